Context: an optimization exercise on an open-source flow, tuned for small area, a short achievable clock period and few clock cycles per item. The choices shown serve that exercise and are no tape-out recipe. RTL that was checked went through simulation tests only; none was proved equivalent to the original. Runs are listed by start time; runs that overlapped did not see each other's results, and the first one shown may already differ from the original design. Not every run is shown, and edits may drop behaviour that the tests do not exercise. The RTL of runs 1, 3 to 10, 13 and 30 was laid out without a check of its function. Power is estimated from default activity; no workload was simulated.

--- flow/config.mk ---
export PLATFORM = sky130hd
export DESIGN_NAME = gf2m_fu
export DESIGN_NICKNAME = gf2m_fu
export VERILOG_FILES = /design/flow/design.v
export SDC_FILE = /design/flow/constraint.sdc
export NUM_CORES = 4
export LEC_CHECK = 0
export CAP_MARGIN = 20
export CORE_MARGIN = 2
export CORE_UTILIZATION = 40
export PLACE_DENSITY = 0.6
export SLEW_MARGIN = 20
--- flow/constraint.sdc ---
create_clock -name core_clock -period 7.0 [get_ports {clk}]
set_input_delay 1.4000 -clock core_clock [delete_from_list [all_inputs] [get_ports {clk}]]
set_output_delay 1.4000 -clock core_clock [all_outputs]
set_load 0.01 [all_outputs]
--- flow/design.v ---
module gf2m_fu (
    input  wire        clk,
    input  wire        rst,         
    input  wire        in_valid,
    output wire        in_ready,
    input  wire [2:0]  in_op,       
    input  wire [2:0]  in_pset,     
    input  wire [31:0] in_a,
    input  wire [31:0] in_b,
    output wire        out_valid,
    input  wire        out_ready,
    output wire [31:0] out_res,
    output wire [2:0]  out_err      
);
    localparam OP_ADD = 3'd1, OP_MUL = 3'd2, OP_SQ = 3'd3,
               OP_SQ4 = 3'd4, OP_INV = 3'd5, OP_DIV = 3'd6;
    localparam ERR_NONE = 3'd0, ERR_ILL = 3'd1, ERR_CFG = 3'd2, ERR_DOM = 3'd6;
    localparam S_IDLE = 2'd0, S_EXEC = 2'd1, S_DONE = 2'd2;
    localparam SRC_BASE = 3'd0, SRC_ACC = 3'd1, SRC_T1 = 3'd2,
               SRC_T2 = 3'd3, SRC_A = 3'd4, SRC_B = 3'd5;
    localparam DST_ACC = 2'd0, DST_T1 = 2'd1, DST_T2 = 2'd2;
    function [12:0] gf_mul;
        input [12:0] x;
        input [12:0] y;
        input        m13;
        reg   [24:0] p;
        integer i, k;
        begin
            p = 25'd0;
            for (i = 0; i < 13; i = i + 1)
                if (y[i]) p = p ^ ({12'd0, x} << i);
            if (m13) begin
                for (k = 24; k >= 13; k = k - 1)
                    if (p[k]) p = p ^ (25'h201B << (k - 13));
            end else begin
                for (k = 22; k >= 12; k = k - 1)
                    if (p[k]) p = p ^ (25'h1009 << (k - 12));
            end
            gf_mul = p[12:0];
        end
    endfunction
    reg [1:0]  state;
    reg [2:0]  op;
    reg        m13;
    reg [4:0]  step;
    reg [4:0]  nsteps;
    reg [12:0] ra, rb;        
    reg [12:0] acc, t1, t2;   
    reg [12:0] res;           
    reg [2:0]  err;
    reg        dom_err;       
    wire       in_fire  = in_valid && in_ready;
    wire       dec_ill  = (in_op == 3'd0) || (in_op == 3'd7);
    wire       dec_cfg  = (in_pset > 3'd4);
    wire       dec_m13  = (in_pset != 3'd0);
    wire       dec_bin  = (in_op == OP_ADD) || (in_op == OP_MUL) || (in_op == OP_DIV);
    wire       a_out    = dec_m13 ? (in_a[31:13] != 19'd0) : (in_a[31:12] != 20'd0);
    wire       b_out    = dec_m13 ? (in_b[31:13] != 19'd0) : (in_b[31:12] != 20'd0);
    wire       dec_dom  = a_out || (dec_bin && b_out);
    reg [4:0] dec_nsteps;
    always @(*) begin
        case (in_op)
            OP_ADD:  dec_nsteps = 5'd1;
            OP_MUL:  dec_nsteps = 5'd1;
            OP_SQ:   dec_nsteps = 5'd1;
            OP_SQ4:  dec_nsteps = 5'd2;
            OP_INV:  dec_nsteps = 5'd16;
            OP_DIV:  dec_nsteps = 5'd17;
            default: dec_nsteps = 5'd0;
        endcase
    end
    reg [2:0] src_x, src_y;
    reg [1:0] dst;
    always @(*) begin
        src_x = SRC_ACC;
        src_y = SRC_ACC;
        dst   = DST_ACC;
        case (op)
            OP_MUL: begin src_x = SRC_A; src_y = SRC_B; end
            OP_SQ:  begin src_x = SRC_A; src_y = SRC_A; end
            OP_SQ4: begin
                if (step == 5'd0) begin src_x = SRC_A; src_y = SRC_A; end
            end
            default: begin
                case (step)
                    5'd0:  begin src_x = SRC_BASE; src_y = SRC_BASE; end       
                    5'd1:  begin src_y = SRC_BASE; dst = DST_T1; end           
                    5'd2:  begin src_x = SRC_T1; src_y = SRC_T1; end           
                    5'd3:  ;                                                   
                    5'd4:  begin src_y = SRC_T1; dst = DST_T2; end             
                    5'd5:  begin src_x = SRC_T2; src_y = SRC_T2; end           
                    5'd6, 5'd7, 5'd8: ;                                        
                    5'd9:  src_y = SRC_T2;                                     
                    default: begin
                        if (m13) begin
                            if (step == 5'd14) src_y = SRC_T2;
                            if (step == 5'd16) begin src_x = SRC_A; end
                        end else begin
                            if (step == 5'd12) src_y = SRC_T1;
                            if (step == 5'd14) src_y = SRC_BASE;
                            if (step == 5'd16) begin src_x = SRC_A; end
                        end
                    end
                endcase
            end
        endcase
    end
    function [12:0] pick;
        input [2:0]  sel;
        input [12:0] base_v, acc_v, t1_v, t2_v, a_v, b_v;
        begin
            case (sel)
                SRC_BASE: pick = base_v;
                SRC_ACC:  pick = acc_v;
                SRC_T1:   pick = t1_v;
                SRC_T2:   pick = t2_v;
                SRC_A:    pick = a_v;
                default:  pick = b_v;
            endcase
        end
    endfunction
    wire [12:0] base = (op == OP_DIV) ? rb : ra;
    wire [12:0] mx   = pick(src_x, base, acc, t1, t2, ra, rb);
    wire [12:0] my   = pick(src_y, base, acc, t1, t2, ra, rb);
    wire [12:0] prod = gf_mul(mx, my, m13);
    wire        last_step = (step == nsteps - 5'd1);
    wire [12:0] step_res  = (op == OP_ADD) ? (ra ^ rb) : prod;
    always @(posedge clk) begin
        if (rst) begin
            state <= S_IDLE;
            res   <= 13'd0;
            err   <= ERR_NONE;
        end else begin
            case (state)
                S_IDLE: begin
                    if (in_fire) begin
                        op      <= in_op;
                        m13     <= dec_m13;
                        ra      <= in_a[12:0] & {dec_m13, 12'hFFF};
                        rb      <= in_b[12:0] & {dec_m13, 12'hFFF};
                        step    <= 5'd0;
                        nsteps  <= dec_nsteps;
                        dom_err <= dec_dom;
                        if (dec_ill) begin
                            err   <= ERR_ILL;
                            state <= S_DONE;
                        end else if (dec_cfg) begin
                            err   <= ERR_CFG;
                            state <= S_DONE;
                        end else begin
                            state <= S_EXEC;
                        end
                    end
                end
                S_EXEC: begin
                    case (dst)
                        DST_T1:  t1  <= prod;
                        DST_T2:  t2  <= prod;
                        default: acc <= prod;
                    endcase
                    step <= step + 5'd1;
                    if (last_step) begin
                        state <= S_DONE;
                        if (dom_err) begin
                            err <= ERR_DOM;
                        end else begin
                            err <= ERR_NONE;
                            res <= step_res;
                        end
                    end
                end
                default: begin
                    if (out_ready) state <= S_IDLE;
                end
            endcase
        end
    end
    assign in_ready  = (state == S_IDLE);
    assign out_valid = (state == S_DONE);
    assign out_res   = {19'd0, res};
    assign out_err   = err;
endmodule
--- flow/run.sh ---
#!/bin/bash
# synth_recipe.tcl (not shown) runs the flow's synth.tcl, then flattens the netlist and writes it again
# the make line also repeats each setting of config.mk as NAME=value (left out here)
make -C /OpenROAD-flow-scripts/flow DESIGN_CONFIG=/design/flow/config.mk WORK_HOME=/design/flow/orfs CLKGATE_MAP_FILE= SYNTH_SCRIPT=/design/flow/synth_recipe.tcl finish
==> run summary, run 1 <==
status timing/DRC/antenna clean; Synth Flop Type edfxtp_1; global-route wire length before repair between 40 and 50 mm; Fin. Hold Viols 0; Power Internal 2.973 mW; H-tree level count 3; Mapped Cells a little over 1000; initial antenna violation count 0; Initial Util 40.66%; postcts setup bufs 0; Die Wd 152.9 um; CP arrival 6240 ps; Clock Power Share around 8.8%; Net Sw Power 2.515 mW; Post-synth EDFFs between 70 and 80; drt pass-1 iters 5; top cells by count, synth 191 x nand2_1, 138 x xnor2_1, 94 x nor2_1; nets 1153; IO Pins 111; pwr/cell area 537.3 nW/um^2; hold endpoint res[7]; worst skew pair latency between 300 and 400 ps; min Tclk post-route 5952 ps; CTS resizes 0; Worst-path clk slew 70 ps; worst slew pin tran ~1100 ps; Routed WL roughly 29 mm; Seq pwr share 21.2%; IO Port Bufs 91; reg2reg start op[1]; Yosys warnings 1; Post-Syn Area 8874 um^2; Fin Clk Skew roughly 8 ps; critical path endpoint category register; Seq cells post-synth 96; core region area ~22000 um^2; share of post-route cells with drive strength above 1 under 10%; ANT cells 0; vias in the first global route 7297; max_slew headroom 29.34%; DRT iter0 DRCs 1063; hold_sp res[7]; Max-Cap Viols 0; final setup violation count 0; hpwl dp 21.75 mm; Sw Share 45.83%; Mean Syn Cell Area 8.742 um^2; share of the yosys chip area belonging to registers 30.46%; setup ws final 1048 ps; Routed Antenna Nets 0; Site Rows 54; kind of critical path register to register; Clock Path Buffers 2; Crit Path Max Fanout 21; largest net degree at the start of global routing 35; area grow syn2layout 15.10%; Die H about 150 um; Hold Path Depth 2; setup TNS 0 ps; RD Place Congestion 0.9866; Num Clock Sinks 96; fillcell total between 2000 and 2500; DRC Markers 0; RSZ-0062 raised after global routing false; post-cts hold buffer count 0; post-synth cell types 89; share of power burned in combinational logic 70.1%; leakage 3.785 nW; Hold Path Class register to register; fin crit share between 80 and 90%; Final Util 46.80%; asr flop ratio synth 0%; vias per cell 5.617; Overflow after GRT 0; required time of the worst setup path 7290 ps; Startpoint Class register; cell depth of the worst flop-to-flop path 15; Synth top area share 26.40%; Slew Limit Fails 0; maximum VDD drop 470.2 uV; Register-to-Register Setup Slack 1050 ps; Max Fclk 168.0 MHz; Area contributors post-synth edfxtp_1 26%, xnor2_1 14%, nand2_1 8.1%, xnor3_1 4.6%, mux2i_1 4.3%; Routed WL per cell around 21 um; Vias 7622; CTS tree built; TritonCTS buffer count 9; root buffer cell clkbuf_16; most common cell in the netlist nand2_1; Die ar. between 20000 and 25000 um^2; GR Util All Layers roughly 24%; Synth area leader edfxtp_1; Post-Place Setup Slack 1159 ps; R2R Path End res[6]
power by group through the flow:
stage          clock, mW  combinational (mW)  sequential, mW
2_1_floorplan          0                2.82            1.13
3_3_place_gp           0                3.78            1.17
3_5_place_dp           0                3.79            1.17
4_1_cts            0.487                3.82            1.16
5_1_grt            0.509                4.12            1.16
6_report           0.481                3.85            1.16
worst max-delay path: stages (launching register included):
cell and delay (ps):
edfxtp_1 650, nand2b_1 460, and4b_1 600, or3_1 610
a2bb2oi_1 220, o221ai_2 730, o21ai_1 180, xor2_1 240
xnor3_1 250, xnor3_1 490, xnor2_1 310, xnor2_1 170
nand2_1 90, xnor2_1 470, o211ai_1 210, a21oi_1 190
placed cells by master, fill, tap and decap left out, types with 4 or more instances in the layout:
cell type,synthesis,final
nand2_1,191,191
xnor2_1,138,138
nor2_1,94,93
clkdlybuf4s50_1,0,91
edfxtp_1,78,78
a21oi_1,47,47
mux2i_1,38,38
xor2_1,29,29
nor2b_1,22,22
o211ai_1,22,22
inv_1,20,20
conb_1,1,19
xnor3_1,18,18
dfxtp_1,18,18
nand3_1,17,17
nand2b_1,15,15
o21ai_0,15,15
buf_4,25,15
nor3_1,15,14
nor4_1,13,13
clkbuf_16,0,9
o21ai_1,8,8
ha_1,7,7
and2_1,6,6
and3_1,6,6
or3_1,5,5
or2_1,5,5
a31oi_1,5,5
o21ai_2,4,4
o221ai_1,4,4
o22ai_1,4,4
a221o_1,4,4
metrics by stage:
stage	power, mW	area (um^2)	hold WS, ps	std cells
after floorplan	3.952	8941	466.6	1033
after global placement	4.949	9897	446.2	1340
after detailed placement	4.956	9910	443.8	1341
after CTS	5.469	10200	462.2	1357
after global routing	5.794	10210	482.4	1357
final	5.488	10210	460.0	1357
layout make-up:
| cell class | instances | area (um^2) | share of cell area, % |
|---|---|---|---|
| clock buffer | 9 | 225.2 | 2.205 |
| clock inverter | 7 | 66.31 | 0.6493 |
| inverter | 20 | 75.07 | 0.7350 |
| multi-input combinational | 839 | 5771 | 56.50 |
| sequential | 96 | 2703 | 26.46 |
| tap | 280 | 350.3 | 3.430 |
| timing repair buffer | 106 | 1023 | 10.02 |
kinds of logic (layout without fill, tap and decap cells):
group,count (synthesis),after routing,synth area share [%]
AND/OR/NAND/NOR,421,421,22.22
XOR/XNOR,190,190,22.14
adder cells (fa/ha/maj),7,7,0.9870
AO/OA/AOI/OAI,162,162,13.89
other,1,19,0.04226
buffers and inverters,98,142,5.725
multiplexers,40,40,4.540
flip-flops,96,96,30.46
how the worst max path moves through the flow:
stage	from	depth (start not counted)	slack, ps	to
after floorplan	step[0]	18	2650	res[4]
after global placement	op[2]	15	1150	res[6]
after detailed placement	op[2]	15	1160	res[6]
after CTS	op[1]	15	1160	res[6]
after global routing	op[2]	15	720	res[6]
final	op[1]	15	1050	res[6]
sequential cells by signal, summed over array words and instances (netlist names), 2 cells and up:
name / flops
err: 3
res: 13
op: 3
t2: 13
nsteps: 3
t1: 13
rb: 13
state: 2
step: 5
ra: 13
acc: 13
layer usage:
| metal | global-route usage, % | routed length [um] |
|---|---|---|
| met1 | 35.54 | 12960 |
| met2 | 37.18 | 12490 |
| met3 | 4.395 | 2677 |
| met4 | 6.085 | 501 |
| met5 | 0 | 0 |
==> inputs of run 2 (changes only) <==
==> flow/design.v (replaced) <==
module gf2m_fu (
    input  wire        clk,
    input  wire        rst,         
    input  wire        in_valid,
    output wire        in_ready,
    input  wire [2:0]  in_op,       
    input  wire [2:0]  in_pset,     
    input  wire [31:0] in_a,
    input  wire [31:0] in_b,
    output wire        out_valid,
    input  wire        out_ready,
    output wire [31:0] out_res,
    output wire [2:0]  out_err      
);
    localparam OP_ADD = 3'd1, OP_MUL = 3'd2, OP_SQ = 3'd3,
               OP_SQ4 = 3'd4, OP_INV = 3'd5, OP_DIV = 3'd6;
    localparam ERR_NONE = 3'd0, ERR_ILL = 3'd1, ERR_CFG = 3'd2, ERR_DOM = 3'd6;
    localparam KD_ERR = 3'd0, KD_LIN = 3'd1, KD_SQ = 3'd2, KD_SQ4 = 3'd3,
               KD_CHAIN = 3'd4;
    localparam K0 = 3'd0, K1 = 3'd1, K2 = 3'd2, K3 = 3'd3, K5 = 3'd5, K6 = 3'd6;
    localparam Y_RB = 2'd0, Y_RA = 2'd1, Y_ACC = 2'd2;
    function [12:0] sq1_12;
        input [12:0] x;
        begin
            sq1_12[0] = x[0] ^ x[6];
            sq1_12[1] = x[11];
            sq1_12[2] = x[1] ^ x[7];
            sq1_12[3] = x[6];
            sq1_12[4] = x[2] ^ x[8] ^ x[11];
            sq1_12[5] = x[7];
            sq1_12[6] = x[3] ^ x[9];
            sq1_12[7] = x[8];
            sq1_12[8] = x[4] ^ x[10];
            sq1_12[9] = x[9];
            sq1_12[10] = x[5] ^ x[11];
            sq1_12[11] = x[10];
            sq1_12[12] = 1'b0;
        end
    endfunction
    function [12:0] sq2_12;
        input [12:0] x;
        begin
            sq2_12[0] = x[0] ^ x[3] ^ x[6] ^ x[9];
            sq2_12[1] = x[10];
            sq2_12[2] = x[8] ^ x[11];
            sq2_12[3] = x[3] ^ x[9];
            sq2_12[4] = x[1] ^ x[4] ^ x[7];
            sq2_12[5] = x[8];
            sq2_12[6] = x[6] ^ x[9];
            sq2_12[7] = x[4] ^ x[10];
            sq2_12[8] = x[2] ^ x[5] ^ x[8];
            sq2_12[9] = x[9];
            sq2_12[10] = x[7] ^ x[10];
            sq2_12[11] = x[5] ^ x[11];
            sq2_12[12] = 1'b0;
        end
    endfunction
    function [12:0] sq5_12;
        input [12:0] x;
        begin
            sq5_12[0] = x[0] ^ x[6];
            sq5_12[1] = x[5] ^ x[8] ^ x[11];
            sq5_12[2] = x[1] ^ x[4] ^ x[7];
            sq5_12[3] = x[6];
            sq5_12[4] = x[8] ^ x[11];
            sq5_12[5] = x[1] ^ x[4] ^ x[10];
            sq5_12[6] = x[3] ^ x[9];
            sq5_12[7] = x[2] ^ x[5] ^ x[8] ^ x[11];
            sq5_12[8] = x[1] ^ x[4];
            sq5_12[9] = x[9];
            sq5_12[10] = x[2] ^ x[11];
            sq5_12[11] = x[4] ^ x[7];
            sq5_12[12] = 1'b0;
        end
    endfunction
    function [12:0] sq1_13;
        input [12:0] x;
        begin
            sq1_13[0] = x[0] ^ x[11];
            sq1_13[1] = x[7] ^ x[11] ^ x[12];
            sq1_13[2] = x[1] ^ x[7];
            sq1_13[3] = x[8] ^ x[11] ^ x[12];
            sq1_13[4] = x[2] ^ x[7] ^ x[8] ^ x[11] ^ x[12];
            sq1_13[5] = x[7] ^ x[9];
            sq1_13[6] = x[3] ^ x[8] ^ x[9] ^ x[12];
            sq1_13[7] = x[8] ^ x[10];
            sq1_13[8] = x[4] ^ x[9] ^ x[10];
            sq1_13[9] = x[9] ^ x[11];
            sq1_13[10] = x[5] ^ x[10] ^ x[11];
            sq1_13[11] = x[10] ^ x[12];
            sq1_13[12] = x[6] ^ x[11] ^ x[12];
        end
    endfunction
    function [12:0] sq3_13;
        input [12:0] x;
        begin
            sq3_13[0] = x[0] ^ x[5] ^ x[6] ^ x[11];
            sq3_13[1] = x[3] ^ x[4] ^ x[8];
            sq3_13[2] = x[4] ^ x[5] ^ x[6] ^ x[8] ^ x[9];
            sq3_13[3] = x[2] ^ x[3] ^ x[7] ^ x[10] ^ x[12];
            sq3_13[4] = x[2] ^ x[3] ^ x[4] ^ x[5] ^ x[8] ^ x[9];
            sq3_13[5] = x[4] ^ x[5] ^ x[10] ^ x[12];
            sq3_13[6] = x[2] ^ x[3] ^ x[4] ^ x[5] ^ x[7] ^ x[10] ^ x[12];
            sq3_13[7] = x[2] ^ x[8] ^ x[10];
            sq3_13[8] = x[1] ^ x[4] ^ x[5] ^ x[6] ^ x[8] ^ x[9] ^ x[11];
            sq3_13[9] = x[5] ^ x[6] ^ x[9] ^ x[11];
            sq3_13[10] = x[6] ^ x[7] ^ x[8];
            sq3_13[11] = x[3] ^ x[5] ^ x[6] ^ x[7] ^ x[8] ^ x[10];
            sq3_13[12] = x[3] ^ x[4] ^ x[5] ^ x[6] ^ x[9] ^ x[10];
        end
    endfunction
    function [12:0] sq6_13;
        input [12:0] x;
        begin
            sq6_13[0] = x[0] ^ x[2] ^ x[8] ^ x[10] ^ x[11];
            sq6_13[1] = x[1] ^ x[6] ^ x[7] ^ x[10] ^ x[11] ^ x[12];
            sq6_13[2] = x[1] ^ x[5] ^ x[7] ^ x[9];
            sq6_13[3] = x[6] ^ x[8] ^ x[10] ^ x[12];
            sq6_13[4] = x[1] ^ x[5] ^ x[6] ^ x[7] ^ x[8];
            sq6_13[5] = x[2] ^ x[4] ^ x[5] ^ x[7] ^ x[12];
            sq6_13[6] = x[2] ^ x[3] ^ x[6] ^ x[9];
            sq6_13[7] = x[1] ^ x[6] ^ x[7] ^ x[8] ^ x[11];
            sq6_13[8] = x[1] ^ x[4] ^ x[6] ^ x[9] ^ x[10];
            sq6_13[9] = x[2] ^ x[8] ^ x[9] ^ x[10] ^ x[11];
            sq6_13[10] = x[1] ^ x[3] ^ x[6] ^ x[7] ^ x[9] ^ x[11] ^ x[12];
            sq6_13[11] = x[1] ^ x[2] ^ x[4] ^ x[5] ^ x[7] ^ x[8] ^ x[9] ^ x[11] ^ x[12];
            sq6_13[12] = x[2] ^ x[3] ^ x[4] ^ x[7] ^ x[10] ^ x[11] ^ x[12];
        end
    endfunction
    function [24:0] clmul;
        input [12:0] x;
        input [12:0] y;
        integer i;
        begin
            clmul = 25'd0;
            for (i = 0; i < 13; i = i + 1)
                clmul = clmul ^ ({12'd0, x & {13{y[i]}}} << i);
        end
    endfunction
    reg        cv;            
    reg [2:0]  kind;
    reg        m13;
    reg [2:0]  step;
    reg [2:0]  code;          
    reg [12:0] acc;           
    reg [12:0] ra;            
    reg [12:0] rb;            
    reg        ovalid;
    reg [2:0]  oerr;
    reg [12:0] res;           
    wire       dec_ill  = (in_op == 3'd0) || (in_op == 3'd7);
    wire       dec_cfg  = (in_pset > 3'd4);
    wire       dec_m13  = (in_pset != 3'd0);
    wire       dec_bin  = (in_op == OP_ADD) || (in_op == OP_MUL) || (in_op == OP_DIV);
    wire       a_out    = dec_m13 ? (in_a[31:13] != 19'd0) : (in_a[31:12] != 20'd0);
    wire       b_out    = dec_m13 ? (in_b[31:13] != 19'd0) : (in_b[31:12] != 20'd0);
    wire       dec_dom  = a_out || (dec_bin && b_out);
    reg [2:0] dec_kind;
    always @(*) begin
        case (in_op)
            OP_ADD, OP_MUL: dec_kind = KD_LIN;
            OP_SQ:          dec_kind = KD_SQ;
            OP_SQ4:         dec_kind = KD_SQ4;
            OP_INV, OP_DIV: dec_kind = KD_CHAIN;
            default:        dec_kind = KD_ERR;
        endcase
        if (dec_cfg) dec_kind = KD_ERR;
    end
    wire [2:0] dec_code = dec_ill ? ERR_ILL : dec_cfg ? ERR_CFG :
                          dec_dom ? ERR_DOM : ERR_NONE;
    wire [12:0] base_in  = (in_op == OP_DIV) ? in_b[12:0] :
                           (in_op == OP_ADD) ? (in_a[12:0] ^ in_b[12:0]) : in_a[12:0];
    wire [12:0] other_in = (in_op == OP_DIV) ? in_a[12:0] :
                           (in_op == OP_MUL) ? in_b[12:0] : 13'd1;
    reg [2:0] ksel;
    reg [1:0] ysel;
    reg       last;
    always @(*) begin
        ksel = K1;
        ysel = Y_RB;
        last = 1'b0;
        case (kind)
            KD_LIN: begin ksel = K0; last = 1'b1; end
            KD_SQ:  last = 1'b1;
            KD_SQ4: begin
                if (m13) last = (step != 3'd0);
                else begin ksel = K2; last = 1'b1; end
            end
            KD_CHAIN: begin
                if (m13) begin
                    case (step)
                        3'd0, 3'd1: ysel = Y_RA;
                        3'd2:       begin ksel = K3; ysel = Y_ACC; end
                        3'd3:       begin ksel = K6; ysel = Y_ACC; end
                        default:    last = 1'b1;
                    endcase
                end else begin
                    case (step)
                        3'd0, 3'd2, 3'd4: ysel = Y_RA;
                        3'd1:       begin ksel = K2; ysel = Y_ACC; end
                        3'd3:       begin ksel = K5; ysel = Y_ACC; end
                        default:    last = 1'b1;
                    endcase
                end
            end
            default: last = 1'b1;
        endcase
    end
    reg [12:0] mx;
    always @(*) begin
        case (ksel)
            K0:      mx = acc;
            K1:      mx = m13 ? sq1_13(acc) : sq1_12(acc);
            K2:      mx = sq2_12(acc);
            K3:      mx = sq3_13(acc);
            K5:      mx = sq5_12(acc);
            default: mx = sq6_13(acc);
        endcase
    end
    wire [12:0] my = (ysel == Y_ACC) ? acc : (ysel == Y_RA) ? ra : rb;
    wire [24:0] p = clmul(mx, my);
    reg  [24:0] r13;
    reg  [22:0] r12;
    integer k;
    always @(*) begin
        r13 = p;
        for (k = 24; k >= 13; k = k - 1)
            if (r13[k]) r13 = r13 ^ (25'h201B << (k - 13));
        r12 = p[22:0];
        for (k = 22; k >= 12; k = k - 1)
            if (r12[k]) r12 = r12 ^ (23'h1009 << (k - 12));
    end
    wire [12:0] prod = m13 ? r13[12:0] : {1'b0, r12[11:0]};
    wire finish  = cv && last && (!ovalid || out_ready);
    assign in_ready = !cv || finish;
    wire in_fire = in_valid && in_ready;
    always @(posedge clk) begin
        if (rst) begin
            cv     <= 1'b0;
            ovalid <= 1'b0;
            res    <= 13'd0;
        end else begin
            if (finish) begin
                ovalid <= 1'b1;
                oerr   <= code;
                if (code == ERR_NONE) res <= prod;
            end else if (out_ready) begin
                ovalid <= 1'b0;
            end
            if (in_fire) begin
                cv   <= 1'b1;
                kind <= dec_kind;
                m13  <= dec_m13;
                code <= dec_code;
                step <= 3'd0;
                acc  <= base_in;
                ra   <= base_in;
                rb   <= other_in;
            end else begin
                if (finish) cv <= 1'b0;
                if (cv && !last) begin
                    acc  <= prod;
                    step <= step + 3'd1;
                end
            end
        end
    end
    assign out_valid = ovalid;
    assign out_res   = {19'd0, res};
    assign out_err   = oerr;
endmodule
==> run summary, run 2 <==
post-cts hold buffer count 0 (unchanged); max_slew headroom 21.91% (-7.4 points); Fin Clk Skew 7.371 ps (-0.5931 ps); most common cell in the netlist nand2_1; share of the yosys chip area belonging to registers 22.48% (-8.0 points); worst slew pin tran 1171 ps (+116.0 ps); Site Rows 52 (-3.7%); vias per cell 5.575 (-0.75%); Post-Syn Area 8280 um^2 (-6.7%); CTS resizes 0 (unchanged); RD Place Congestion 0.9494 (-3.8%); H-tree level count 3 (unchanged); Fin. Hold Viols 0 (unchanged); worst skew pair latency 330 ps (-20 ps); Hold Path Class register to register; drt pass-1 iters 5 (unchanged); Die Wd 147.9 um (-3.3%); most frequent cells in the layout 167 x nand2_1, 158 x xnor2_1, 117 x nor2_1, 90 x clkdlybuf4s50_1, 69 x xor2_1; CTS tree built; TritonCTS buffer count 9 (unchanged); final setup violation count 0 (unchanged); Worst-path clk slew 60 ps (about the same); DRT iter0 DRCs 690 (-35%); Slew Limit Fails 0 (unchanged); fin crit share 83.01% (-2.0 points); Max Fclk 172.1 MHz (+2.4%); Area contributors post-synth edfxtp_1 19%, xnor2_1 17%, nand2_1 7.6%, xor2_1 7.3%, nor2_1 5.3%; Clock Path Buffers 2 (unchanged); top cells by count, synth 167 x nand2_1, 158 x xnor2_1, 118 x nor2_1; Mapped Cells 1002 (-1.3%); status timing/DRC/antenna clean; global-route wire length before repair 40.74 mm (-7.5%); required time of the worst setup path 7070 ps (-220 ps); Synth Flop Type edfxtp_1; Startpoint Class register; Crit Path Max Fanout 17 (-19%); root buffer cell clkbuf_16; postcts setup bufs 0 (unchanged); DRC Markers 0 (unchanged); area grow syn2layout 16.70%; Synth top area share 18.86% (-7.5 points); Yosys warnings 1 (unchanged); asr flop ratio synth 0% (unchanged); post-synth cell types 89 (unchanged); setup TNS 0 ps (unchanged); Overflow after GRT 0 (unchanged); Synth area leader edfxtp_1; IO Port Bufs 91 (unchanged); GR Util All Layers 23.87% (-0.42 points); Mean Syn Cell Area 8.264 um^2 (-5.5%); Seq cells post-synth 67 (-30%); critical path endpoint category register; initial antenna violation count 0 (unchanged); Initial Util 40.79% (+0.13 points); min Tclk post-route 5810 ps (-141.3 ps); Post-synth EDFFs 52 (-33%); Min Hold Slack 456.5 ps (-3.455 ps); Routed Antenna Nets 0 (unchanged); Vias 7481 (-1.8%); Die H 147.9 um (-3.3%); share of post-route cells with drive strength above 1 8.022% (+0.78 points); nets 1146 (-0.61%); Num Clock Sinks 67 (-30%); IO Pins 111 (unchanged); Final Util 47.60% (+0.80 points); commonest non-fill, non-tap cell in the layout nand2_1; Max-Cap Viols 0 (unchanged); kind of critical path register to register; largest net degree at the start of global routing 34 (-2.9%); placed insts 1325 (-1.2%); hpwl dp 19.78 mm (-9.1%); CP arrival 5880 ps (-360 ps); vias in the first global route 7213 (-1.2%); Routed WL 26.14 mm (-8.7%); core region area 20300 um^2 (-7.0%); Non-Filler Instances 1342 (-1.1%); RSZ-0062 raised after global routing false; ANT cells 0 (unchanged); Routed WL per cell 19.48 um (-7.7%); Die ar. 21870 um^2 (-6.5%)
[run 2: cell count changes after synthesis, sizes merged, moves of 16 or more]
cell / delta
nand2: -24
nor2: +23
xor2: +39
edfxtp: -26
mux2: +16
nor2b: -16
xnor2: +20
mux2i: -20
[run 2: through the flow]
stage	area (um^2)	setup slack (ps)
floorplan	8348	2449
global placement	9359	1374
detailed placement	9364	1347
CTS	9661	1324
global route	9663	830.0
finish	9663	1190
[run 2: cells by family (layout without fill, tap and decap cells)]
kind of cell	after synthesis	in the layout	share of synthesized area, %
simple gates	382	382	20.49
xor+xnor	256	256	31.88
compound gates	162	162	14.16
buf+inv	93	145	5.561
flops	67	67	22.48
mux	36	36	4.624
fa+ha+maj	5	5	0.7555
other cells	1	19	0.04529
[run 2: metal layers]
| layer | up-vias | wire (um) | GRT usage [%] |
|---|---|---|---|
| met5 | - | 0 | 0 |
| met4 | 0 | 584 | 7.190 |
| met3 | 44 | 2229 | 4.228 |
| met1 | 3535 | 11490 | 33.14 |
| li1 | 3539 | - | - |
| met2 | 363 | 11840 | 38.05 |
[run 2: final timing paths]
kind,cells past startpoint,endpoint,slack (ps),startpoint
min,2,res[0],460,res[0]
max reg2reg,16,acc[3],1190,step[2]
max,16,acc[3],1190,step[2]
min reg2reg,2,res[0],460,res[0]
[run 2: critical path, stage by stage (launching register included)]
cell and delay (ps):
edfxtp_1 590, inv_1 110, ha_1 430, nor4b_2 590, a311oi_4 130, nor2_2 360
o21ai_0 170, a211oi_2 900, nand2_1 150, xnor2_1 180, xnor2_1 430, xnor3_1 540
xnor3_1 260, xor2_1 150, a21oi_1 100, xnor2_1 310, a21oi_1 110
[run 2: final cells by class]
type                       instances  area, um^2
clock buffer                      12       267.8
clock inverter                     4       28.78
fill                            2011       10640
inverter                          15       56.30
multi-input combinational        860        6035
sequential                        67        1862
tap                              270       337.8
timing repair buffer             114        1076
Testbench counts for the RTL of run 2, summed over its fixed seeds: cycles 21,967, items 8,000.
Power of run 2 is left out: the tool's default activity adds up to more than one toggle a clock period on the data nets, which glitch-free logic cannot reach.
==> inputs of run 3 (changes only) <==
--- a/flow/design.v
+++ b/flow/design.v
@@ -19,4 +19,2 @@
                KD_CHAIN = 3'd4;
-    localparam K0 = 3'd0, K1 = 3'd1, K2 = 3'd2, K3 = 3'd3, K5 = 3'd5, K6 = 3'd6;
-    localparam Y_RB = 2'd0, Y_RA = 2'd1, Y_ACC = 2'd2;
     function [12:0] sq1_12;
@@ -174,48 +172,60 @@
                            (in_op == OP_MUL) ? in_b[12:0] : 13'd1;
-    reg [2:0] ksel;
-    reg [1:0] ysel;
+    localparam X_ID = 0, X_S1_12 = 1, X_S1_13 = 2, X_S2_12 = 3, X_S5_12 = 4,
+               X_S3_13 = 5, X_S6_13 = 6;
+    localparam Y_RB = 0, Y_RA = 1, Y_ACC = 2;
+    function [10:0] uop;
+        input [2:0] kd;
+        input       m;
+        input [2:0] st;
+        reg   [6:0] xs;
+        reg   [2:0] ys;
+        reg         l;
+        begin
+            xs = 7'd0;
+            xs[m ? X_S1_13 : X_S1_12] = 1'b1;
+            ys = 3'd0;
+            ys[Y_RB] = 1'b1;
+            l = 1'b0;
+            case (kd)
+                KD_LIN: begin xs = 7'd0; xs[X_ID] = 1'b1; l = 1'b1; end
+                KD_SQ:  l = 1'b1;
+                KD_SQ4: begin
+                    if (m) l = (st != 3'd0);
+                    else begin xs = 7'd0; xs[X_S2_12] = 1'b1; l = 1'b1; end
+                end
+                KD_CHAIN: begin
+                    if (m) begin
+                        case (st)
+                            3'd0, 3'd1: ys = 3'b010;
+                            3'd2:       begin xs = 7'd0; xs[X_S3_13] = 1'b1; ys = 3'b100; end
+                            3'd3:       begin xs = 7'd0; xs[X_S6_13] = 1'b1; ys = 3'b100; end
+                            default:    l = 1'b1;
+                        endcase
+                    end else begin
+                        case (st)
+                            3'd0, 3'd2, 3'd4: ys = 3'b010;
+                            3'd1:       begin xs = 7'd0; xs[X_S2_12] = 1'b1; ys = 3'b100; end
+                            3'd3:       begin xs = 7'd0; xs[X_S5_12] = 1'b1; ys = 3'b100; end
+                            default:    l = 1'b1;
+                        endcase
+                    end
+                end
+                default: l = 1'b1;
+            endcase
+            uop = {l, ys, xs};
+        end
+    endfunction
+    reg [6:0] xsel;
+    reg [2:0] ysel;
     reg       last;
-    always @(*) begin
-        ksel = K1;
-        ysel = Y_RB;
-        last = 1'b0;
-        case (kind)
-            KD_LIN: begin ksel = K0; last = 1'b1; end
-            KD_SQ:  last = 1'b1;
-            KD_SQ4: begin
-                if (m13) last = (step != 3'd0);
-                else begin ksel = K2; last = 1'b1; end
-            end
-            KD_CHAIN: begin
-                if (m13) begin
-                    case (step)
-                        3'd0, 3'd1: ysel = Y_RA;
-                        3'd2:       begin ksel = K3; ysel = Y_ACC; end
-                        3'd3:       begin ksel = K6; ysel = Y_ACC; end
-                        default:    last = 1'b1;
-                    endcase
-                end else begin
-                    case (step)
-                        3'd0, 3'd2, 3'd4: ysel = Y_RA;
-                        3'd1:       begin ksel = K2; ysel = Y_ACC; end
-                        3'd3:       begin ksel = K5; ysel = Y_ACC; end
-                        default:    last = 1'b1;
-                    endcase
-                end
-            end
-            default: last = 1'b1;
-        endcase
-    end
-    reg [12:0] mx;
-    always @(*) begin
-        case (ksel)
-            K0:      mx = acc;
-            K1:      mx = m13 ? sq1_13(acc) : sq1_12(acc);
-            K2:      mx = sq2_12(acc);
-            K3:      mx = sq3_13(acc);
-            K5:      mx = sq5_12(acc);
-            default: mx = sq6_13(acc);
-        endcase
-    end
-    wire [12:0] my = (ysel == Y_ACC) ? acc : (ysel == Y_RA) ? ra : rb;
+    wire [12:0] mx = ({13{xsel[X_ID]}}    & acc)
+                   | ({13{xsel[X_S1_12]}} & sq1_12(acc))
+                   | ({13{xsel[X_S1_13]}} & sq1_13(acc))
+                   | ({13{xsel[X_S2_12]}} & sq2_12(acc))
+                   | ({13{xsel[X_S5_12]}} & sq5_12(acc))
+                   | ({13{xsel[X_S3_13]}} & sq3_13(acc))
+                   | ({13{xsel[X_S6_13]}} & sq6_13(acc));
+    wire [12:0] my = ({13{ysel[Y_ACC]}} & acc)
+                   | ({13{ysel[Y_RA]}}  & ra)
+                   | ({13{ysel[Y_RB]}}  & rb);
     wire [24:0] p = clmul(mx, my);
@@ -255,2 +265,3 @@
                 step <= 3'd0;
+                {last, ysel, xsel} <= uop(dec_kind, dec_m13, 3'd0);
                 acc  <= base_in;
@@ -263,2 +274,3 @@
                     step <= step + 3'd1;
+                    {last, ysel, xsel} <= uop(kind, m13, step + 3'd1);
                 end
==> run summary, run 3 <==
drt pass-1 iters 5 (unchanged); reg2reg start acc[11]; cell depth of the worst flop-to-flop path 12 (-4); nets 1069 (-6.7%); root buffer cell clkbuf_16; Fin. Hold Viols 0 (unchanged); largest net degree at the start of global routing 34 (unchanged); Overflow after GRT 0 (unchanged); ANT cells 0 (unchanged); kind of critical path register to register; post-cts hold buffer count 0 (unchanged); critical path endpoint category register; hpwl dp 17.36 mm (-12%); CTS resizes 0 (unchanged); top cells by count, synth 185 x nor2_1, 154 x xnor2_1, 72 x nand2_1; worst slew pin tran 1080 ps (-91.79 ps); Post-Place Setup Slack 2039 ps (+692.2 ps); area grow syn2layout 16.46%; most frequent cells in the layout 184 x nor2_1, 154 x xnor2_1, 91 x clkdlybuf4s50_1, 72 x nand2_1, 63 x edfxtp_1; Synth Flop Type edfxtp_1; IO Pins 111 (unchanged); Routed Antenna Nets 0 (unchanged); Synth top area share 23.00% (+4.1 points); hold endpoint res[0]; Post-synth EDFFs 63 (+21%); Die Wd 147.4 um (-0.33%); Routed WL per cell 19.00 um (-2.5%); R2R Path End acc[4]; core region area 20230 um^2 (-0.32%); Mean Syn Cell Area 8.777 um^2 (+6.2%); share of post-route cells with drive strength above 1 5.327% (-2.7 points); dpl cell area 9273 um^2 (-0.98%); commonest non-fill, non-tap cell in the layout nor2_1; Die H 147.4 um (-0.33%); Hold Path Depth 2 (unchanged); CP arrival 5100 ps (-780 ps); WP depth 12 (-4); Fin Clk Skew 8.989 ps (+1.618 ps); DRT iter0 DRCs 592 (-14%); final setup violation count 0 (unchanged); required time of the worst setup path 7040 ps (-30 ps); status timing/DRC/antenna clean; Num Clock Sinks 78 (+16%); min Tclk post-route 5057 ps (-753.7 ps); RD Place Congestion 0.8802 (-7.3%); Vias 6904 (-7.7%); Mapped Cells 937 (-6.5%); Post-Syn Area 8224 um^2 (-0.68%); Synth area leader edfxtp_1; TritonCTS buffer count 9 (unchanged); fillcell total 1937 (-3.7%); Routed WL 24.03 mm (-8.1%); Site Rows 52 (unchanged); post-route cell area 9578 um^2 (-0.88%); share of the yosys chip area belonging to registers 26.65% (+4.2 points); max_slew headroom 27.43% (+5.5 points); placed insts 1249 (-5.7%); DRC Markers 0 (unchanged); cell mode on critical path xnor2_1; CP Buf/Inv Count 0 (-1); Startpoint Class register; hold_sp res[0]; CTS tree built; Die ar. 21720 um^2 (-0.66%); setup ws final 1943 ps (+753.7 ps); IO Port Bufs 91 (unchanged); most common cell in the netlist nor2_1; Area contributors post-synth edfxtp_1 23%, xnor2_1 16%, xnor3_1 9.3%, nor2_1 8.4%, xor2_1 6.3%; Initial Util 40.64% (-0.15 points); asr flop ratio synth 0% (unchanged); CP max-delay cell edfxtp_1; Register-to-Register Setup Slack 1940 ps (+750 ps); Max Fclk 197.8 MHz (+15%); Worst-path clk slew 70 ps (about the same); Non-Filler Instances 1265 (-5.7%); Seq cells post-synth 78 (+16%); RSZ-0062 raised after global routing false; post-synth cell types 61 (-31%); vias per cell 5.458 (-2.1%); Hold Path Class register to register; Slew Limit Fails 0 (unchanged); Max-Cap Viols 0 (unchanged); H-tree level count 3 (unchanged); initial antenna violation count 0 (unchanged); Clock Path Buffers 2 (unchanged); fin crit share 72.24% (-11 points); Worst path max stage delay 830 ps (-70 ps); global-route wire length before repair 37.49 mm (-8.0%); postcts setup bufs 0 (unchanged); Crit Path Max Fanout 16 (-1); vias in the first global route 6660 (-7.7%); Yosys warnings 1 (unchanged); worst skew pair latency 330 ps (about the same); Cell Chain, Critical Path xnor3_1 -> xnor3_1 -> nand2_1 -> a31oi_1 -> xnor2_1 -> xor2_1 -> xnor3_1 -> xnor3_2 -> xnor2_1 -> xnor2_1 -> xnor2_1 -> a21oi_1; setup TNS 0 ps (unchanged); Crit path max-delay family XOR/XNOR gates; GR Util All Layers 22.04% (-1.8 points)
==> run 3: cell types whose count changed in the layout (fill, tap and decap cells not counted), moves of 11 or more <==
cell,before,now
nand2_1,167,72
nor2_1,117,184
mux2_2,18,0
xnor3_1,18,34
a222oi_1,2,17
edfxtp_1,52,63
==> run 3: layout make-up <==
| cell class | count | area [um^2] | share of cell area, % |
|---|---|---|---|
| timing repair buffer | 113 | 1076 | 11.23 |
| inverter | 18 | 67.56 | 0.7054 |
| tap | 270 | 337.8 | 3.527 |
| clock inverter | 7 | 80.08 | 0.8361 |
| clock buffer | 9 | 225.2 | 2.351 |
| multi-input combinational | 770 | 5599 | 58.46 |
| sequential | 78 | 2192 | 22.89 |
==> run 3: worst max path at each step <==
stage / startpoint / to / slack (ps)
after floorplan: acc[10] / acc[0] / 2990
after global placement: acc[11] / acc[4] / 2000
after detailed placement: acc[11] / acc[4] / 2040
after CTS: acc[11] / acc[4] / 2000
after global routing: acc[11] / acc[4] / 1790
final: acc[11] / acc[4] / 1940
==> run 3: kinds of logic after synthesis <==
logic type / count (synthesis) / synth area share [%]
AOI/OAI and AO/OA: 147 / 12.73
DFF: 78 / 26.65
and+or+nand+nor: 325 / 16.70
muxes: 16 / 1.947
adders and majority gates: 5 / 0.7607
other: 1 / 0.04560
buffers and inverters: 107 / 6.238
xor gates and xnor gates: 258 / 34.92
==> run 3: tightest hold or removal path, delay by kind of cell, from the launching register on <==
family	cells	cell delay (ps)
AND/OR/NAND/NOR	1	50
AO/OA/AOI/OAI	1	50
flip-flops	1	310
==> run 3: per-layer routing <==
layer  global-route usage, %  wire, um  vias up
li1                        -         -     3269
met1                   30.47     10340     3294
met2                   36.10     11350      308
met3                   3.673      1852       33
met4                   5.769       488        0
met5                       0         0        -
==> run 3: per-stage QoR <==
stage	utilization, %	hold slack [ps]
global placement	45.83	441.7
finish	47.33	461.1
floorplan	-	441.8
CTS	47.33	463.3
detailed placement	45.83	450.2
global route	47.33	491.7
Power of run 3 is left out for the same reason.
==> inputs of run 4 (changes only) <==
--- a/flow/config.mk
+++ b/flow/config.mk
@@ -11,2 +11,3 @@
 export PLACE_DENSITY = 0.6
+export SETUP_SLACK_MARGIN = 3.0
 export SLEW_MARGIN = 20
==> run summary, run 4 <==
IO Pins 111 (unchanged); vias in the first global route 7098 (+6.6%); worst skew pair latency 340 ps (about the same); top cells by count, synth 185 x nor2_1, 154 x xnor2_1, 72 x nand2_1; global-route wire length before repair 39.00 mm (+4.0%); kind of critical path register to register; Synth Flop Type edfxtp_1; Max-Cap Viols 0 (unchanged); Yosys warnings 1 (unchanged); share of post-route cells with drive strength above 1 17.06% (+12 points); commonest non-fill, non-tap cell in the layout nor2_1; final setup violation count 0 (unchanged); Startpoint Class register; Mapped Cells 937 (unchanged); Initial Util 40.64% (unchanged); CP arrival 4080 ps (-1020 ps); post-route cell area 10620 um^2 (+11%); Site Rows 52 (unchanged); nets 1141 (+6.7%); initial antenna violation count 0 (unchanged); critical path endpoint category register; largest net degree at the start of global routing 34 (unchanged); Routed Antenna Nets 0 (unchanged); asr flop ratio synth 0% (unchanged); Synth top area share 23.00% (unchanged); status timing/DRC/antenna clean; core region area 20230 um^2 (unchanged); fillcell total 1817 (-6.2%); IO Port Bufs 91 (unchanged); Max Fclk 248.4 MHz (+26%); Routed WL 25.43 mm (+5.8%); DRC Markers 0 (unchanged); share of the yosys chip area belonging to registers 26.65% (unchanged); Fin. Hold Viols 0 (unchanged); Hold Path Class register to register; GR Util All Layers 22.87% (+0.83 points); fin crit share 57.50% (-15 points); DRT iter0 DRCs 719 (+21%); Clock Path Buffers 2 (unchanged); Routed WL per cell 19.01 um (about the same); Num Clock Sinks 78 (unchanged); vias per cell 5.487 (+0.53%); Synth area leader edfxtp_1; dpl cell area 9280 um^2 (about the same); Die Wd 147.4 um (unchanged); min Tclk post-route 4025 ps (-1031 ps); Crit Path Max Fanout 8 (-8); RSZ-0062 raised after global routing true; post-synth cell types 61 (unchanged); max_slew headroom 43.02% (+16 points); drt pass-1 iters 6 (+1); CTS tree built; Slew Limit Fails 0 (unchanged); area grow syn2layout 29.10%; Seq cells post-synth 78 (unchanged); cell depth of the worst flop-to-flop path 14 (+2); post-cts hold buffer count 0 (unchanged); Hold Path Depth 2 (unchanged); Die H 147.4 um (unchanged); Area contributors post-synth edfxtp_1 23%, xnor2_1 16%, xnor3_1 9.3%, nor2_1 8.4%, xor2_1 6.3%; setup TNS 0 ps (unchanged); most common cell in the netlist nor2_1; Post-synth EDFFs 63 (unchanged); root buffer cell clkbuf_16; Post-Syn Area 8224 um^2 (unchanged); TritonCTS buffer count 9 (unchanged); Overflow after GRT 0 (unchanged); hpwl dp 17.38 mm (+0.12%); H-tree level count 3 (unchanged); worst slew pin tran 852.6 ps (-226.9 ps); Die ar. 21720 um^2 (unchanged); most frequent cells in the layout 183 x nor2_1, 130 x xnor2_1, 90 x clkdlybuf4s50_1, 88 x buf_4, 70 x nand2_1; Mean Syn Cell Area 8.777 um^2 (unchanged); RD Place Congestion 0.8771 (-0.35%); Fin Clk Skew 4.967 ps (-4.022 ps); required time of the worst setup path 7050 ps (about the same); Final Util 52.47% (+5.1 points); Worst-path clk slew 70 ps (about the same); Vias 7341 (+6.3%)
## run 4: per-layer routing
metal	global-route usage, %	up-vias	share of wire, %
li1	-	3417	-
met1	30.83	3503	42
met2	37.69	354	48
met3	3.981	67	7.4
met4	7.163	0	3.2
met5	0	-	0
## run 4: timing repair
item / 4_1_cts / 5_1_grt
pin swaps: 12 / 14
hold endpoints to repair: 0 / 0
resized for setup: 43 / 34
setup endpoints to repair: 27 / 23
setup buffers: 56 / 15
cloned: 0 / 1
## run 4: worst paths after layout
kind / startpoint / endpoint / slack [ps]
min reg2reg: res[12] / res[12] / 460
max: acc[6] / acc[4] / 2970
min: res[12] / res[12] / 460
max reg2reg: acc[6] / acc[4] / 2970
## run 4: layout make-up
type                       instances  area [um^2]  area share, %
antenna                            1        2.502        0.02357
inverter                          18        67.56         0.6363
sequential                        78         2192          20.65
clock buffer                       9        225.2          2.121
clock inverter                     7        73.82         0.6953
tap                              270        337.8          3.182
multi-input combinational        770         6055          57.02
timing repair buffer             185         1664          15.67
## run 4: critical path, stage by stage, from the launching register on
cell and delay [ps]:
edfxtp_1 500, buf_4 210, buf_4 170, xor2_1 170, xnor2_1 140, a221oi_2 430, a21oi_1 160, xnor3_1 400
xnor3_1 400, xnor3_2 330, xnor2_2 210, xor2_1 160, nand2_1 120, xnor2_2 220, a21oi_1 90
## run 4: kinds of logic (layout without fill, tap and decap cells)
logic type | after synthesis | in the layout | synth area share (%)
AND/OR/NAND/NOR | 325 | 325 | 16.70
XOR/XNOR | 258 | 258 | 34.92
AO/OA/AOI/OAI | 147 | 147 | 12.73
buffers and inverters | 107 | 219 | 6.238
flip-flops | 78 | 78 | 26.65
multiplexers | 16 | 16 | 1.947
adder cells (fa/ha/maj) | 5 | 5 | 0.7607
other | 1 | 20 | 0.04560
## run 4: metrics by stage
stage | cells | setup WS, ps | hold slack [ps]
6_report | 1338 | 2975 | 457.4
5_1_grt | 1337 | 2880 | 490.0
4_1_cts | 1321 | 2989 | 460.1
3_5_place_dp | 1249 | 2005 | 449.6
3_3_place_gp | 1249 | 2127 | 445.5
2_1_floorplan | 955 | 3058 | 441.8
Power of run 4 is left out for the same reason.
==> inputs of run 5 (changes only) <==
--- a/flow/config.mk
+++ b/flow/config.mk
@@ -7,2 +7,3 @@
 export LEC_CHECK = 0
+export ABC_CLOCK_PERIOD_IN_PS = 3000
 export CAP_MARGIN = 20
@@ -11,3 +12,3 @@
 export PLACE_DENSITY = 0.6
-export SETUP_SLACK_MARGIN = 3.0
+export SETUP_SLACK_MARGIN = 4.0
 export SLEW_MARGIN = 20
==> run summary, run 5 <==
setup ws final 3039 ps (+64.03 ps); nets 1216 (+6.6%); final setup violation count 0 (unchanged); cell depth of the worst flop-to-flop path 15 (+1); Die H 147.4 um (unchanged); Site Rows 52 (unchanged); post-synth cell types 61 (unchanged); GR Util All Layers 25.00% (+2.1 points); Mean Syn Cell Area 8.777 um^2 (unchanged); Area contributors post-synth edfxtp_1 23%, xnor2_1 16%, xnor3_1 9.3%, nor2_1 8.4%, xor2_1 6.3%; DRT iter0 DRCs 887 (+23%); worst skew pair latency 330 ps (about the same); hold endpoint res[12]; Hold Path Class register to register; share of the yosys chip area belonging to registers 26.65% (unchanged); Post-Place Setup Slack 1914 ps (-90.25 ps); critical path endpoint category register; CTS tree built; most frequent cells in the layout 175 x nor2_1, 127 x buf_4, 105 x xnor2_1, 87 x clkdlybuf4s50_1, 65 x nand2_1; Num Clock Sinks 78 (unchanged); share of post-route cells with drive strength above 1 28.72% (+12 points); required time of the worst setup path 7170 ps (+120 ps); Cell Chain, Critical Path buf_6 -> xor2_4 -> xor3_1 -> a221o_2 -> nor2_4 -> nor2_2 -> xnor2_1 -> xnor3_1 -> xnor3_2 -> buf_4 -> xnor2_2 -> xnor2_2 -> xnor2_2 -> buf_4 -> a211oi_2; Max-Cap Viols 0 (unchanged); IO Port Bufs 91 (unchanged); Synth top area share 23.00% (unchanged); Synth Flop Type edfxtp_1; kind of critical path register to register; DRC Markers 0 (unchanged); Register-to-Register Setup Slack 3040 ps (+60 ps); Post-synth EDFFs 63 (unchanged); worst slew pin tran 1024 ps (+171.4 ps); Mapped Cells 937 (unchanged); Initial Util 40.64% (unchanged); Fin. Hold Viols 0 (unchanged); Clock Path Buffers 2 (unchanged); Crit Path Max Fanout 5 (-3); R2R Path End res[4]; Fin Clk Skew 8.626 ps (+3.659 ps); RSZ-0062 raised after global routing true; Routed WL 28.26 mm (+11%); Startpoint Class register; H-tree level count 3 (unchanged); status timing/DRC/antenna clean; max_slew headroom 31.52% (-12 points); hold_sp res[12]; CP max-delay cell a221o_2; IO Pins 111 (unchanged); Die ar. 21720 um^2 (unchanged); core region area 20230 um^2 (unchanged); Routed WL per cell 20.01 um (+5.3%); Synth area leader edfxtp_1; Max Fclk 252.4 MHz (+1.6%); top cells by count, synth 185 x nor2_1, 154 x xnor2_1, 72 x nand2_1; Yosys warnings 1 (unchanged); Min Hold Slack 475.1 ps (+17.65 ps); Slew Limit Fails 0 (unchanged); largest net degree at the start of global routing 34 (unchanged); root buffer cell clkbuf_16; vias per cell 5.596 (+2.0%); global-route wire length before repair 42.39 mm (+8.7%); Hold Path Depth 2 (unchanged); RD Place Congestion 0.8686 (-0.97%); drt pass-1 iters 6 (unchanged); Seq cells post-synth 78 (unchanged); reg2reg start acc[5]; initial antenna violation count 0 (unchanged); post-cts hold buffer count 0 (unchanged); cell mode on critical path xnor2_2; hpwl dp 17.94 mm (+3.2%); Die Wd 147.4 um (unchanged); ANT cells 0 (-1); vias in the first global route 7707 (+8.6%); Post-Syn Area 8224 um^2 (unchanged); setup TNS 0 ps (unchanged); Vias 7901 (+7.6%); Routed Antenna Nets 0 (unchanged); Overflow after GRT 0 (unchanged); commonest non-fill, non-tap cell in the layout nor2_1; most common cell in the netlist nor2_1; Worst-path clk slew 60 ps (about the same); CP arrival 4140 ps (+60 ps); TritonCTS buffer count 9 (unchanged); area grow syn2layout 45.28%; min Tclk post-route 3961 ps (-64.03 ps); Worst path max stage delay 490 ps (about the same); asr flop ratio synth 0% (unchanged); fin crit share 56.59% (-0.91 points)
## run 5: through the flow
stage               instances  area [um^2]  util [%]
floorplan                 955         8627         -
global placement         1247         9523     47.06
detailed placement       1247         9532     47.11
CTS                      1373        11280     55.76
global route             1412        11950     59.05
finish                   1412        11950     59.05
## run 5: layout make-up
type | instances | area (um^2)
clock buffer | 9 | 225.2
inverter | 18 | 67.56
sequential | 78 | 2192
tap | 270 | 337.8
clock inverter | 7 | 73.82
timing repair buffer | 260 | 2411
multi-input combinational | 770 | 6640
fill | 1644 | 8287
## run 5: cells by family after synthesis
kind of cell	synth area share, %
xor+xnor	34.92
mux	1.947
simple gates	16.70
fa+ha+maj	0.7607
flops	26.65
other cells	0.04560
compound gates	12.73
buf+inv	6.238
## run 5: how the worst max path moves through the flow
stage / start / slack [ps] / to / depth (start not counted)
floorplan: acc[5] / 3420 / acc[0] / 11
global placement: acc[8] / 1800 / acc[4] / 12
detailed placement: acc[8] / 1910 / acc[4] / 12
CTS: acc[9] / 3110 / res[4] / 14
global route: acc[5] / 2940 / res[3] / 14
finish: acc[5] / 3040 / res[4] / 15
## run 5: metal layers
metal / track usage, % / share of wire [%] / routed length, um
met5: 0 / 0 / 0
met4: 7.356 / 2.9 / 828
met3: 4.753 / 8.9 / 2522
met2: 42.90 / 49 / 13860
met1: 32.27 / 39 / 11040
## run 5: critical path: cells and delay by family (launching register included)
kind,cells,cell delay [ps]
XOR/XNOR,8,2100
AO/OA/AOI/OAI,2,540
buffers and inverters,3,510
flip-flops,1,380
AND/OR/NAND/NOR,2,270
## run 5: repair_timing
action,in CTS,in global routing
setup buffers,110,39
pin swaps,71,53
resized for setup,112,72
endpoints found under the setup margin,103,102
Power of run 5 is left out for the same reason.
==> inputs of run 6 (changes only) <==
--- a/flow/config.mk
+++ b/flow/config.mk
@@ -7,3 +7,2 @@
 export LEC_CHECK = 0
-export ABC_CLOCK_PERIOD_IN_PS = 3000
 export CAP_MARGIN = 20
==> run summary, run 6 <==
max_slew headroom 31.52% (unchanged); Routed WL 28.26 mm (unchanged); mux cell area share after synthesis 1.947% (unchanged); Yosys warnings 1 (unchanged); Worst-path clk slew 60 ps (about the same); fin crit share 56.59% (unchanged); final setup violation count 0 (unchanged); kind of critical path register to register; post-synth cell types 61 (unchanged); Synth area leader edfxtp_1; Die Wd 147.4 um (unchanged); Hold Path Class register to register; Die ar. 21720 um^2 (unchanged); setup TNS 0 ps (unchanged); ANT cells 0 (unchanged); global-route wire length before repair 42.39 mm (unchanged); Fin Clk Skew 8.626 ps (unchanged); post-cts hold buffer count 0 (unchanged); CTS tree built; area grow syn2layout 45.28% (unchanged); post-route cell area 11950 um^2 (unchanged); H-tree level count 3 (unchanged); Max Fclk 252.4 MHz (unchanged); area share of and/or/nand/nor cells after synthesis 16.70% (unchanged); worst slew pin tran 1024 ps (unchanged); Die H 147.4 um (unchanged); Mapped Cells 937 (unchanged); dpl cell area 9532 um^2 (unchanged); Post-Place Setup Slack 1914 ps (unchanged); setup ws final 3039 ps (unchanged); vias per cell 5.596 (unchanged); TritonCTS buffer count 9 (unchanged); asr flop ratio synth 0% (unchanged); Worst path max stage delay 490 ps (about the same); Compound-Gate Fraction of Synth Area 12.73% (unchanged); DRC Markers 0 (unchanged); initial antenna violation count 0 (unchanged); share of the yosys chip area belonging to registers 26.65% (unchanged); hpwl dp 17.94 mm (unchanged); min Tclk post-route 3961 ps (unchanged); root buffer cell clkbuf_16; Mean Syn Cell Area 8.777 um^2 (unchanged); DR top layer met4; cell mode on critical path xnor2_2; Routed WL per cell 20.01 um (unchanged); Area contributors post-synth edfxtp_1 23%, xnor2_1 16%, xnor3_1 9.3%, nor2_1 8.4%, xor2_1 6.3%; Non-Filler Instances 1412 (unchanged); commonest non-fill, non-tap cell in the layout nor2_1; Crit path max-delay family XOR/XNOR gates; Startpoint Class register; GR Util All Layers 25.00% (unchanged); Vias 7901 (unchanged); RSZ-0062 raised after global routing true; routed length on met1 11.04 mm (unchanged); nets 1216 (unchanged); met2 wire length 13.86 mm (unchanged); CP max-delay cell a221o_2; Num Clock Sinks 78 (unchanged); IO Port Bufs 91 (unchanged); largest net degree at the start of global routing 34 (unchanged); drt pass-1 iters 6 (unchanged); DRT iter0 DRCs 887 (unchanged); RD Place Congestion 0.8686 (unchanged); Fin. Hold Viols 0 (unchanged); Site Rows 52 (unchanged); DR WL met3 2.522 mm (unchanged); Max-Cap Viols 0 (unchanged); most common cell in the netlist nor2_1; area share of fa/ha/maj cells after synthesis 0.7607% (unchanged); XOR/XNOR Fraction of Synth Area 34.92% (unchanged); placed insts 1247 (unchanged); status timing/DRC/antenna clean; vias in the first global route 7707 (unchanged); core region area 20230 um^2 (unchanged); main combinational cell family by area after synthesis XOR/XNOR gates; IO Pins 111 (unchanged); Slew Limit Fails 0 (unchanged); Synth Flop Type edfxtp_1; CP Buf/Inv Count 3 (unchanged); critical path endpoint category register; Overflow after GRT 0 (unchanged); most frequent cells in the layout 175 x nor2_1, 127 x buf_4, 105 x xnor2_1, 87 x clkdlybuf4s50_1, 65 x nand2_1; share of post-route cells with drive strength above 1 28.72% (unchanged); Routed Antenna Nets 0 (unchanged); Initial Util 40.64% (unchanged); Post-Syn Area 8224 um^2 (unchanged); Seq cells post-synth 78 (unchanged); Crit Path Max Fanout 5 (unchanged); top cells by count, synth 185 x nor2_1, 154 x xnor2_1, 72 x nand2_1; worst skew pair latency 330 ps (about the same); required time of the worst setup path 7170 ps (about the same); Clock Path Buffers 2 (unchanged); Cell Chain, Critical Path buf_6 -> xor2_4 -> xor3_1 -> a221o_2 -> nor2_4 -> nor2_2 -> xnor2_1 -> xnor3_1 -> xnor3_2 -> buf_4 -> xnor2_2 -> xnor2_2 -> xnor2_2 -> buf_4 -> a211oi_2; CP arrival 4140 ps (about the same); Synth top area share 23.00% (unchanged); Post-synth EDFFs 63 (unchanged)
==> run 6: cell counts in the layout (fill, tap and decap cells not counted) <==
No cell type changed its count.
==> run 6: area by class of cell <==
class	count	area (um^2)
Sequential cell	78	2192
Fill cell	1644	8287
Multi-Input combinational cell	770	6640
Inverter	18	67.56
Clock inverter	7	73.82
Clock buffer	9	225.2
Tap cell	270	337.8
Timing Repair Buffer	260	2411
==> run 6: per-layer routing <==
| layer | vias up | track usage [%] |
|---|---|---|
| met1 | 3826 | 32.27 |
| li1 | 3567 | - |
| met2 | 435 | 42.90 |
| met3 | 73 | 4.753 |
| met4 | 0 | 7.356 |
| met5 | - | 0 |
==> run 6: what timing repair did <==
item / in CTS / in global routing
resized for setup: 112 / 72
cloned: 0 / 0
setup buffers: 110 / 39
setup endpoints to repair: 103 / 102
pin swaps: 71 / 53
==> run 6: worst reg2reg max path, stage by stage (launching register included) <==
cell	delay, ps
edfxtp_1	380
buf_6	170
xor2_4	170
xor3_1	420
a221o_2	490
nor2_4	210
nor2_2	60
xnor2_1	200
xnor3_1	450
xnor3_2	310
buf_4	180
xnor2_2	200
xnor2_2	120
xnor2_2	230
buf_4	160
a211oi_2	50
==> run 6: per-stage QoR <==
step	util, %	hold WS (ps)
finish	59.05	475.1
global route	59.05	494.2
CTS	55.76	474.5
detailed placement	47.11	463.8
global placement	47.06	443.0
floorplan	-	441.8
==> run 6: logic make-up after synthesis <==
family | Yosys count
AO/OA/AOI/OAI | 147
XOR/XNOR | 258
adder cells (fa/ha/maj) | 5
buffers and inverters | 107
flip-flops | 78
multiplexers | 16
other | 1
AND/OR/NAND/NOR | 325
==> run 6: final timing paths <==
kind / end / slack (ps) / start / cells past startpoint
setup / recovery: res[4] / 3040 / acc[5] / 15
setup reg to reg: res[4] / 3040 / acc[5] / 15
hold / removal: res[12] / 480 / res[12] / 2
hold reg to reg: res[12] / 480 / res[12] / 2
Power of run 6 is left out for the same reason.
==> inputs of run 7 (changes only) <==
--- a/flow/design.v
+++ b/flow/design.v
@@ -18,3 +18,3 @@
     localparam KD_ERR = 3'd0, KD_LIN = 3'd1, KD_SQ = 3'd2, KD_SQ4 = 3'd3,
-               KD_CHAIN = 3'd4;
+               KD_INV = 3'd4, KD_DIV = 3'd5;
     function [12:0] sq1_12;
@@ -55,18 +55,18 @@
     endfunction
-    function [12:0] sq5_12;
-        input [12:0] x;
-        begin
-            sq5_12[0] = x[0] ^ x[6];
-            sq5_12[1] = x[5] ^ x[8] ^ x[11];
-            sq5_12[2] = x[1] ^ x[4] ^ x[7];
-            sq5_12[3] = x[6];
-            sq5_12[4] = x[8] ^ x[11];
-            sq5_12[5] = x[1] ^ x[4] ^ x[10];
-            sq5_12[6] = x[3] ^ x[9];
-            sq5_12[7] = x[2] ^ x[5] ^ x[8] ^ x[11];
-            sq5_12[8] = x[1] ^ x[4];
-            sq5_12[9] = x[9];
-            sq5_12[10] = x[2] ^ x[11];
-            sq5_12[11] = x[4] ^ x[7];
-            sq5_12[12] = 1'b0;
+    function [12:0] sq6_12;
+        input [12:0] x;
+        begin
+            sq6_12[0] = x[0] ^ x[3] ^ x[6] ^ x[9];
+            sq6_12[1] = x[4] ^ x[7];
+            sq6_12[2] = x[2];
+            sq6_12[3] = x[3] ^ x[9];
+            sq6_12[4] = x[4];
+            sq6_12[5] = x[2] ^ x[5] ^ x[8] ^ x[11];
+            sq6_12[6] = x[6] ^ x[9];
+            sq6_12[7] = x[1] ^ x[4];
+            sq6_12[8] = x[2] ^ x[8];
+            sq6_12[9] = x[9];
+            sq6_12[10] = x[1] ^ x[7] ^ x[10];
+            sq6_12[11] = x[2] ^ x[11];
+            sq6_12[12] = 1'b0;
         end
@@ -109,18 +109,18 @@
     endfunction
-    function [12:0] sq6_13;
-        input [12:0] x;
-        begin
-            sq6_13[0] = x[0] ^ x[2] ^ x[8] ^ x[10] ^ x[11];
-            sq6_13[1] = x[1] ^ x[6] ^ x[7] ^ x[10] ^ x[11] ^ x[12];
-            sq6_13[2] = x[1] ^ x[5] ^ x[7] ^ x[9];
-            sq6_13[3] = x[6] ^ x[8] ^ x[10] ^ x[12];
-            sq6_13[4] = x[1] ^ x[5] ^ x[6] ^ x[7] ^ x[8];
-            sq6_13[5] = x[2] ^ x[4] ^ x[5] ^ x[7] ^ x[12];
-            sq6_13[6] = x[2] ^ x[3] ^ x[6] ^ x[9];
-            sq6_13[7] = x[1] ^ x[6] ^ x[7] ^ x[8] ^ x[11];
-            sq6_13[8] = x[1] ^ x[4] ^ x[6] ^ x[9] ^ x[10];
-            sq6_13[9] = x[2] ^ x[8] ^ x[9] ^ x[10] ^ x[11];
-            sq6_13[10] = x[1] ^ x[3] ^ x[6] ^ x[7] ^ x[9] ^ x[11] ^ x[12];
-            sq6_13[11] = x[1] ^ x[2] ^ x[4] ^ x[5] ^ x[7] ^ x[8] ^ x[9] ^ x[11] ^ x[12];
-            sq6_13[12] = x[2] ^ x[3] ^ x[4] ^ x[7] ^ x[10] ^ x[11] ^ x[12];
+    function [12:0] sq7_13;
+        input [12:0] x;
+        begin
+            sq7_13[0] = x[0] ^ x[1] ^ x[4] ^ x[5] ^ x[7] ^ x[9] ^ x[10] ^ x[12];
+            sq7_13[1] = x[3] ^ x[5] ^ x[6] ^ x[7] ^ x[9] ^ x[10] ^ x[11];
+            sq7_13[2] = x[8] ^ x[10] ^ x[12];
+            sq7_13[3] = x[3] ^ x[4] ^ x[5] ^ x[6] ^ x[8];
+            sq7_13[4] = x[3] ^ x[4] ^ x[9] ^ x[11];
+            sq7_13[5] = x[1] ^ x[2] ^ x[6] ^ x[7] ^ x[9] ^ x[10];
+            sq7_13[6] = x[1] ^ x[3] ^ x[7];
+            sq7_13[7] = x[3] ^ x[4] ^ x[7] ^ x[10] ^ x[11] ^ x[12];
+            sq7_13[8] = x[2] ^ x[3] ^ x[5] ^ x[10] ^ x[12];
+            sq7_13[9] = x[1] ^ x[4] ^ x[5] ^ x[7] ^ x[10] ^ x[12];
+            sq7_13[10] = x[3] ^ x[6] ^ x[7] ^ x[8] ^ x[12];
+            sq7_13[11] = x[1] ^ x[2] ^ x[4] ^ x[6] ^ x[9] ^ x[10];
+            sq7_13[12] = x[1] ^ x[2] ^ x[5] ^ x[6] ^ x[8] ^ x[10];
         end
@@ -161,3 +161,4 @@
             OP_SQ4:         dec_kind = KD_SQ4;
-            OP_INV, OP_DIV: dec_kind = KD_CHAIN;
+            OP_INV:         dec_kind = KD_INV;
+            OP_DIV:         dec_kind = KD_DIV;
             default:        dec_kind = KD_ERR;
@@ -171,7 +172,8 @@
     wire [12:0] other_in = (in_op == OP_DIV) ? in_a[12:0] :
-                           (in_op == OP_MUL) ? in_b[12:0] : 13'd1;
-    localparam X_ID = 0, X_S1_12 = 1, X_S1_13 = 2, X_S2_12 = 3, X_S5_12 = 4,
-               X_S3_13 = 5, X_S6_13 = 6;
-    localparam Y_RB = 0, Y_RA = 1, Y_ACC = 2;
-    function [10:0] uop;
+                           (in_op == OP_MUL) ? in_b[12:0] :
+                           (in_op == OP_INV && !dec_m13) ? sq1_12(in_a[12:0]) : 13'd1;
+    localparam X_ID = 0, X_S1_12 = 1, X_S1_13 = 2, X_S2_12 = 3, X_S6_12 = 4,
+               X_S3_13 = 5, X_S7_13 = 6;
+    localparam Y_RB = 0, Y_RA = 1, Y_ACC = 2, Y_S1_12 = 3, Y_S1_13 = 4;
+    function [12:0] uop;
         input [2:0] kd;
@@ -180,24 +182,22 @@
         reg   [6:0] xs;
-        reg   [2:0] ys;
+        reg   [4:0] ys;
         reg         l;
-        begin
-            xs = 7'd0;
-            xs[m ? X_S1_13 : X_S1_12] = 1'b1;
-            ys = 3'd0;
-            ys[Y_RB] = 1'b1;
-            l = 1'b0;
+        reg   [2:0] xk;    
+        reg   [1:0] yk;    
+        begin
+            xk = 3'd1;
+            yk = 2'd0;
+            l  = 1'b0;
             case (kd)
-                KD_LIN: begin xs = 7'd0; xs[X_ID] = 1'b1; l = 1'b1; end
+                KD_LIN: begin xk = 3'd0; l = 1'b1; end
                 KD_SQ:  l = 1'b1;
-                KD_SQ4: begin
-                    if (m) l = (st != 3'd0);
-                    else begin xs = 7'd0; xs[X_S2_12] = 1'b1; l = 1'b1; end
-                end
-                KD_CHAIN: begin
+                KD_SQ4: begin yk = 2'd3; l = 1'b1; end
+                KD_INV, KD_DIV: begin
                     if (m) begin
                         case (st)
-                            3'd0, 3'd1: ys = 3'b010;
-                            3'd2:       begin xs = 7'd0; xs[X_S3_13] = 1'b1; ys = 3'b100; end
-                            3'd3:       begin xs = 7'd0; xs[X_S6_13] = 1'b1; ys = 3'b100; end
-                            default:    l = 1'b1;
+                            3'd0:    yk = 2'd2;
+                            3'd1:    yk = 2'd1;
+                            3'd2:    begin xk = 3'd3; yk = 2'd2; end
+                            3'd3:    begin xk = 3'd7; yk = 2'd3; l = (kd == KD_INV); end
+                            default: begin xk = 3'd0; l = 1'b1; end
                         endcase
@@ -205,6 +205,11 @@
                         case (st)
-                            3'd0, 3'd2, 3'd4: ys = 3'b010;
-                            3'd1:       begin xs = 7'd0; xs[X_S2_12] = 1'b1; ys = 3'b100; end
-                            3'd3:       begin xs = 7'd0; xs[X_S5_12] = 1'b1; ys = 3'b100; end
-                            default:    l = 1'b1;
+                            3'd0:    yk = 2'd2;
+                            3'd1:    begin xk = 3'd2; yk = 2'd2; end
+                            3'd2:    yk = 2'd1;
+                            3'd3:    begin xk = 3'd6; yk = 2'd3; end
+                            3'd4:    begin
+                                if (kd == KD_INV) l = 1'b1;
+                                else begin xk = 3'd0; yk = 2'd1; end
+                            end
+                            default: l = 1'b1;
                         endcase
@@ -214,2 +219,18 @@
             endcase
+            xs = 7'd0;
+            case (xk)
+                3'd0:    xs[X_ID] = 1'b1;
+                3'd1:    xs[m ? X_S1_13 : X_S1_12] = 1'b1;
+                3'd2:    xs[X_S2_12] = 1'b1;
+                3'd3:    xs[X_S3_13] = 1'b1;
+                3'd6:    xs[X_S6_12] = 1'b1;
+                default: xs[X_S7_13] = 1'b1;
+            endcase
+            ys = 5'd0;
+            case (yk)
+                2'd0:    ys[Y_RB] = 1'b1;
+                2'd1:    ys[Y_RA] = 1'b1;
+                2'd2:    ys[Y_ACC] = 1'b1;
+                default: ys[m ? Y_S1_13 : Y_S1_12] = 1'b1;
+            endcase
             uop = {l, ys, xs};
@@ -218,14 +239,18 @@
     reg [6:0] xsel;
-    reg [2:0] ysel;
+    reg [4:0] ysel;
     reg       last;
+    wire [12:0] s1_12 = sq1_12(acc);
+    wire [12:0] s1_13 = sq1_13(acc);
     wire [12:0] mx = ({13{xsel[X_ID]}}    & acc)
-                   | ({13{xsel[X_S1_12]}} & sq1_12(acc))
-                   | ({13{xsel[X_S1_13]}} & sq1_13(acc))
+                   | ({13{xsel[X_S1_12]}} & s1_12)
+                   | ({13{xsel[X_S1_13]}} & s1_13)
                    | ({13{xsel[X_S2_12]}} & sq2_12(acc))
-                   | ({13{xsel[X_S5_12]}} & sq5_12(acc))
+                   | ({13{xsel[X_S6_12]}} & sq6_12(acc))
                    | ({13{xsel[X_S3_13]}} & sq3_13(acc))
-                   | ({13{xsel[X_S6_13]}} & sq6_13(acc));
-    wire [12:0] my = ({13{ysel[Y_ACC]}} & acc)
-                   | ({13{ysel[Y_RA]}}  & ra)
-                   | ({13{ysel[Y_RB]}}  & rb);
+                   | ({13{xsel[X_S7_13]}} & sq7_13(acc));
+    wire [12:0] my = ({13{ysel[Y_ACC]}}   & acc)
+                   | ({13{ysel[Y_RA]}}    & ra)
+                   | ({13{ysel[Y_RB]}}    & rb)
+                   | ({13{ysel[Y_S1_12]}} & s1_12)
+                   | ({13{ysel[Y_S1_13]}} & s1_13);
     wire [24:0] p = clmul(mx, my);
--- a/flow/config.mk
+++ b/flow/config.mk
@@ -11,3 +11,3 @@
 export PLACE_DENSITY = 0.6
-export SETUP_SLACK_MARGIN = 4.0
+export SETUP_SLACK_MARGIN = 3.0
 export SLEW_MARGIN = 20
==> run summary, run 7 <==
Num Clock Sinks 80 (+2.6%); ANT cells 0 (unchanged); kind of critical path register to register; Vias 8127 (+2.9%); max_slew headroom 47.92% (+16 points); nets 1244 (+2.3%); IO Port Bufs 91 (unchanged); R2R Path End acc[4]; Synth area leader edfxtp_1; post-cts hold buffer count 0 (unchanged); Seq cells post-synth 80 (+2.6%); worst setup path startpoint acc[1]; CP endpoint acc[4]; Area contributors post-synth edfxtp_1 21%, xnor2_1 14%, xnor3_1 7.4%, nor2_1 6.2%, xor2_1 5.3%; Site Rows 55 (+5.8%); commonest non-fill, non-tap cell in the layout nor2_1; Max Fclk 250.0 MHz (-0.97%); fin crit share 57.14% (+0.55 points); critical path endpoint category register; TritonCTS buffer count 9 (unchanged); Synth Flop Type edfxtp_1; drt pass-1 iters 5 (-1); Die Wd 155.1 um (+5.3%); Startpoint Class register; root buffer cell clkbuf_16; Post-Syn Area 9136 um^2 (+11%); Overflow after GRT 0 (unchanged); DRC Markers 0 (unchanged); vias per cell 5.589 (-0.11%); core region area 22500 um^2 (+11%); Register-to-Register Setup Slack 3000 ps (-40 ps); initial antenna violation count 0 (unchanged); setup TNS 0 ps (unchanged); Routed Antenna Nets 0 (unchanged); share of post-route cells with drive strength above 1 17.71% (-11 points); Max-Cap Viols 0 (unchanged); hpwl dp 20.09 mm (+12%); CTS tree built; Post-Place Setup Slack 1944 ps (+29.86 ps); Clock Path Buffers 2 (unchanged); Post-synth EDFFs 65 (+3.2%); Crit Path Max Fanout 8 (+3); Synth top area share 21.36% (-1.6 points); Mean Syn Cell Area 8.726 um^2 (-0.58%); RSZ-0062 raised after global routing true; Routed WL 29.28 mm (+3.6%); min Tclk post-route 4000 ps (+38.63 ps); placed insts 1356 (+8.7%); DRT iter0 DRCs 801 (-9.7%); largest net degree at the start of global routing 34 (unchanged); Worst-path clk slew 60 ps (about the same); RD Place Congestion 0.8668 (-0.21%); area grow syn2layout 26.23%; H-tree level count 3 (unchanged); required time of the worst setup path 7090 ps (-80 ps); worst slew pin tran 775.2 ps (-248.8 ps); cell depth of the worst flop-to-flop path 14 (-1); most frequent cells in the layout 150 x nor2_1, 122 x xnor2_1, 113 x nand2_1, 90 x clkdlybuf4s50_1, 86 x buf_4; reg2reg start acc[1]; Initial Util 40.60% (-0.044 points); most common cell in the netlist nor2_1; worst skew pair latency 340 ps (about the same); Hold Path Class register to register; share of the yosys chip area belonging to registers 24.65% (-2.0 points); Die ar. 24070 um^2 (+11%); CP arrival 4090 ps (-50 ps); Mapped Cells 1047 (+12%); post-synth cell types 76 (+25%); Routed WL per cell 20.14 um (+0.64%); top cells by count, synth 151 x nor2_1, 143 x xnor2_1, 115 x nand2_1; final setup violation count 0 (unchanged); Die H 155.1 um (+5.3%); vias in the first global route 7684 (-0.30%); Slew Limit Fails 0 (unchanged); IO Pins 111 (unchanged); status timing/DRC/antenna clean; hold_sp res[12]; Yosys warnings 1 (unchanged); Non-Filler Instances 1454 (+3.0%); Fin. Hold Viols 0 (unchanged); global-route wire length before repair 44.12 mm (+4.1%); asr flop ratio synth 0% (unchanged); Fin Clk Skew 7.499 ps (-1.127 ps); GR Util All Layers 23.75% (-1.3 points); setup ws final 3000 ps (-38.63 ps)
-- run 7: how the worst min path moves through the flow --
stage / end / slack (ps) / cells after the start
2_1_floorplan: oerr[1] / 440 / 0
3_3_place_gp: res[12] / 460 / 2
3_5_place_dp: res[12] / 460 / 2
4_1_cts: res[12] / 470 / 2
5_1_grt: res[6] / 500 / 2
6_report: res[12] / 470 / 2
-- run 7: cells by family (layout without fill, tap and decap cells) --
kind of cell	after synthesis	in the layout	synth area share, %
buf+inv	125	229	6.888
xor+xnor	262	262	33.88
mux	10	10	1.137
fa+ha+maj	6	6	0.8217
simple gates	358	358	17.01
other cells	1	19	0.04105
compound gates	205	205	15.57
flops	80	80	24.65
-- run 7: routing by layer --
metal	share of wire (%)	track usage (%)	wire [um]
met1	41	31.31	12050
met2	48	39.28	13970
met3	8.7	4.958	2562
met4	2.4	7.275	705
met5	0	0	0
-- run 7: what timing repair did --
item,in CTS,in global routing
cloned,0,1
pin swaps,6,30
setup endpoints to repair,39,24
setup buffers,44,37
gates resized for setup,27,45
-- run 7: stage by stage --
stage               util [%]  instance area (um^2)  hold slack [ps]
floorplan                  -                  9210            441.8
global placement       44.71                 10060            455.9
detailed placement     44.72                 10060            457.8
CTS                    48.82                 10990            470.5
global route           51.25                 11530            500.3
finish                 51.25                 11530            473.8
-- run 7: final cells by class --
class | instances | area [um^2]
Fill cell | 2032 | 10970
Multi-Input combinational cell | 860 | 6729
Sequential cell | 80 | 2252
Timing Repair Buffer | 188 | 1772
Tap cell | 285 | 356.6
Clock buffer | 9 | 225.2
Clock inverter | 7 | 103.9
Inverter | 25 | 93.84
-- run 7: worst max-delay path, stage by stage, from the launching register on --
cell and delay, ps:
edfxtp_1 610, buf_4 190, xnor3_1 210, xnor3_1 430, o2111ai_4 210, buf_4 220, or2_4 270, nand2b_1 100
xor2_1 190, xnor3_2 430, xor2_2 240, xor2_1 190, nand2_1 110, xnor2_2 240, a21oi_1 100
Power of run 7 is left out for the same reason.
==> inputs of run 8 (changes only) <==
--- a/flow/config.mk
+++ b/flow/config.mk
@@ -11,3 +11,3 @@
 export PLACE_DENSITY = 0.6
-export SETUP_SLACK_MARGIN = 3.0
+export SETUP_SLACK_MARGIN = 2.5
 export SLEW_MARGIN = 20
==> run summary, run 8 <==
Site Rows 55 (unchanged); hpwl dp 20.22 mm (+0.64%); Routed Antenna Nets 0 (unchanged); Clock Path Buffers 2 (unchanged); Synth area leader edfxtp_1; XOR/XNOR Fraction of Synth Area 33.88% (unchanged); Max-Cap Viols 0 (unchanged); Synth Flop Type edfxtp_1; share of post-route cells with drive strength above 1 10.21% (-7.5 points); Mean Syn Cell Area 8.726 um^2 (unchanged); Slew Limit Fails 0 (unchanged); Overflow after GRT 0 (unchanged); most frequent cells in the layout 150 x nor2_1, 142 x xnor2_1, 114 x nand2_1, 91 x clkdlybuf4s50_1, 65 x edfxtp_1; Hold Path Class register to register; kind of critical path register to register; asr flop ratio synth 0% (unchanged); CTS tree built; Vias 7789 (-4.2%); core region area 22500 um^2 (unchanged); largest net degree at the start of global routing 34 (unchanged); mux cell area share after synthesis 1.137% (unchanged); main combinational cell family by area after synthesis XOR/XNOR gates; post-synth cell types 76 (unchanged); Die H 155.1 um (unchanged); Crit Path Max Fanout 9 (+1); Compound-Gate Fraction of Synth Area 15.57% (unchanged); root buffer cell clkbuf_16; Max Fclk 232.2 MHz (-7.1%); TritonCTS buffer count 9 (unchanged); worst slew pin tran 954.8 ps (+179.6 ps); drt pass-1 iters 5 (unchanged); Routed WL 28.07 mm (-4.1%); Num Clock Sinks 80 (unchanged); commonest non-fill, non-tap cell in the layout nor2_1; Worst-path clk slew 70 ps (about the same); global-route wire length before repair 44.09 mm (about the same); CP arrival 4350 ps (+260 ps); Die ar. 24070 um^2 (unchanged); share of the yosys chip area belonging to registers 24.65% (unchanged); most common cell in the netlist nor2_1; Area contributors post-synth edfxtp_1 21%, xnor2_1 14%, xnor3_1 7.4%, nor2_1 6.2%, xor2_1 5.3%; DRT iter0 DRCs 821 (+2.5%); max_slew headroom 36.19% (-12 points); Fin. Hold Viols 0 (unchanged); Post-Syn Area 9136 um^2 (unchanged); initial antenna violation count 0 (unchanged); Synth top area share 21.36% (unchanged); top cells by count, synth 151 x nor2_1, 143 x xnor2_1, 115 x nand2_1; fin crit share 61.52% (+4.4 points); RD Place Congestion 0.8965 (+3.4%); Yosys warnings 1 (unchanged); H-tree level count 3 (unchanged); ANT cells 0 (unchanged); IO Port Bufs 91 (unchanged); area share of fa/ha/maj cells after synthesis 0.8217% (unchanged); required time of the worst setup path 7040 ps (-50 ps); final setup violation count 0 (unchanged); Fin Clk Skew 7.053 ps (-0.4461 ps); status timing/DRC/antenna clean; nets 1201 (-3.5%); setup TNS 0 ps (unchanged); worst skew pair latency 340 ps (about the same); GR Util All Layers 23.61% (-0.14 points); Initial Util 40.60% (unchanged); vias in the first global route 7682 (-0.026%); Post-synth EDFFs 65 (unchanged); area share of and/or/nand/nor cells after synthesis 17.01% (unchanged); Mapped Cells 1047 (unchanged); area grow syn2layout 17.87%; RSZ-0062 raised after global routing false; Die Wd 155.1 um (unchanged); Startpoint Class register; DRC Markers 0 (unchanged); min Tclk post-route 4306 ps (+306.2 ps); Routed WL per cell 19.89 um (-1.2%); vias per cell 5.520 (-1.2%); critical path endpoint category register; Seq cells post-synth 80 (unchanged); IO Pins 111 (unchanged)
-- run 8: through the flow --
| stage | cells | setup WS, ps | utilization [%] | cell area [um^2] | hold slack, ps |
|---|---|---|---|---|---|
| floorplan | 1065 | 2947 | - | 9204 | 441.8 |
| global placement | 1355 | 1911 | 44.68 | 10050 | 460.6 |
| detailed placement | 1355 | 1970 | 44.68 | 10050 | 463.8 |
| CTS | 1402 | 2632 | 47.48 | 10680 | 475.3 |
| global route | 1411 | 2525 | 47.86 | 10770 | 506.1 |
| finish | 1411 | 2694 | 47.86 | 10770 | 467.4 |
-- run 8: repair_timing --
action	CTS	global route
setup buffers	31	9
pin swaps	1	1
gates resized for setup	5	1
hold buffers	0	0
endpoints found under the setup margin	25	11
-- run 8: path summary, 6_finish.rpt --
check,startpoint,end,slack [ps],cells past startpoint
setup / recovery,acc[1],acc[5],2690,12
hold reg to reg,res[12],res[12],470,2
setup reg to reg,acc[1],acc[5],2690,12
hold / removal,res[12],res[12],470,2
-- run 8: area by class of cell --
class | instances | area (um^2)
fillers | 2148 | 11730
multi-input cells | 860 | 6389
flip-flops and latches | 80 | 2252
repair buffers | 145 | 1366
well taps | 285 | 356.6
clock buffers | 9 | 225.2
inverters | 25 | 93.84
clock inverters | 7 | 86.33
-- run 8: cells by family (layout without fill, tap and decap cells) --
| group | count (synthesis) | in the layout |
|---|---|---|
| AND/OR/NAND/NOR | 358 | 358 |
| XOR/XNOR | 262 | 262 |
| AO/OA/AOI/OAI | 205 | 205 |
| buffers and inverters | 125 | 186 |
| flip-flops | 80 | 80 |
| multiplexers | 10 | 10 |
| adder cells (fa/ha/maj) | 6 | 6 |
| other | 1 | 19 |
-- run 8: worst max-delay path, cell delays in order, from the launching register on --
cell	delay, ps
edfxtp_1	620
xnor2_2	440
xnor2_1	120
a222oi_1	600
and3_1	440
nor2_1	100
xnor3_1	380
xnor2_2	310
xnor2_2	190
xnor2_1	150
nand2_1	90
xnor2_1	410
a21oi_1	150
-- run 8: routing by layer --
layer	up-vias	global-route usage [%]	part of all wire (%)
met2	316	39.47	47
met4	0	7.760	3.4
met1	3706	30.95	43
met3	64	4.290	7.0
met5	-	0	0
li1	3703	-	-
Power of run 8 is left out for the same reason.
==> inputs of run 9 (changes only) <==
==> flow/design.v: back to that of run 3 <==
==> flow/flow/run.sh (new file) <==
#!/bin/bash
# The standard layout, with the port buffers made of the smallest buffer cell
# (sky130_fd_sc_hd__buf_1) instead of the delay cell buffer_ports picks.
set -euo pipefail
export BUFFER_PORTS_ARGS="-buffer_cell sky130_fd_sc_hd__buf_1"
bash standard.sh > standard_make.log 2>&1
==> flow/standard.sh (new file) <==
#!/bin/bash
# synth_recipe.tcl (not shown) runs the flow's synth.tcl, then flattens the netlist and writes it again
# the make line also repeats each setting of config.mk as NAME=value (left out here)
make -C /OpenROAD-flow-scripts/flow DESIGN_CONFIG=/design/flow/config.mk WORK_HOME=/design/flow/orfs CLKGATE_MAP_FILE= SYNTH_SCRIPT=/design/flow/synth_recipe.tcl "${@:-finish}"
--- a/flow/config.mk
+++ b/flow/config.mk
@@ -11,3 +11,3 @@
 export PLACE_DENSITY = 0.6
-export SETUP_SLACK_MARGIN = 2.5
+export SETUP_SLACK_MARGIN = 3.0
 export SLEW_MARGIN = 20
removed: flow/run.sh
==> run summary, run 9 <==
Mapped Cells 937 (-11%); Die Wd 147.4 um (-5.0%); Mean Syn Cell Area 8.777 um^2 (+0.58%); core region area 20230 um^2 (-10%); Clock Path Buffers 2 (unchanged); min Tclk post-route 4099 ps (-207.3 ps); DRC Markers 0 (unchanged); R2R Path End res[6]; post-cts hold buffer count 0 (unchanged); IO Port Bufs 91 (unchanged); ANT cells 0 (unchanged); Area contributors post-synth edfxtp_1 23%, xnor2_1 16%, xnor3_1 9.3%, nor2_1 8.4%, xor2_1 6.3%; required time of the worst setup path 7190 ps (+150 ps); vias in the first global route 7152 (-6.9%); Routed WL 26.18 mm (-6.7%); top cells by count, synth 185 x nor2_1, 154 x xnor2_1, 72 x nand2_1; Yosys warnings 1 (unchanged); hpwl dp 16.85 mm (-17%); RD Place Congestion 0.9068 (+1.1%); Min Hold Slack 463.2 ps (-4.192 ps); Hold Path Class register to register; most frequent cells in the layout 182 x nor2_1, 128 x xnor2_1, 109 x buf_4, 91 x buf_1, 69 x nand2_1; Fin Clk Skew 11.90 ps (+4.846 ps); Hold Path Depth 2 (unchanged); Slew Limit Fails 0 (unchanged); Worst-path clk slew 70 ps (about the same); Crit Path Max Fanout 6 (-3); hold endpoint res[12]; Overflow after GRT 0 (unchanged); Site Rows 52 (-5.5%); kind of critical path register to register; worst skew pair latency 340 ps (about the same); hold_sp res[12]; commonest non-fill, non-tap cell in the layout nor2_1; reg2reg start acc[10]; area grow syn2layout 25.68%; Die ar. 21720 um^2 (-9.7%); cell depth of the worst flop-to-flop path 16 (+4); setup TNS 0 ps (unchanged); Routed WL per cell 19.24 um (-3.3%); Max Fclk 244.0 MHz (+5.1%); worst slew pin tran 985.1 ps (+30.29 ps); global-route wire length before repair 39.59 mm (-10%); GR Util All Layers 23.22% (-0.38 points); Max-Cap Viols 0 (unchanged); Fin. Hold Viols 0 (unchanged); share of post-route cells with drive strength above 1 20.16% (+10 points); share of the yosys chip area belonging to registers 26.65% (+2.0 points); drt pass-1 iters 9 (+4); Post-Syn Area 8224 um^2 (-10%); CTS tree built; Seq cells post-synth 78 (-2.5%); CP arrival 4290 ps (-60 ps); Startpoint Class register; nets 1165 (-3.0%); final setup violation count 0 (unchanged); fin crit share 58.56% (-3.0 points); Routed Antenna Nets 0 (unchanged); Synth top area share 23.00% (+1.6 points); Die H 147.4 um (-5.0%); TritonCTS buffer count 9 (unchanged); Register-to-Register Setup Slack 2900 ps (+210 ps); critical path endpoint category register; DRT iter0 DRCs 946 (+15%); Vias 7495 (-3.8%); Initial Util 40.64% (+0.044 points); root buffer cell clkbuf_16; asr flop ratio synth 0% (unchanged); vias per cell 5.507 (-0.24%); Synth area leader edfxtp_1; initial antenna violation count 0 (unchanged); post-synth cell types 61 (-20%); max_slew headroom 34.32% (-1.9 points); H-tree level count 3 (unchanged); most common cell in the netlist nor2_1; largest net degree at the start of global routing 34 (unchanged); IO Pins 111 (unchanged); Post-synth EDFFs 63 (-3.1%); Synth Flop Type edfxtp_1; status timing/DRC/antenna clean; Num Clock Sinks 78 (-2.5%); RSZ-0062 raised after global routing true
==> run 9: changes by cell type after synthesis, sizes merged, moves of 12 or more <==
cell | previous run | this run
a22oi | 15 | 3
o21ai | 35 | 17
a21oi | 58 | 34
buf | 56 | 43
nand2 | 115 | 72
nor2 | 152 | 186
==> run 9: cell type report <==
type / instances / area [um^2]
Clock buffer: 9 / 225.2
Clock inverter: 7 / 96.34
Fill cell: 1794 / 9898
Inverter: 18 / 67.56
Multi-Input combinational cell: 770 / 6103
Sequential cell: 78 / 2192
Tap cell: 270 / 337.8
Timing Repair Buffer: 209 / 1314
==> run 9: worst max path at each step <==
stage	depth (start not counted)	slack [ps]	endpoint	start
finish	16	2900	res[6]	acc[10]
global route	16	2750	res[6]	acc[5]
CTS	15	2970	res[4]	acc[3]
detailed placement	12	2000	acc[4]	acc[8]
global placement	12	2100	acc[4]	acc[8]
floorplan	6	3060	code[0]	out_ready
==> run 9: per-stage QoR <==
| stage | utilization [%] | instances | setup slack (ps) | area [um^2] |
|---|---|---|---|---|
| global placement | 43.09 | 1250 | 2105 | 8718 |
| global route | 51.08 | 1361 | 2750 | 10340 |
| finish | 51.08 | 1361 | 2901 | 10340 |
| floorplan | - | 955 | 3058 | 8299 |
| detailed placement | 43.09 | 1250 | 1997 | 8718 |
| CTS | 47.85 | 1321 | 2968 | 9682 |
==> run 9: cells by family (layout without fill, tap and decap cells) <==
family                   after synthesis  in the layout  synth area share, %
other                                  1             19              0.04560
multiplexers                          16             16                1.947
buffers and inverters                107            243                6.238
flip-flops                            78             78                26.65
XOR/XNOR                             258            258                34.92
AO/OA/AOI/OAI                        147            147                12.73
adder cells (fa/ha/maj)                5              5               0.7607
AND/OR/NAND/NOR                      325            325                16.70
==> run 9: critical path, cell delays in order (launching register included) <==
cell,delay (ps)
edfxtp_1,480
buf_4,190
buf_4,160
xnor3_1,450
o221ai_1,130
a221oi_1,290
buf_4,230
nor2_1,60
xnor2_1,150
xnor3_1,220
xnor3_2,560
xor2_4,210
mux2i_1,240
xor2_1,190
buf_4,170
o21ai_1,70
nor2b_2,150
==> run 9: layer usage <==
layer	global-route usage [%]	vias to the layer above	part of all wire [%]
li1	-	3472	-
met1	30.85	3577	41
met2	38.57	378	49
met3	3.796	68	7.8
met4	8.173	0	2.8
met5	0	-	0
==> run 9: repair_timing <==
action                                  4_1_cts  5_1_grt
endpoints found under the setup margin       26       25
setup buffers                                55       40
gates resized for setup                      38       55
pin swaps                                    13       32
hold endpoints to repair                      0        0
Power of run 9 is left out for the same reason.
==> inputs of run 10 (changes only) <==
==> flow/design.v: back to that of run 7 <==
==> run summary, run 10 <==
status timing/DRC/antenna clean; critical path endpoint category register; Routed WL per cell 20.45 um (+6.3%); asr flop ratio synth 0% (unchanged); TritonCTS buffer count 9 (unchanged); core region area 22500 um^2 (+11%); Synth top area share 21.36% (-1.6 points); post-synth cell types 76 (+25%); Fin. Hold Viols 0 (unchanged); CTS tree built; max_slew headroom 35.73% (+1.4 points); Mapped Cells 1047 (+12%); worst skew pair latency 340 ps (about the same); Worst-path clk slew 60 ps (about the same); Cell Chain, Critical Path buf_6 -> buf_6 -> buf_6 -> xor2_2 -> a222oi_1 -> o2111ai_4 -> buf_4 -> o21bai_2 -> xnor2_1 -> xnor3_2 -> xnor2_4 -> xnor2_2 -> xnor2_1 -> nand2_1 -> xnor2_2 -> a21oi_1; Overflow after GRT 0 (unchanged); top cells by count, synth 151 x nor2_1, 143 x xnor2_1, 115 x nand2_1; H-tree level count 3 (unchanged); nets 1235 (+6.0%); share of post-route cells with drive strength above 1 17.41% (-2.8 points); cell mode on critical path buf_6; ANT cells 0 (unchanged); setup TNS 0 ps (unchanged); fillcell total 2108 (+18%); most frequent cells in the layout 150 x nor2_1, 124 x xnor2_1, 114 x nand2_1, 91 x buf_1, 77 x buf_4; Crit path max-delay family XOR/XNOR gates; Startpoint Class register; Seq cells post-synth 80 (+2.6%); Crit Path Max Fanout 6 (unchanged); Initial Util 40.60% (-0.044 points); initial antenna violation count 0 (unchanged); drt pass-1 iters 5 (-4); Yosys warnings 1 (unchanged); RD Place Congestion 0.8932 (-1.5%); placed insts 1356 (+8.5%); Fin Clk Skew 5.530 ps (-6.370 ps); vias in the first global route 7759 (+8.5%); Die Wd 155.1 um (+5.3%); root buffer cell clkbuf_16; Vias 8220 (+9.7%); CP arrival 4020 ps (-270 ps); fin crit share 56.77% (-1.8 points); Max Fclk 251.6 MHz (+3.1%); Synth area leader edfxtp_1; Routed Antenna Nets 0 (unchanged); Max-Cap Viols 0 (unchanged); Post-synth EDFFs 65 (+3.2%); IO Port Bufs 91 (unchanged); Worst path max stage delay 500 ps (-60 ps); Routed WL 29.55 mm (+13%); Mean Syn Cell Area 8.726 um^2 (-0.58%); RSZ-0062 raised after global routing true; GR Util All Layers 23.86% (+0.64 points); Area contributors post-synth edfxtp_1 21%, xnor2_1 14%, xnor3_1 7.4%, nor2_1 6.2%, xor2_1 5.3%; Clock Path Buffers 2 (unchanged); CP Buf/Inv Count 4 (unchanged); min Tclk post-route 3974 ps (-124.7 ps); vias per cell 5.689 (+3.3%); IO Pins 111 (unchanged); Die ar. 24070 um^2 (+11%); final setup violation count 0 (unchanged); Non-Filler Instances 1445 (+6.2%); Slew Limit Fails 0 (unchanged); post-route cell area 10920 um^2 (+5.6%); required time of the worst setup path 7050 ps (-140 ps); CP max-delay cell edfxtp_1; most common cell in the netlist nor2_1; area grow syn2layout 19.47%; dpl cell area 9498 um^2 (+8.9%); worst slew pin tran 963.0 ps (-22.09 ps); largest net degree at the start of global routing 30 (-12%); share of the yosys chip area belonging to registers 24.65% (-2.0 points); DRC Markers 0 (unchanged); hpwl dp 20.15 mm (+20%); kind of critical path register to register; Num Clock Sinks 80 (+2.6%); Hold Path Class register to register; DRT iter0 DRCs 759 (-20%); Die H 155.1 um (+5.3%); Site Rows 55 (+5.8%); Post-Syn Area 9136 um^2 (+11%); Synth Flop Type edfxtp_1; global-route wire length before repair 44.27 mm (+12%); commonest non-fill, non-tap cell in the layout nor2_1
[run 10: cell types whose count changed after synthesis, sizes merged, moves of 12 or more]
cell,before,now
a21oi,34,58
o21ai,17,35
a22oi,3,15
nor2,186,152
buf,43,56
nand2,72,115
[run 10: path summary, 6_finish.rpt]
check / startpoint / endpoint / slack, ps / cells after the start
setup / recovery: acc[10] / acc[5] / 3030 / 16
hold / removal: res[6] / res[6] / 470 / 2
setup reg to reg: acc[10] / acc[5] / 3030 / 16
hold reg to reg: res[6] / res[6] / 470 / 2
[run 10: cell families after synthesis]
kind of cell / synth area share, %
fa+ha+maj: 0.8217
compound gates: 15.57
simple gates: 17.01
other cells: 0.04105
xor+xnor: 33.88
mux: 1.137
flops: 24.65
buf+inv: 6.888
[run 10: cell type report]
cell class / count / area, um^2 / share of cell area (%)
timing repair buffer: 179 / 1070 / 9.801
clock buffer: 9 / 225.2 / 2.063
sequential: 80 / 2252 / 20.63
inverter: 25 / 93.84 / 0.8597
clock inverter: 7 / 120.1 / 1.100
multi-input combinational: 860 / 6798 / 62.28
tap: 285 / 356.6 / 3.267
[run 10: worst min-delay path: cells and delay by family, from the launching register on]
| family | cells | cell delay, ps |
|---|---|---|
| AO/OA/AOI/OAI | 1 | 60 |
| flip-flops | 1 | 310 |
| AND/OR/NAND/NOR | 1 | 60 |
[run 10: through the flow]
| step | hold WS (ps) | setup slack, ps | utilization [%] |
|---|---|---|---|
| finish | 474.2 | 3026 | 48.51 |
| global placement | 449.0 | 1952 | 42.15 |
| floorplan | 441.8 | 3427 | - |
| detailed placement | 455.8 | 1937 | 42.21 |
| CTS | 470.0 | 3000 | 46.21 |
| global route | 503.7 | 2851 | 48.51 |
[run 10: routing by layer]
layer / global-route usage (%) / vias to the layer above / share of wire, %
met1: 31.07 / 3968 / 41
met3: 3.593 / 63 / 7.9
met2: 40.19 / 417 / 48
met4: 8.995 / 0 / 3.0
li1: - / 3772 / -
met5: 0 / - / 0
[run 10: what timing repair did]
| action | in CTS | in global routing |
|---|---|---|
| hold buffers | 0 | 0 |
| pin swaps | 10 | 41 |
| endpoints found under the hold margin | 0 | 0 |
| setup buffers | 40 | 32 |
| gates resized for setup | 34 | 48 |
| cloned | 0 | 1 |
| endpoints found under the setup margin | 26 | 41 |
Power of run 10 is left out for the same reason.
==> inputs of run 11 (changes only) <==
--- a/flow/design.v
+++ b/flow/design.v
@@ -176,4 +176,4 @@
                X_S3_13 = 5, X_S7_13 = 6;
-    localparam Y_RB = 0, Y_RA = 1, Y_ACC = 2, Y_S1_12 = 3, Y_S1_13 = 4;
-    function [12:0] uop;
+    localparam Y_RB = 0, Y_RA = 1, Y_ACC = 2, Y_S1_12 = 3, Y_S1_13 = 4, Y_ONE = 5;
+    function [13:0] uop;
         input [2:0] kd;
@@ -182,3 +182,3 @@
         reg   [6:0] xs;
-        reg   [4:0] ys;
+        reg   [5:0] ys;
         reg         l;
@@ -228,3 +228,3 @@
             endcase
-            ys = 5'd0;
+            ys = 6'd0;
             case (yk)
@@ -238,4 +238,5 @@
     endfunction
+    localparam [13:0] UOP_HOLD = {1'b1, 6'b100000, 7'b0000001};
     reg [6:0] xsel;
-    reg [4:0] ysel;
+    reg [5:0] ysel;
     reg       last;
@@ -254,3 +255,4 @@
                    | ({13{ysel[Y_S1_12]}} & s1_12)
-                   | ({13{ysel[Y_S1_13]}} & s1_13);
+                   | ({13{ysel[Y_S1_13]}} & s1_13)
+                   | {12'd0, ysel[Y_ONE]};
     wire [24:0] p = clmul(mx, my);
@@ -284,21 +286,18 @@
             end
-            if (in_fire) begin
-                cv   <= 1'b1;
-                kind <= dec_kind;
-                m13  <= dec_m13;
-                code <= dec_code;
-                step <= 3'd0;
-                {last, ysel, xsel} <= uop(dec_kind, dec_m13, 3'd0);
-                acc  <= base_in;
-                ra   <= base_in;
-                rb   <= other_in;
-            end else begin
-                if (finish) cv <= 1'b0;
-                if (cv && !last) begin
-                    acc  <= prod;
-                    step <= step + 3'd1;
-                    {last, ysel, xsel} <= uop(kind, m13, step + 3'd1);
-                end
-            end
+            if (in_fire)     cv <= 1'b1;
+            else if (finish) cv <= 1'b0;
+        end
+    end
+    always @(posedge clk) begin
+        if (in_fire) begin
+            kind <= dec_kind;
+            m13  <= dec_m13;
+            code <= dec_code;
+            ra   <= base_in;
+            rb   <= other_in;
         end
+        acc  <= in_fire ? base_in : prod;
+        step <= in_fire ? 3'd0 : step + 3'd1;
+        {last, ysel, xsel} <= in_fire ? uop(dec_kind, dec_m13, 3'd0) :
+                              last    ? UOP_HOLD : uop(kind, m13, step + 3'd1);
     end
--- a/flow/config.mk
+++ b/flow/config.mk
@@ -9,4 +9,4 @@
 export CORE_MARGIN = 2
-export CORE_UTILIZATION = 40
-export PLACE_DENSITY = 0.6
+export CORE_UTILIZATION = 65
+export PLACE_DENSITY = 0.75
 export SETUP_SLACK_MARGIN = 3.0
==> run summary, run 11 <==
Routed WL 24.03 mm (-19%); Register-to-Register Setup Slack 3070 ps (+50 ps); Seq cells post-synth 81 (+1.3%); kind of critical path register to register; RD Place Congestion 0.9163 (+2.6%); post-synth cell types 70 (-7.9%); Num Clock Sinks 81 (+1.3%); status timing/DRC/antenna clean; top cells by count, synth 158 x xnor2_1, 157 x nor2_1, 101 x nand2_1; worst slew pin tran 906.4 ps (-56.66 ps); Worst-path clk slew 60 ps (about the same); cell depth of the worst flop-to-flop path 12 (-4); Initial Util 65.97% (+25 points); most frequent cells in the layout 156 x nor2_1, 150 x xnor2_1, 100 x nand2_1, 90 x buf_1, 72 x a21oi_1; Die ar. 14270 um^2 (-41%); CP arrival 4110 ps (+90 ps); Clock Path Buffers 2 (unchanged); Crit Path Max Fanout 13 (+7); area of the multi-input gates 6364 um^2 (-6.4%); Startpoint Class register; Hold Path Class register to register; CP max-delay cell xnor3_1; share of the yosys chip area belonging to registers 22.87% (-1.8 points); area grow syn2layout 10.35%; IO Pins 111 (unchanged); Fin Clk Skew 5.884 ps (+0.3544 ps); min Tclk post-route 3927 ps (-47.03 ps); largest net degree at the start of global routing 51 (+70%); Mean Syn Cell Area 8.326 um^2 (-4.6%); H-tree level count 3 (unchanged); global-route wire length before repair 37.40 mm (-16%); setup ws final 3073 ps (+47.03 ps); share of post-route cells with drive strength above 1 9.224% (-8.2 points); Cell Chain, Critical Path xor3_1 -> xor2_1 -> o2111ai_2 -> nor2b_1 -> xnor2_1 -> xnor2_1 -> xnor3_1 -> xor2_2 -> xnor2_1 -> nand2_1 -> xnor2_2 -> a21oi_1; Die Wd 119.5 um (-23%); Synth area leader xnor2_1; Hold Path Depth 2 (unchanged); commonest non-fill, non-tap cell in the layout nor2_1; core region area 13140 um^2 (-42%); max_slew headroom 39.57% (+3.8 points); initial antenna violation count 0 (unchanged); Post-Syn Area 8667 um^2 (-5.1%); post-cts hold buffer count 0 (unchanged); setup TNS 0 ps (unchanged); most common cell in the netlist xnor2_1; required time of the worst setup path 7180 ps (+130 ps); Fin. Hold Viols 0 (unchanged); Site Rows 42 (-24%); CTS tree built; Overflow after GRT 0 (unchanged); Routed Antenna Nets 0 (unchanged); Synth Flop Type dfxtp_1; critical path endpoint category register; hpwl dp 17.40 mm (-14%); fillcell total 1059 (-50%); Routed WL per cell 18.90 um (-7.6%); Crit path max-delay family XOR/XNOR gates; TritonCTS buffer count 9 (unchanged); Area contributors post-synth xnor2_1 16%, edfxtp_1 12%, dfxtp_1 10%, xnor3_1 7.5%, nor2_1 6.8%; Post-synth EDFFs 36 (-45%); GR Util All Layers 33.61% (+9.7 points); Die H 119.5 um (-23%); ANT cells 0 (unchanged); IO Port Bufs 91 (unchanged); Max-Cap Viols 0 (unchanged); Post-Place Setup Slack 2372 ps (+434.7 ps); Yosys warnings 1 (unchanged); drt pass-1 iters 6 (+1); Mapped Cells 1041 (-0.57%); Vias 7645 (-7.0%); fin crit share 56.10% (-0.67 points); Worst path max stage delay 530 ps (+30 ps); Synth top area share 15.97% (-5.4 points); RSZ-0062 raised after global routing true; root buffer cell clkbuf_16; worst skew pair latency 340 ps (about the same); Slew Limit Fails 0 (unchanged); FF+latch area 2024 um^2 (-10%); CP Buf/Inv Count 0 (-4); vias per cell 6.015 (+5.7%); WP depth 12 (-4); asr flop ratio synth 0% (unchanged); Max Fclk 254.6 MHz (+1.2%); vias in the first global route 6988 (-9.9%); DRT iter0 DRCs 844 (+11%); nets 1170 (-5.3%); final setup violation count 0 (unchanged); DRC Markers 0 (unchanged); cell mode on critical path xnor2_1
run 11: logic make-up after synthesis:
logic type,share of synthesized area [%]
buf+inv,6.366
simple gates,17.86
xor+xnor,34.75
mux,1.646
fa+ha+maj,0.8662
other cells,0.04327
flops,22.87
compound gates,15.61
run 11: cell type report:
type	count	share of cell area (%)
multi-input cells	860	66.54
flip-flops and latches	81	21.17
repair buffers	120	6.031
clock buffers	10	2.394
well taps	176	2.302
clock inverters	6	0.8634
inverters	18	0.7064
run 11: path summary, 6_finish.rpt:
check | startpoint | to
max | acc[12] | acc[5]
min reg2reg | res[12] | res[12]
max reg2reg | acc[12] | acc[5]
min | res[12] | res[12]
run 11: repair_timing:
action / in CTS / in global routing
endpoints found under the setup margin: 26 / 20
gates resized for setup: 34 / 20
pin swaps: 0 / 4
setup buffers: 4 / 11
run 11: worst register-to-register path: stages, from the launching register on:
cell,delay [ps]
dfxtp_4,510
xor3_1,530
xor2_1,190
o2111ai_2,490
nor2b_1,250
xnor2_1,160
xnor2_1,170
xnor3_1,530
xor2_2,270
xnor2_1,160
nand2_1,110
xnor2_2,290
a21oi_1,110
run 11: through the flow:
stage | instances | util, % | hold WS [ps] | instance area, um^2
after floorplan | 1059 | - | 441.8 | 8735
after global placement | 1240 | 67.96 | 454.2 | 8929
after detailed placement | 1240 | 67.96 | 463.6 | 8929
after CTS | 1260 | 71.55 | 472.0 | 9400
after global routing | 1271 | 72.80 | 494.7 | 9564
final | 1271 | 72.80 | 467.5 | 9564
run 11: per-layer routing:
metal	global-route usage [%]	wire (um)	share of wire (%)
met5	0	0	0
met4	16.91	1041	4.3
met3	5.508	1999	8.3
met2	53.32	11090	46
met1	44.46	9897	41
Testbench counts for the RTL of run 11, summed over its fixed seeds: cycles 20,141, items 8,000.
Power of run 11 is not shown: the default activity estimate is doubtful for this run.
==> inputs of run 12 (changes only) <==
--- a/flow/config.mk
+++ b/flow/config.mk
@@ -9,4 +9,4 @@
 export CORE_MARGIN = 2
-export CORE_UTILIZATION = 65
-export PLACE_DENSITY = 0.75
+export CORE_UTILIZATION = 40
+export PLACE_DENSITY = 0.6
 export SETUP_SLACK_MARGIN = 3.0
==> run summary, run 12 <==
Seq cells post-synth 81 (unchanged); Clock Path Buffers 2 (unchanged); max_slew headroom 39.18% (-0.39 points); Fin. Hold Viols 0 (unchanged); Routed WL per cell 18.74 um (-0.85%); Vias 7585 (-0.78%); CP arrival 4060 ps (-50 ps); Max Fclk 258.8 MHz (+1.6%); hpwl dp 18.38 mm (+5.6%); Crit Path Max Fanout 13 (unchanged); fillcell total 2025 (+91%); nets 1178 (+0.68%); Synth area leader xnor2_1; Post-Syn Area 8667 um^2 (unchanged); Max-Cap Viols 0 (unchanged); final setup violation count 0 (unchanged); commonest non-fill, non-tap cell in the layout nor2_1; Die ar. 22860 um^2 (+60%); most frequent cells in the layout 156 x nor2_1, 149 x xnor2_1, 100 x nand2_1, 91 x buf_1, 72 x a21oi_1; CTS tree built; Area contributors post-synth xnor2_1 16%, edfxtp_1 12%, dfxtp_1 10%, xnor3_1 7.5%, nor2_1 6.8%; Hold Path Class register to register; initial antenna violation count 0 (unchanged); largest net degree at the start of global routing 47 (-7.8%); Die H 151.2 um (+27%); RSZ-0062 raised after global routing true; CP max-delay cell dfxtp_4; Initial Util 40.97% (-25 points); Die Wd 151.2 um (+27%); Yosys warnings 1 (unchanged); Mapped Cells 1041 (unchanged); Site Rows 53 (+26%); Routed WL 25.83 mm (+7.5%); most common cell in the netlist xnor2_1; IO Port Bufs 91 (unchanged); post-cts hold buffer count 0 (unchanged); Post-synth EDFFs 36 (unchanged); area grow syn2layout 12.75%; asr flop ratio synth 0% (unchanged); Fin Clk Skew 9.703 ps (+3.819 ps); Worst-path clk slew 60 ps (about the same); core region area 21150 um^2 (+61%); R2R Path End res[3]; share of the yosys chip area belonging to registers 22.87% (unchanged); Cell Chain, Critical Path xor3_1 -> a22oi_1 -> and4_1 -> a21oi_1 -> xnor2_1 -> xnor2_2 -> xnor3_2 -> xnor2_4 -> xnor2_1 -> a211oi_2 -> o31ai_1 -> nor2b_1; TritonCTS buffer count 9 (unchanged); cell depth of the worst flop-to-flop path 12 (unchanged); vias in the first global route 7067 (+1.1%); Register-to-Register Setup Slack 3140 ps (+60 ps); DRC Markers 0 (unchanged); Routed Antenna Nets 0 (unchanged); RD Place Congestion 0.8902 (-2.8%); DRT iter0 DRCs 892 (+5.7%); kind of critical path register to register; vias per cell 5.504 (-8.5%); share of post-route cells with drive strength above 1 9.882% (+0.66 points); H-tree level count 3 (unchanged); min Tclk post-route 3865 ps (-62.61 ps); required time of the worst setup path 7190 ps (about the same); ANT cells 0 (unchanged); critical path endpoint category register; Worst path max stage delay 520 ps (about the same); Synth top area share 15.97% (unchanged); GR Util All Layers 22.59% (-11 points); root buffer cell clkbuf_16; global-route wire length before repair 39.69 mm (+6.1%); post-synth cell types 70 (unchanged); Hold Path Depth 2 (unchanged); setup TNS 0 ps (unchanged); Overflow after GRT 0 (unchanged); top cells by count, synth 158 x xnor2_1, 157 x nor2_1, 101 x nand2_1; status timing/DRC/antenna clean; Startpoint Class register; Mean Syn Cell Area 8.326 um^2 (unchanged); Synth Flop Type dfxtp_1; fin crit share 55.21% (-0.89 points); hold_sp res[12]; worst slew pin tran 912.3 ps (+5.875 ps); hold endpoint res[12]; Num Clock Sinks 81 (unchanged); Slew Limit Fails 0 (unchanged); drt pass-1 iters 6 (unchanged); IO Pins 111 (unchanged); reg2reg start acc[6]; cell mode on critical path xnor2_1; worst skew pair latency 340 ps (about the same)
## run 12: routing by layer
metal,vias to the layer above,part of all wire [%],track usage [%]
li1,3623,-,-
met1,3604,44,31.10
met2,314,47,36.43
met3,44,7.0,3.373
met4,0,2.3,7.243
met5,-,0,0
## run 12: worst max-delay path: cells and delay by family (launching register included)
kind             cells  cell delay, ps
AND/OR/NAND/NOR      2             580
AO/OA/AOI/OAI        4             740
flip-flops           1             520
XOR/XNOR             6            1850
## run 12: metrics by stage
stage / setup slack (ps) / area, um^2 / utilization [%] / instances / hold WS (ps)
6_report: 3135 / 9772 / 46.19 / 1378 / 465.5
5_1_grt: 2962 / 9772 / 46.19 / 1378 / 493.9
4_1_cts: 3004 / 9498 / 44.90 / 1363 / 466.0
3_5_place_dp: 2195 / 9067 / 42.86 / 1341 / 453.1
3_3_place_gp: 2130 / 9067 / 42.86 / 1341 / 448.3
2_1_floorplan: 3321 / 8735 / - / 1059 / 441.8
## run 12: kinds of logic (layout without fill, tap and decap cells)
logic type	Yosys count	in the layout	share of synthesized area, %
AND/OR/NAND/NOR	351	351	17.86
XOR/XNOR	267	267	34.75
AO/OA/AOI/OAI	203	203	15.61
buffers and inverters	118	162	6.366
flip-flops	81	81	22.87
multiplexers	14	14	1.646
adder cells (fa/ha/maj)	6	6	0.8662
other	1	19	0.04327
## run 12: cell type report
class                           instances  area (um^2)  area share (%)
Timing Repair Buffer                  128        639.4           6.543
Multi-Input combinational cell        860         6429           65.79
Tap cell                              275        344.1           3.521
Clock buffer                           10        229.0           2.343
Clock inverter                          6        48.80          0.4994
Sequential cell                        81         2014           20.61
Inverter                               18        67.56          0.6914
## run 12: how the worst max path moves through the flow
stage	from	end
2_1_floorplan	out_ready	code[0]
3_3_place_gp	acc[3]	acc[5]
3_5_place_dp	acc[3]	res[5]
4_1_cts	acc[4]	res[4]
5_1_grt	acc[11]	acc[3]
6_report	acc[6]	res[3]
## run 12: repair_timing
item                                    4_1_cts  5_1_grt
endpoints found under the setup margin       26       23
gates resized for setup                      27       28
setup buffers                                 6       15
cloned                                        0        0
pin swaps                                     3        3
Power of run 12 is not shown: the default activity estimate is doubtful for this run.
==> inputs of run 13 (changes only) <==
--- a/flow/design.v
+++ b/flow/design.v
@@ -148,2 +148,3 @@
     reg [12:0] res;           
+    reg        rz;            
     wire       dec_ill  = (in_op == 3'd0) || (in_op == 3'd7);
@@ -277,3 +278,3 @@
             ovalid <= 1'b0;
-            res    <= 13'd0;
+            rz     <= 1'b1;
         end else begin
@@ -282,3 +283,3 @@
                 oerr   <= code;
-                if (code == ERR_NONE) res <= prod;
+                if (code == ERR_NONE) rz <= 1'b0;
             end else if (out_ready) begin
@@ -291,2 +292,3 @@
     always @(posedge clk) begin
+        if (finish && code == ERR_NONE) res <= prod;
         if (in_fire) begin
@@ -304,3 +306,3 @@
     assign out_valid = ovalid;
-    assign out_res   = {19'd0, res};
+    assign out_res   = {19'd0, res & {13{!rz}}};
     assign out_err   = oerr;
==> run summary, run 13 <==
status timing/DRC/antenna clean; Synth Flop Type edfxtp_1; Num Clock Sinks 82 (+1.2%); vias per cell 5.518 (+0.25%); Startpoint Class register; H-tree level count 3 (unchanged); nets 1198 (+1.7%); most frequent cells in the layout 179 x nor2_1, 139 x xnor2_1, 91 x buf_1, 76 x nand2_1, 74 x buf_4; worst slew pin tran 899.8 ps (-12.42 ps); Mapped Cells 1008 (-3.2%); hpwl dp 17.99 mm (-2.1%); share of the yosys chip area belonging to registers 24.20% (+1.3 points); Post-synth EDFFs 49 (+36%); Fin Clk Skew 6.344 ps (-3.359 ps); kind of critical path register to register; area grow syn2layout 19.40%; Synth area leader edfxtp_1; Vias 7742 (+2.1%); critical path endpoint category register; area of the multi-input gates 6553 um^2 (+1.9%); Cell Chain, Critical Path buf_12 -> buf_12 -> xor3_2 -> xor3_2 -> buf_4 -> o211a_2 -> nor2_1 -> xnor2_1 -> xnor3_1 -> xor2_2 -> xnor2_1 -> nor2_1 -> xor2_2 -> mux2_2; fillcell total 2016 (-0.44%); vias in the first global route 7199 (+1.9%); IO Port Bufs 91 (unchanged); Mean Syn Cell Area 8.741 um^2 (+5.0%); Post-Syn Area 8811 um^2 (+1.7%); Worst-path clk slew 60 ps (about the same); ANT cells 0 (unchanged); drt pass-1 iters 6 (unchanged); worst skew pair latency 340 ps (about the same); core region area 21690 um^2 (+2.5%); Fin. Hold Viols 0 (unchanged); CP Buf/Inv Count 3 (+3); CTS tree built; largest net degree at the start of global routing 55 (+17%); Overflow after GRT 0 (unchanged); FF+latch area 2167 um^2 (+7.6%); Routed WL per cell 19.10 um (+1.9%); Area contributors post-synth edfxtp_1 17%, xnor2_1 15%, xnor3_1 7.9%, nor2_1 7.7%, dfxtp_1 7.5%; CP max-delay cell xnor3_1; Hold Path Class register to register; RD Place Congestion 0.9381 (+5.4%); DRC Markers 0 (unchanged); setup TNS 0 ps (unchanged); Register-to-Register Setup Slack 3050 ps (-90 ps); Routed Antenna Nets 0 (unchanged); commonest non-fill, non-tap cell in the layout nor2_1; Crit path max-delay family XOR/XNOR gates; cell depth of the worst flop-to-flop path 14 (+2); RSZ-0062 raised after global routing true; reg2reg start acc[7]; Max-Cap Viols 0 (unchanged); Site Rows 54 (+1.9%); Die H 152.4 um (+0.80%); Die ar. 23230 um^2 (+1.6%); Worst path max stage delay 530 ps (about the same); WP depth 14 (+2); Yosys warnings 1 (unchanged); initial antenna violation count 0 (unchanged); IO Pins 111 (unchanged); Crit Path Max Fanout 11 (-2); R2R Path End acc[6]; DRT iter0 DRCs 750 (-16%); Synth top area share 16.70% (+0.73 points); post-synth cell types 73 (+4.3%); worst setup path startpoint acc[7]; Initial Util 40.63% (-0.35 points); TritonCTS buffer count 9 (unchanged); share of post-route cells with drive strength above 1 18.08% (+8.2 points); Die Wd 152.4 um (+0.80%); asr flop ratio synth 0% (unchanged); Seq cells post-synth 82 (+1.2%); top cells by count, synth 181 x nor2_1, 153 x xnor2_1, 76 x nand2_1; root buffer cell clkbuf_16; Clock Path Buffers 2 (unchanged); GR Util All Layers 21.69% (-0.89 points); Max Fclk 252.9 MHz (-2.3%); fin crit share 56.48% (+1.3 points); global-route wire length before repair 40.38 mm (+1.7%); min Tclk post-route 3954 ps (+89.01 ps); final setup violation count 0 (unchanged); max_slew headroom 39.38% (+0.19 points); most common cell in the netlist nor2_1; Slew Limit Fails 0 (unchanged); post-cts hold buffer count 0 (unchanged); CP endpoint acc[6]; CP arrival 4180 ps (+120 ps); required time of the worst setup path 7220 ps (+30 ps); Routed WL 26.80 mm (+3.8%)
==> run 13: area by class of cell <==
| class | instances | area share, % |
|---|---|---|
| Clock buffer | 9 | 2.141 |
| Timing Repair Buffer | 174 | 9.895 |
| Clock inverter | 7 | 1.177 |
| Tap cell | 280 | 3.330 |
| Inverter | 16 | 0.5709 |
| Multi-Input combinational cell | 835 | 62.29 |
| Sequential cell | 82 | 20.60 |
==> run 13: kinds of logic (layout without fill, tap and decap cells) <==
kind of cell,count (synthesis),in the layout,synth area share [%]
multiplexers,26,26,3.138
buffers and inverters,110,206,6.433
other,1,19,0.04256
AND/OR/NAND/NOR,352,352,17.68
adder cells (fa/ha/maj),6,6,0.8520
AO/OA/AOI/OAI,162,163,13.04
flip-flops,82,82,24.20
XOR/XNOR,269,269,34.62
==> run 13: metrics by stage <==
step | util [%] | instances | instance area [um^2] | hold slack [ps] | worst slack [ps]
floorplan | - | 1026 | 8879 | 426.8 | 3399
global placement | 42.46 | 1321 | 9209 | 485.2 | 2228
detailed placement | 42.53 | 1322 | 9224 | 476.2 | 2203
CTS | 44.96 | 1345 | 9752 | 499.6 | 2994
global route | 48.51 | 1403 | 10520 | 517.6 | 2954
finish | 48.51 | 1403 | 10520 | 492.9 | 3046
==> run 13: tightest hold or removal path, cell delays in order, from the launching register on <==
cell	delay (ps)
dfxtp_1	330
nand2_1	60
a21oi_1	50
==> run 13: how the worst min path moves through the flow <==
stage / startpoint / endpoint / slack (ps) / depth (start not counted)
after floorplan: code[1] / oerr[1] / 430 / 0
after global placement: step[0] / step[0] / 490 / 1
after detailed placement: code[0] / oerr[0] / 480 / 0
after CTS: cv / ovalid / 500 / 2
after global routing: code[2] / oerr[2] / 520 / 0
final: cv / ovalid / 490 / 2
==> run 13: repair_timing <==
action,in CTS,in global routing
gates resized for setup,34,56
endpoints found under the setup margin,26,20
endpoints found under the hold margin,0,0
setup buffers,7,57
pin swaps,7,25
cloned,0,1
==> run 13: routing by layer <==
metal | vias to the layer above | GRT usage [%] | routed length, um
li1 | 3607 | - | -
met2 | 363 | 36.87 | 12970
met3 | 42 | 2.531 | 1973
met5 | - | 0 | 0
met4 | 0 | 4.938 | 480
met1 | 3730 | 29.78 | 11370
Power of run 13 is left out: the tool's default activity adds up to more than one toggle a clock period on the data nets, which glitch-free logic cannot reach.
==> inputs of run 14 (changes only) <==
--- a/flow/design.v
+++ b/flow/design.v
@@ -148,3 +148,2 @@
     reg [12:0] res;           
-    reg        rz;            
     wire       dec_ill  = (in_op == 3'd0) || (in_op == 3'd7);
@@ -278,3 +277,3 @@
             ovalid <= 1'b0;
-            rz     <= 1'b1;
+            res    <= 13'd0;
         end else begin
@@ -283,3 +282,3 @@
                 oerr   <= code;
-                if (code == ERR_NONE) rz <= 1'b0;
+                if (code == ERR_NONE) res <= prod;
             end else if (out_ready) begin
@@ -292,3 +291,2 @@
     always @(posedge clk) begin
-        if (finish && code == ERR_NONE) res <= prod;
         if (in_fire) begin
@@ -306,3 +304,3 @@
     assign out_valid = ovalid;
-    assign out_res   = {19'd0, res & {13{!rz}}};
+    assign out_res   = {19'd0, res};
     assign out_err   = oerr;
--- a/flow/config.mk
+++ b/flow/config.mk
@@ -11,3 +11,3 @@
 export PLACE_DENSITY = 0.6
-export SETUP_SLACK_MARGIN = 3.0
+export SETUP_SLACK_MARGIN = 3.4
 export SLEW_MARGIN = 20
==> run summary, run 14 <==
vias per cell 5.519 (about the same); Post-Syn Area 8667 um^2 (-1.6%); Area contributors post-synth xnor2_1 16%, edfxtp_1 12%, dfxtp_1 10%, xnor3_1 7.5%, nor2_1 6.8%; Startpoint Class register; Vias 8047 (+3.9%); Cell Chain, Critical Path buf_12 -> xnor3_1 -> xnor3_1 -> a2111oi_4 -> buf_4 -> buf_6 -> nor2_1 -> xor2_1 -> xnor2_1 -> xnor3_1 -> xor2_2 -> nor2_1 -> a211oi_2 -> o31ai_1 -> nor2b_1; Die Wd 151.2 um (-0.80%); initial antenna violation count 0 (unchanged); DRC Markers 0 (unchanged); max_slew headroom 36.41% (-3.0 points); Num Clock Sinks 81 (-1.2%); required time of the worst setup path 7190 ps (-30 ps); nets 1258 (+5.0%); Mean Syn Cell Area 8.326 um^2 (-4.8%); Crit Path Max Fanout 5 (-6); Max Fclk 268.2 MHz (+6.0%); post-cts hold buffer count 0 (unchanged); Hold Path Class register to register; most frequent cells in the layout 152 x nor2_1, 122 x xnor2_1, 99 x nand2_1, 91 x buf_1, 87 x buf_4; critical path endpoint category register; DRT iter0 DRCs 786 (+4.8%); RD Place Congestion 0.8754 (-6.7%); final setup violation count 0 (unchanged); vias in the first global route 7582 (+5.3%); Routed Antenna Nets 0 (unchanged); Fin Clk Skew 6.001 ps (-0.3436 ps); Die ar. 22860 um^2 (-1.6%); share of the yosys chip area belonging to registers 22.87% (-1.3 points); fin crit share 53.27% (-3.2 points); CTS tree built; top cells by count, synth 158 x xnor2_1, 157 x nor2_1, 101 x nand2_1; share of post-route cells with drive strength above 1 20.96% (+2.9 points); Register-to-Register Setup Slack 3270 ps (+220 ps); Site Rows 53 (-1.9%); area grow syn2layout 26.98%; CP max-delay cell xnor3_1; IO Pins 111 (unchanged); ANT cells 0 (unchanged); post-synth cell types 70 (-4.1%); Routed WL 27.89 mm (+4.1%); Clock Path Buffers 2 (unchanged); Synth area leader xnor2_1; IO Port Bufs 91 (unchanged); H-tree level count 3 (unchanged); drt pass-1 iters 6 (unchanged); worst slew pin tran 952.5 ps (+52.67 ps); setup TNS 0 ps (unchanged); RSZ-0062 raised after global routing true; Synth Flop Type dfxtp_1; reg2reg start acc[11]; GR Util All Layers 23.86% (+2.2 points); Mapped Cells 1041 (+3.3%); Fin. Hold Viols 0 (unchanged); Die H 151.2 um (-0.80%); Overflow after GRT 0 (unchanged); Max-Cap Viols 0 (unchanged); hpwl dp 18.74 mm (+4.2%); worst skew pair latency 330 ps (about the same); R2R Path End res[3]; Slew Limit Fails 0 (unchanged); Routed WL per cell 19.13 um (+0.16%); largest net degree at the start of global routing 45 (-18%); status timing/DRC/antenna clean; Worst path max stage delay 400 ps (-130 ps); Worst-path clk slew 60 ps (about the same); core region area 21150 um^2 (-2.5%); Post-synth EDFFs 36 (-27%); Synth top area share 15.97% (-0.73 points); min Tclk post-route 3729 ps (-224.6 ps); asr flop ratio synth 0% (unchanged); cell depth of the worst flop-to-flop path 15 (+1); CP arrival 3920 ps (-260 ps); Yosys warnings 1 (unchanged); CP endpoint res[3]; worst setup path startpoint acc[11]; Initial Util 40.97% (+0.35 points); root buffer cell clkbuf_16; kind of critical path register to register; commonest non-fill, non-tap cell in the layout nor2_1; Seq cells post-synth 81 (-1.2%); global-route wire length before repair 42.08 mm (+4.2%); cell mode on critical path xnor3_1; TritonCTS buffer count 9 (unchanged); most common cell in the netlist xnor2_1
-- run 14: changes by cell type after synthesis, sizes merged, moves of 11 or more --
cell	delta
nor2	-27
nand2	+25
dfxtp	+12
edfxtp	-13
clkbuf	+14
mux2	-11
a21oi	+36
-- run 14: worst min path at each step --
stage / from / endpoint / slack [ps] / depth (start not counted)
2_1_floorplan: code[1] / oerr[1] / 440 / 0
3_3_place_gp: res[12] / res[12] / 440 / 2
3_5_place_dp: res[6] / res[6] / 460 / 2
4_1_cts: res[6] / res[6] / 470 / 2
5_1_grt: res[6] / res[6] / 490 / 2
6_report: res[6] / res[6] / 460 / 2
-- run 14: what timing repair did --
action,CTS,global route
endpoints found under the setup margin,26,54
setup buffers,60,37
pin swaps,32,19
cloned,2,1
gates resized for setup,96,59
-- run 14: final cells by class --
type                    count  area [um^2]
flip-flops and latches     81         2023
multi-input cells         860         6797
inverters                  18        67.56
well taps                 275        344.1
repair buffers            208         1485
clock inverters             5        56.30
fillers                  1909        10150
clock buffers              11        232.7
-- run 14: critical path, delay by kind of cell, from the launching register on --
family / cells / cell delay (ps)
flops: 1 / 350
buf+inv: 3 / 460
xor+xnor: 6 / 1790
simple gates: 3 / 280
compound gates: 3 / 680
-- run 14: kinds of logic (layout without fill, tap and decap cells) --
group / count (synthesis) / in the layout / share of synthesized area [%]
DFF: 81 / 81 / 22.87
buffers and inverters: 118 / 242 / 6.366
muxes: 14 / 14 / 1.646
adders and majority gates: 6 / 6 / 0.8662
other: 1 / 19 / 0.04327
xor gates and xnor gates: 267 / 267 / 34.75
AOI/OAI and AO/OA: 203 / 203 / 15.61
and+or+nand+nor: 351 / 351 / 17.86
-- run 14: through the flow --
stage / setup WS, ps / instances / util [%] / hold slack (ps) / area (um^2)
4_1_cts: 3315 / 1420 / 49.03 / 466.8 / 10370
6_report: 3271 / 1458 / 52.03 / 465.0 / 11010
3_5_place_dp: 2132 / 1342 / 42.90 / 457.6 / 9075
2_1_floorplan: 3402 / 1059 / - / 441.8 / 8741
5_1_grt: 3107 / 1458 / 52.03 / 492.2 / 11010
3_3_place_gp: 2064 / 1342 / 42.90 / 443.2 / 9075
-- run 14: routing by layer --
metal / GRT usage [%] / wire (um) / share of wire (%) / vias up
met5: 0 / 0 / 0 / -
li1: - / - / - / 3777
met3: 4.729 / 2318 / 8.3 / 68
met1: 31.56 / 11650 / 42 / 3793
met2: 38.57 / 13110 / 47 / 409
met4: 8.879 / 820 / 2.9 / 0
Testbench counts for the RTL of run 14, summed over its fixed seeds: cycles 20,141, items 8,000.
Power of run 14 is not shown: the default activity estimate is doubtful for this run.
==> inputs of run 15 (changes only) <==
--- a/flow/design.v
+++ b/flow/design.v
@@ -17,4 +17,4 @@
     localparam ERR_NONE = 3'd0, ERR_ILL = 3'd1, ERR_CFG = 3'd2, ERR_DOM = 3'd6;
-    localparam KD_ERR = 3'd0, KD_LIN = 3'd1, KD_SQ = 3'd2, KD_SQ4 = 3'd3,
-               KD_INV = 3'd4, KD_DIV = 3'd5;
+    localparam KD_ERR = 3'd0, KD_ADD = 3'd1, KD_SQ = 3'd2, KD_SQ4 = 3'd3,
+               KD_INV = 3'd4, KD_DIV = 3'd5, KD_MUL = 3'd6;
     function [12:0] sq1_12;
@@ -37,36 +37,36 @@
     endfunction
-    function [12:0] sq2_12;
+    function [12:0] sq3_12;
         input [12:0] x;
         begin
-            sq2_12[0] = x[0] ^ x[3] ^ x[6] ^ x[9];
-            sq2_12[1] = x[10];
-            sq2_12[2] = x[8] ^ x[11];
-            sq2_12[3] = x[3] ^ x[9];
-            sq2_12[4] = x[1] ^ x[4] ^ x[7];
-            sq2_12[5] = x[8];
-            sq2_12[6] = x[6] ^ x[9];
-            sq2_12[7] = x[4] ^ x[10];
-            sq2_12[8] = x[2] ^ x[5] ^ x[8];
-            sq2_12[9] = x[9];
-            sq2_12[10] = x[7] ^ x[10];
-            sq2_12[11] = x[5] ^ x[11];
-            sq2_12[12] = 1'b0;
+            sq3_12[0] = x[0] ^ x[3];
+            sq3_12[1] = x[5] ^ x[11];
+            sq3_12[2] = x[4];
+            sq3_12[3] = x[6] ^ x[9];
+            sq3_12[4] = x[2];
+            sq3_12[5] = x[4] ^ x[10];
+            sq3_12[6] = x[3];
+            sq3_12[7] = x[2] ^ x[5] ^ x[8];
+            sq3_12[8] = x[1] ^ x[4] ^ x[10];
+            sq3_12[9] = x[9];
+            sq3_12[10] = x[5] ^ x[8] ^ x[11];
+            sq3_12[11] = x[7] ^ x[10];
+            sq3_12[12] = 1'b0;
         end
     endfunction
-    function [12:0] sq6_12;
+    function [12:0] sq5_12;
         input [12:0] x;
         begin
-            sq6_12[0] = x[0] ^ x[3] ^ x[6] ^ x[9];
-            sq6_12[1] = x[4] ^ x[7];
-            sq6_12[2] = x[2];
-            sq6_12[3] = x[3] ^ x[9];
-            sq6_12[4] = x[4];
-            sq6_12[5] = x[2] ^ x[5] ^ x[8] ^ x[11];
-            sq6_12[6] = x[6] ^ x[9];
-            sq6_12[7] = x[1] ^ x[4];
-            sq6_12[8] = x[2] ^ x[8];
-            sq6_12[9] = x[9];
-            sq6_12[10] = x[1] ^ x[7] ^ x[10];
-            sq6_12[11] = x[2] ^ x[11];
-            sq6_12[12] = 1'b0;
+            sq5_12[0] = x[0] ^ x[6];
+            sq5_12[1] = x[5] ^ x[8] ^ x[11];
+            sq5_12[2] = x[1] ^ x[4] ^ x[7];
+            sq5_12[3] = x[6];
+            sq5_12[4] = x[8] ^ x[11];
+            sq5_12[5] = x[1] ^ x[4] ^ x[10];
+            sq5_12[6] = x[3] ^ x[9];
+            sq5_12[7] = x[2] ^ x[5] ^ x[8] ^ x[11];
+            sq5_12[8] = x[1] ^ x[4];
+            sq5_12[9] = x[9];
+            sq5_12[10] = x[2] ^ x[11];
+            sq5_12[11] = x[4] ^ x[7];
+            sq5_12[12] = 1'b0;
         end
@@ -158,3 +158,4 @@
         case (in_op)
-            OP_ADD, OP_MUL: dec_kind = KD_LIN;
+            OP_ADD:         dec_kind = KD_ADD;
+            OP_MUL:         dec_kind = KD_MUL;
             OP_SQ:          dec_kind = KD_SQ;
@@ -169,8 +170,5 @@
                           dec_dom ? ERR_DOM : ERR_NONE;
-    wire [12:0] base_in  = (in_op == OP_DIV) ? in_b[12:0] :
-                           (in_op == OP_ADD) ? (in_a[12:0] ^ in_b[12:0]) : in_a[12:0];
-    wire [12:0] other_in = (in_op == OP_DIV) ? in_a[12:0] :
-                           (in_op == OP_MUL) ? in_b[12:0] :
-                           (in_op == OP_INV && !dec_m13) ? sq1_12(in_a[12:0]) : 13'd1;
-    localparam X_ID = 0, X_S1_12 = 1, X_S1_13 = 2, X_S2_12 = 3, X_S6_12 = 4,
+    wire [12:0] acc_in = (in_op == OP_DIV) ? in_b[12:0] :
+                         (in_op == OP_ADD) ? (in_a[12:0] ^ in_b[12:0]) : in_a[12:0];
+    localparam X_ID = 0, X_S1_12 = 1, X_S1_13 = 2, X_S3_12 = 3, X_S5_12 = 4,
                X_S3_13 = 5, X_S7_13 = 6;
@@ -185,11 +183,12 @@
         reg   [2:0] xk;    
-        reg   [1:0] yk;    
+        reg   [2:0] yk;    
         begin
             xk = 3'd1;
-            yk = 2'd0;
+            yk = 3'd4;
             l  = 1'b0;
             case (kd)
-                KD_LIN: begin xk = 3'd0; l = 1'b1; end
+                KD_ADD: begin xk = 3'd0; l = 1'b1; end
+                KD_MUL: begin xk = 3'd0; yk = 3'd0; l = 1'b1; end
                 KD_SQ:  l = 1'b1;
-                KD_SQ4: begin yk = 2'd3; l = 1'b1; end
+                KD_SQ4: begin yk = 3'd3; l = 1'b1; end
                 KD_INV, KD_DIV: begin
@@ -197,7 +196,7 @@
                         case (st)
-                            3'd0:    yk = 2'd2;
-                            3'd1:    yk = 2'd1;
-                            3'd2:    begin xk = 3'd3; yk = 2'd2; end
-                            3'd3:    begin xk = 3'd7; yk = 2'd3; l = (kd == KD_INV); end
-                            default: begin xk = 3'd0; l = 1'b1; end
+                            3'd0:    yk = 3'd2;
+                            3'd1:    yk = 3'd5;
+                            3'd2:    begin xk = 3'd3; yk = 3'd2; end
+                            3'd3:    begin xk = 3'd7; yk = 3'd3; l = (kd == KD_INV); end
+                            default: begin xk = 3'd0; yk = 3'd1; l = 1'b1; end
                         endcase
@@ -205,11 +204,8 @@
                         case (st)
-                            3'd0:    yk = 2'd2;
-                            3'd1:    begin xk = 3'd2; yk = 2'd2; end
-                            3'd2:    yk = 2'd1;
-                            3'd3:    begin xk = 3'd6; yk = 2'd3; end
-                            3'd4:    begin
-                                if (kd == KD_INV) l = 1'b1;
-                                else begin xk = 3'd0; yk = 2'd1; end
-                            end
-                            default: l = 1'b1;
+                            3'd0:    begin xk = 3'd5; yk = 3'd3; end
+                            3'd1:    begin xk = 3'd0; yk = 3'd5; end
+                            3'd2:    begin xk = 3'd3; yk = 3'd3; end
+                            3'd3:    begin xk = 3'd5; yk = 3'd5; end
+                            3'd4:    begin xk = 3'd5; yk = 3'd3; l = (kd == KD_INV); end
+                            default: begin xk = 3'd0; yk = 3'd1; l = 1'b1; end
                         endcase
@@ -223,5 +219,4 @@
                 3'd1:    xs[m ? X_S1_13 : X_S1_12] = 1'b1;
-                3'd2:    xs[X_S2_12] = 1'b1;
-                3'd3:    xs[X_S3_13] = 1'b1;
-                3'd6:    xs[X_S6_12] = 1'b1;
+                3'd3:    xs[m ? X_S3_13 : X_S3_12] = 1'b1;
+                3'd5:    xs[X_S5_12] = 1'b1;
                 default: xs[X_S7_13] = 1'b1;
@@ -230,6 +225,8 @@
             case (yk)
-                2'd0:    ys[Y_RB] = 1'b1;
-                2'd1:    ys[Y_RA] = 1'b1;
-                2'd2:    ys[Y_ACC] = 1'b1;
-                default: ys[m ? Y_S1_13 : Y_S1_12] = 1'b1;
+                3'd0:    ys[Y_RB] = 1'b1;
+                3'd1:    ys[Y_RA] = 1'b1;
+                3'd2:    ys[Y_ACC] = 1'b1;
+                3'd3:    ys[m ? Y_S1_13 : Y_S1_12] = 1'b1;
+                3'd4:    ys[Y_ONE] = 1'b1;
+                default: ys[(kd == KD_DIV) ? Y_RB : Y_RA] = 1'b1;
             endcase
@@ -247,4 +244,4 @@
                    | ({13{xsel[X_S1_13]}} & s1_13)
-                   | ({13{xsel[X_S2_12]}} & sq2_12(acc))
-                   | ({13{xsel[X_S6_12]}} & sq6_12(acc))
+                   | ({13{xsel[X_S3_12]}} & sq3_12(acc))
+                   | ({13{xsel[X_S5_12]}} & sq5_12(acc))
                    | ({13{xsel[X_S3_13]}} & sq3_13(acc))
@@ -295,6 +292,6 @@
             code <= dec_code;
-            ra   <= base_in;
-            rb   <= other_in;
+            ra   <= in_a[12:0];
+            rb   <= in_b[12:0];
         end
-        acc  <= in_fire ? base_in : prod;
+        acc  <= in_fire ? acc_in : prod;
         step <= in_fire ? 3'd0 : step + 3'd1;
--- a/flow/config.mk
+++ b/flow/config.mk
@@ -11,3 +11,3 @@
 export PLACE_DENSITY = 0.6
-export SETUP_SLACK_MARGIN = 3.4
+export SETUP_SLACK_MARGIN = 3.0
 export SLEW_MARGIN = 20
==> run summary, run 15 <==
status timing/DRC/antenna clean; setup ws final 3111 ps (-159.9 ps); Crit Path Max Fanout 13 (+8); M3 GR Usage 3.110% (-1.6 points); M1 GR Usage 30.03% (-1.5 points); global-route wire length before repair 39.62 mm (-5.9%); hold_sp res[0]; placed insts 1306 (-2.7%); Die H 149.5 um (-1.1%); final setup violation count 0 (unchanged); asr flop ratio synth 0% (unchanged); Die Wd 149.5 um (-1.1%); min Tclk post-route 3889 ps (+159.9 ps); Vias 7342 (-8.8%); root buffer cell clkbuf_16; setup TNS 0 ps (unchanged); CTS tree built; Synth area leader xnor2_1; Startpoint Class register; vias per cell 5.471 (-0.87%); reg2reg start acc[3]; gr busiest metal met2; RSZ-0062 raised after global routing true; worst slew pin tran 937.3 ps (-15.24 ps); Non-Filler Instances 1342 (-8.0%); core region area 20890 um^2 (-1.3%); most common cell in the netlist xnor2_1; Register-to-Register Setup Slack 3110 ps (-160 ps); Synth top area share 14.47% (-1.5 points); DRT iter0 DRCs 766 (-2.5%); Fin Clk Skew 10.68 ps (+4.679 ps); critical path endpoint category register; Max Fclk 257.1 MHz (-4.1%); hold endpoint res[0]; Worst-path clk slew 70 ps (about the same); share of the yosys chip area belonging to registers 23.39% (+0.52 points); Area contributors post-synth xnor2_1 14%, edfxtp_1 13%, dfxtp_1 11%, xnor3_1 8.2%, xor2_1 6.4%; initial antenna violation count 0 (unchanged); Num Clock Sinks 81 (unchanged); Post-Place Setup Slack 2290 ps (+157.9 ps); Worst path max stage delay 560 ps (+160 ps); Overflow after GRT 0 (unchanged); Min Hold Slack 465.8 ps (+0.8740 ps); hpwl dp 18.92 mm (+0.96%); IO Port Bufs 91 (unchanged); Fin. Hold Viols 0 (unchanged); cell mode on critical path xnor2_1; required time of the worst setup path 7190 ps (about the same); cell depth of the worst flop-to-flop path 13 (-2); max_slew headroom 37.04% (+0.62 points); largest net degree at the start of global routing 46 (+2.2%); DRC Markers 0 (unchanged); GR Util All Layers 22.98% (-0.88 points); commonest non-fill, non-tap cell in the layout nand2_1; Clock Path Buffers 2 (unchanged); R2R Path End res[4]; Cell Chain, Critical Path xnor2_1 -> xnor3_1 -> a211oi_4 -> buf_4 -> and2_2 -> nor2_1 -> xnor2_1 -> xnor3_2 -> xnor2_2 -> xnor2_1 -> nand2_1 -> xnor2_2 -> a211oi_2; Yosys warnings 1 (unchanged); Site Rows 53 (unchanged); drt pass-1 iters 5 (-1); worst skew pair latency 340 ps (about the same); Max-Cap Viols 0 (unchanged); Post-Syn Area 8473 um^2 (-2.2%); post-synth cell types 76 (+8.6%); H-tree level count 3 (unchanged); Routed Antenna Nets 0 (unchanged); IO Pins 111 (unchanged); Hold Path Class register to register; Slew Limit Fails 0 (unchanged); Synth Flop Type dfxtp_1; area grow syn2layout 12.52%; top cells by count, synth 140 x xnor2_1, 138 x nand2_1, 106 x nor2_1; nets 1141 (-9.3%); RD Place Congestion 0.9416 (+7.6%); Post-synth EDFFs 36 (unchanged); Routed WL 25.67 mm (-8.0%); Mean Syn Cell Area 8.516 um^2 (+2.3%); vias in the first global route 7074 (-6.7%); Seq cells post-synth 81 (unchanged); Routed WL per cell 19.13 um (about the same); kind of critical path register to register; CP arrival 4080 ps (+160 ps); fin crit share 55.55% (+2.3 points); most frequent cells in the layout 138 x nand2_1, 135 x xnor2_1, 105 x nor2_1, 91 x buf_1, 75 x a21oi_1; ANT cells 0 (unchanged); Hold Path Depth 2 (unchanged); M2 GR Usage 38.76% (+0.19 points); share of post-route cells with drive strength above 1 11.06% (-9.9 points); fillcell total 2035 (+6.6%); post-cts hold buffer count 0 (unchanged); Mapped Cells 995 (-4.4%); Initial Util 40.56% (-0.41 points); TritonCTS buffer count 9 (unchanged); CP max-delay cell xnor3_2; Die ar. 22360 um^2 (-2.2%)
[run 15: cell types whose count changed after synthesis, moves of 10 or more]
cell,previous run,this run
xnor2_1,158,140
xor3_1,12,2
nor2_1,157,106
o21ai_0,37,24
mux2i_1,12,2
nand2_1,101,138
clkbuf_1,55,40
[run 15: area by class of cell]
type	count	area [um^2]	share of cell area (%)
Sequential cell	81	2019	21.18
Multi-Input combinational cell	823	6161	64.62
Clock buffer	9	225.2	2.362
Tap cell	275	344.1	3.609
Timing Repair Buffer	123	610.6	6.404
Inverter	24	90.09	0.9449
Clock inverter	7	83.83	0.8793
[run 15: worst max-delay path, delay by kind of cell (launching register included)]
| family | cells | cell delay [ps] |
|---|---|---|
| xor+xnor | 7 | 2320 |
| compound gates | 2 | 330 |
| simple gates | 3 | 460 |
| flops | 1 | 420 |
| buf+inv | 1 | 200 |
[run 15: routing by layer]
metal	part of all wire, %	vias up
li1	-	3506
met4	3.3	0
met1	42	3419
met2	48	361
met5	0	-
met3	6.6	56
[run 15: cell families after synthesis]
kind of cell	after synthesis	synth area share [%]
simple gates	336	17.34
flops	81	23.39
other cells	1	0.04426
compound gates	205	17.29
fa+ha+maj	5	0.7383
mux	4	0.5612
buf+inv	109	6.482
xor+xnor	254	34.16
[run 15: worst max path at each step]
stage / start / slack, ps / to / cells past startpoint
3_5_place_dp: acc[11] / 2290 / res[5] / 12
2_1_floorplan: out_ready / 3430 / code[0] / 6
4_1_cts: acc[8] / 2970 / res[5] / 13
5_1_grt: acc[3] / 2980 / res[0] / 13
3_3_place_gp: acc[11] / 2300 / acc[5] / 12
6_report: acc[3] / 3110 / res[4] / 13
[run 15: repair_timing]
action	CTS	global route
endpoints found under the setup margin	26	23
cloned	0	0
setup buffers	2	18
pin swaps	3	11
resized for setup	19	31
[run 15: through the flow]
| step | util (%) | cell area [um^2] |
|---|---|---|
| finish | 45.64 | 9534 |
| global route | 45.64 | 9534 |
| global placement | 42.43 | 8864 |
| floorplan | - | 8541 |
| detailed placement | 42.43 | 8864 |
| CTS | 44.22 | 9236 |
Testbench counts for the RTL of run 15, summed over its fixed seeds: cycles 20,141, items 8,000.
Power of run 15 is not shown: the default activity estimate is doubtful for this run.
==> inputs of run 16 (changes only) <==
--- a/flow/config.mk
+++ b/flow/config.mk
@@ -9,5 +9,5 @@
 export CORE_MARGIN = 2
-export CORE_UTILIZATION = 40
-export PLACE_DENSITY = 0.6
-export SETUP_SLACK_MARGIN = 3.0
+export CORE_UTILIZATION = 50
+export PLACE_DENSITY = 0.65
+export SETUP_SLACK_MARGIN = 2.8
 export SLEW_MARGIN = 20
==> run summary, run 16 <==
Yosys warnings 1 (unchanged); fin crit share 58.17% (+2.6 points); Routed WL 25.09 mm (-2.3%); CTS tree built; fillcell total 1566 (-23%); Startpoint Class register; Die Wd 134.2 um (-10%); mux cell area share after synthesis 0.5611% (unchanged); XOR/XNOR Fraction of Synth Area 34.16% (unchanged); vias per cell 5.681 (+3.8%); GR Util All Layers 27.69% (+4.7 points); worst slew pin tran 949.0 ps (+11.79 ps); commonest non-fill, non-tap cell in the layout xnor2_1; DRT iter0 DRCs 647 (-16%); Mean Syn Cell Area 8.516 um^2 (unchanged); Seq cells post-synth 81 (unchanged); Synth top area share 14.47% (unchanged); Fin. Hold Viols 0 (unchanged); Vias 7255 (-1.2%); H-tree level count 3 (unchanged); root buffer cell clkbuf_16; most common cell in the netlist xnor2_1; Worst-path clk slew 60 ps (about the same); Overflow after GRT 0 (unchanged); Final Util 55.93% (+10 points); nets 1131 (-0.88%); Site Rows 47 (-11%); largest net degree at the start of global routing 47 (+2.2%); drt pass-1 iters 7 (+2); status timing/DRC/antenna clean; Synth Flop Type dfxtp_1; Max Fclk 245.6 MHz (-4.5%); Num Clock Sinks 81 (unchanged); core region area 16580 um^2 (-21%); TritonCTS buffer count 9 (unchanged); R2R Path End acc[4]; Mapped Cells 995 (unchanged); asr flop ratio synth 0% (unchanged); vias in the first global route 6730 (-4.9%); DRC Markers 0 (unchanged); Slew Limit Fails 0 (unchanged); reg2reg start acc[9]; setup ws final 2928 ps (-182.8 ps); Post-Syn Area 8473 um^2 (unchanged); Hold Path Depth 2 (unchanged); dpl cell area 8787 um^2 (-0.86%); main combinational cell family by area after synthesis XOR/XNOR gates; ANT cells 0 (unchanged); Post-Place Setup Slack 2341 ps (+51.13 ps); Max-Cap Viols 0 (unchanged); area share of fa/ha/maj cells after synthesis 0.7383% (unchanged); cell depth of the worst flop-to-flop path 11 (-2); area grow syn2layout 9.466%; most frequent cells in the layout 140 x xnor2_1, 137 x nand2_1, 106 x nor2_1, 91 x buf_1, 76 x a21oi_1; Register-to-Register Setup Slack 2930 ps (-180 ps); min Tclk post-route 4072 ps (+182.8 ps); CP arrival 4280 ps (+200 ps); Compound-Gate Fraction of Synth Area 17.29% (unchanged); hpwl dp 18.63 mm (-1.5%); max_slew headroom 36.24% (-0.79 points); Synth area leader xnor2_1; Fin Clk Skew 7.734 ps (-2.946 ps); final setup violation count 0 (unchanged); critical path endpoint category register; Clock Path Buffers 2 (unchanged); Die H 134.2 um (-10%); setup TNS 0 ps (unchanged); Routed WL per cell 19.64 um (+2.7%); area share of and/or/nand/nor cells after synthesis 17.34% (unchanged); Routed Antenna Nets 0 (unchanged); IO Port Bufs 91 (unchanged); post-route cell area 9275 um^2 (-2.7%); IO Pins 111 (unchanged); post-synth cell types 76 (unchanged); Die ar. 18000 um^2 (-19%); Crit Path Max Fanout 14 (+1); top cells by count, synth 140 x xnor2_1, 138 x nand2_1, 106 x nor2_1; worst setup path startpoint acc[9]; initial antenna violation count 0 (unchanged); share of post-route cells with drive strength above 1 8.420% (-2.6 points); kind of critical path register to register; share of the yosys chip area belonging to registers 23.39% (unchanged); hold_sp res[0]; RD Place Congestion 0.9448 (+0.34%); worst skew pair latency 340 ps (about the same); Area contributors post-synth xnor2_1 14%, edfxtp_1 13%, dfxtp_1 11%, xnor3_1 8.2%, xor2_1 6.4%; Hold Path Class register to register; RSZ-0062 raised after global routing false; Initial Util 51.09% (+11 points); global-route wire length before repair 38.34 mm (-3.2%); Post-synth EDFFs 36 (unchanged); required time of the worst setup path 7210 ps (+20 ps); hold endpoint res[0]
-- run 16: cell counts after synthesis --
Identical to the previous run, type by type.
-- run 16: cell families (layout without fill, tap and decap cells) --
logic type / count (synthesis) / in the layout
and+or+nand+nor: 336 / 336
xor gates and xnor gates: 254 / 254
AOI/OAI and AO/OA: 205 / 205
buffers and inverters: 109 / 153
DFF: 81 / 81
adders and majority gates: 5 / 5
muxes: 4 / 4
other: 1 / 19
-- run 16: how the worst max path moves through the flow --
stage / slack, ps / depth (start not counted) / endpoint
final: 2930 / 11 / acc[4]
after CTS: 2810 / 11 / acc[4]
after global placement: 2420 / 11 / acc[4]
after detailed placement: 2340 / 12 / res[3]
after global routing: 2740 / 12 / res[3]
after floorplan: 3430 / 6 / code[0]
-- run 16: worst max-delay path: stages, from the launching register on --
cell	delay, ps
dfxtp_2	580
xnor2_2	190
xnor2_1	400
xor2_1	270
a211o_1	550
nor2b_1	250
xnor3_1	360
xor2_1	330
xor3_2	370
xnor2_1	170
xnor2_1	330
a21oi_1	140
-- run 16: per-stage QoR --
stage / instances / hold slack (ps)
after CTS: 1273 / 465.8
after detailed placement: 1250 / 456.9
final: 1277 / 459.3
after floorplan: 1013 / 441.8
after global placement: 1250 / 454.2
after global routing: 1277 / 493.5
-- run 16: cell type report --
class	instances	area, um^2	area share (%)
clock buffers	10	229.0	2.469
clock inverters	6	91.34	0.9848
inverters	24	90.09	0.9713
multi-input cells	823	6063	65.37
flip-flops and latches	81	2007	21.64
well taps	220	275.3	2.968
repair buffers	113	519.2	5.598
-- run 16: per-layer routing --
layer	vias up	track usage [%]	wire, um
met2	294	44.56	11760
met3	51	3.893	1561
li1	3490	-	-
met4	0	9.474	732
met1	3420	38.31	11030
met5	-	0	0
-- run 16: timing repair --
item / 4_1_cts / 5_1_grt
gates cloned: 0 / 0
resized for setup: 12 / 11
setup endpoints to repair: 26 / 19
hold buffers: 0 / 0
setup buffers: 7 / 4
endpoints found under the hold margin: 0 / 0
pin swaps: 2 / 2
Power of run 16 is not shown: the default activity estimate is doubtful for this run.
==> inputs of run 17 (changes only) <==
--- a/flow/design.v
+++ b/flow/design.v
@@ -138,6 +138,6 @@
     reg        cv;            
-    reg [2:0]  kind;
+    reg        isdiv;         
     reg        m13;
     reg [2:0]  step;
-    reg [2:0]  code;          
+    reg [1:0]  code;          
     reg [12:0] acc;           
@@ -146,3 +146,3 @@
     reg        ovalid;
-    reg [2:0]  oerr;
+    reg [1:0]  oerr;          
     reg [12:0] res;           
@@ -168,4 +168,3 @@
     end
-    wire [2:0] dec_code = dec_ill ? ERR_ILL : dec_cfg ? ERR_CFG :
-                          dec_dom ? ERR_DOM : ERR_NONE;
+    wire [1:0] dec_code = dec_ill ? 2'd1 : dec_cfg ? 2'd2 : dec_dom ? 2'd3 : 2'd0;
     wire [12:0] acc_in = (in_op == OP_DIV) ? in_b[12:0] :
@@ -279,3 +278,3 @@
                 oerr   <= code;
-                if (code == ERR_NONE) res <= prod;
+                if (code == 2'd0) res <= prod;
             end else if (out_ready) begin
@@ -289,3 +288,3 @@
         if (in_fire) begin
-            kind <= dec_kind;
+            isdiv <= (dec_kind == KD_DIV);
             m13  <= dec_m13;
@@ -298,3 +297,3 @@
         {last, ysel, xsel} <= in_fire ? uop(dec_kind, dec_m13, 3'd0) :
-                              last    ? UOP_HOLD : uop(kind, m13, step + 3'd1);
+                              last    ? UOP_HOLD : uop(isdiv ? KD_DIV : KD_INV, m13, step + 3'd1);
     end
@@ -302,3 +301,3 @@
     assign out_res   = {19'd0, res};
-    assign out_err   = oerr;
+    assign out_err   = {oerr[1] & oerr[0], oerr[1], oerr[0] & !oerr[1]};
 endmodule
--- a/flow/config.mk
+++ b/flow/config.mk
@@ -9,5 +9,5 @@
 export CORE_MARGIN = 2
-export CORE_UTILIZATION = 50
-export PLACE_DENSITY = 0.65
-export SETUP_SLACK_MARGIN = 2.8
+export CORE_UTILIZATION = 40
+export PLACE_DENSITY = 0.6
+export SETUP_SLACK_MARGIN = 3.2
 export SLEW_MARGIN = 20
==> run summary, run 17 <==
min Tclk post-route 3822 ps (-249.9 ps); FF+latch area 1904 um^2 (-5.1%); Worst path max stage delay 460 ps (-120 ps); initial antenna violation count 0 (unchanged); Synth area leader xnor2_1; share of post-route cells with drive strength above 1 19.50% (+11 points); CTS tree built; final setup violation count 0 (unchanged); fillcell total 1847 (+18%); M3 GR Usage 4.105% (+0.21 points); ANT cells 0 (unchanged); area grow syn2layout 21.85%; H-tree level count 3 (unchanged); status timing/DRC/antenna clean; fin crit share 54.60% (-3.6 points); RSZ-0062 raised after global routing true; drt pass-1 iters 8 (+1); RD Place Congestion 0.8628 (-8.7%); Clock Path Buffers 2 (unchanged); CP arrival 4080 ps (-200 ps); Mean Syn Cell Area 8.577 um^2 (+0.72%); most common cell in the netlist xnor2_1; Worst-path clk slew 60 ps (about the same); commonest non-fill, non-tap cell in the layout nor2_1; Yosys warnings 1 (unchanged); DRT iter0 DRCs 998 (+54%); Cell Chain, Critical Path bufbuf_16 -> xor2_4 -> xnor2_2 -> a2111oi_4 -> buf_4 -> buf_4 -> a21oi_1 -> xor2_1 -> xnor2_1 -> xnor3_2 -> xnor2_2 -> xnor2_2 -> o211a_1 -> or3_1 -> a21oi_2; root buffer cell clkbuf_16; Seq cells post-synth 77 (-4.9%); global-route wire length before repair 39.60 mm (+3.3%); CP max-delay cell xnor3_2; Fin Clk Skew 6.952 ps (-0.7822 ps); Post-Syn Area 8234 um^2 (-2.8%); max_slew headroom 37.78% (+1.5 points); hpwl dp 17.85 mm (-4.2%); nets 1156 (+2.2%); share of the yosys chip area belonging to registers 22.61% (-0.78 points); Area contributors post-synth xnor2_1 17%, edfxtp_1 12%, dfxtp_1 11%, xnor3_1 8.8%, nor2_1 7.0%; vias per cell 5.504 (-3.1%); worst slew pin tran 933.4 ps (-15.69 ps); IO Port Bufs 91 (unchanged); top cells by count, synth 157 x xnor2_1, 153 x nor2_1, 84 x nand2_1; Die ar. 21750 um^2 (+21%); required time of the worst setup path 7260 ps (+50 ps); Post-Place Setup Slack 1960 ps (-381.1 ps); Post-synth EDFFs 32 (-11%); M1 GR Usage 31.33% (-7.0 points); Die H 147.5 um (+9.9%); Initial Util 40.69% (-10 points); TritonCTS buffer count 9 (unchanged); setup ws final 3178 ps (+249.9 ps); Final Util 49.59% (-6.3 points); kind of critical path register to register; Slew Limit Fails 0 (unchanged); Crit Path Max Fanout 5 (-9); worst skew pair latency 330 ps (about the same); Max-Cap Viols 0 (unchanged); core region area 20230 um^2 (+22%); largest net degree at the start of global routing 48 (+2.1%); asr flop ratio synth 0% (unchanged); gr busiest metal met2; Synth top area share 16.70% (+2.2 points); vias in the first global route 6850 (+1.8%); post-cts hold buffer count 0 (unchanged); DRC Markers 0 (unchanged); cell mode on critical path xnor2_2; critical path endpoint category register; most frequent cells in the layout 151 x nor2_1, 134 x xnor2_1, 91 x buf_1, 82 x nand2_1, 76 x buf_4; Fin. Hold Viols 0 (unchanged); Routed WL per cell 19.70 um (+0.30%); Vias 7441 (+2.6%); M2 GR Usage 38.90% (-5.7 points); Routed Antenna Nets 0 (unchanged); Overflow after GRT 0 (unchanged); Mapped Cells 960 (-3.5%); area of the multi-input gates 6310 um^2 (+4.1%); hold_sp res[0]; setup TNS 0 ps (unchanged); Startpoint Class register; Max Fclk 261.7 MHz (+6.5%); IO Pins 111 (unchanged); post-synth cell types 76 (unchanged); Site Rows 52 (+11%); Num Clock Sinks 77 (-4.9%); Synth Flop Type dfxtp_1; worst setup path startpoint acc[5]; Die Wd 147.5 um (+9.9%); GR Util All Layers 23.51% (-4.2 points); Hold Path Class register to register; Routed WL 26.64 mm (+6.2%); reg2reg start acc[5]
==> run 17: cell types whose count changed in the layout (fill, tap and decap cells not counted), sizes merged, moves of 8 or more <==
cell,change
xor2,-14
xnor2,+16
nor2,+47
o21bai,+8
a21oi,-9
buf,+65
nand2,-54
==> run 17: final timing paths <==
check,end,slack [ps],depth (start not counted)
hold / removal,res[0],470,2
setup / recovery,res[3],3180,15
hold reg to reg,res[0],470,2
setup reg to reg,res[3],3180,15
==> run 17: cells by family after synthesis <==
group / Yosys count / synth area share (%)
XOR/XNOR: 258 / 35.71
buffers and inverters: 110 / 7.127
other: 1 / 0.04554
flip-flops: 77 / 22.61
multiplexers: 5 / 0.6230
AND/OR/NAND/NOR: 310 / 16.15
AO/OA/AOI/OAI: 194 / 16.97
adder cells (fa/ha/maj): 5 / 0.7598
==> run 17: per-stage QoR <==
stage | hold WS [ps] | cells | cell area, um^2
floorplan | 444.4 | 978 | 8302
global placement | 444.5 | 1259 | 8563
detailed placement | 452.6 | 1259 | 8563
CTS | 462.4 | 1311 | 9544
global route | 485.7 | 1352 | 10030
finish | 465.8 | 1352 | 10030
==> run 17: repair_timing <==
action,4_1_cts,5_1_grt
endpoints found under the setup margin,26,24
pin swaps,20,58
cloned,1,1
setup buffers,35,40
resized for setup,81,37
==> run 17: critical path, delay by kind of cell, from the launching register on <==
family | cells | cell delay [ps]
xor+xnor | 7 | 1580
buf+inv | 3 | 620
compound gates | 4 | 770
simple gates | 1 | 390
flops | 1 | 370
==> run 17: final cells by class <==
type,count,share of cell area [%]
clock buffer,9,2.245
timing repair buffer,179,11.35
multi-input combinational,792,62.89
clock inverter,7,0.4988
inverter,18,0.6734
tap,270,3.367
sequential,77,18.98
==> run 17: per-layer routing <==
layer / vias to the layer above / wire (um)
li1: 3476 / -
met1: 3504 / 10930
met2: 388 / 12580
met3: 73 / 2205
met4: 0 / 925
met5: - / 0
Testbench counts for the RTL of run 17, summed over its fixed seeds: cycles 20,141, items 8,000.
Power of run 17 is not shown: the default activity estimate is doubtful for this run.
==> inputs of run 18 (changes only) <==
--- a/flow/config.mk
+++ b/flow/config.mk
@@ -11,3 +11,3 @@
 export PLACE_DENSITY = 0.6
-export SETUP_SLACK_MARGIN = 3.2
+export SETUP_SLACK_MARGIN = 3.0
 export SLEW_MARGIN = 20
==> run summary, run 18 <==
vias per cell 5.466 (-0.69%); Cell Chain, Critical Path buf_4 -> buf_4 -> xnor3_1 -> xor3_2 -> a221oi_4 -> buf_6 -> nor2_1 -> xnor3_1 -> xnor3_1 -> xor2_2 -> xor2_1 -> xnor3_1 -> nor2_1 -> a21oi_1 -> nor2_1; DRT iter0 DRCs 754 (-24%); share of the yosys chip area belonging to registers 22.61% (unchanged); Synth area leader xnor2_1; reg2reg start acc[4]; Mean Syn Cell Area 8.577 um^2 (unchanged); RD Place Congestion 0.8628 (unchanged); kind of critical path register to register; required time of the worst setup path 7260 ps (about the same); Synth Flop Type dfxtp_1; Routed WL 25.96 mm (-2.5%); CP max-delay cell xor3_2; ANT cells 0 (unchanged); CP arrival 4180 ps (+100 ps); XOR/XNOR Fraction of Synth Area 35.71% (unchanged); Hold Path Class register to register; Synth top area share 16.70% (unchanged); area share of fa/ha/maj cells after synthesis 0.7598% (unchanged); Overflow after GRT 0 (unchanged); mux cell area share after synthesis 0.6230% (unchanged); worst setup path startpoint acc[4]; final setup violation count 0 (unchanged); Crit Path Max Fanout 11 (+6); nets 1152 (-0.35%); M2 GR Usage 37.92% (-0.98 points); Die ar. 21750 um^2 (unchanged); IO Port Bufs 91 (unchanged); core region area 20230 um^2 (unchanged); share of post-route cells with drive strength above 1 18.37% (-1.1 points); Seq cells post-synth 77 (unchanged); cell mode on critical path xnor3_1; Die Wd 147.5 um (unchanged); commonest non-fill, non-tap cell in the layout nor2_1; max_slew headroom 38.05% (+0.28 points); M3 GR Usage 3.858% (-0.25 points); Fin. Hold Viols 0 (unchanged); Vias 7368 (-0.98%); Initial Util 40.69% (unchanged); Fin Clk Skew 7.082 ps (+0.1302 ps); Area contributors post-synth xnor2_1 17%, edfxtp_1 12%, dfxtp_1 11%, xnor3_1 8.8%, nor2_1 7.0%; largest net degree at the start of global routing 48 (unchanged); cell depth of the worst flop-to-flop path 15 (unchanged); Yosys warnings 1 (unchanged); Hold Path Depth 2 (unchanged); post-synth cell types 76 (unchanged); worst slew pin tran 929.2 ps (-4.156 ps); worst skew pair latency 330 ps (about the same); Num Clock Sinks 77 (unchanged); Slew Limit Fails 0 (unchanged); fin crit share 55.99% (+1.4 points); Site Rows 52 (unchanged); IO Pins 111 (unchanged); H-tree level count 3 (unchanged); DRC Markers 0 (unchanged); Post-Syn Area 8234 um^2 (unchanged); Max-Cap Viols 0 (unchanged); Post-synth EDFFs 32 (unchanged); asr flop ratio synth 0% (unchanged); top cells by count, synth 157 x xnor2_1, 153 x nor2_1, 84 x nand2_1; M1 GR Usage 30.40% (-0.93 points); Routed WL per cell 19.26 um (-2.3%); status timing/DRC/antenna clean; setup TNS 0 ps (unchanged); Worst-path clk slew 60 ps (about the same); TritonCTS buffer count 9 (unchanged); drt pass-1 iters 6 (-2); hold_sp res[0]; min Tclk post-route 3919 ps (+97.75 ps); area share of and/or/nand/nor cells after synthesis 16.15% (unchanged); hpwl dp 17.85 mm (unchanged); Worst path max stage delay 440 ps (-20 ps); post-cts hold buffer count 0 (unchanged); most frequent cells in the layout 153 x nor2_1, 140 x xnor2_1, 91 x buf_1, 82 x nand2_1, 75 x buf_4; RSZ-0062 raised after global routing true; Startpoint Class register; main combinational cell family by area after synthesis XOR/XNOR gates; Mapped Cells 960 (unchanged); GR Util All Layers 22.78% (-0.73 points); CTS tree built; Max Fclk 255.1 MHz (-2.5%); Clock Path Buffers 2 (unchanged); gr busiest metal met2; Die H 147.5 um (unchanged); most common cell in the netlist xnor2_1; root buffer cell clkbuf_16; Routed Antenna Nets 0 (unchanged); area grow syn2layout 20.01%; critical path endpoint category register; initial antenna violation count 0 (unchanged); vias in the first global route 6673 (-2.6%); Compound-Gate Fraction of Synth Area 16.97% (unchanged); global-route wire length before repair 38.59 mm (-2.5%)
-- run 18: cell counts after synthesis --
Identical to the previous run, type by type.
-- run 18: path summary, 6_finish.rpt --
path              endpoint  slack [ps]
setup / recovery   res[10]        3080
setup reg to reg   res[10]        3080
hold reg to reg     res[0]         460
hold / removal      res[0]         460
-- run 18: repair_timing --
action	in CTS	in global routing
gates resized for setup	37	64
endpoints found under the setup margin	26	25
setup buffers	7	65
pin swaps	4	27
gates cloned	0	1
-- run 18: worst max-delay path: cells and delay by family (launching register included) --
family	cells	cell delay [ps]
DFF	1	380
xor gates and xnor gates	7	2320
buffers and inverters	3	470
AOI/OAI and AO/OA	2	400
and+or+nand+nor	3	290
-- run 18: metal layers --
metal	vias to the layer above	routed length (um)	share of wire (%)
li1	3465	-	-
met2	361	12310	47
met5	-	0	0
met4	0	883	3.4
met3	66	2116	8.2
met1	3476	10660	41
-- run 18: layout make-up --
| type | count | area (um^2) |
|---|---|---|
| Multi-Input combinational cell | 791 | 6213 |
| Tap cell | 270 | 337.8 |
| Timing Repair Buffer | 176 | 1086 |
| Sequential cell | 77 | 1902 |
| Clock buffer | 9 | 225.2 |
| Inverter | 18 | 67.56 |
| Clock inverter | 7 | 50.05 |
| Fill cell | 1877 | 10350 |
-- run 18: through the flow --
stage | area [um^2] | std cells | setup WS, ps | hold slack, ps | util, %
2_1_floorplan | 8302 | 978 | 3371 | 444.4 | -
5_1_grt | 9882 | 1348 | 2966 | 485.7 | 48.84
4_1_cts | 9062 | 1282 | 3004 | 462.4 | 44.79
3_5_place_dp | 8563 | 1259 | 1960 | 452.6 | 42.32
3_3_place_gp | 8563 | 1259 | 2007 | 444.5 | 42.32
6_report | 9882 | 1348 | 3081 | 464.1 | 48.84
-- run 18: kinds of logic after synthesis --
family	after synthesis
AO/OA/AOI/OAI	194
XOR/XNOR	258
adder cells (fa/ha/maj)	5
buffers and inverters	110
flip-flops	77
multiplexers	5
other	1
AND/OR/NAND/NOR	310
Power of run 18 is not shown: the default activity estimate is doubtful for this run.
==> inputs of run 19 (changes only) <==
--- a/flow/design.v
+++ b/flow/design.v
@@ -138,6 +138,6 @@
     reg        cv;            
-    reg        isdiv;         
+    reg [2:0]  kind;
     reg        m13;
     reg [2:0]  step;
-    reg [1:0]  code;          
+    reg [2:0]  code;          
     reg [12:0] acc;           
@@ -146,3 +146,3 @@
     reg        ovalid;
-    reg [1:0]  oerr;          
+    reg [2:0]  oerr;
     reg [12:0] res;           
@@ -168,3 +168,4 @@
     end
-    wire [1:0] dec_code = dec_ill ? 2'd1 : dec_cfg ? 2'd2 : dec_dom ? 2'd3 : 2'd0;
+    wire [2:0] dec_code = dec_ill ? ERR_ILL : dec_cfg ? ERR_CFG :
+                          dec_dom ? ERR_DOM : ERR_NONE;
     wire [12:0] acc_in = (in_op == OP_DIV) ? in_b[12:0] :
@@ -278,3 +279,3 @@
                 oerr   <= code;
-                if (code == 2'd0) res <= prod;
+                if (code == ERR_NONE) res <= prod;
             end else if (out_ready) begin
@@ -288,3 +289,3 @@
         if (in_fire) begin
-            isdiv <= (dec_kind == KD_DIV);
+            kind <= dec_kind;
             m13  <= dec_m13;
@@ -297,3 +298,3 @@
         {last, ysel, xsel} <= in_fire ? uop(dec_kind, dec_m13, 3'd0) :
-                              last    ? UOP_HOLD : uop(isdiv ? KD_DIV : KD_INV, m13, step + 3'd1);
+                              last    ? UOP_HOLD : uop(kind, m13, step + 3'd1);
     end
@@ -301,3 +302,3 @@
     assign out_res   = {19'd0, res};
-    assign out_err   = {oerr[1] & oerr[0], oerr[1], oerr[0] & !oerr[1]};
+    assign out_err   = oerr;
 endmodule
--- a/flow/config.mk
+++ b/flow/config.mk
@@ -10,2 +10,3 @@
 export CORE_UTILIZATION = 40
+export CTS_BUF_LIST = sky130_fd_sc_hd__clkbuf_4 sky130_fd_sc_hd__clkbuf_8
 export PLACE_DENSITY = 0.6
==> run summary, run 19 <==
post-synth cell types 76 (unchanged); worst skew pair latency 370 ps (+40 ps); Clock Path Buffers 2 (unchanged); most frequent cells in the layout 138 x nand2_1, 135 x xnor2_1, 105 x nor2_1, 91 x buf_1, 75 x a21oi_1; nets 1141 (-0.95%); Site Rows 53 (+1.9%); Fin Clk Skew 14.49 ps (+7.406 ps); Synth area leader xnor2_1; Startpoint Class register; FF+latch area 2017 um^2 (+6.1%); final setup violation count 0 (unchanged); kind of critical path register to register; gr busiest metal met2; Seq cells post-synth 81 (+5.2%); Overflow after GRT 0 (unchanged); Slew Limit Fails 0 (unchanged); M2 GR Usage 38.46% (+0.54 points); required time of the worst setup path 7220 ps (-40 ps); max_slew headroom 36.78% (-1.3 points); DRT iter0 DRCs 623 (-17%); Initial Util 40.56% (-0.13 points); fin crit share 56.68% (+0.69 points); fillcell total 2044 (+8.9%); RD Place Congestion 0.9416 (+9.1%); initial antenna violation count 0 (unchanged); Yosys warnings 1 (unchanged); Routed WL 25.68 mm (-1.1%); Mean Syn Cell Area 8.516 um^2 (-0.72%); CP arrival 4190 ps (about the same); root buffer cell clkbuf_8; Die Wd 149.5 um (+1.4%); Synth top area share 14.47% (-2.2 points); Max Fclk 252.0 MHz (-1.2%); commonest non-fill, non-tap cell in the layout nand2_1; Hold Path Class register to register; TritonCTS buffer count 9 (unchanged); Die ar. 22360 um^2 (+2.8%); largest net degree at the start of global routing 46 (-4.2%); Crit Path Max Fanout 15 (+4); Max-Cap Viols 0 (unchanged); min Tclk post-route 3968 ps (+48.28 ps); status timing/DRC/antenna clean; setup TNS 0 ps (unchanged); M3 GR Usage 3.171% (-0.69 points); Fin. Hold Viols 0 (unchanged); CTS tree built; top cells by count, synth 140 x xnor2_1, 138 x nand2_1, 106 x nor2_1; core region area 20890 um^2 (+3.2%); most common cell in the netlist xnor2_1; critical path endpoint category register; worst slew pin tran 941.0 ps (+11.81 ps); IO Port Bufs 91 (unchanged); post-cts hold buffer count 0 (unchanged); Synth Flop Type dfxtp_1; Routed Antenna Nets 0 (unchanged); RSZ-0062 raised after global routing true; asr flop ratio synth 0% (unchanged); GR Util All Layers 23.08% (+0.30 points); hpwl dp 18.92 mm (+6.0%); global-route wire length before repair 39.56 mm (+2.5%); share of the yosys chip area belonging to registers 23.39% (+0.78 points); H-tree level count 3 (unchanged); Post-Syn Area 8473 um^2 (+2.9%); ANT cells 0 (unchanged); Area contributors post-synth xnor2_1 14%, edfxtp_1 13%, dfxtp_1 11%, xnor3_1 8.2%, xor2_1 6.4%; Min Hold Slack 469.9 ps (+5.746 ps); area of the multi-input gates 6153 um^2 (-0.97%); vias per cell 5.419 (-0.86%); drt pass-1 iters 6 (unchanged); Worst-path clk slew 90 ps (+30 ps); Num Clock Sinks 81 (+5.2%); Routed WL per cell 19.14 um (-0.64%); Die H 149.5 um (+1.4%); IO Pins 111 (unchanged); area grow syn2layout 10.88%; Vias 7272 (-1.3%); M1 GR Usage 30.02% (-0.38 points); vias in the first global route 7042 (+5.5%); Mapped Cells 995 (+3.6%); Post-synth EDFFs 36 (+13%); share of post-route cells with drive strength above 1 11.06% (-7.3 points); DRC Markers 0 (unchanged)
==> run 19: cell count changes after synthesis, sizes merged, moves of 6 or more <==
| cell | change |
|---|---|
| a21oi | +9 |
| inv | +7 |
| nand2 | +54 |
| nand2b | +6 |
| nor2 | -47 |
| o21bai | -8 |
| xnor2 | -16 |
| xor2 | +14 |
==> run 19: through the flow <==
step                      utilization [%]  worst slack [ps]  std cells  cell area [um^2]
after floorplan                         -              3429       1013              8541
after global placement              42.43              2302       1306              8864
after detailed placement            42.43              2290       1306              8864
after CTS                           43.73              2968       1324              9135
after global routing                44.98              2959       1342              9395
final                               44.98              3032       1342              9395
==> run 19: path summary, 6_finish.rpt <==
| kind | start | endpoint | slack [ps] | cells after the start |
|---|---|---|---|---|
| setup / recovery | acc[8] | res[4] | 3030 | 14 |
| hold / removal | res[0] | res[0] | 470 | 2 |
| setup reg to reg | acc[8] | res[4] | 3030 | 14 |
| hold reg to reg | res[0] | res[0] | 470 | 2 |
==> run 19: kinds of logic (layout without fill, tap and decap cells) <==
family	after synthesis	after routing	synth area share [%]
AOI/OAI and AO/OA	205	205	17.29
xor gates and xnor gates	254	254	34.16
adders and majority gates	5	5	0.7383
buffers and inverters	109	163	6.482
DFF	81	81	23.39
muxes	4	4	0.5612
other	1	19	0.04426
and+or+nand+nor	336	336	17.34
==> run 19: layer usage <==
metal / vias to the layer above / part of all wire (%)
li1: 3510 / -
met1: 3408 / 43
met2: 315 / 48
met3: 39 / 6.3
met4: 0 / 3.4
met5: - / 0
==> run 19: area by class of cell <==
| class | instances | area share (%) |
|---|---|---|
| inverters | 24 | 0.9588 |
| repair buffers | 123 | 6.206 |
| well taps | 275 | 3.662 |
| clock inverters | 7 | 0.8923 |
| clock buffers | 9 | 1.318 |
| multi-input cells | 823 | 65.49 |
| flip-flops and latches | 81 | 21.47 |
==> run 19: repair_timing <==
| action | in CTS | in global routing |
|---|---|---|
| endpoints found under the hold margin | 0 | 0 |
| gates resized for setup | 19 | 30 |
| setup endpoints to repair | 26 | 23 |
| pin swaps | 3 | 7 |
| setup buffers | 2 | 18 |
| cloned | 0 | 0 |
==> run 19: critical path: stages, from the launching register on <==
cell      delay [ps]
dfxtp_1          300
buf_4            220
xnor2_4          280
xnor3_1          480
a211oi_4         220
buf_4            200
and2_2           260
nor2_1            90
xnor2_1          210
xnor3_2          560
xnor2_2          300
xnor2_1          170
nand2_1          110
xnor2_2          280
a211oi_2         110
Testbench counts for the RTL of run 19, summed over its fixed seeds: cycles 20,141, items 8,000.
Power of run 19 is not shown: the default activity estimate is doubtful for this run.
==> inputs of run 20 (changes only) <==
--- a/flow/config.mk
+++ b/flow/config.mk
@@ -14 +14,2 @@
 export SLEW_MARGIN = 20
+export TNS_END_PERCENT = 10
==> run summary, run 20 <==
status timing/DRC/antenna clean; Max Fclk 251.3 MHz (-0.31%); DRT iter0 DRCs 676 (+8.5%); IO Pins 111 (unchanged); hold endpoint res[0]; Num Clock Sinks 81 (unchanged); share of the yosys chip area belonging to registers 23.39% (unchanged); Routed WL 25.66 mm (about the same); worst skew pair latency 360 ps (about the same); hold_sp res[0]; Mean Syn Cell Area 8.516 um^2 (unchanged); Min Hold Slack 469.2 ps (-0.7210 ps); Slew Limit Fails 0 (unchanged); max_slew headroom 36.99% (+0.21 points); Yosys warnings 1 (unchanged); Die ar. 22360 um^2 (unchanged); Post-Syn Area 8473 um^2 (unchanged); R2R Path End res[4]; drt pass-1 iters 5 (-1); Synth Flop Type dfxtp_1; DRC Markers 0 (unchanged); Hold Path Depth 2 (unchanged); min Tclk post-route 3980 ps (+12.38 ps); Synth top area share 14.47% (unchanged); Synth area leader xnor2_1; Fin. Hold Viols 0 (unchanged); worst slew pin tran 937.9 ps (-3.107 ps); Clock Path Buffers 2 (unchanged); Cell Chain, Critical Path buf_4 -> xnor2_4 -> xnor3_1 -> a211oi_4 -> buf_4 -> and2_2 -> nor2_1 -> xnor2_1 -> xnor3_2 -> xnor2_2 -> xnor2_1 -> nand2_1 -> xnor2_2 -> a211oi_2; initial antenna violation count 0 (unchanged); most frequent cells in the layout 138 x nand2_1, 135 x xnor2_1, 105 x nor2_1, 91 x buf_1, 75 x a21oi_1; ANT cells 0 (unchanged); Die H 149.5 um (unchanged); CP max-delay cell xnor3_2; fin crit share 56.86% (+0.18 points); post-route cell area 9395 um^2 (unchanged); CP arrival 4190 ps (about the same); Max-Cap Viols 0 (unchanged); Register-to-Register Setup Slack 3020 ps (about the same); largest net degree at the start of global routing 46 (unchanged); Routed Antenna Nets 0 (unchanged); required time of the worst setup path 7210 ps (about the same); final setup violation count 0 (unchanged); GR Util All Layers 23.08% (unchanged); Routed WL per cell 19.12 um (about the same); vias per cell 5.442 (+0.43%); critical path endpoint category register; RD Place Congestion 0.9416 (unchanged); vias in the first global route 7042 (unchanged); Die Wd 149.5 um (unchanged); setup TNS 0 ps (unchanged); area grow syn2layout 10.88% (unchanged); most common cell in the netlist xnor2_1; share of post-route cells with drive strength above 1 11.06% (unchanged); Site Rows 53 (unchanged); CTS tree built; Area contributors post-synth xnor2_1 14%, edfxtp_1 13%, dfxtp_1 11%, xnor3_1 8.2%, xor2_1 6.4%; placed insts 1306 (unchanged); TritonCTS buffer count 9 (unchanged); Worst-path clk slew 90 ps (about the same); post-synth cell types 76 (unchanged); Mapped Cells 995 (unchanged); commonest non-fill, non-tap cell in the layout nand2_1; RSZ-0062 raised after global routing true; asr flop ratio synth 0% (unchanged); Non-Filler Instances 1342 (unchanged); Crit Path Max Fanout 15 (unchanged); Vias 7303 (+0.43%); Seq cells post-synth 81 (unchanged); Initial Util 40.56% (unchanged); Overflow after GRT 0 (unchanged); global-route wire length before repair 39.56 mm (unchanged); top cells by count, synth 140 x xnor2_1, 138 x nand2_1, 106 x nor2_1; Startpoint Class register; kind of critical path register to register; Post-synth EDFFs 36 (unchanged); H-tree level count 3 (unchanged); dpl cell area 8864 um^2 (unchanged); Hold Path Class register to register; IO Port Bufs 91 (unchanged); root buffer cell clkbuf_8; cell depth of the worst flop-to-flop path 14 (unchanged); nets 1141 (unchanged); hpwl dp 18.92 mm (unchanged); Fin Clk Skew 14.55 ps (+0.06000 ps); reg2reg start acc[8]; core region area 20890 um^2 (unchanged); Worst path max stage delay 560 ps (about the same)
-- run 20: cell counts after synthesis --
No cell type changed its count.
-- run 20: cells by family (layout without fill, tap and decap cells) --
kind of cell,after synthesis,after routing,synth area share (%)
fa+ha+maj,5,5,0.7383
flops,81,81,23.39
mux,4,4,0.5612
other cells,1,19,0.04426
compound gates,205,205,17.29
xor+xnor,254,254,34.16
buf+inv,109,163,6.482
simple gates,336,336,17.34
-- run 20: worst max-delay path: cells and delay by family (launching register included) --
kind	cells	cell delay, ps
AOI/OAI and AO/OA	2	330
DFF	1	300
xor gates and xnor gates	7	2280
and+or+nand+nor	3	460
buffers and inverters	2	430
-- run 20: through the flow --
step	util, %	setup WS, ps
2_1_floorplan	-	3429
3_3_place_gp	42.43	2302
3_5_place_dp	42.43	2290
4_1_cts	43.73	2968
5_1_grt	44.98	2959
6_report	44.98	3020
-- run 20: final cells by class --
class                   count  area, um^2
fillers                  2044       11490
repair buffers            123       583.1
well taps                 275       344.1
clock buffers               9       123.9
inverters                  24       90.09
flip-flops and latches     81        2017
clock inverters             7       83.83
multi-input cells         823        6153
-- run 20: repair_timing --
| item | in CTS | in global routing |
|---|---|---|
| hold buffers | 0 | 0 |
| setup buffers | 2 | 18 |
| pin swaps | 3 | 7 |
| setup endpoints to repair | 26 | 23 |
| resized for setup | 19 | 30 |
-- run 20: worst max path at each step --
stage / slack [ps] / start / endpoint / cells after the start
after floorplan: 3430 / out_ready / code[0] / 6
after global placement: 2300 / acc[11] / acc[5] / 12
after detailed placement: 2290 / acc[11] / res[5] / 12
after CTS: 2970 / acc[8] / res[5] / 13
after global routing: 2960 / acc[8] / res[4] / 14
final: 3020 / acc[8] / res[4] / 14
-- run 20: metal layers --
| layer | share of wire (%) | vias to the layer above | global-route usage [%] |
|---|---|---|---|
| li1 | - | 3508 | - |
| met1 | 42 | 3415 | 30.02 |
| met2 | 48 | 339 | 38.46 |
| met3 | 6.5 | 41 | 3.171 |
| met4 | 3.6 | 0 | 9.714 |
| met5 | 0 | - | 0 |
Power of run 20 is not shown: the default activity estimate is doubtful for this run.
==> inputs of run 21 (changes only) <==
--- a/flow/config.mk
+++ b/flow/config.mk
@@ -7,3 +7,3 @@
 export LEC_CHECK = 0
-export CAP_MARGIN = 20
+export CAP_MARGIN = 5
 export CORE_MARGIN = 2
@@ -13,3 +13,2 @@
 export SETUP_SLACK_MARGIN = 3.0
-export SLEW_MARGIN = 20
-export TNS_END_PERCENT = 10
+export SLEW_MARGIN = 5
==> run summary, run 21 <==
cell depth of the worst flop-to-flop path 14 (unchanged); area grow syn2layout 10.88% (unchanged); min Tclk post-route 3968 ps (-12.38 ps); worst slew pin tran 941.0 ps (+3.107 ps); area of the multi-input gates 6153 um^2 (unchanged); Site Rows 53 (unchanged); Mean Syn Cell Area 8.516 um^2 (unchanged); Post-Syn Area 8473 um^2 (unchanged); area share of fa/ha/maj cells after synthesis 0.7383% (unchanged); TritonCTS buffer count 9 (unchanged); Crit Path Max Fanout 15 (unchanged); Startpoint Class register; worst skew pair latency 370 ps (about the same); fillcell total 2044 (unchanged); vias in the first global route 7042 (unchanged); Initial Util 40.56% (unchanged); Post-synth EDFFs 36 (unchanged); Routed WL per cell 19.14 um (about the same); kind of critical path register to register; final setup violation count 0 (unchanged); IO Pins 111 (unchanged); DRC Markers 0 (unchanged); max_slew headroom 36.78% (-0.21 points); commonest non-fill, non-tap cell in the layout nand2_1; Clock Path Buffers 2 (unchanged); Post-Place Setup Slack 2290 ps (unchanged); CP arrival 4190 ps (about the same); CP max-delay cell xnor3_2; Slew Limit Fails 0 (unchanged); vias per cell 5.419 (-0.42%); Worst path max stage delay 560 ps (about the same); post-cts hold buffer count 0 (unchanged); status timing/DRC/antenna clean; fin crit share 56.68% (-0.18 points); Die Wd 149.5 um (unchanged); worst setup path startpoint acc[8]; required time of the worst setup path 7220 ps (about the same); asr flop ratio synth 0% (unchanged); Die ar. 22360 um^2 (unchanged); CTS tree built; setup TNS 0 ps (unchanged); drt pass-1 iters 6 (+1); Worst-path clk slew 90 ps (about the same); RSZ-0062 raised after global routing true; hpwl dp 18.92 mm (unchanged); FF+latch area 2017 um^2 (unchanged); Num Clock Sinks 81 (unchanged); most common cell in the netlist xnor2_1; Overflow after GRT 0 (unchanged); Cell Chain, Critical Path buf_4 -> xnor2_4 -> xnor3_1 -> a211oi_4 -> buf_4 -> and2_2 -> nor2_1 -> xnor2_1 -> xnor3_2 -> xnor2_2 -> xnor2_1 -> nand2_1 -> xnor2_2 -> a211oi_2; reg2reg start acc[8]; most frequent cells in the layout 138 x nand2_1, 135 x xnor2_1, 105 x nor2_1, 91 x buf_1, 75 x a21oi_1; Mapped Cells 995 (unchanged); initial antenna violation count 0 (unchanged); Fin. Hold Viols 0 (unchanged); CP endpoint res[4]; share of post-route cells with drive strength above 1 11.06% (unchanged); Hold Path Class register to register; IO Port Bufs 91 (unchanged); DRT iter0 DRCs 623 (-7.8%); Max Fclk 252.0 MHz (+0.31%); Die H 149.5 um (unchanged); Compound-Gate Fraction of Synth Area 17.29% (unchanged); top cells by count, synth 140 x xnor2_1, 138 x nand2_1, 106 x nor2_1; largest net degree at the start of global routing 46 (unchanged); main combinational cell family by area after synthesis XOR/XNOR gates; Max-Cap Viols 0 (unchanged); post-synth cell types 76 (unchanged); setup ws final 3032 ps (+12.38 ps); Yosys warnings 1 (unchanged); root buffer cell clkbuf_8; GR Util All Layers 23.08% (unchanged); global-route wire length before repair 39.56 mm (unchanged); Routed WL 25.68 mm (about the same); R2R Path End res[4]; ANT cells 0 (unchanged); Vias 7272 (-0.42%); area share of and/or/nand/nor cells after synthesis 17.34% (unchanged); Fin Clk Skew 14.49 ps (-0.06000 ps); Routed Antenna Nets 0 (unchanged); Synth area leader xnor2_1; critical path endpoint category register; Register-to-Register Setup Slack 3030 ps (about the same); XOR/XNOR Fraction of Synth Area 34.16% (unchanged); core region area 20890 um^2 (unchanged); H-tree level count 3 (unchanged); nets 1141 (unchanged); Seq cells post-synth 81 (unchanged); Synth Flop Type dfxtp_1; RD Place Congestion 0.9416 (unchanged); mux cell area share after synthesis 0.5611% (unchanged); Area contributors post-synth xnor2_1 14%, edfxtp_1 13%, dfxtp_1 11%, xnor3_1 8.2%, xor2_1 6.4%; Synth top area share 14.47% (unchanged); share of the yosys chip area belonging to registers 23.39% (unchanged)
[run 21: cell counts in the layout (fill, tap and decap cells not counted)]
No cell type changed its count.
[run 21: logic make-up (layout without fill, tap and decap cells)]
logic type                 after synthesis  after routing
adders and majority gates                5              5
buffers and inverters                  109            163
and+or+nand+nor                        336            336
muxes                                    4              4
other                                    1             19
xor gates and xnor gates               254            254
DFF                                     81             81
AOI/OAI and AO/OA                      205            205
[run 21: cell type report]
class	count	area share [%]
Multi-Input combinational cell	823	65.49
Sequential cell	81	21.47
Timing Repair Buffer	123	6.206
Tap cell	275	3.662
Clock buffer	9	1.318
Inverter	24	0.9588
Clock inverter	7	0.8923
[run 21: worst min-delay path by stage]
| stage | from | end | slack, ps | cells after the start |
|---|---|---|---|---|
| finish | res[0] | res[0] | 470 | 2 |
| global route | res[0] | res[0] | 490 | 2 |
| CTS | res[0] | res[0] | 470 | 2 |
| detailed placement | res[0] | res[0] | 460 | 2 |
| global placement | res[0] | res[0] | 460 | 2 |
| floorplan | code[1] | oerr[1] | 440 | 0 |
[run 21: worst max-delay path: cells and delay by family (launching register included)]
kind | cells | cell delay, ps
AOI/OAI and AO/OA | 2 | 330
xor gates and xnor gates | 7 | 2280
buffers and inverters | 2 | 420
DFF | 1 | 300
and+or+nand+nor | 3 | 460
[run 21: through the flow]
step | utilization (%) | cell area, um^2 | cells | hold slack [ps]
5_1_grt | 44.98 | 9395 | 1342 | 493.5
2_1_floorplan | - | 8541 | 1013 | 441.8
6_report | 44.98 | 9395 | 1342 | 469.9
4_1_cts | 43.73 | 9135 | 1324 | 473.6
3_5_place_dp | 42.43 | 8864 | 1306 | 459.7
3_3_place_gp | 42.43 | 8864 | 1306 | 458.1
[run 21: repair_timing]
item / 4_1_cts / 5_1_grt
pin swaps: 3 / 7
gates cloned: 0 / 0
setup buffers: 2 / 18
endpoints found under the setup margin: 26 / 23
gates resized for setup: 19 / 30
[run 21: per-layer routing]
metal / wire (um) / track usage, %
met1: 10950 / 30.02
met2: 12230 / 38.46
met3: 1623 / 3.171
met4: 880 / 9.714
met5: 0 / 0
Power of run 21 is not shown: the default activity estimate is doubtful for this run.
==> inputs of run 22 (changes only) <==
--- a/flow/config.mk
+++ b/flow/config.mk
@@ -7,3 +7,3 @@
 export LEC_CHECK = 0
-export CAP_MARGIN = 5
+export CAP_MARGIN = 20
 export CORE_MARGIN = 2
@@ -12,3 +12,3 @@
 export PLACE_DENSITY = 0.6
-export SETUP_SLACK_MARGIN = 3.0
-export SLEW_MARGIN = 5
+export SETUP_SLACK_MARGIN = 3.15
+export SLEW_MARGIN = 20
==> run summary, run 22 <==
status timing/DRC/antenna clean; IO Pins 111 (unchanged); DRT iter0 DRCs 796 (+28%); asr flop ratio synth 0% (unchanged); Die H 149.5 um (unchanged); Num Clock Sinks 81 (unchanged); root buffer cell clkbuf_8; commonest non-fill, non-tap cell in the layout nand2_1; vias in the first global route 7155 (+1.6%); Seq cells post-synth 81 (unchanged); hpwl dp 18.92 mm (unchanged); vias per cell 5.472 (+0.98%); TritonCTS buffer count 9 (unchanged); area grow syn2layout 16.24%; dpl cell area 8864 um^2 (unchanged); nets 1175 (+3.0%); Post-Place Setup Slack 2290 ps (unchanged); Slew Limit Fails 0 (unchanged); Area contributors post-synth xnor2_1 14%, edfxtp_1 13%, dfxtp_1 11%, xnor3_1 8.2%, xor2_1 6.4%; Crit Path Max Fanout 9 (-6); Post-Syn Area 8473 um^2 (unchanged); Crit path max-delay family XOR/XNOR gates; Max Fclk 263.4 MHz (+4.5%); global-route wire length before repair 40.25 mm (+1.7%); cell depth of the worst flop-to-flop path 14 (unchanged); share of the yosys chip area belonging to registers 23.39% (unchanged); H-tree level count 3 (unchanged); Die Wd 149.5 um (unchanged); post-cts hold buffer count 0 (unchanged); final setup violation count 0 (unchanged); Initial Util 40.56% (unchanged); drt pass-1 iters 6 (unchanged); Routed Antenna Nets 0 (unchanged); core region area 20890 um^2 (unchanged); CTS tree built; Max-Cap Viols 0 (unchanged); GR Util All Layers 23.51% (+0.43 points); Min Hold Slack 469.3 ps (-0.6350 ps); RSZ-0062 raised after global routing true; share of post-route cells with drive strength above 1 15.35% (+4.3 points); CP max-delay cell xnor3_2; Worst-path clk slew 100 ps (about the same); IO Port Bufs 91 (unchanged); Mean Syn Cell Area 8.516 um^2 (unchanged); fin crit share 54.24% (-2.4 points); Die ar. 22360 um^2 (unchanged); Synth area leader xnor2_1; hold_sp res[0]; critical path endpoint category register; post-route cell area 9849 um^2 (+4.8%); Yosys warnings 1 (unchanged); worst slew pin tran 929.1 ps (-11.88 ps); Clock Path Buffers 2 (unchanged); Overflow after GRT 0 (unchanged); largest net degree at the start of global routing 46 (unchanged); RD Place Congestion 0.9416 (unchanged); setup ws final 3203 ps (+170.7 ps); DRC Markers 0 (unchanged); Vias 7529 (+3.5%); required time of the worst setup path 7220 ps (about the same); reg2reg start acc[5]; ANT cells 0 (unchanged); min Tclk post-route 3797 ps (-170.7 ps); kind of critical path register to register; setup TNS 0 ps (unchanged); max_slew headroom 37.58% (+0.80 points); Mapped Cells 995 (unchanged); Fin. Hold Viols 0 (unchanged); initial antenna violation count 0 (unchanged); Fin Clk Skew 15.48 ps (+0.9884 ps); Cell Chain, Critical Path xnor2_4 -> xnor3_2 -> a211oi_4 -> buf_4 -> buf_4 -> a21oi_1 -> xnor2_1 -> xnor3_1 -> xor2_2 -> xor2_2 -> xor2_1 -> nand2_1 -> xnor2_4 -> a211oi_1; CP arrival 4010 ps (-180 ps); post-synth cell types 76 (unchanged); Routed WL per cell 19.30 um (+0.87%); hold endpoint res[0]; Synth top area share 14.47% (unchanged); Routed WL 26.56 mm (+3.4%); worst skew pair latency 360 ps (about the same); Synth Flop Type dfxtp_1; most common cell in the netlist xnor2_1; R2R Path End res[5]; most frequent cells in the layout 137 x nand2_1, 128 x xnor2_1, 105 x nor2_1, 91 x buf_1, 75 x a21oi_1; Post-synth EDFFs 36 (unchanged); Hold Path Depth 2 (unchanged); Hold Path Class register to register; Site Rows 53 (unchanged); top cells by count, synth 140 x xnor2_1, 138 x nand2_1, 106 x nor2_1; Startpoint Class register; Register-to-Register Setup Slack 3200 ps (+170 ps); CP Buf/Inv Count 2 (unchanged); Worst path max stage delay 500 ps (-60 ps)
run 22: cell counts after synthesis:
No cell type changed its count.
run 22: per-stage QoR:
stage / utilization [%] / cells
final: 47.15 / 1376
after global routing: 47.15 / 1376
after CTS: 44.77 / 1338
after detailed placement: 42.43 / 1306
after global placement: 42.43 / 1306
after floorplan: - / 1013
run 22: cell type report:
type | instances | area [um^2]
clock buffer | 9 | 123.9
fill | 2003 | 11040
timing repair buffer | 157 | 870.8
clock inverter | 7 | 83.83
inverter | 24 | 90.09
sequential | 81 | 2031
tap | 275 | 344.1
multi-input combinational | 823 | 6306
run 22: repair_timing:
item,4_1_cts,5_1_grt
cloned,0,0
gates resized for setup,38,44
setup endpoints to repair,26,24
setup buffers,16,38
hold endpoints to repair,0,0
pin swaps,10,12
run 22: worst register-to-register path: stages, from the launching register on:
cell and delay, ps:
dfxtp_4 490, xnor2_4 170, xnor3_2 500, a211oi_4 360, buf_4 180, buf_4 100
a21oi_1 70, xnor2_1 170, xnor3_1 480, xor2_2 230, xor2_2 210, xor2_1 160
nand2_1 140, xnor2_4 280, a211oi_1 120
run 22: per-layer routing:
| metal | up-vias | share of wire (%) | track usage [%] | wire length, um |
|---|---|---|---|---|
| li1 | 3574 | - | - | - |
| met1 | 3544 | 42 | 30.32 | 11230 |
| met2 | 350 | 48 | 39.59 | 12660 |
| met3 | 61 | 6.2 | 3.293 | 1634 |
| met4 | 0 | 3.9 | 9.619 | 1030 |
| met5 | - | 0 | 0 | 0 |
run 22: logic make-up after synthesis:
kind of cell / synth area share [%]
simple gates: 17.34
xor+xnor: 34.16
compound gates: 17.29
buf+inv: 6.482
flops: 23.39
fa+ha+maj: 0.7383
mux: 0.5612
other cells: 0.04426
run 22: worst max path at each step:
stage / start / end / slack, ps / depth (start not counted)
floorplan: out_ready / code[0] / 3430 / 6
global placement: acc[11] / acc[5] / 2300 / 12
detailed placement: acc[11] / res[5] / 2290 / 12
CTS: acc[8] / res[4] / 3140 / 13
global route: acc[5] / acc[3] / 3050 / 14
finish: acc[5] / res[5] / 3200 / 14
Power of run 22 is not shown: the default activity estimate is doubtful for this run.
==> inputs of run 23 (changes only) <==
--- a/flow/design.v
+++ b/flow/design.v
@@ -138,6 +138,6 @@
     reg        cv;            
-    reg [2:0]  kind;
+    reg        isdiv;         
     reg        m13;
     reg [2:0]  step;
-    reg [2:0]  code;          
+    reg [1:0]  code;          
     reg [12:0] acc;           
@@ -146,3 +146,3 @@
     reg        ovalid;
-    reg [2:0]  oerr;
+    reg [1:0]  oerr;          
     reg [12:0] res;           
@@ -168,4 +168,3 @@
     end
-    wire [2:0] dec_code = dec_ill ? ERR_ILL : dec_cfg ? ERR_CFG :
-                          dec_dom ? ERR_DOM : ERR_NONE;
+    wire [1:0] dec_code = dec_ill ? 2'd1 : dec_cfg ? 2'd2 : dec_dom ? 2'd3 : 2'd0;
     wire [12:0] acc_in = (in_op == OP_DIV) ? in_b[12:0] :
@@ -279,3 +278,3 @@
                 oerr   <= code;
-                if (code == ERR_NONE) res <= prod;
+                if (code == 2'd0) res <= prod;
             end else if (out_ready) begin
@@ -289,3 +288,3 @@
         if (in_fire) begin
-            kind <= dec_kind;
+            isdiv <= (dec_kind == KD_DIV);
             m13  <= dec_m13;
@@ -298,3 +297,3 @@
         {last, ysel, xsel} <= in_fire ? uop(dec_kind, dec_m13, 3'd0) :
-                              last    ? UOP_HOLD : uop(kind, m13, step + 3'd1);
+                              last    ? UOP_HOLD : uop(isdiv ? KD_DIV : KD_INV, m13, step + 3'd1);
     end
@@ -302,3 +301,3 @@
     assign out_res   = {19'd0, res};
-    assign out_err   = oerr;
+    assign out_err   = {oerr[1] & oerr[0], oerr[1], oerr[0] & !oerr[1]};
 endmodule
--- a/flow/config.mk
+++ b/flow/config.mk
@@ -12,3 +12,3 @@
 export PLACE_DENSITY = 0.6
-export SETUP_SLACK_MARGIN = 3.15
+export SETUP_SLACK_MARGIN = 3.0
 export SLEW_MARGIN = 20
==> run summary, run 23 <==
most frequent cells in the layout 153 x nor2_1, 141 x xnor2_1, 91 x buf_1, 83 x nand2_1, 65 x a21oi_1; worst skew pair latency 360 ps (about the same); ANT cells 0 (unchanged); Fin. Hold Viols 0 (unchanged); share of post-route cells with drive strength above 1 14.59% (-0.76 points); nets 1116 (-5.0%); Overflow after GRT 0 (unchanged); Max Fclk 258.1 MHz (-2.0%); asr flop ratio synth 0% (unchanged); Die Wd 147.5 um (-1.4%); status timing/DRC/antenna clean; Die ar. 21750 um^2 (-2.7%); DRT iter0 DRCs 766 (-3.8%); initial antenna violation count 0 (unchanged); vias per cell 5.465 (-0.12%); top cells by count, synth 157 x xnor2_1, 153 x nor2_1, 84 x nand2_1; hpwl dp 17.85 mm (-5.7%); cell depth of the worst flop-to-flop path 14 (unchanged); Routed Antenna Nets 0 (unchanged); Post-synth EDFFs 32 (-11%); IO Port Bufs 91 (unchanged); RD Place Congestion 0.8628 (-8.4%); largest net degree at the start of global routing 48 (+4.3%); root buffer cell clkbuf_8; Mapped Cells 960 (-3.5%); Clock Path Buffers 2 (unchanged); Fin Clk Skew 10.31 ps (-5.169 ps); drt pass-1 iters 5 (-1); Routed WL per cell 19.26 um (-0.21%); RSZ-0062 raised after global routing true; Area contributors post-synth xnor2_1 17%, edfxtp_1 12%, dfxtp_1 11%, xnor3_1 8.8%, nor2_1 7.0%; Slew Limit Fails 0 (unchanged); setup TNS 0 ps (unchanged); core region area 20230 um^2 (-3.1%); Die H 147.5 um (-1.4%); area grow syn2layout 14.30%; Startpoint Class register; max_slew headroom 38.30% (+0.71 points); Seq cells post-synth 77 (-4.9%); Post-Syn Area 8234 um^2 (-2.8%); Initial Util 40.69% (+0.13 points); required time of the worst setup path 7210 ps (about the same); min Tclk post-route 3875 ps (+77.94 ps); TritonCTS buffer count 9 (unchanged); global-route wire length before repair 38.65 mm (-4.0%); Vias 7170 (-4.8%); final setup violation count 0 (unchanged); Synth top area share 16.70% (+2.2 points); Min Hold Slack 466.4 ps (-2.894 ps); CTS tree built; Worst-path clk slew 90 ps (about the same); share of the yosys chip area belonging to registers 22.61% (-0.78 points); DRC Markers 0 (unchanged); Site Rows 52 (-1.9%); Hold Path Class register to register; vias in the first global route 6712 (-6.2%); commonest non-fill, non-tap cell in the layout nor2_1; CP arrival 4080 ps (+70 ps); GR Util All Layers 22.82% (-0.69 points); critical path endpoint category register; Hold Path Depth 2 (unchanged); Mean Syn Cell Area 8.577 um^2 (+0.72%); H-tree level count 3 (unchanged); Num Clock Sinks 77 (-4.9%); fin crit share 55.36% (+1.1 points); worst slew pin tran 925.6 ps (-3.571 ps); Max-Cap Viols 0 (unchanged); kind of critical path register to register; Synth Flop Type dfxtp_1; most common cell in the netlist xnor2_1; Synth area leader xnor2_1; Yosys warnings 1 (unchanged); IO Pins 111 (unchanged); Crit Path Max Fanout 16 (+7); post-synth cell types 76 (unchanged); Routed WL 25.27 mm (-4.9%)
==> run 23: worst paths after layout <==
path	start	to	slack [ps]
max	acc[7]	res[5]	3130
min	res[0]	res[0]	470
max reg2reg	acc[7]	res[5]	3130
min reg2reg	res[0]	res[0]	470
==> run 23: critical path: stages (launching register included) <==
cell and delay (ps):
dfxtp_1 340, buf_8 190, xnor3_1 460, xor3_1 430, a221oi_4 360, buf_4 170, nor2_1 40, xor2_1 270
xnor2_1 180, xnor3_2 340, xor2_2 210, xor2_1 180, nand2_1 110, xnor2_2 300, a211oi_1 120
==> run 23: kinds of logic (layout without fill, tap and decap cells) <==
family | count (synthesis) | after routing | share of synthesized area (%)
and+or+nand+nor | 310 | 310 | 16.15
muxes | 5 | 5 | 0.6230
adders and majority gates | 5 | 5 | 0.7598
buffers and inverters | 110 | 174 | 7.127
xor gates and xnor gates | 258 | 258 | 35.71
AOI/OAI and AO/OA | 194 | 194 | 16.97
DFF | 77 | 77 | 22.61
other | 1 | 19 | 0.04554
==> run 23: cell type report <==
class | count | area [um^2]
fill | 1936 | 10820
timing repair buffer | 140 | 775.7
tap | 270 | 337.8
clock buffer | 9 | 123.9
multi-input combinational | 791 | 6163
sequential | 77 | 1893
inverter | 18 | 67.56
clock inverter | 7 | 50.05
==> run 23: repair_timing <==
| action | 4_1_cts | 5_1_grt |
|---|---|---|
| cloned | 0 | 0 |
| gates resized for setup | 39 | 40 |
| endpoints found under the hold margin | 0 | 0 |
| setup buffers | 7 | 30 |
| endpoints found under the setup margin | 26 | 24 |
| hold buffers | 0 | 0 |
| pin swaps | 4 | 13 |
==> run 23: metal layers <==
metal	part of all wire, %	global-route usage [%]	wire length (um)	up-vias
met5	0	0	0	-
met4	2.4	7.019	618	0
met3	7.9	4.136	2003	46
met2	48	38.06	12070	343
met1	42	30.22	10580	3398
li1	-	-	-	3383
==> run 23: through the flow <==
step           utilization [%]  cell area, um^2  cells  setup slack (ps)
2_1_floorplan                -             8302    978              3371
3_3_place_gp             42.32             8563   1259              2007
3_5_place_dp             42.32             8563   1259              1960
4_1_cts                  44.31             8965   1282              3007
5_1_grt                  46.51             9412   1312              2984
6_report                 46.51             9412   1312              3125
Testbench counts for the RTL of run 23, summed over its fixed seeds: cycles 20,141, items 8,000.
Power of run 23 is not shown: the default activity estimate is doubtful for this run.
==> inputs of run 24 (changes only) <==
--- a/flow/design.v
+++ b/flow/design.v
@@ -138,6 +138,6 @@
     reg        cv;            
-    reg        isdiv;         
+    reg [2:0]  kind;
     reg        m13;
     reg [2:0]  step;
-    reg [1:0]  code;          
+    reg [2:0]  code;          
     reg [12:0] acc;           
@@ -146,3 +146,3 @@
     reg        ovalid;
-    reg [1:0]  oerr;          
+    reg [2:0]  oerr;
     reg [12:0] res;           
@@ -168,3 +168,4 @@
     end
-    wire [1:0] dec_code = dec_ill ? 2'd1 : dec_cfg ? 2'd2 : dec_dom ? 2'd3 : 2'd0;
+    wire [2:0] dec_code = dec_ill ? ERR_ILL : dec_cfg ? ERR_CFG :
+                          dec_dom ? ERR_DOM : ERR_NONE;
     wire [12:0] acc_in = (in_op == OP_DIV) ? in_b[12:0] :
@@ -278,3 +279,3 @@
                 oerr   <= code;
-                if (code == 2'd0) res <= prod;
+                if (code == ERR_NONE) res <= prod;
             end else if (out_ready) begin
@@ -288,3 +289,3 @@
         if (in_fire) begin
-            isdiv <= (dec_kind == KD_DIV);
+            kind <= dec_kind;
             m13  <= dec_m13;
@@ -297,3 +298,3 @@
         {last, ysel, xsel} <= in_fire ? uop(dec_kind, dec_m13, 3'd0) :
-                              last    ? UOP_HOLD : uop(isdiv ? KD_DIV : KD_INV, m13, step + 3'd1);
+                              last    ? UOP_HOLD : uop(kind, m13, step + 3'd1);
     end
@@ -301,3 +302,3 @@
     assign out_res   = {19'd0, res};
-    assign out_err   = {oerr[1] & oerr[0], oerr[1], oerr[0] & !oerr[1]};
+    assign out_err   = oerr;
 endmodule
--- a/flow/config.mk
+++ b/flow/config.mk
@@ -11,2 +11,3 @@
 export CTS_BUF_LIST = sky130_fd_sc_hd__clkbuf_4 sky130_fd_sc_hd__clkbuf_8
+export GPL_ROUTABILITY_DRIVEN = 0
 export PLACE_DENSITY = 0.6
==> run summary, run 24 <==
status timing/DRC/antenna clean; Compound-Gate Fraction of Synth Area 17.29% (+0.32 points); nets 1152 (+3.2%); Synth top area share 14.47% (-2.2 points); IO Port Bufs 91 (unchanged); worst setup path startpoint acc[4]; share of the yosys chip area belonging to registers 23.39% (+0.78 points); max_slew headroom 37.99% (-0.31 points); mux cell area share after synthesis 0.5611% (-0.062 points); area share of and/or/nand/nor cells after synthesis 17.34% (+1.2 points); post-synth cell types 76 (unchanged); top cells by count, synth 140 x xnor2_1, 138 x nand2_1, 106 x nor2_1; Synth Flop Type dfxtp_1; Routed Antenna Nets 0 (unchanged); Post-Syn Area 8473 um^2 (+2.9%); initial antenna violation count 0 (unchanged); hold_sp res[0]; critical path endpoint category register; dpl cell area 8871 um^2 (+3.6%); Site Rows 53 (+1.9%); area share of fa/ha/maj cells after synthesis 0.7383% (-0.021 points); TritonCTS buffer count 9 (unchanged); most common cell in the netlist xnor2_1; fillcell total 2065 (+6.7%); worst skew pair latency 360 ps (about the same); required time of the worst setup path 7210 ps (about the same); ANT cells 0 (unchanged); share of post-route cells with drive strength above 1 12.71% (-1.9 points); Post-synth EDFFs 36 (+13%); Max Fclk 258.3 MHz (about the same); placed insts 1307 (+3.8%); Vias 7338 (+2.3%); Die Wd 149.5 um (+1.4%); Max-Cap Viols 0 (unchanged); Worst-path clk slew 80 ps (about the same); area of the multi-input gates 6202 um^2 (+0.63%); Num Clock Sinks 81 (+5.2%); IO Pins 111 (unchanged); root buffer cell clkbuf_8; vias in the first global route 7092 (+5.7%); Fin. Hold Viols 0 (unchanged); Non-Filler Instances 1353 (+3.1%); min Tclk post-route 3872 ps (-3.180 ps); core region area 20890 um^2 (+3.2%); Routed WL per cell 19.14 um (-0.63%); H-tree level count 3 (unchanged); Startpoint Class register; Area contributors post-synth xnor2_1 14%, edfxtp_1 13%, dfxtp_1 11%, xnor3_1 8.2%, xor2_1 6.4%; fin crit share 55.31% (about the same); Routed WL 25.90 mm (+2.5%); RSZ-0062 raised after global routing false; main combinational cell family by area after synthesis XOR/XNOR gates; Die ar. 22360 um^2 (+2.8%); Clock Path Buffers 2 (unchanged); Overflow after GRT 0 (unchanged); global-route wire length before repair 40.09 mm (+3.7%); Synth area leader xnor2_1; vias per cell 5.424 (-0.76%); Seq cells post-synth 81 (+5.2%); hpwl dp 19.06 mm (+6.8%); drt pass-1 iters 5 (unchanged); largest net degree at the start of global routing 46 (-4.2%); Slew Limit Fails 0 (unchanged); kind of critical path register to register; Yosys warnings 1 (unchanged); commonest non-fill, non-tap cell in the layout nand2_1; Die H 149.5 um (+1.4%); Fin Clk Skew 12.54 ps (+2.228 ps); setup TNS 0 ps (unchanged); final setup violation count 0 (unchanged); CTS tree built; CP arrival 4080 ps (about the same); Initial Util 40.56% (-0.13 points); GR Util All Layers 23.37% (+0.55 points); reg2reg start acc[4]; DRC Markers 0 (unchanged); area grow syn2layout 13.17%; Mean Syn Cell Area 8.516 um^2 (-0.72%); XOR/XNOR Fraction of Synth Area 34.16% (-1.6 points); DRT iter0 DRCs 695 (-9.3%); worst slew pin tran 923.1 ps (-2.436 ps); Mapped Cells 995 (+3.6%); asr flop ratio synth 0% (unchanged); FF+latch area 2028 um^2 (+7.1%); most frequent cells in the layout 136 x nand2_1, 133 x xnor2_1, 106 x nor2_1, 91 x buf_1, 76 x a21oi_1; Crit Path Max Fanout 12 (-4); post-route cell area 9589 um^2 (+1.9%); Hold Path Class register to register
run 24: worst max-delay path: stages, from the launching register on:
cell and delay, ps:
dfxtp_4 510, xnor3_2 540, xnor3_1 370, a22oi_2 190, a21oi_1 110, xnor2_1 270, xnor3_1 520, xor2_2 290
xor2_2 240, xor2_1 170, nand2_1 100, xnor2_2 280, a211oi_1 120
run 24: cell type report:
type	count	share of cell area, %
Multi-Input combinational cell	823	64.68
Clock buffer	10	1.370
Inverter	24	0.9395
Timing Repair Buffer	134	7.333
Sequential cell	81	21.15
Clock inverter	6	0.9395
Tap cell	275	3.588
run 24: logic make-up after synthesis:
family,count (synthesis)
AO/OA/AOI/OAI,205
XOR/XNOR,254
buffers and inverters,109
multiplexers,4
adder cells (fa/ha/maj),5
AND/OR/NAND/NOR,336
other,1
flip-flops,81
run 24: final timing paths:
check        slack, ps      to  cells past startpoint
max               3130  res[5]                     12
min                470  res[0]                      2
max reg2reg       3130  res[5]                     12
min reg2reg        470  res[0]                      2
run 24: layer usage:
layer  part of all wire, %  GRT usage, %
met3                   6.4         2.500
met4                   3.6         9.857
met2                    47         38.65
met5                     0             0
met1                    43         31.10
run 24: repair_timing:
action                     4_1_cts  5_1_grt
pin swaps                        6        6
hold buffers                     0        0
resized for setup               31       30
setup endpoints to repair       26       23
cloned                           0        0
setup buffers                   15       15
run 24: per-stage QoR:
| step | hold slack (ps) | util [%] | setup slack (ps) |
|---|---|---|---|
| 6_report | 470.8 | 45.91 | 3128 |
| 5_1_grt | 497.6 | 45.91 | 3000 |
| 4_1_cts | 474.5 | 44.66 | 3008 |
| 3_5_place_dp | 453.9 | 42.47 | 2181 |
| 3_3_place_gp | 453.9 | 42.47 | 2251 |
| 2_1_floorplan | 441.8 | - | 3429 |
Testbench counts for the RTL of run 24, summed over its fixed seeds: cycles 20,141, items 8,000.
Power of run 24 is not shown: the default activity estimate is doubtful for this run.
==> inputs of run 25 (changes only) <==
==> flow/flow/run.sh (replaced) <==
#!/bin/bash
# The standard layout, with two changes:
# - the port buffers are the smallest buffer cell (sky130_fd_sc_hd__buf_1)
#   instead of the delay cell buffer_ports picks by default;
# - the 3-input XOR/XNOR cells are kept out of synthesis and repair (added to
#   the platform's don't-use list), so the GF(2) XOR trees map to 2-input
#   cells, which are smaller and faster here.
set -euo pipefail
export BUFFER_PORTS_ARGS="-buffer_cell sky130_fd_sc_hd__buf_1"
DONT_USE="sky130_fd_sc_hd__probe_p_8 sky130_fd_sc_hd__probec_p_8 sky130_fd_sc_hd__lpflow_bleeder_1 sky130_fd_sc_hd__lpflow_clkbufkapwr_1 sky130_fd_sc_hd__lpflow_clkbufkapwr_16 sky130_fd_sc_hd__lpflow_clkbufkapwr_2 sky130_fd_sc_hd__lpflow_clkbufkapwr_4 sky130_fd_sc_hd__lpflow_clkbufkapwr_8 sky130_fd_sc_hd__lpflow_clkinvkapwr_1 sky130_fd_sc_hd__lpflow_clkinvkapwr_16 sky130_fd_sc_hd__lpflow_clkinvkapwr_2 sky130_fd_sc_hd__lpflow_clkinvkapwr_4 sky130_fd_sc_hd__lpflow_clkinvkapwr_8 sky130_fd_sc_hd__lpflow_decapkapwr_12 sky130_fd_sc_hd__lpflow_decapkapwr_3 sky130_fd_sc_hd__lpflow_decapkapwr_4 sky130_fd_sc_hd__lpflow_decapkapwr_6 sky130_fd_sc_hd__lpflow_decapkapwr_8 sky130_fd_sc_hd__lpflow_inputiso0n_1 sky130_fd_sc_hd__lpflow_inputiso0p_1 sky130_fd_sc_hd__lpflow_inputiso1n_1 sky130_fd_sc_hd__lpflow_inputiso1p_1 sky130_fd_sc_hd__lpflow_inputisolatch_1 sky130_fd_sc_hd__lpflow_isobufsrc_1 sky130_fd_sc_hd__lpflow_isobufsrc_16 sky130_fd_sc_hd__lpflow_isobufsrc_2 sky130_fd_sc_hd__lpflow_isobufsrc_4 sky130_fd_sc_hd__lpflow_isobufsrc_8 sky130_fd_sc_hd__lpflow_isobufsrckapwr_16 sky130_fd_sc_hd__lpflow_lsbuf_lh_hl_isowell_tap_1 sky130_fd_sc_hd__lpflow_lsbuf_lh_hl_isowell_tap_2 sky130_fd_sc_hd__lpflow_lsbuf_lh_hl_isowell_tap_4 sky130_fd_sc_hd__lpflow_lsbuf_lh_isowell_4 sky130_fd_sc_hd__lpflow_lsbuf_lh_isowell_tap_1 sky130_fd_sc_hd__lpflow_lsbuf_lh_isowell_tap_2 sky130_fd_sc_hd__lpflow_lsbuf_lh_isowell_tap_4 sky130_fd_sc_hd__xor3_1 sky130_fd_sc_hd__xor3_2 sky130_fd_sc_hd__xor3_4 sky130_fd_sc_hd__xnor3_1 sky130_fd_sc_hd__xnor3_2 sky130_fd_sc_hd__xnor3_4"
bash standard.sh "DONT_USE_CELLS=$DONT_USE" finish > standard_make.log 2>&1
--- a/flow/config.mk
+++ b/flow/config.mk
@@ -11,3 +11,2 @@
 export CTS_BUF_LIST = sky130_fd_sc_hd__clkbuf_4 sky130_fd_sc_hd__clkbuf_8
-export GPL_ROUTABILITY_DRIVEN = 0
 export PLACE_DENSITY = 0.6
==> run summary, run 25 <==
status timing/DRC/antenna clean; drt pass-1 iters 5 (unchanged); Crit Path Max Fanout 14 (+2); vias in the first global route 6953 (-2.0%); TritonCTS buffer count 9 (unchanged); root buffer cell clkbuf_8; hpwl dp 19.14 mm (+0.42%); Synth area leader xnor2_1; nets 1159 (+0.61%); DR WL met3 1.712 mm (+3.5%); met2 wire length 12.23 mm (+0.43%); final setup violation count 0 (unchanged); Num Clock Sinks 81 (unchanged); Die H 147.1 um (-1.6%); RSZ-0062 raised after global routing false; RD Place Congestion 0.9421; DRC Markers 0 (unchanged); most common cell in the netlist xnor2_1; Yosys warnings 1 (unchanged); DR top layer met4; worst skew pair latency 360 ps (about the same); Slew Limit Fails 0 (unchanged); Area contributors post-synth xnor2_1 22%, edfxtp_1 13%, dfxtp_1 11%, nor2_1 7.6%, xor2_1 6.2%; global-route wire length before repair 40.65 mm (+1.4%); max_slew headroom 30.06% (-7.9 points); Synth top area share 21.71% (+7.2 points); Post-synth EDFFs 36 (unchanged); Synth Flop Type dfxtp_1; share of post-route cells with drive strength above 1 10.78% (-1.9 points); setup TNS 0 ps (unchanged); Initial Util 40.60% (about the same); Fin. Hold Viols 0 (unchanged); Routed WL per cell 19.29 um (+0.75%); Overflow after GRT 0 (unchanged); ANT cells 0 (unchanged); Fin Clk Skew 12.57 ps (+0.03160 ps); most frequent cells in the layout 194 x xnor2_1, 166 x nor2_1, 125 x nand2_1, 91 x buf_1, 58 x xor2_1; Routed WL 26.13 mm (+0.90%); Mean Syn Cell Area 7.997 um^2 (-6.1%); Routed Antenna Nets 0 (unchanged); critical path endpoint category register; Die Wd 147.1 um (-1.6%); kind of critical path register to register; core region area 20170 um^2 (-3.4%); Hold Path Class register to register; initial antenna violation count 0 (unchanged); H-tree level count 3 (unchanged); CP arrival 4070 ps (about the same); Max Fclk 259.3 MHz (+0.41%); Seq cells post-synth 81 (unchanged); required time of the worst setup path 7220 ps (about the same); Post-Syn Area 8189 um^2 (-3.4%); IO Pins 111 (unchanged); Site Rows 52 (-1.9%); asr flop ratio synth 0% (unchanged); routed length on met1 11.08 mm (-0.49%); DRT iter0 DRCs 729 (+4.9%); min Tclk post-route 3856 ps (-15.86 ps); Startpoint Class register; IO Port Bufs 91 (unchanged); Clock Path Buffers 2 (unchanged); Die ar. 21630 um^2 (-3.3%); Vias 7404 (+0.90%); GR Util All Layers 24.13% (+0.76 points); Max-Cap Viols 0 (unchanged); Worst-path clk slew 90 ps (about the same); area grow syn2layout 11.89%; largest net degree at the start of global routing 45 (-2.2%); vias per cell 5.464 (+0.75%); share of the yosys chip area belonging to registers 24.20% (+0.81 points); fin crit share 55.08% (-0.23 points); worst slew pin tran 1041 ps (+117.9 ps); commonest non-fill, non-tap cell in the layout xnor2_1; Mapped Cells 1024 (+2.9%); CTS tree built; post-cts hold buffer count 0 (unchanged); post-synth cell types 67 (-12%); top cells by count, synth 203 x xnor2_1, 166 x nor2_1, 125 x nand2_1
[run 25: changes by cell type after synthesis, sizes merged, moves of 7 or more]
| cell | change |
|---|---|
| nor2b | -8 |
| xnor2 | +74 |
| nand2b | -7 |
| buf | +7 |
| xnor3 | -32 |
| nor2 | +60 |
| a31oi | -10 |
| nand2 | -13 |
| a21oi | -27 |
[run 25: metal layers]
layer / vias to the layer above / global-route usage [%]
met5: - / 0
met4: 0 / 10.10
met3: 60 / 2.795
met2: 336 / 39.86
met1: 3508 / 32.09
li1: 3500 / -
[run 25: final timing paths]
kind | from | to | slack (ps) | depth (start not counted)
setup / recovery | acc[9] | acc[6] | 3140 | 15
hold reg to reg | res[3] | res[3] | 460 | 2
hold / removal | res[3] | res[3] | 460 | 2
setup reg to reg | acc[9] | acc[6] | 3140 | 15
[run 25: kinds of logic (layout without fill, tap and decap cells)]
| kind of cell | count (synthesis) | after routing | share of synthesized area (%) |
|---|---|---|---|
| and+or+nand+nor | 363 | 363 | 18.56 |
| xor gates and xnor gates | 287 | 287 | 33.77 |
| AOI/OAI and AO/OA | 170 | 170 | 15.42 |
| buffers and inverters | 116 | 159 | 7.120 |
| DFF | 81 | 81 | 24.20 |
| adders and majority gates | 5 | 5 | 0.7639 |
| other | 1 | 19 | 0.04579 |
| muxes | 1 | 1 | 0.1222 |
[run 25: what timing repair did]
item | CTS | global route
resized for setup | 29 | 20
endpoints found under the hold margin | 0 | 0
pin swaps | 2 | 6
setup buffers | 10 | 12
setup endpoints to repair | 26 | 17
[run 25: worst max-delay path, stage by stage (launching register included)]
cell and delay, ps:
dfxtp_4 500, xor2_4 260, xnor2_1 150, a222oi_1 530
o21ai_4 130, buf_12 170, nand2_1 70, xor2_1 220
xnor2_1 180, xnor2_1 150, xnor2_2 330, xor2_1 290
xor2_1 250, nand3_1 130, nand3_1 230, o21ai_0 130
[run 25: area by class of cell]
type,instances,area [um^2]
fill,2046,11010
multi-input combinational,845,5898
sequential,81,2021
timing repair buffer,120,584.3
tap,270,337.8
clock buffer,10,137.6
clock inverter,6,97.59
inverter,23,86.33
[run 25: stage by stage]
step                worst slack [ps]  hold WS (ps)  area, um^2  instances  utilization (%)
floorplan                       3432         441.8        8257       1042                -
global placement                2057         447.1        8498       1317            42.13
detailed placement              2120         451.7        8498       1317            42.13
CTS                             3003         464.9        8935       1343            44.30
global route                    2993         503.2        9163       1355            45.43
finish                          3144         463.2        9163       1355            45.43
Power of run 25 is not shown: the default activity estimate is doubtful for this run.
==> inputs of run 26 (changes only) <==
--- a/flow/design.v
+++ b/flow/design.v
@@ -138,6 +138,6 @@
     reg        cv;            
-    reg [2:0]  kind;
+    reg        isdiv;         
     reg        m13;
     reg [2:0]  step;
-    reg [2:0]  code;          
+    reg [1:0]  code;          
     reg [12:0] acc;           
@@ -146,3 +146,3 @@
     reg        ovalid;
-    reg [2:0]  oerr;
+    reg [1:0]  oerr;          
     reg [12:0] res;           
@@ -168,4 +168,3 @@
     end
-    wire [2:0] dec_code = dec_ill ? ERR_ILL : dec_cfg ? ERR_CFG :
-                          dec_dom ? ERR_DOM : ERR_NONE;
+    wire [1:0] dec_code = dec_ill ? 2'd1 : dec_cfg ? 2'd2 : dec_dom ? 2'd3 : 2'd0;
     wire [12:0] acc_in = (in_op == OP_DIV) ? in_b[12:0] :
@@ -279,3 +278,3 @@
                 oerr   <= code;
-                if (code == ERR_NONE) res <= prod;
+                if (code == 2'd0) res <= prod;
             end else if (out_ready) begin
@@ -289,3 +288,3 @@
         if (in_fire) begin
-            kind <= dec_kind;
+            isdiv <= (dec_kind == KD_DIV);
             m13  <= dec_m13;
@@ -298,3 +297,3 @@
         {last, ysel, xsel} <= in_fire ? uop(dec_kind, dec_m13, 3'd0) :
-                              last    ? UOP_HOLD : uop(kind, m13, step + 3'd1);
+                              last    ? UOP_HOLD : uop(isdiv ? KD_DIV : KD_INV, m13, step + 3'd1);
     end
@@ -302,3 +301,3 @@
     assign out_res   = {19'd0, res};
-    assign out_err   = oerr;
+    assign out_err   = {oerr[1] & oerr[0], oerr[1], oerr[0] & !oerr[1]};
 endmodule
--- a/flow/config.mk
+++ b/flow/config.mk
@@ -12,3 +12,3 @@
 export PLACE_DENSITY = 0.6
-export SETUP_SLACK_MARGIN = 3.0
+export SETUP_SLACK_MARGIN = 3.2
 export SLEW_MARGIN = 20
==> run summary, run 26 <==
status timing/DRC/antenna clean; Overflow after GRT 0 (unchanged); initial antenna violation count 1 (+1); Routed WL 26.33 mm (+0.74%); Yosys warnings 1 (unchanged); Max-Cap Viols 0 (unchanged); Initial Util 40.78% (+0.18 points); share of post-route cells with drive strength above 1 14.97% (+4.2 points); Die Wd 145.1 um (-1.4%); Slew Limit Fails 0 (unchanged); required time of the worst setup path 7220 ps (about the same); GR Util All Layers 23.93% (-0.21 points); asr flop ratio synth 0% (unchanged); Routed Antenna Nets 0 (unchanged); post-synth cell types 66 (-1.5%); max_slew headroom 42.62% (+13 points); share of the yosys chip area belonging to registers 23.38% (-0.82 points); hold endpoint res[12]; reg2reg start acc[4]; most frequent cells in the layout 162 x xnor2_1, 157 x nand2_1, 123 x nor2_1, 91 x buf_1, 67 x xor2_1; area grow syn2layout 16.73%; Vias 7317 (-1.2%); Mapped Cells 982 (-4.1%); nets 1156 (-0.26%); hpwl dp 18.68 mm (-2.4%); worst skew pair latency 360 ps (about the same); drt pass-1 iters 6 (+1); Hold Path Depth 2 (unchanged); global-route wire length before repair 39.72 mm (-2.3%); IO Pins 111 (unchanged); Post-Syn Area 7963 um^2 (-2.8%); fin crit share 53.60% (-1.5 points); largest net degree at the start of global routing 46 (+2.2%); hold_sp res[12]; RD Place Congestion 0.9307 (-1.2%); Hold Path Class register to register; setup TNS 0 ps (unchanged); critical path endpoint category register; CTS tree built; Clock Path Buffers 2 (unchanged); Post-synth EDFFs 32 (-11%); RSZ-0062 raised after global routing true; cell depth of the worst flop-to-flop path 15 (unchanged); vias in the first global route 7012 (+0.85%); final setup violation count 0 (unchanged); Die H 145.1 um (-1.4%); DRT iter0 DRCs 856 (+17%); root buffer cell clkbuf_8; Die ar. 21050 um^2 (-2.7%); Register-to-Register Setup Slack 3250 ps (+100 ps); Num Clock Sinks 77 (-4.9%); most common cell in the netlist xnor2_1; IO Port Bufs 91 (unchanged); vias per cell 5.428 (-0.66%); Seq cells post-synth 77 (-4.9%); R2R Path End res[5]; DRC Markers 0 (unchanged); worst slew pin tran 860.7 ps (-180.4 ps); Synth area leader xnor2_1; Area contributors post-synth xnor2_1 20%, edfxtp_1 12%, dfxtp_1 11%, xor2_1 7.9%, nand2_1 7.5%; Site Rows 51 (-1.9%); H-tree level count 3 (unchanged); Startpoint Class register; Synth Flop Type dfxtp_1; Mean Syn Cell Area 8.109 um^2 (+1.4%); core region area 19530 um^2 (-3.2%); Synth top area share 19.80% (-1.9 points); post-cts hold buffer count 0 (unchanged); min Tclk post-route 3752 ps (-103.9 ps); Routed WL per cell 19.53 um (+1.3%); TritonCTS buffer count 9 (unchanged); Fin. Hold Viols 0 (unchanged); Max Fclk 266.5 MHz (+2.8%); CP arrival 3970 ps (-100 ps); Worst-path clk slew 90 ps (about the same); Fin Clk Skew 11.06 ps (-1.512 ps); commonest non-fill, non-tap cell in the layout xnor2_1; Crit Path Max Fanout 12 (-2); top cells by count, synth 180 x xnor2_1, 159 x nand2_1, 123 x nor2_1; kind of critical path register to register
## run 26: changes by cell type in the layout (fill, tap and decap cells not counted), moves of 5 or more
cell     previous run  this run
a21o_1              2         7
a21oi_1            49        34
buf_4              27        41
buf_6               0         6
inv_1              22        16
nand2_1           125       157
nor2_1            166       123
o21ai_1             2        14
xnor2_1           194       162
xnor2_2            24        33
xor2_1             58        67
xor2_2              1         7
## run 26: routing by layer
layer	part of all wire, %	track usage, %	up-vias
met5	0	0	-
met2	47	39.98	396
li1	-	-	3438
met1	41	31.19	3424
met4	3.4	8.333	0
met3	8.5	4.182	59
## run 26: worst max path at each step
stage | start | end | slack, ps | depth (start not counted)
after floorplan | out_ready | code[0] | 3550 | 6
after global placement | acc[10] | acc[5] | 2330 | 14
after detailed placement | acc[10] | res[5] | 2150 | 14
after CTS | acc[2] | res[3] | 3210 | 14
after global routing | acc[10] | res[3] | 3100 | 15
final | acc[4] | res[5] | 3250 | 15
## run 26: layout make-up
class,instances,area [um^2]
diodes,1,2.502
clock buffers,9,123.9
clock inverters,7,66.31
fillers,1965,10230
inverters,17,63.81
multi-input cells,829,5993
flip-flops and latches,77,1897
well taps,265,331.6
repair buffers,143,817.0
## run 26: cells by family (layout without fill, tap and decap cells)
group / Yosys count / in the layout / synth area share (%)
compound gates: 158 / 159 / 14.50
xor+xnor: 283 / 283 / 35.32
fa+ha+maj: 5 / 5 / 0.7857
buf+inv: 96 / 176 / 6.411
flops: 77 / 77 / 23.38
mux: 5 / 5 / 0.6443
other cells: 1 / 20 / 0.04709
simple gates: 357 / 358 / 18.90
## run 26: critical path, cell delays in order, from the launching register on
cell and delay (ps):
dfxtp_4 550, xnor2_2 180, a2111oi_0 530, o21ai_1 200
a221oi_4 260, buf_12 170, nor2_1 50, xor2_1 180
xnor2_1 140, xnor2_1 170, xnor2_2 300, xnor2_2 170
xnor2_1 140, nand2_1 140, xnor2_4 340, a211oi_2 110
## run 26: timing repair
| item | 4_1_cts | 5_1_grt |
|---|---|---|
| setup endpoints to repair | 26 | 23 |
| setup buffers | 6 | 33 |
| endpoints found under the hold margin | 0 | 0 |
| resized for setup | 32 | 44 |
| cloned | 0 | 2 |
| pin swaps | 2 | 20 |
## run 26: per-stage QoR
step	area [um^2]	cells	setup slack (ps)	hold slack (ps)	utilization [%]
floorplan	8030	1000	3552	444.4	-
CTS	8748	1312	3213	462.5	44.80
detailed placement	8358	1290	2154	451.4	42.80
global placement	8347	1289	2332	446.1	42.75
finish	9295	1348	3248	459.9	47.60
global route	9293	1347	3104	481.8	47.59
Testbench counts for the RTL of run 26, summed over its fixed seeds: cycles 20,141, items 8,000.
Power of run 26 is not shown: the default activity estimate is doubtful for this run.
==> inputs of run 27 (changes only) <==
--- a/flow/config.mk
+++ b/flow/config.mk
@@ -12,3 +12,3 @@
 export PLACE_DENSITY = 0.6
-export SETUP_SLACK_MARGIN = 3.2
+export SETUP_SLACK_MARGIN = 3.0
 export SLEW_MARGIN = 20
==> run summary, run 27 <==
Die H 145.1 um (unchanged); M1 GR Usage 30.94% (-0.25 points); drt pass-1 iters 5 (-1); Routed WL per cell 19.25 um (-1.4%); GR Util All Layers 23.84% (-0.083 points); R2R Path End res[3]; Cell Chain, Critical Path a222oi_1 -> nand3_1 -> o21ai_0 -> xor2_1 -> xnor2_1 -> xnor2_1 -> xnor2_2 -> xor2_2 -> xnor2_1 -> a211o_1 -> nand3_1 -> a21oi_1; M2 GR Usage 40.00% (about the same); RSZ-0062 raised after global routing false; H-tree level count 3 (unchanged); CTS tree built; Worst path max stage delay 670 ps (+120 ps); Slew Limit Fails 0 (unchanged); IO Pins 111 (unchanged); post-cts hold buffer count 0 (unchanged); Post-synth EDFFs 32 (unchanged); area grow syn2layout 10.47%; vias in the first global route 6959 (-0.76%); CP arrival 4150 ps (+180 ps); Hold Path Depth 2 (unchanged); Area contributors post-synth xnor2_1 20%, edfxtp_1 12%, dfxtp_1 11%, xor2_1 7.9%, nand2_1 7.5%; cell mode on critical path xnor2_1; Routed WL 25.34 mm (-3.8%); critical path endpoint category register; Initial Util 40.78% (unchanged); nets 1124 (-2.8%); initial antenna violation count 1 (unchanged); cell depth of the worst flop-to-flop path 12 (-3); vias per cell 5.401 (-0.49%); kind of critical path register to register; Fin Clk Skew 7.227 ps (-3.828 ps); Synth Flop Type dfxtp_1; Post-Syn Area 7963 um^2 (unchanged); DRT iter0 DRCs 753 (-12%); min Tclk post-route 3939 ps (+186.9 ps); RD Place Congestion 0.9307 (unchanged); share of post-route cells with drive strength above 1 10.38% (-4.6 points); Site Rows 51 (unchanged); Seq cells post-synth 77 (unchanged); Routed Antenna Nets 0 (unchanged); CP max-delay cell a222oi_1; core region area 19530 um^2 (unchanged); Synth area leader xnor2_1; hold_sp res[12]; reg2reg start ysel[2]; Worst-path clk slew 80 ps (about the same); Max Fclk 253.9 MHz (-4.7%); Max-Cap Viols 0 (unchanged); Die Wd 145.1 um (unchanged); IO Port Bufs 91 (unchanged); top cells by count, synth 180 x xnor2_1, 159 x nand2_1, 123 x nor2_1; CP Buf/Inv Count 0 (-1); setup TNS 0 ps (unchanged); fin crit share 56.27% (+2.7 points); asr flop ratio synth 0% (unchanged); post-synth cell types 66 (unchanged); Vias 7108 (-2.9%); required time of the worst setup path 7220 ps (about the same); global-route wire length before repair 39.53 mm (-0.47%); gr busiest metal met2; Crit Path Max Fanout 12 (unchanged); worst slew pin tran 1030 ps (+169.6 ps); Mean Syn Cell Area 8.109 um^2 (unchanged); final setup violation count 0 (unchanged); commonest non-fill, non-tap cell in the layout xnor2_1; fillcell total 1999 (+1.7%); Synth top area share 19.80% (unchanged); Fin. Hold Viols 0 (unchanged); Die ar. 21050 um^2 (unchanged); Hold Path Class register to register; largest net degree at the start of global routing 46 (unchanged); TritonCTS buffer count 9 (unchanged); root buffer cell clkbuf_8; status timing/DRC/antenna clean; worst skew pair latency 350 ps (about the same); max_slew headroom 30.59% (-12 points); most common cell in the netlist xnor2_1; Crit path max-delay family XOR/XNOR gates; Register-to-Register Setup Slack 3060 ps (-190 ps); Yosys warnings 1 (unchanged); most frequent cells in the layout 172 x xnor2_1, 159 x nand2_1, 123 x nor2_1, 91 x buf_1, 71 x xor2_1; Num Clock Sinks 77 (unchanged); DRC Markers 0 (unchanged); hold endpoint res[12]; share of the yosys chip area belonging to registers 23.38% (unchanged); hpwl dp 18.68 mm (unchanged); M3 GR Usage 4.308% (+0.13 points); Startpoint Class register; Mapped Cells 982 (unchanged); Overflow after GRT 0 (unchanged); Clock Path Buffers 2 (unchanged)
==> run 27: cell counts after synthesis <==
Identical to the previous run, type by type.
==> run 27: worst register-to-register path, delay by kind of cell (launching register included) <==
| family | cells | cell delay [ps] |
|---|---|---|
| flops | 1 | 470 |
| simple gates | 2 | 600 |
| xor+xnor | 6 | 1420 |
| compound gates | 4 | 1310 |
==> run 27: through the flow <==
step / setup WS, ps / std cells / util [%] / hold WS [ps] / area [um^2]
floorplan: 3552 / 1000 / - / 444.4 / 8030
global placement: 2332 / 1289 / 42.75 / 446.1 / 8347
detailed placement: 2154 / 1290 / 42.80 / 451.4 / 8358
CTS: 3013 / 1309 / 44.19 / 462.5 / 8630
global route: 2988 / 1315 / 45.03 / 481.8 / 8793
finish: 3061 / 1316 / 45.05 / 460.7 / 8796
==> run 27: final cells by class <==
class	count	area, um^2	share of cell area (%)
multi-input combinational	827	5793	65.86
sequential	77	1892	21.51
timing repair buffer	113	523.0	5.946
tap	265	331.6	3.770
clock buffer	9	123.9	1.408
clock inverter	7	66.31	0.7539
inverter	17	63.81	0.7255
antenna	1	2.502	0.02845
==> run 27: cells by family after synthesis <==
kind of cell,Yosys count,synth area share (%)
compound gates,158,14.50
xor+xnor,283,35.32
fa+ha+maj,5,0.7857
buf+inv,96,6.411
flops,77,23.38
mux,5,0.6443
other cells,1,0.04709
simple gates,357,18.90
==> run 27: worst max-delay path by stage <==
stage              start  depth (start not counted)      end  slack (ps)
6_report         ysel[2]                         12   res[3]        3060
3_3_place_gp     acc[10]                         14   acc[5]        2330
5_1_grt           acc[8]                         15   res[3]        2990
3_5_place_dp     acc[10]                         14   res[5]        2150
4_1_cts           acc[8]                         15   res[6]        3010
2_1_floorplan  out_ready                          6  code[0]        3550
==> run 27: timing repair <==
| item | in CTS | in global routing |
|---|---|---|
| cloned | 0 | 0 |
| hold endpoints to repair | 0 | 0 |
| resized for setup | 17 | 19 |
| setup endpoints to repair | 26 | 24 |
| setup buffers | 3 | 6 |
| pin swaps | 0 | 3 |
==> run 27: metal layers <==
layer	vias up	part of all wire (%)
li1	3373	-
met1	3339	42
met2	355	47
met3	41	8.5
met4	0	2.8
met5	-	0
Power of run 27 is not shown: the default activity estimate is doubtful for this run.
==> inputs of run 28 (changes only) <==
--- a/flow/config.mk
+++ b/flow/config.mk
@@ -12,3 +12,3 @@
 export PLACE_DENSITY = 0.6
-export SETUP_SLACK_MARGIN = 3.0
+export SETUP_SLACK_MARGIN = 2.8
 export SLEW_MARGIN = 20
==> run summary, run 28 <==
status timing/DRC/antenna clean; Synth Flop Type dfxtp_1; Worst path max stage delay 610 ps (-60 ps); Synth top area share 19.80% (unchanged); Routed WL 25.33 mm (about the same); RD Place Congestion 0.9307 (unchanged); vias in the first global route 6947 (-0.17%); Hold Path Class register to register; RSZ-0062 raised after global routing false; Mean Syn Cell Area 8.109 um^2 (unchanged); Crit Path Max Fanout 14 (+2); worst slew pin tran 1009 ps (-20.89 ps); Min Hold Slack 460.6 ps (-0.1460 ps); Site Rows 51 (unchanged); Die H 145.1 um (unchanged); Routed Antenna Nets 0 (unchanged); cell depth of the worst flop-to-flop path 15 (+3); share of post-route cells with drive strength above 1 8.829% (-1.6 points); Die Wd 145.1 um (unchanged); Synth area leader xnor2_1; Initial Util 40.78% (unchanged); Post-Syn Area 7963 um^2 (unchanged); nets 1116 (-0.71%); most frequent cells in the layout 178 x xnor2_1, 159 x nand2_1, 123 x nor2_1, 91 x buf_1, 72 x xor2_1; fillcell total 2016 (+0.85%); fin crit share 57.66% (+1.4 points); Fin Clk Skew 8.707 ps (+1.480 ps); Area contributors post-synth xnor2_1 20%, edfxtp_1 12%, dfxtp_1 11%, xor2_1 7.9%, nand2_1 7.5%; hold endpoint res[12]; dpl cell area 8358 um^2 (unchanged); Clock Path Buffers 2 (unchanged); core region area 19530 um^2 (unchanged); initial antenna violation count 1 (unchanged); H-tree level count 3 (unchanged); GR Util All Layers 23.82% (-0.027 points); Yosys warnings 1 (unchanged); Mapped Cells 982 (unchanged); IO Pins 111 (unchanged); Vias 7073 (-0.49%); post-route cell area 8626 um^2 (-1.9%); worst setup path startpoint acc[8]; kind of critical path register to register; Hold Path Depth 2 (unchanged); FF+latch area 1883 um^2 (-0.46%); R2R Path End res[4]; required time of the worst setup path 7210 ps (about the same); DRT iter0 DRCs 721 (-4.2%); root buffer cell clkbuf_8; share of the yosys chip area belonging to registers 23.38% (unchanged); Seq cells post-synth 77 (unchanged); Die ar. 21050 um^2 (unchanged); CP max-delay cell o211ai_2; cell mode on critical path xnor2_1; reg2reg start acc[8]; setup ws final 2963 ps (-97.65 ps); Register-to-Register Setup Slack 2960 ps (-100 ps); most common cell in the netlist xnor2_1; asr flop ratio synth 0% (unchanged); top cells by count, synth 180 x xnor2_1, 159 x nand2_1, 123 x nor2_1; hpwl dp 18.68 mm (unchanged); Overflow after GRT 0 (unchanged); worst skew pair latency 360 ps (about the same); Fin. Hold Viols 0 (unchanged); Startpoint Class register; setup TNS 0 ps (unchanged); largest net degree at the start of global routing 46 (unchanged); CP Buf/Inv Count 1 (+1); Max-Cap Viols 0 (unchanged); area of the multi-input gates 5692 um^2 (-1.7%); area grow syn2layout 8.328%; TritonCTS buffer count 9 (unchanged); post-synth cell types 66 (unchanged); Crit path max-delay family XOR/XNOR gates; IO Port Bufs 91 (unchanged); CP arrival 4250 ps (+100 ps); Num Clock Sinks 77 (unchanged); vias per cell 5.407 (+0.12%); max_slew headroom 32.00% (+1.4 points); final setup violation count 0 (unchanged); critical path endpoint category register; min Tclk post-route 4037 ps (+97.65 ps); global-route wire length before repair 39.47 mm (-0.14%); Post-Place Setup Slack 2154 ps (unchanged); Routed WL per cell 19.36 um (+0.57%); Cell Chain, Critical Path buf_4 -> xnor2_4 -> xnor2_1 -> xnor2_1 -> o211ai_2 -> nand2_1 -> xnor2_1 -> xnor2_1 -> xnor2_1 -> xnor2_2 -> xnor2_2 -> xnor2_1 -> nand2_1 -> xnor2_1 -> a211oi_1; drt pass-1 iters 7 (+2); CTS tree built; Post-synth EDFFs 32 (unchanged); Worst-path clk slew 80 ps (about the same); hold_sp res[12]; Max Fclk 247.7 MHz (-2.4%); DRC Markers 0 (unchanged); commonest non-fill, non-tap cell in the layout xnor2_1; Slew Limit Fails 0 (unchanged)
==> run 28: repair_timing <==
item,4_1_cts,5_1_grt
endpoints found under the setup margin,26,16
cloned,0,0
hold buffers,0,0
gates resized for setup,10,10
setup buffers,0,1
==> run 28: logic make-up (layout without fill, tap and decap cells) <==
kind of cell	Yosys count	count (layout)	synth area share, %
flip-flops	77	77	23.38
XOR/XNOR	283	283	35.32
AO/OA/AOI/OAI	158	158	14.50
buffers and inverters	96	138	6.411
multiplexers	5	5	0.6443
other	1	20	0.04709
AND/OR/NAND/NOR	357	357	18.90
adder cells (fa/ha/maj)	5	5	0.7857
==> run 28: layout make-up <==
| class | instances | area share [%] |
|---|---|---|
| diodes | 1 | 0.02901 |
| clock buffers | 9 | 1.436 |
| clock inverters | 7 | 0.7688 |
| inverters | 17 | 0.7398 |
| multi-input cells | 827 | 65.98 |
| flip-flops and latches | 77 | 21.83 |
| well taps | 265 | 3.844 |
| repair buffers | 105 | 5.367 |
==> run 28: how the worst max path moves through the flow <==
stage / cells past startpoint / slack, ps / end
after floorplan: 6 / 3550 / code[0]
after global placement: 14 / 2330 / acc[5]
after detailed placement: 14 / 2150 / res[5]
after CTS: 14 / 2840 / res[6]
after global routing: 15 / 2810 / res[6]
final: 15 / 2960 / res[4]
==> run 28: stage by stage <==
stage	cells	utilization [%]
2_1_floorplan	1000	-
3_3_place_gp	1289	42.75
3_5_place_dp	1290	42.80
4_1_cts	1306	43.93
5_1_grt	1307	44.16
6_report	1308	44.18
==> run 28: per-layer routing <==
layer  vias to the layer above  share of wire (%)  GRT usage (%)
met2                       361                 47          39.86
met1                      3308                 42          31.08
met3                        39                8.1          4.151
met4                         0                2.8          8.088
li1                       3365                  -              -
met5                         -                  0              0
==> run 28: tightest hold or removal path: stages (launching register included) <==
cell and delay [ps]:
dfxtp_1 320, nand2_1 50, a21oi_1 50
Power of run 28 is not shown: the default activity estimate is doubtful for this run.
==> inputs of run 29 (changes only) <==
--- a/flow/config.mk
+++ b/flow/config.mk
@@ -9,6 +9,6 @@
 export CORE_MARGIN = 2
-export CORE_UTILIZATION = 40
+export CORE_UTILIZATION = 55
 export CTS_BUF_LIST = sky130_fd_sc_hd__clkbuf_4 sky130_fd_sc_hd__clkbuf_8
-export PLACE_DENSITY = 0.6
-export SETUP_SLACK_MARGIN = 2.8
+export PLACE_DENSITY = 0.7
+export SETUP_SLACK_MARGIN = 3.0
 export SLEW_MARGIN = 20
==> run summary, run 29 <==
Crit Path Max Fanout 16 (+2); Worst-path clk slew 80 ps (about the same); Mean Syn Cell Area 8.109 um^2 (unchanged); share of the yosys chip area belonging to registers 23.38% (unchanged); Synth area leader xnor2_1; Seq cells post-synth 77 (unchanged); XOR/XNOR Fraction of Synth Area 35.32% (unchanged); Final Util 61.94% (+18 points); vias per cell 5.832 (+7.8%); Post-synth EDFFs 32 (unchanged); CTS tree built; Routed WL per cell 19.85 um (+2.5%); area share of fa/ha/maj cells after synthesis 0.7857% (unchanged); GR Util All Layers 30.52% (+6.7 points); status timing/DRC/antenna clean; cell mode on critical path xnor2_2; most frequent cells in the layout 173 x xnor2_1, 159 x nand2_1, 123 x nor2_1, 91 x buf_1, 71 x xor2_1; post-route cell area 8665 um^2 (+0.45%); FF+latch area 1899 um^2 (+0.86%); DRT iter0 DRCs 814 (+13%); main combinational cell family by area after synthesis XOR/XNOR gates; share of post-route cells with drive strength above 1 10.05% (+1.2 points); Vias 7144 (+1.0%); CP arrival 4080 ps (-170 ps); Compound-Gate Fraction of Synth Area 14.50% (unchanged); vias in the first global route 6612 (-4.8%); DRC Markers 0 (unchanged); post-synth cell types 66 (unchanged); top cells by count, synth 180 x xnor2_1, 159 x nand2_1, 123 x nor2_1; Fin. Hold Viols 0 (unchanged); drt pass-1 iters 6 (-1); area share of and/or/nand/nor cells after synthesis 18.90% (unchanged); area grow syn2layout 8.815%; Die ar. 15460 um^2 (-27%); RSZ-0062 raised after global routing false; kind of critical path register to register; Routed WL 24.32 mm (-4.0%); initial antenna violation count 0 (-1); IO Pins 111 (unchanged); fillcell total 1282 (-36%); fin crit share 55.23% (-2.4 points); setup TNS 0 ps (unchanged); Slew Limit Fails 0 (unchanged); Worst path max stage delay 450 ps (-160 ps); core region area 13990 um^2 (-28%); mux cell area share after synthesis 0.6442% (unchanged); Fin Clk Skew 11.73 ps (+3.025 ps); Area contributors post-synth xnor2_1 20%, edfxtp_1 12%, dfxtp_1 11%, xor2_1 7.9%, nand2_1 7.5%; Cell Chain, Critical Path xnor2_4 -> xnor2_2 -> xnor2_2 -> mux2i_1 -> or2_2 -> nand2_1 -> xnor2_1 -> xnor2_1 -> xnor2_2 -> xnor2_2 -> xnor2_1 -> nand2_1 -> xnor2_4 -> a211oi_2; Yosys warnings 1 (unchanged); nets 1119 (+0.27%); worst skew pair latency 360 ps (about the same); Synth Flop Type dfxtp_1; critical path endpoint category register; most common cell in the netlist xnor2_1; Die Wd 124.3 um (-14%); H-tree level count 3 (unchanged); largest net degree at the start of global routing 46 (unchanged); area of the multi-input gates 5786 um^2 (+1.6%); TritonCTS buffer count 9 (unchanged); Max Fclk 258.7 MHz (+4.4%); Mapped Cells 982 (unchanged); Die H 124.3 um (-14%); asr flop ratio synth 0% (unchanged); Routed Antenna Nets 0 (unchanged); max_slew headroom 42.61% (+11 points); Clock Path Buffers 2 (unchanged); Register-to-Register Setup Slack 3130 ps (+170 ps); Post-Syn Area 7963 um^2 (unchanged); worst slew pin tran 859.7 ps (-149.6 ps); RD Place Congestion 0.9836 (+5.7%); global-route wire length before repair 37.26 mm (-5.6%); Startpoint Class register; ANT cells 0 (-1); Overflow after GRT 0 (unchanged); Synth top area share 19.80% (unchanged); Max-Cap Viols 0 (unchanged); hpwl dp 17.74 mm (-5.0%); Initial Util 56.92% (+16 points); IO Port Bufs 91 (unchanged); commonest non-fill, non-tap cell in the layout xnor2_1; Hold Path Class register to register; root buffer cell clkbuf_8; final setup violation count 0 (unchanged); required time of the worst setup path 7220 ps (about the same); Num Clock Sinks 77 (unchanged); CP max-delay cell dfxtp_4; dpl cell area 8225 um^2 (-1.6%); min Tclk post-route 3866 ps (-170.7 ps); Site Rows 43 (-16%)
==> run 29: cell counts after synthesis <==
No cell type changed its count.
==> run 29: metrics by stage <==
step                      setup WS, ps  hold WS [ps]  std cells
after CTS                         3018         462.9       1218
after detailed placement          2257         451.5       1202
after global routing              2961         483.6       1225
after global placement            2229         449.9       1202
final                             3134         459.0       1225
after floorplan                   3552         444.4       1000
==> run 29: critical path, delay by kind of cell (launching register included) <==
family,cells,cell delay [ps]
AOI/OAI and AO/OA,1,100
xor gates and xnor gates,9,2230
and+or+nand+nor,3,600
DFF,1,450
muxes,1,320
==> run 29: area by class of cell <==
cell class / count / share of cell area, %
multi-input cells: 827 / 66.77
flip-flops and latches: 77 / 21.92
repair buffers: 108 / 5.603
well taps: 180 / 2.599
clock buffers: 11 / 1.675
inverters: 17 / 0.7365
clock inverters: 5 / 0.6931
==> run 29: layer usage <==
layer  track usage (%)  share of wire [%]
met1             41.44                 41
met5                 0                  0
met4             9.518                2.7
met2             48.79                 46
met3             6.400                 10
==> run 29: final timing paths <==
check | cells after the start | end | start
max | 14 | res[5] | acc[10]
min | 2 | res[3] | res[3]
max reg2reg | 14 | res[5] | acc[10]
min reg2reg | 2 | res[3] | res[3]
==> run 29: cells by family after synthesis <==
logic type,count (synthesis)
flip-flops,77
buffers and inverters,96
XOR/XNOR,283
AND/OR/NAND/NOR,357
adder cells (fa/ha/maj),5
other,1
multiplexers,5
AO/OA/AOI/OAI,158
==> run 29: repair_timing <==
action,in CTS,in global routing
setup buffers,0,7
endpoints found under the setup margin,26,23
pin swaps,0,4
hold buffers,0,0
gates resized for setup,19,21
Power of run 29 is not shown: the default activity estimate is doubtful for this run.
==> inputs of run 30 (changes only) <==
--- a/flow/design.v
+++ b/flow/design.v
@@ -171,6 +171,5 @@
                          (in_op == OP_ADD) ? (in_a[12:0] ^ in_b[12:0]) : in_a[12:0];
-    localparam X_ID = 0, X_S1_12 = 1, X_S1_13 = 2, X_S3_12 = 3, X_S5_12 = 4,
-               X_S3_13 = 5, X_S7_13 = 6;
-    localparam Y_RB = 0, Y_RA = 1, Y_ACC = 2, Y_S1_12 = 3, Y_S1_13 = 4, Y_ONE = 5;
-    function [13:0] uop;
+    localparam X_ID = 0, X_S1 = 1, X_S3 = 2, X_SB = 3;    
+    localparam Y_RB = 0, Y_RA = 1, Y_ACC = 2, Y_S1 = 3, Y_ONE = 4;
+    function [9:0] uop;
         input [2:0] kd;
@@ -178,4 +177,4 @@
         input [2:0] st;
-        reg   [6:0] xs;
-        reg   [5:0] ys;
+        reg   [3:0] xs;
+        reg   [4:0] ys;
         reg         l;
@@ -214,11 +213,10 @@
             endcase
-            xs = 7'd0;
+            xs = 4'd0;
             case (xk)
                 3'd0:    xs[X_ID] = 1'b1;
-                3'd1:    xs[m ? X_S1_13 : X_S1_12] = 1'b1;
-                3'd3:    xs[m ? X_S3_13 : X_S3_12] = 1'b1;
-                3'd5:    xs[X_S5_12] = 1'b1;
-                default: xs[X_S7_13] = 1'b1;
+                3'd1:    xs[X_S1] = 1'b1;
+                3'd3:    xs[X_S3] = 1'b1;
+                default: xs[X_SB] = 1'b1;    
             endcase
-            ys = 6'd0;
+            ys = 5'd0;
             case (yk)
@@ -227,3 +225,3 @@
                 3'd2:    ys[Y_ACC] = 1'b1;
-                3'd3:    ys[m ? Y_S1_13 : Y_S1_12] = 1'b1;
+                3'd3:    ys[Y_S1] = 1'b1;
                 3'd4:    ys[Y_ONE] = 1'b1;
@@ -234,15 +232,13 @@
     endfunction
-    localparam [13:0] UOP_HOLD = {1'b1, 6'b100000, 7'b0000001};
-    reg [6:0] xsel;
-    reg [5:0] ysel;
+    localparam [9:0] UOP_HOLD = {1'b1, 5'b10000, 4'b0001};
+    reg [3:0] xsel;
+    reg [4:0] ysel;
     reg       last;
-    wire [12:0] s1_12 = sq1_12(acc);
-    wire [12:0] s1_13 = sq1_13(acc);
+    wire [12:0] s1 = m13 ? sq1_13(acc) : sq1_12(acc);
+    wire [12:0] s3 = m13 ? sq3_13(acc) : sq3_12(acc);
+    wire [12:0] sb = m13 ? sq7_13(acc) : sq5_12(acc);
     wire [12:0] mx = ({13{xsel[X_ID]}}    & acc)
-                   | ({13{xsel[X_S1_12]}} & s1_12)
-                   | ({13{xsel[X_S1_13]}} & s1_13)
-                   | ({13{xsel[X_S3_12]}} & sq3_12(acc))
-                   | ({13{xsel[X_S5_12]}} & sq5_12(acc))
-                   | ({13{xsel[X_S3_13]}} & sq3_13(acc))
-                   | ({13{xsel[X_S7_13]}} & sq7_13(acc));
+                   | ({13{xsel[X_S1]}}    & s1)
+                   | ({13{xsel[X_S3]}}    & s3)
+                   | ({13{xsel[X_SB]}}    & sb);
     wire [12:0] my = ({13{ysel[Y_ACC]}}   & acc)
@@ -250,4 +246,3 @@
                    | ({13{ysel[Y_RB]}}    & rb)
-                   | ({13{ysel[Y_S1_12]}} & s1_12)
-                   | ({13{ysel[Y_S1_13]}} & s1_13)
+                   | ({13{ysel[Y_S1]}}    & s1)
                    | {12'd0, ysel[Y_ONE]};
--- a/flow/config.mk
+++ b/flow/config.mk
@@ -9,5 +9,5 @@
 export CORE_MARGIN = 2
-export CORE_UTILIZATION = 55
+export CORE_UTILIZATION = 40
 export CTS_BUF_LIST = sky130_fd_sc_hd__clkbuf_4 sky130_fd_sc_hd__clkbuf_8
-export PLACE_DENSITY = 0.7
+export PLACE_DENSITY = 0.6
 export SETUP_SLACK_MARGIN = 3.0
==> run summary, run 30 <==
ANT cells 0 (unchanged); kind of critical path register to register; Cell Chain, Critical Path xnor2_2 -> xnor2_4 -> xor2_1 -> a221o_2 -> buf_12 -> nand2_1 -> xor2_1 -> xnor2_1 -> xnor2_1 -> xnor2_2 -> buf_4 -> xnor2_2 -> mux2i_1 -> xnor2_1 -> nand2b_1 -> a21oi_1; share of the yosys chip area belonging to registers 22.85% (-0.54 points); post-cts hold buffer count 0 (unchanged); Initial Util 40.47% (-16 points); reg2reg start acc[5]; Max-Cap Viols 0 (unchanged); hpwl dp 17.72 mm (-0.11%); TritonCTS buffer count 9 (unchanged); Mean Syn Cell Area 7.942 um^2 (-2.1%); vias per cell 5.398 (-7.4%); most common cell in the netlist nand2_1; asr flop ratio synth 0% (unchanged); nets 1126 (+0.63%); drt pass-1 iters 6 (unchanged); area of the multi-input gates 5772 um^2 (-0.24%); IO Port Bufs 91 (unchanged); fin crit share 55.52% (+0.29 points); hold_sp res[6]; core region area 19270 um^2 (+38%); Fin Clk Skew 12.04 ps (+0.3085 ps); WP depth 16 (+2); CP Buf/Inv Count 2 (+2); area grow syn2layout 12.16%; Fin. Hold Viols 0 (unchanged); Seq cells post-synth 73 (-5.2%); vias in the first global route 6706 (+1.4%); Routed WL 25.32 mm (+4.1%); GR Util All Layers 23.93% (-6.6 points); Routed Antenna Nets 0 (unchanged); setup TNS 0 ps (unchanged); Synth top area share 22.35% (+2.5 points); Mapped Cells 982 (unchanged); Die ar. 20630 um^2 (+33%); Site Rows 51 (+19%); post-synth cell types 66 (unchanged); DRT iter0 DRCs 655 (-20%); Yosys warnings 1 (unchanged); Slew Limit Fails 0 (unchanged); top cells by count, synth 222 x nand2_1, 199 x xnor2_1, 62 x xor2_1; Die H 143.6 um (+16%); Startpoint Class register; RSZ-0062 raised after global routing true; FF+latch area 1804 um^2 (-5.0%); Worst path max stage delay 540 ps (+90 ps); fillcell total 1961 (+53%); most frequent cells in the layout 220 x nand2_1, 192 x xnor2_1, 91 x buf_1, 62 x xor2_1, 55 x nor2_1; max_slew headroom 29.74% (-13 points); CP max-delay cell dfxtp_2; global-route wire length before repair 37.83 mm (+1.5%); Post-Syn Area 7799 um^2 (-2.1%); worst skew pair latency 350 ps (about the same); H-tree level count 3 (unchanged); Die Wd 143.6 um (+16%); Routed WL per cell 19.22 um (-3.2%); Crit path max-delay family XOR/XNOR gates; min Tclk post-route 3886 ps (+20.40 ps); initial antenna violation count 0 (unchanged); Overflow after GRT 0 (unchanged); Hold Path Class register to register; Hold Path Depth 2 (unchanged); critical path endpoint category register; required time of the worst setup path 7200 ps (-20 ps); Post-synth EDFFs 32 (unchanged); Max Fclk 257.3 MHz (-0.52%); DRC Markers 0 (unchanged); Clock Path Buffers 2 (unchanged); cell depth of the worst flop-to-flop path 16 (+2); Num Clock Sinks 73 (-5.2%); CP arrival 4090 ps (about the same); root buffer cell clkbuf_8; worst slew pin tran 1048 ps (+188.5 ps); Area contributors post-synth xnor2_1 22%, edfxtp_1 12%, nand2_1 11%, dfxtp_1 11%, xor2_1 7.0%; RD Place Congestion 0.9236 (-6.1%); Synth Flop Type dfxtp_1; final setup violation count 0 (unchanged); Worst-path clk slew 80 ps (about the same); Crit Path Max Fanout 10 (-6); status timing/DRC/antenna clean; share of post-route cells with drive strength above 1 11.03% (+0.98 points); Vias 7109 (-0.49%); Synth area leader xnor2_1; CTS tree built; commonest non-fill, non-tap cell in the layout nand2_1; largest net degree at the start of global routing 58 (+26%); worst setup path startpoint acc[5]; IO Pins 111 (unchanged)
==> run 30: cell count changes in the layout (fill, tap and decap cells not counted), moves of 8 or more <==
cell,before,now
a21boi_0,0,8
a22oi_1,10,2
buf_4,15,24
nand2_1,159,220
nand2b_1,6,18
nor2_1,123,55
o21ai_1,13,1
xnor2_1,173,192
xor2_1,71,62
==> run 30: path summary, 6_finish.rpt <==
| kind | slack, ps | endpoint |
|---|---|---|
| max | 3110 | res[6] |
| min | 460 | res[6] |
| max reg2reg | 3110 | res[6] |
| min reg2reg | 460 | res[6] |
==> run 30: cell families after synthesis <==
family / share of synthesized area (%)
AO/OA/AOI/OAI: 13.38
AND/OR/NAND/NOR: 19.88
XOR/XNOR: 35.09
flip-flops: 22.85
buffers and inverters: 6.257
multiplexers: 1.701
adder cells (fa/ha/maj): 0.8022
other: 0.04808
==> run 30: final cells by class <==
class / instances / share of cell area, %
Sequential cell: 73 / 20.63
Clock buffer: 11 / 1.659
Inverter: 13 / 0.6008
Timing Repair Buffer: 117 / 6.423
Clock inverter: 5 / 0.9155
Multi-Input combinational cell: 833 / 65.98
Tap cell: 265 / 3.791
==> run 30: tightest hold or removal path, stage by stage, from the launching register on <==
cell and delay [ps]:
dfxtp_1 320, nand2_1 50, a21oi_1 50
==> run 30: layer usage <==
metal	global-route usage [%]	vias up	part of all wire [%]
met5	0	-	0
met4	9.185	0	3.2
met3	3.732	62	8.2
met2	39.92	374	47
met1	31.10	3313	41
li1	-	3360	-
==> run 30: through the flow <==
step | instances | cell area (um^2) | hold WS, ps | setup slack (ps) | utilization [%]
finish | 1317 | 8747 | 462.9 | 3114 | 45.39
global route | 1317 | 8747 | 477.1 | 2979 | 45.39
CTS | 1302 | 8486 | 463.7 | 3004 | 44.03
detailed placement | 1284 | 8188 | 451.4 | 2492 | 42.49
global placement | 1284 | 8188 | 462.4 | 2451 | 42.49
floorplan | 1000 | 7866 | 444.4 | 3549 | -
==> run 30: repair_timing <==
| action | in CTS | in global routing |
|---|---|---|
| pin swaps | 0 | 8 |
| resized for setup | 22 | 24 |
| setup buffers | 2 | 13 |
| endpoints found under the setup margin | 24 | 23 |
| gates cloned | 0 | 2 |
Power of run 30 is not shown: default switching activity piles up to over one toggle a cycle in this logic, so the estimate is an artifact.
==> inputs of run 31 (changes only) <==
--- a/flow/design.v
+++ b/flow/design.v
@@ -171,5 +171,5 @@
                          (in_op == OP_ADD) ? (in_a[12:0] ^ in_b[12:0]) : in_a[12:0];
-    localparam X_ID = 0, X_S1 = 1, X_S3 = 2, X_SB = 3;    
+    localparam X_ID = 0, X_S1 = 1, X_S3 = 2, X_S5_12 = 3, X_S7_13 = 4;
     localparam Y_RB = 0, Y_RA = 1, Y_ACC = 2, Y_S1 = 3, Y_ONE = 4;
-    function [9:0] uop;
+    function [10:0] uop;
         input [2:0] kd;
@@ -177,3 +177,3 @@
         input [2:0] st;
-        reg   [3:0] xs;
+        reg   [4:0] xs;
         reg   [4:0] ys;
@@ -213,3 +213,3 @@
             endcase
-            xs = 4'd0;
+            xs = 5'd0;
             case (xk)
@@ -218,3 +218,4 @@
                 3'd3:    xs[X_S3] = 1'b1;
-                default: xs[X_SB] = 1'b1;    
+                3'd5:    xs[X_S5_12] = 1'b1;
+                default: xs[X_S7_13] = 1'b1;
             endcase
@@ -232,4 +233,4 @@
     endfunction
-    localparam [9:0] UOP_HOLD = {1'b1, 5'b10000, 4'b0001};
-    reg [3:0] xsel;
+    localparam [10:0] UOP_HOLD = {1'b1, 5'b10000, 5'b00001};
+    reg [4:0] xsel;
     reg [4:0] ysel;
@@ -238,3 +239,2 @@
     wire [12:0] s3 = m13 ? sq3_13(acc) : sq3_12(acc);
-    wire [12:0] sb = m13 ? sq7_13(acc) : sq5_12(acc);
     wire [12:0] mx = ({13{xsel[X_ID]}}    & acc)
@@ -242,3 +242,4 @@
                    | ({13{xsel[X_S3]}}    & s3)
-                   | ({13{xsel[X_SB]}}    & sb);
+                   | ({13{xsel[X_S5_12]}} & sq5_12(acc))
+                   | ({13{xsel[X_S7_13]}} & sq7_13(acc));
     wire [12:0] my = ({13{ysel[Y_ACC]}}   & acc)
==> run summary, run 31 <==
ANT cells 0 (unchanged); Area contributors post-synth xnor2_1 23%, edfxtp_1 13%, nand2_1 12%, dfxtp_1 11%, xor2_1 8.2%; fin crit share 55.05% (-0.47 points); DRC Markers 0 (unchanged); GR Util All Layers 23.48% (-0.45 points); share of post-route cells with drive strength above 1 10.18% (-0.84 points); most frequent cells in the layout 230 x nand2_1, 193 x xnor2_1, 91 x buf_1, 69 x xor2_1, 40 x nor2_1; Post-synth EDFFs 32 (unchanged); cell depth of the worst flop-to-flop path 14 (-2); most common cell in the netlist nand2_1; Routed Antenna Nets 0 (unchanged); Hold Path Class register to register; TritonCTS buffer count 9 (unchanged); R2R Path End res[5]; critical path endpoint category register; Mean Syn Cell Area 7.946 um^2 (about the same); Hold Path Depth 2 (unchanged); cell mode on critical path xnor2_1; commonest non-fill, non-tap cell in the layout nand2_1; Post-Place Setup Slack 2626 ps (+134.3 ps); status timing/DRC/antenna clean; hpwl dp 17.06 mm (-3.8%); Fin. Hold Viols 0 (unchanged); Worst path max stage delay 450 ps (-90 ps); DRT iter0 DRCs 734 (+12%); drt pass-1 iters 9 (+3); Vias 6815 (-4.1%); Die Wd 141.8 um (-1.3%); Mapped Cells 956 (-2.6%); Fin Clk Skew 11.48 ps (-0.5561 ps); root buffer cell clkbuf_8; Synth area leader xnor2_1; CP max-delay cell dfxtp_2; Register-to-Register Setup Slack 3150 ps (+30 ps); hold_sp res[12]; min Tclk post-route 3853 ps (-33.00 ps); kind of critical path register to register; Cell Chain, Critical Path xnor2_2 -> xnor2_1 -> o211a_1 -> nor2_1 -> and2_1 -> nor2_1 -> xnor2_1 -> xnor2_1 -> xnor2_2 -> xor2_2 -> xor2_1 -> nand2_1 -> xnor2_1 -> a211oi_1; post-synth cell types 57 (-14%); RSZ-0062 raised after global routing false; setup TNS 0 ps (unchanged); IO Pins 111 (unchanged); H-tree level count 3 (unchanged); setup ws final 3147 ps (+33.00 ps); Num Clock Sinks 74 (+1.4%); top cells by count, synth 235 x nand2_1, 198 x xnor2_1, 71 x xor2_1; Routed WL per cell 18.69 um (-2.8%); asr flop ratio synth 0% (unchanged); largest net degree at the start of global routing 41 (-29%); Site Rows 50 (-2.0%); RD Place Congestion 0.9003 (-2.5%); hold endpoint res[12]; initial antenna violation count 0 (unchanged); Post-Syn Area 7596 um^2 (-2.6%); max_slew headroom 47.57% (+18 points); Yosys warnings 1 (unchanged); IO Port Bufs 91 (unchanged); Routed WL 23.64 mm (-6.6%); Max-Cap Viols 0 (unchanged); final setup violation count 0 (unchanged); worst slew pin tran 786.5 ps (-261.7 ps); area grow syn2layout 12.06% (about the same); Max Fclk 259.5 MHz (+0.86%); worst skew pair latency 350 ps (about the same); Die H 141.8 um (-1.3%); Synth Flop Type dfxtp_1; Slew Limit Fails 0 (unchanged); Overflow after GRT 0 (unchanged); Startpoint Class register; fillcell total 1873 (-4.5%); Die ar. 20110 um^2 (-2.5%); post-cts hold buffer count 0 (unchanged); CP arrival 4050 ps (-40 ps); Seq cells post-synth 74 (+1.4%); CTS tree built; Initial Util 40.74% (+0.28 points); required time of the worst setup path 7200 ps (about the same); Synth top area share 22.83% (+0.48 points); Worst-path clk slew 80 ps (about the same); global-route wire length before repair 36.56 mm (-3.4%); Clock Path Buffers 2 (unchanged); vias in the first global route 6647 (-0.88%); share of the yosys chip area belonging to registers 23.72% (+0.87 points); reg2reg start acc[3]; core region area 18640 um^2 (-3.3%); vias per cell 5.387 (-0.19%); Crit Path Max Fanout 12 (+2); nets 1105 (-1.9%)
==> run 31: cell count changes in the layout (fill, tap and decap cells not counted), moves of 4 or more <==
cell and change:
nor2_1 -15, xnor2_2 -14, nand2_1 +10, a222oi_1 +9
mux2i_1 -8, nand2b_1 -7, xor2_1 +7, nand3_1 +5
a221oi_1 -4, xor2_2 +4
==> run 31: area by class of cell <==
| class | count | area [um^2] | area share, % |
|---|---|---|---|
| repair buffers | 120 | 579.3 | 6.806 |
| clock buffers | 9 | 123.9 | 1.455 |
| well taps | 234 | 292.8 | 3.440 |
| inverters | 15 | 63.81 | 0.7497 |
| multi-input cells | 806 | 5505 | 64.68 |
| flip-flops and latches | 74 | 1829 | 21.49 |
| clock inverters | 7 | 117.6 | 1.382 |
==> run 31: worst max-delay path: cells and delay by family, from the launching register on <==
family	cells	cell delay [ps]
simple gates	4	790
flops	1	450
compound gates	2	380
xor+xnor	8	2070
==> run 31: metal layers <==
layer | wire (um) | vias up | track usage [%]
li1 | - | 3260 | -
met2 | 11270 | 342 | 40.04
met4 | 636 | 0 | 8.105
met5 | 0 | - | 0
met3 | 2084 | 52 | 4.050
met1 | 9649 | 3161 | 30.04
==> run 31: timing repair <==
action,CTS,global route
setup buffers,2,13
endpoints found under the setup margin,21,25
pin swaps,0,4
gates resized for setup,21,27
==> run 31: worst max path at each step <==
stage              end      start
2_1_floorplan  code[0]  out_ready
3_3_place_gp    res[5]     acc[4]
3_5_place_dp    res[5]     acc[4]
4_1_cts         res[5]        m13
5_1_grt         res[5]     acc[3]
6_report        res[5]     acc[3]
==> run 31: cells by family after synthesis <==
family,share of synthesized area [%]
fa+ha+maj,0.8236
mux,0.3953
flops,23.72
other cells,0.04937
simple gates,19.42
buf+inv,6.589
compound gates,12.75
xor+xnor,36.25
==> run 31: metrics by stage <==
step	hold slack (ps)	util (%)	instance area, um^2	cells
final	467.4	45.66	8512	1265
after global routing	510.0	45.66	8512	1265
after CTS	463.0	44.36	8270	1252
after detailed placement	450.1	42.72	7965	1234
after global placement	448.1	42.69	7959	1234
after floorplan	444.4	-	7664	974
Testbench counts for the RTL of run 31, summed over its fixed seeds: cycles 20,141, items 8,000.
Power of run 31 is not shown: the default activity estimate is doubtful for this run.
==> inputs of run 32 (changes only) <==
--- a/flow/config.mk
+++ b/flow/config.mk
@@ -9,5 +9,5 @@
 export CORE_MARGIN = 2
-export CORE_UTILIZATION = 40
+export CORE_UTILIZATION = 55
 export CTS_BUF_LIST = sky130_fd_sc_hd__clkbuf_4 sky130_fd_sc_hd__clkbuf_8
-export PLACE_DENSITY = 0.6
+export PLACE_DENSITY = 0.7
 export SETUP_SLACK_MARGIN = 3.0
==> run summary, run 32 <==
Max-Cap Viols 0 (unchanged); TritonCTS buffer count 9 (unchanged); Post-synth EDFFs 32 (unchanged); required time of the worst setup path 7210 ps (about the same); DRT iter0 DRCs 712 (-3.0%); Max Fclk 253.7 MHz (-2.2%); Area contributors post-synth xnor2_1 23%, edfxtp_1 13%, nand2_1 12%, dfxtp_1 11%, xor2_1 8.2%; CTS tree built; area of the multi-input gates 5430 um^2 (-1.4%); Crit Path Max Fanout 13 (+1); RSZ-0062 raised after global routing true; drt pass-1 iters 8 (-1); Overflow after GRT 0 (unchanged); worst skew pair latency 340 ps (about the same); Routed Antenna Nets 0 (unchanged); asr flop ratio synth 0% (unchanged); FF+latch area 1829 um^2 (unchanged); Clock Path Buffers 2 (unchanged); Synth area leader xnor2_1; Slew Limit Fails 0 (unchanged); fillcell total 1274 (-32%); Fin Clk Skew 6.314 ps (-5.171 ps); worst setup path startpoint xsel[4]; Fin. Hold Viols 0 (unchanged); Vias 6835 (+0.29%); most common cell in the netlist nand2_1; min Tclk post-route 3941 ps (+87.78 ps); initial antenna violation count 0 (unchanged); DRC Markers 0 (unchanged); Mean Syn Cell Area 7.946 um^2 (unchanged); critical path endpoint category register; nets 1100 (-0.45%); share of the yosys chip area belonging to registers 23.72% (unchanged); Worst-path clk slew 70 ps (about the same); ANT cells 0 (unchanged); Yosys warnings 1 (unchanged); post-cts hold buffer count 0 (unchanged); Die ar. 14770 um^2 (-27%); Seq cells post-synth 74 (unchanged); Post-Syn Area 7596 um^2 (unchanged); Startpoint Class register; Hold Path Class register to register; Die Wd 121.5 um (-14%); Routed WL per cell 18.61 um (-0.39%); worst slew pin tran 845.7 ps (+59.24 ps); RD Place Congestion 0.9504 (+5.6%); fin crit share 56.30% (+1.3 points); core region area 13350 um^2 (-28%); hpwl dp 16.32 mm (-4.3%); hold_sp res[3]; Synth Flop Type dfxtp_1; final setup violation count 0 (unchanged); H-tree level count 3 (unchanged); IO Port Bufs 91 (unchanged); vias per cell 5.686 (+5.6%); Initial Util 56.91% (+16 points); IO Pins 111 (unchanged); GR Util All Layers 30.93% (+7.5 points); Num Clock Sinks 74 (unchanged); Die H 121.5 um (-14%); Site Rows 42 (-16%); max_slew headroom 43.62% (-3.9 points); post-synth cell types 57 (unchanged); Synth top area share 22.83% (unchanged); top cells by count, synth 235 x nand2_1, 198 x xnor2_1, 71 x xor2_1; most frequent cells in the layout 232 x nand2_1, 195 x xnor2_1, 91 x buf_1, 71 x xor2_1, 40 x nor2_1; area grow syn2layout 9.026%; commonest non-fill, non-tap cell in the layout nand2_1; status timing/DRC/antenna clean; Mapped Cells 956 (unchanged); reg2reg start xsel[4]; global-route wire length before repair 35.33 mm (-3.4%); Routed WL 22.38 mm (-5.3%); vias in the first global route 6410 (-3.6%); largest net degree at the start of global routing 45 (+9.8%); kind of critical path register to register; share of post-route cells with drive strength above 1 8.772% (-1.4 points); setup TNS 0 ps (unchanged); root buffer cell clkbuf_8; CP arrival 4150 ps (+100 ps)
run 32: cell counts after synthesis:
Identical to the previous run, type by type.
run 32: logic make-up after synthesis:
group | count (synthesis) | share of synthesized area [%]
other | 1 | 0.04937
AOI/OAI and AO/OA | 138 | 12.75
DFF | 74 | 23.72
buffers and inverters | 94 | 6.589
adders and majority gates | 5 | 0.8236
muxes | 3 | 0.3953
and+or+nand+nor | 351 | 19.42
xor gates and xnor gates | 290 | 36.25
run 32: layout make-up:
cell class	instances	area share (%)
clock inverter	6	0.9820
multi-input combinational	806	65.57
inverter	15	0.7252
clock buffer	10	1.586
sequential	74	22.09
tap	176	2.659
timing repair buffer	115	6.391
run 32: timing repair:
item | CTS | global route
setup endpoints to repair | 22 | 21
gates resized for setup | 17 | 17
pin swaps | 1 | 2
setup buffers | 5 | 6
run 32: critical path, stage by stage, from the launching register on:
cell	delay [ps]
dfxtp_1	460
inv_1	310
o221ai_1	190
a222oi_1	600
o221ai_4	360
nand2_1	170
xnor2_1	140
xnor2_1	100
xnor2_1	280
xnor2_2	200
xor2_1	290
xor2_1	170
nand2_1	80
xnor2_1	310
o31ai_1	120
run 32: metal layers:
| layer | vias up | GRT usage, % | wire (um) |
|---|---|---|---|
| li1 | 3245 | - | - |
| met1 | 3163 | 41.80 | 9280 |
| met2 | 373 | 50.14 | 10520 |
| met3 | 54 | 4.464 | 2001 |
| met4 | 0 | 11.93 | 569 |
| met5 | - | 0 | 0 |
run 32: final timing paths:
path,endpoint,slack (ps),cells after the start
max,res[6],3060,14
min,res[3],470,2
max reg2reg,res[6],3060,14
min reg2reg,res[3],470,2
run 32: through the flow:
stage / cell area, um^2 / cells / util [%] / hold slack [ps] / setup WS [ps]
finish: 8282 / 1202 / 62.05 / 474.3 / 3059
detailed placement: 7885 / 1175 / 59.07 / 462.7 / 2640
CTS: 8178 / 1196 / 61.27 / 473.5 / 2980
floorplan: 7664 / 974 / - / 444.4 / 3590
global placement: 7879 / 1175 / 59.03 / 458.1 / 2325
global route: 8282 / 1202 / 62.05 / 499.5 / 2955
Power of run 32 is not shown: the default activity estimate is doubtful for this run.

what the ideal ports hide:
No port has a modelled driver above. Below, the same layouts with a new extraction and two added sets of constraints.
Step 1 sets driving cells, clkbuf_16 on the clock port and buf_2 on the other inputs (assumed; they add their load-dependent delay and slew).
Step 2 adds t to the input delays and takes it off the output delays; t is the mean of the earliest and latest rising clock arrival at the registers after step 1. Input paths then give back, and output paths get back, about the clock's delay inside the block.
Slacks: ideal ports / drivers / drivers and shift; pairs: ideal ports / drivers.
run	shift t [ns]	slack for setup (ns)	worst setup path after step 2	latest minus earliest clock arrival (ns)
run 1	0.386	1.048 / 1.048 / 1.048	register to register	0.008 / 0.008
run 2	0.360	1.190 / 1.190 / 1.190	register to register	0.007 / 0.008
run 3	0.365	1.943 / 1.943 / 1.943	register to register	0.009 / 0.009
run 4	0.368	2.975 / 2.975 / 2.938	input to register	0.005 / 0.005
run 5	0.365	3.039 / 3.039 / 3.039	register to register	0.008 / 0.009
run 6	0.365	3.039 / 3.039 / 3.039	register to register	0.008 / 0.009
run 7	0.374	3.000 / 3.000 / 2.842	input to register	0.008 / 0.007
run 8	0.371	2.694 / 2.694 / 2.524	input to register	0.007 / 0.007
run 9	0.372	2.901 / 2.901 / 2.901	register to register	0.012 / 0.012
run 10	0.374	3.026 / 3.026 / 2.815	input to register	0.006 / 0.005
run 11	0.369	3.073 / 3.073 / 3.073	register to register	0.006 / 0.006
run 12	0.373	3.135 / 3.135 / 3.135	register to register	0.010 / 0.010
run 13	0.367	3.046 / 3.046 / 2.909	input to register	0.007 / 0.006
run 14	0.371	3.271 / 3.271 / 3.271	register to register	0.006 / 0.006
run 15	0.370	3.111 / 3.111 / 3.111	register to register	0.010 / 0.010
run 16	0.378	2.928 / 2.928 / 2.928	register to register	0.008 / 0.008
run 17	0.365	3.178 / 3.178 / 3.178	register to register	0.007 / 0.007
run 18	0.365	3.081 / 3.081 / 3.081	register to register	0.007 / 0.007
run 19	0.393	3.032 / 3.032 / 3.032	register to register	0.014 / 0.015
run 20	0.387	3.020 / 3.020 / 3.020	register to register	0.014 / 0.014
run 21	0.393	3.032 / 3.032 / 3.032	register to register	0.014 / 0.015
run 22	0.388	3.203 / 3.203 / 3.203	register to register	0.016 / 0.015
run 23	0.384	3.125 / 3.125 / 3.125	register to register	0.010 / 0.011
run 24	0.389	3.128 / 3.128 / 3.128	register to register	0.012 / 0.012
run 25	0.385	3.144 / 3.144 / 3.144	register to register	0.012 / 0.012
run 26	0.387	3.248 / 3.248 / 3.248	register to register	0.011 / 0.011
run 27	0.384	3.061 / 3.061 / 3.061	register to register	0.007 / 0.008
run 28	0.386	2.963 / 2.963 / 2.963	register to register	0.009 / 0.009
run 29	0.390	3.134 / 3.134 / 3.134	register to register	0.011 / 0.011
run 30	0.372	3.114 / 3.114 / 3.114	register to register	0.012 / 0.012
run 31	0.382	3.147 / 3.147 / 3.147	register to register	0.011 / 0.012
run 32	0.370	3.059 / 3.059 / 3.059	register to register	0.006 / 0.007
After both steps every run listed still meets setup and hold. The setup slack of run 10, which loses most, moves by 0.000 ns with the drivers and by -0.211 ns with both steps.
